This design comes from an exercise in tuning for a short achievable clock period and few clock cycles on the open sky130 flow, not from production work. Where RTL was checked, it was by simulation tests only, not by an equivalence proof against the original. Runs are listed by start time; runs that overlapped did not see each other's results, and the first one shown may already differ from the original design. Not every run is shown, and edits may drop behaviour that the tests do not exercise. For runs 4, 5 and 8, only the layout was checked, not whether the RTL still works. The flow treats the clock pin as an ideal source, which a real chip does not have.

## design/flow/design.v

```verilog
module anc_encoder (
    input  wire        clk,
    input  wire        rst,
    input  wire        in_valid,
    output wire        in_ready,
    input  wire [31:0] in_data,
    input  wire [2:0]  in_nbytes,
    output reg         out_valid,
    input  wire        out_ready,
    output reg  [31:0] out_data,
    output reg         out_last
);
    localparam [3:0] S_PHDR  = 4'd0,
                     S_MHDR  = 4'd1,
                     S_LINE  = 4'd2,
                     S_HOFF  = 4'd3,
                     S_DSF   = 4'd4,
                     S_SNUM  = 4'd5,
                     S_MID   = 4'd6,
                     S_SDID  = 4'd7,
                     S_DCP   = 4'd8,
                     S_DC    = 4'd9,
                     S_UDW   = 4'd10,
                     S_CS    = 4'd11,
                     S_PAD   = 4'd12,
                     S_FLUSH = 4'd13;
    reg  [3:0]  state;
    reg  [63:0] acc;
    reg  [6:0]  acc_cnt;
    reg  [7:0]  msg_left;
    reg  [31:0] mhdr;
    reg  [9:0]  f_sdid;
    reg  [7:0]  f_dc;
    reg  [7:0]  udw_left;
    reg  [23:0] hold;           
    reg  [1:0]  hold_n;
    reg  [8:0]  sum;
    function [1:0] parity_pair;
        input [7:0] x;
        begin
            parity_pair = {^x, ~^x};
        end
    endfunction
    function [5:0] align_width;
        input [7:0] d;
        reg   [4:0] r;
        begin
            r = d * 10 + 8;
            align_width = 6'd32 - {1'b0, r};
        end
    endfunction
    wire need_tok = (state == S_PHDR) || (state == S_MHDR) || (state == S_MID) ||
                    (state == S_UDW && hold_n == 2'd0);
    wire [7:0] udw_byte = (hold_n == 2'd0) ? in_data[31:24] : hold[23:16];
    reg [5:0]  width;
    reg [31:0] value;
    always @(*) begin
        case (state)
            S_PHDR:  begin width = 6'd32; value = in_data;                           end
            S_MHDR:  begin width = 6'd1;  value = {31'd0, in_data[31]};              end
            S_LINE:  begin width = 6'd11; value = {21'd0, mhdr[30:20]};              end
            S_HOFF:  begin width = 6'd12; value = {20'd0, mhdr[19:8]};               end
            S_DSF:   begin width = 6'd1;  value = {31'd0, mhdr[7]};                  end
            S_SNUM:  begin width = 6'd7;  value = {25'd0, mhdr[6:0]};                end
            S_MID:   begin width = 6'd10; value = {22'd0, in_data[29:20]};           end
            S_SDID:  begin width = 6'd10; value = {22'd0, f_sdid};                   end
            S_DCP:   begin width = 6'd2;  value = {30'd0, parity_pair(f_dc)};        end
            S_DC:    begin width = 6'd8;  value = {24'd0, f_dc};                     end
            S_UDW:   begin width = 6'd10; value = {22'd0, parity_pair(udw_byte), udw_byte}; end
            S_CS:    begin width = 6'd10; value = {22'd0, ~sum[8], sum};             end
            S_PAD:   begin width = align_width(f_dc); value = 32'd0;                 end
            default: begin width = 6'd0;  value = 32'd0;                             end
        endcase
    end
    wire        out_free = !out_valid || out_ready;
    wire        emit     = out_free && (acc_cnt >= 7'd32);
    wire [63:0] acc_em   = emit ? {acc[31:0], 32'd0} : acc;
    wire [6:0]  cnt_em   = emit ? acc_cnt - 7'd32 : acc_cnt;
    wire        fits     = ({1'b0, cnt_em} + {2'b0, width}) <= 8'd64;
    wire        writing  = (state != S_FLUSH) && fits && (!need_tok || in_valid);
    assign      in_ready = (state != S_FLUSH) && fits && need_tok;
    wire [63:0] val_top  = {value, 32'd0} << (6'd32 - width);
    wire [63:0] acc_wr   = acc_em | (val_top >> cnt_em);
    wire [6:0]  cnt_wr   = cnt_em + {1'b0, width};
    always @(posedge clk) begin
        if (rst) begin
            state     <= S_PHDR;
            acc       <= 64'd0;
            acc_cnt   <= 7'd0;
            hold_n    <= 2'd0;
            out_valid <= 1'b0;
            out_last  <= 1'b0;
        end else begin
            if (emit) begin
                out_valid <= 1'b1;
                out_data  <= acc[63:32];
                out_last  <= (state == S_FLUSH) && (acc_cnt == 7'd32);
            end else if (out_ready) begin
                out_valid <= 1'b0;
            end
            if (writing) begin
                acc     <= acc_wr;
                acc_cnt <= cnt_wr;
            end else begin
                acc     <= acc_em;
                acc_cnt <= cnt_em;
            end
            if (writing) begin
                case (state)
                    S_PHDR: begin
                        msg_left <= in_data[31:24];
                        state    <= (in_data[31:24] == 8'd0) ? S_FLUSH : S_MHDR;
                    end
                    S_MHDR: begin
                        mhdr  <= in_data;
                        state <= S_LINE;
                    end
                    S_LINE: state <= S_HOFF;
                    S_HOFF: state <= S_DSF;
                    S_DSF:  state <= S_SNUM;
                    S_SNUM: state <= S_MID;
                    S_MID: begin
                        f_sdid <= in_data[19:10];
                        f_dc   <= in_data[7:0];
                        sum    <= {1'b0, in_data[28:20]} + {1'b0, in_data[18:10]};
                        state  <= S_SDID;
                    end
                    S_SDID: state <= S_DCP;
                    S_DCP:  state <= S_DC;
                    S_DC: begin
                        sum      <= sum + {~^f_dc, f_dc};
                        udw_left <= f_dc;
                        state    <= (f_dc == 8'd0) ? S_CS : S_UDW;
                    end
                    S_UDW: begin
                        sum      <= sum + {~^udw_byte, udw_byte};
                        udw_left <= udw_left - 8'd1;
                        if (hold_n == 2'd0) begin
                            hold   <= in_data[23:0];
                            hold_n <= in_nbytes[1:0] - 2'd1;    
                        end else begin
                            hold   <= {hold[15:0], 8'd0};
                            hold_n <= hold_n - 2'd1;
                        end
                        if (udw_left == 8'd1)
                            state <= S_CS;
                    end
                    S_CS:   state <= S_PAD;
                    S_PAD: begin
                        msg_left <= msg_left - 8'd1;
                        state    <= (msg_left == 8'd1) ? S_FLUSH : S_MHDR;
                    end
                    default: ;
                endcase
            end else if (state == S_FLUSH && emit && acc_cnt == 7'd32) begin
                state <= S_PHDR;
            end
        end
    end
endmodule
```

## design/flow/run.sh

```bash
#!/bin/bash
# synth_recipe.tcl (not shown) runs the flow's synth.tcl, then flattens the netlist and writes it again
# the make line also repeats each setting of config.mk as NAME=value (left out here)
make -C /OpenROAD-flow-scripts/flow DESIGN_CONFIG=/design/flow/config.mk WORK_HOME=/design/flow/orfs CLKGATE_MAP_FILE= SYNTH_SCRIPT=/design/flow/synth_recipe.tcl finish
```

## design/flow/config.mk

```make
export PLATFORM = sky130hd
export DESIGN_NAME = anc_encoder
export DESIGN_NICKNAME = anc_encoder
export VERILOG_FILES = /design/flow/design.v
export SDC_FILE = /design/flow/constraint.sdc
export NUM_CORES = 4
export LEC_CHECK = 0
export CAP_MARGIN = 20
export CORE_MARGIN = 2
export CORE_UTILIZATION = 40
export SLEW_MARGIN = 20
```

## design/flow/constraint.sdc

```tcl
create_clock -name core_clock -period 8.0 [get_ports {clk}]
set_input_delay 1.6000 -clock core_clock [delete_from_list [all_inputs] [get_ports {clk}]]
set_output_delay 1.6000 -clock core_clock [all_outputs]
set_load 0.01 [all_outputs]
```

==> results of run 1 <==
## area by class of cell
class	instances	area (µm²)
Inverter	47	176.4
Multi-Input combinational cell	1237	8511
Fill cell	3499	19840
Tap cell	468	585.6
Clock inverter	16	121.4
Timing Repair Buffer	109	993.5
Sequential cell	209	5489
Clock buffer	26	629.4
## flip-flops by register name (all words and copies together), names as in the netlist
register	count
acc	64
out_data	32
mhdr	31
hold	24
f_sdid	10
sum	9
f_dc	8
msg_left	8
udw_left	8
acc_cnt	7
state	4
hold_n	2
out_last	1
out_valid	1
## layer usage
metal  up-vias  share of wire  track usage  wire length [µm]
li1       6151              -            -                 -
met1      6512           0.46       0.3888             23290
met2       582           0.44       0.4120             22510
met3        85          0.072      0.02832              3663
met4         0          0.024      0.06503              1236
met5         -              0            0                 0
## stage by stage
step,hold slack [ps],std cells,utilization
detailed placement,419.1,2070,0.4335
global placement,414.9,2070,0.4335
finish,430.3,2112,0.4541
floorplan,407.6,1607,-
global route,435.4,2112,0.4541
CTS,433.5,2112,0.4541
## synth_stat cells, types with 8 or more instances
library cell  count  area share
o21a_1           11      0.0056
a22oi_1          23       0.012
o211ai_1         13      0.0067
ha_1             34       0.029
nor4_1           10      0.0043
a22o_1           12      0.0072
o22ai_1          28       0.012
o21ai_0          71       0.024
buf_2            22      0.0075
clkbuf_1         78       0.020
o221ai_1          9      0.0054
nand3_1          28      0.0096
inv_1            42       0.011
a2bb2oi_1        11      0.0066
dfxtp_1          79        0.11
mux2_2           51       0.039
mux4_2            9       0.014
nand2_1         167       0.043
edfxtp_1        130        0.27
xnor2_1          48       0.029
a32oi_1          13      0.0078
a211oi_1         16      0.0082
nor3_1           42       0.014
o32ai_1          17       0.010
mux2i_1          67       0.046
a221oi_1         10      0.0060
a21o_1           15      0.0077
nor2b_1          13      0.0056
and2_1           19      0.0081
nor2_1          141       0.036
nand2b_1         10      0.0043
xor2_1           15      0.0090
o21bai_1         11      0.0056
nand3b_1         15      0.0077
or3_1            12      0.0051
a31oi_1          34       0.015
a21oi_1          99       0.034
o2bb2ai_1        11      0.0066
nand4_1           8      0.0034
## cell families (layout without fill, tap and decap cells)
logic type | count (synthesis) | in the layout | share of synthesized area
simple gates | 510 | 510 | 0.1655
mux | 131 | 131 | 0.1037
flops | 209 | 209 | 0.3744
compound gates | 494 | 494 | 0.2372
buf+inv | 161 | 198 | 0.04620
xor+xnor | 65 | 65 | 0.03988
fa+ha+maj | 37 | 37 | 0.03314
## worst max-delay path: stages, from the launching register on
cell,delay [ps]
dfxtp_1,670
buf_4,500
nor2b_1,240
nor3_1,60
a31oi_1,350
inv_1,140
fa_1,410
xor2_1,160
or3_1,310
or3_1,420
o21ai_0,160
nand2_1,90
a211oi_1,430
clkdlybuf4s50_1,630
## how the worst max path moves through the flow
stage	from	to	slack, ps	cells past startpoint
detailed placement	out_ready	in_ready	1380	13
global placement	out_ready	in_ready	1360	13
floorplan	out_ready	mhdr[0]	1510	15
CTS	state[0]	in_ready	1360	13
finish	state[0]	in_ready	1290	13
global route	state[0]	in_ready	1020	15
==> run notes, run 1 <==
* Status: timing/DRC/antenna clean
* FF-to-FF Start: state[0]
* Critical path class: reg -> out
* Syn_area_per_cell at 9.117 µm²
* RSZ-0062 raised after global routing: no
* Final worst slack at roughly 1300 ps
* Post-CTS Setup Bufs at 0
* Hpwl dp at ~38,000 µm
* Register clock-pin slew on the reported worst setup and hold paths at 60 ps
* Nets at 1,704
* Core area at between 30,000 and 40,000 µm²
* Commonest non-fill, non-tap cells in the layout: 167 x nand2_1, 138 x nor2_1, 130 x edfxtp_1
* Post-synth ARST share at 0
* Register-to-Register Path Depth at 17
* Dpl cell area at between 15,000 and 20,000 µm²
* Clock Tree Root: clkbuf_16
* CTS tree: done
* EDFF count, synth at 130
* Flops & latches, synth at between 200 and 250
* Final setup viols at 0
* Detailed Route Iter0 Violations at 1,443
* Final GP Congestion at approximately 1.0
* Internal reg-to-reg setup slack at between 1500 and 2000 ps
* R2R Path End: acc[12]
* CP Launch Type: register
* Crit end category: output port
* CTS Hold Bufs at 0
* Total CTS buffers at 24
* Final period util at 0.8387
* Hold_sp: acc[49]
* Achievable clock frequency at around 150 MHz
* Num Clock Sinks at between 200 and 250
* PortBufs at slightly above 70
* Yosys warning total at 1
* Final hold vios at 0
* Hold crit path type: reg -> reg
* Clk_skew at approximately 11 ps
* Share of cells above drive strength 1 at 0.1107
* Number of detailed-route iterations in the first pass at 6
* Most common cell after layout, fill and taps aside: nand2_1
* Dpl ws at roughly 1400 ps
* Setup TNS at 0 ps
* Largest net degree at the start of global routing at 74
* Period minus WS final at around 6700 ps
* Req. time, crit path at 6400 ps
* Mapped Cells at approximately 1,600
* Netlist cell types at 93
* Worst slew margin at 0.3106
* Vias per std cell at 6.312
* First-pass GRT wire length at 78,120 µm
* Max_cap viols at 0
* Global route overflow at 0
* Area Overhead vs Synth at 12.67%
* Cts repair resizes at 0
* Die area at 38,170 µm²
* Via Count at 13,330
* Final Slew Violations at 0
* Seq/Total Area, Yosys at 0.3744
* IO Count at 74
* Initial antenna violation count at 0
* Fin area at around 17,000 µm²
* Avg WL per Cell at 24.01 µm
* Drc violations at 0
* H-tree lvl count at 1
* Syn_nets at around 1,700
* Hold EP: out_data[17]
* Die Wd at just under 200 µm
* ANT cells at 0
* Synth Cell Area at between 10,000 and 15,000 µm²
* Die Ht at just under 200 µm
* Final ANT Viol Nets at 0
* Clock Path Buffers at 3
* Total wire length at 50,700 µm
* Synth Flop Type: edfxtp_1
* Slew @ Worst Pin at about 1000 ps
* Initial Util at 0.4031
* Total track usage at 0.2634
* Hold path cells at 0
* Vias in the first global route at roughly 13,000
* Row cnt at 70
* Crit-path max FO at 41
* Worst-skew pair later-pin latency at roughly 530 ps
* Worst EP arrival at between 5000 and 6000 ps
Testbench counts, summed over its fixed seeds: cycles 67,336.
Power of run 1 is not shown: the default activity estimate is doubtful for this run.
==> run 2: changes to the inputs <==
==> design/flow/design.v (replaced) <==
module anc_encoder (
    input  wire        clk,
    input  wire        rst,
    input  wire        in_valid,
    output wire        in_ready,
    input  wire [31:0] in_data,
    input  wire [2:0]  in_nbytes,
    output reg         out_valid,
    input  wire        out_ready,
    output reg  [31:0] out_data,
    output reg         out_last
);
    localparam integer QN = 20;           
    localparam integer RW = 6;            
    function [9:0] sym;
        input [7:0] b;
        begin
            sym = {^b, ~^b, b};
        end
    endfunction
    reg        in_rdy_r;
    reg        hv, tv;
    reg [34:0] hq, tq;                    
    wire       issue;
    wire       push = in_valid && in_rdy_r;
    assign in_ready = in_rdy_r;
    always @(posedge clk) begin
        if (rst) begin
            hv       <= 1'b0;
            tv       <= 1'b0;
            in_rdy_r <= 1'b1;
        end else begin
            if (tv) begin
                if (issue) begin
                    tv       <= 1'b0;
                    in_rdy_r <= 1'b1;
                end
            end else if (hv) begin
                if (push && !issue) begin
                    tv       <= 1'b1;
                    in_rdy_r <= 1'b0;
                end
                if (issue && !push)
                    hv <= 1'b0;
            end else begin
                if (push)
                    hv <= 1'b1;
            end
        end
        if (tv) begin
            if (issue) hq <= tq;
        end else if (!hv || issue) begin
            hq <= {in_nbytes, in_data};
        end
        if (!tv)
            tq <= {in_nbytes, in_data};
    end
    localparam [1:0] P_PHDR = 2'd0, P_MHDR = 2'd1, P_IDS = 2'd2, P_UDW = 2'd3;
    reg  [1:0] pst;
    reg  [7:0] msg_left;
    reg        last_msg;                  
    reg  [7:0] udw_left;
    reg  [4:0] po;                        
    reg  [RW-1:0] reserved;               
    reg           a_v;
    reg  [1:0]    a_c;
    wire credit_ok = a_v ? (reserved <= QN - 6) : (reserved <= QN - 3);
    assign issue = hv && credit_ok;
    wire [31:0] hd  = hq[31:0];
    wire [2:0]  hnb = (hq[33:32] == 2'd0) ? 3'd4 : {1'b0, hq[33:32]};
    wire       ul_end = (udw_left <= {5'd0, hnb});
    wire [2:0] nb_eff = ul_end ? udw_left[2:0] : hnb;
    reg        p_word, p_ids, p_end, p_last;
    reg  [2:0] p_nsym;                    
    reg  [1:0] p_c;                       
    reg  [4:0] p_o;                       
    reg  [4:0] p_onext;
    reg  [6:0] p_bits;
    always @(*) begin
        p_word = 1'b0; p_ids = 1'b0; p_end = 1'b0; p_last = 1'b0;
        p_nsym = 3'd0; p_o = 5'd0;
        case (pst)
            P_PHDR: begin p_word = 1'b1; p_last = (hd[31:24] == 8'd0); end
            P_MHDR: begin p_word = 1'b1; end
            P_IDS:  begin p_ids = 1'b1; p_nsym = 3'd3; p_end = (hd[7:0] == 8'd0); end
            default: begin p_nsym = nb_eff; p_end = ul_end; p_o = po; end
        endcase
        if (p_end) p_last = last_msg;
        p_bits  = {2'd0, p_o} + 7'd10 * ({4'd0, p_nsym} + {6'd0, p_end});
        p_onext = p_bits[4:0];
        if (p_word)     p_c = 2'd1;
        else if (p_end) p_c = p_bits[6:5] + 2'd1;
        else            p_c = p_bits[6:5];
    end
    always @(posedge clk) begin
        if (rst) begin
            pst <= P_PHDR;
        end else if (issue) begin
            case (pst)
                P_PHDR: begin
                    msg_left <= hd[31:24];
                    last_msg <= (hd[31:24] == 8'd1);
                    if (hd[31:24] != 8'd0) pst <= P_MHDR;
                end
                P_MHDR: pst <= P_IDS;
                P_IDS: begin
                    udw_left <= hd[7:0];
                    po       <= p_onext;
                    pst      <= p_end ? (last_msg ? P_PHDR : P_MHDR) : P_UDW;
                end
                default: begin
                    udw_left <= udw_left - {5'd0, hnb};
                    po       <= p_onext;
                    if (p_end) pst <= last_msg ? P_PHDR : P_MHDR;
                end
            endcase
            if (p_end) begin
                msg_left <= msg_left - 8'd1;
                last_msg <= (msg_left == 8'd2);
            end
        end
    end
    reg        a_word, a_ids, a_end, a_last;
    reg [2:0]  a_nsym;
    reg [4:0]  a_o;
    reg [31:0] a_d;
    always @(posedge clk) begin
        a_v <= !rst && issue;
        a_word <= p_word;
        a_ids  <= p_ids;
        a_end  <= p_end;
        a_last <= p_last;
        a_nsym <= p_nsym;
        a_o    <= p_o;
        a_c    <= p_c;
        a_d    <= hd;
    end
    reg [49:0] a_slots;                   
    reg [4:0]  a_csel;                    
    integer j;
    always @(*) begin
        if (a_word) begin
            a_slots = {a_d, 18'd0};
        end else if (a_ids) begin
            a_slots = {a_d[29:20], a_d[19:10], sym(a_d[7:0]), 20'd0};
        end else begin
            for (j = 0; j < 4; j = j + 1)
                a_slots[49 - 10 * j -: 10] = (j < a_nsym) ? sym(a_d[31 - 8 * j -: 8]) : 10'd0;
            a_slots[9:0] = 10'd0;
        end
        for (j = 0; j < 5; j = j + 1)
            a_csel[j] = a_end && (a_nsym == j);
    end
    reg        b_v, b_word, b_ids, b_last;
    reg [1:0]  b_c;
    reg [4:0]  b_o, b_csel;
    reg [49:0] b_slots;
    always @(posedge clk) begin
        b_v     <= !rst && a_v;
        b_word  <= a_word;
        b_ids   <= a_ids;
        b_last  <= a_last;
        b_c     <= a_c;
        b_o     <= a_o;
        b_csel  <= a_csel;
        b_slots <= a_slots;
    end
    wire [8:0] b_tsum = b_slots[48:40] + b_slots[38:30] + b_slots[28:20] + b_slots[18:10];
    reg        c_v, c_word, c_ids, c_last;
    reg [1:0]  c_c;
    reg [4:0]  c_o, c_csel;
    reg [49:0] c_slots;
    reg [8:0]  c_tsum;
    reg [8:0]  s_run;
    always @(posedge clk) begin
        c_v     <= !rst && b_v;
        c_word  <= b_word;
        c_ids   <= b_ids;
        c_last  <= b_last;
        c_c     <= b_c;
        c_o     <= b_o;
        c_csel  <= b_csel;
        c_slots <= b_slots;
        c_tsum  <= b_tsum;
    end
    wire [8:0] c_sum = (c_ids ? 9'd0 : s_run) + c_tsum;
    reg        d_v, d_last;
    reg [1:0]  d_c;
    reg [4:0]  d_o, d_csel;
    reg [49:0] d_slots;
    reg [8:0]  d_sum;
    always @(posedge clk) begin
        if (c_v && !c_word) s_run <= c_sum;
        d_v     <= !rst && c_v;
        d_last  <= c_last;
        d_c     <= c_c;
        d_o     <= c_o;
        d_csel  <= c_csel;
        d_slots <= c_slots;
        d_sum   <= c_sum;
    end
    wire [9:0]  d_cs = {~d_sum[8], d_sum};
    reg  [49:0] d_chunk;
    always @(*) begin
        d_chunk = d_slots;
        for (j = 0; j < 5; j = j + 1)
            if (d_csel[j]) d_chunk[49 - 10 * j -: 10] = d_cs;
    end
    wire [79:0] d_sh = {d_chunk, 30'd0} >> d_o;
    reg        e_v, e_last, e_first;
    reg [1:0]  e_c;
    reg [31:0] e_w0, e_w1, e_w2;
    reg [31:0] pw;                        
    always @(posedge clk) begin
        e_v     <= !rst && d_v;
        e_last  <= d_last;
        e_c     <= d_c;
        e_first <= (d_o == 5'd0);
        e_w0    <= d_sh[79:48];
        e_w1    <= d_sh[47:16];
        e_w2    <= {d_sh[15:0], 16'd0};
    end
    wire [31:0] x0 = (e_first ? 32'd0 : pw) | e_w0;
    wire [31:0] x1 = e_w1;
    wire [31:0] x2 = e_w2;
    wire [1:0]  e_n = e_v ? e_c : 2'd0;   
    always @(posedge clk) begin
        if (e_v) begin
            case (e_c)
                2'd0:    pw <= x0;
                2'd1:    pw <= x1;
                default: pw <= x2;
            endcase
        end
    end
    reg [32:0]   q [0:QN-1];              
    reg [QN-1:0] wr, rd;                  
    reg [RW-1:0] qcnt;
    reg          qne;
    reg          sv;
    wire         pop = qne && !sv;
    wire [QN-1:0] wr1 = {wr[QN-2:0], wr[QN-1]};
    wire [QN-1:0] wr2 = {wr[QN-3:0], wr[QN-1:QN-2]};
    wire [QN-1:0] wr3 = {wr[QN-4:0], wr[QN-1:QN-3]};
    integer i;
    always @(posedge clk) begin
        for (i = 0; i < QN; i = i + 1) begin
            if (wr[i] && e_n != 2'd0)
                q[i] <= {e_last && (e_c == 2'd1), x0};
            else if (wr1[i] && e_n[1])
                q[i] <= {e_last && (e_c == 2'd2), x1};
            else if (wr2[i] && e_n == 2'd3)
                q[i] <= {e_last, x2};
        end
    end
    wire [RW-1:0] qcnt_nx = qcnt + {{(RW-2){1'b0}}, e_n} - {{(RW-1){1'b0}}, pop};
    always @(posedge clk) begin
        if (rst) begin
            wr       <= {{(QN-1){1'b0}}, 1'b1};
            rd       <= {{(QN-1){1'b0}}, 1'b1};
            qcnt     <= {RW{1'b0}};
            qne      <= 1'b0;
            reserved <= {RW{1'b0}};
        end else begin
            case (e_n)
                2'd0:    wr <= wr;
                2'd1:    wr <= wr1;
                2'd2:    wr <= wr2;
                default: wr <= wr3;
            endcase
            if (pop) rd <= {rd[QN-2:0], rd[QN-1]};
            qcnt     <= qcnt_nx;
            qne      <= (qcnt_nx != {RW{1'b0}});
            reserved <= reserved + (a_v ? {{(RW-2){1'b0}}, a_c} : {RW{1'b0}})
                                 - {{(RW-1){1'b0}}, pop};
        end
    end
    reg [32:0] qh;
    always @(*) begin
        qh = 33'd0;
        for (i = 0; i < QN; i = i + 1)
            qh = qh | ({33{rd[i]}} & q[i]);
    end
    reg [32:0] sd;
    always @(posedge clk) begin
        if (rst) begin
            out_valid <= 1'b0;
            sv        <= 1'b0;
        end else if (!out_valid || out_ready) begin
            out_valid <= sv || pop;
            sv        <= 1'b0;
        end else if (pop) begin
            sv        <= 1'b1;
        end
        if (!out_valid || out_ready) begin
            {out_last, out_data} <= sv ? sd : qh;
        end
        if (pop) sd <= qh;
    end
endmodule
==> run 2 against run 1 <==
  * Global-route usage rose by 0.22 points
  * Via count rose to 3.3 times the previous value
  * Synthesized cell count grew to 3.3 times the previous value
  * Non-clock buffer count up 77
  * Register-to-register slack improved by 970 ps
  * Cell area grew to 3.9 times the previous value
  * First-iteration DRC count rose to 4.8 times the previous value
  * Flip-flop and latch count rose by 1024
  * Critical path type is now reg -> reg
  * Largest cell class is now flip-flops and latches
  * Highest routed layer unchanged
==> run notes, run 2 <==
* Avg WL per Cell at 29.08 µm (was 24.01 µm)
* Num Clock Sinks at 1,233 (was 209)
* EDFF count, synth at 857 (was 130)
* Achievable clock frequency at 193.7 MHz (was 149.0 MHz)
* Seq/Total Area, Yosys at 0.5671 (was 0.3744)
* Clock Tree Root: clkbuf_16 (unchanged)
* Post-CTS Setup Bufs at 0 (unchanged)
* Die area at 149,700 µm² (was 38,170 µm²)
* Largest net degree at the start of global routing at 68 (was 74)
* Via Count at 44,210 (was 13,330)
* CTS Hold Bufs at 0 (unchanged)
* Status: timing/DRC/antenna clean (unchanged)
* Max_cap viols at 0 (unchanged)
* Synth area leader: edfxtp_1 (unchanged)
* Top-count cell post-synth: edfxtp_1 (was nand2_1)
* Final hold vios at 0 (unchanged)
* Vias in the first global route at 41,930 (was 12,540)
* Slew @ Worst Pin at 1205 ps (was 1029 ps)
* Total track usage at 0.2656 (was 0.2634)
* Final ANT Viol Nets at 0 (unchanged)
* Die Wd at 386.9 µm (was 195.4 µm)
* Hpwl dp at 110,200 µm (was 37,510 µm)
* Synth top area cells: edfxtp_1 44%, dfxtp_1 13%, mux2i_1 7.3% (was edfxtp_1 27%, dfxtp_1 11%, mux2i_1 4.6%)
* Critical path class: reg -> reg (was reg -> out)
* Register clock-pin slew on the reported worst setup and hold paths at 70 ps (was 60 ps)
* H-tree lvl count at 4 (was 1)
* Crit end category: register (was output port)
* Hold crit path type: reg -> reg (unchanged)
* Number of detailed-route iterations in the first pass at 19 (was 6)
* Share of cells above drive strength 1 at 0.1118 (was 0.1107)
* Final setup viols at 0 (unchanged)
* Initial antenna violation count at 0 (unchanged)
* Fill count at 13,250 (was 3,499)
* Worst EP arrival at 5820 ps (was 5110 ps)
* Most common cell after layout, fill and taps aside: edfxtp_1 (was nand2_1)
* Final Slew Violations at 0 (unchanged)
* Storage cell area at 33,300 µm² (was 5489 µm²)
* Detailed Route Iter0 Violations at 6,887 (was 1,443)
* Cts repair resizes at 0 (unchanged)
* Crit-path max FO at 4 (was 41)
* Clk_skew at 46.49 ps (was 10.76 ps)
* IO Count at 74 (unchanged)
* Total CTS buffers at 135 (was 24)
* Final period util at 0.6455 (was 0.8387)
* Post-synth ARST share at 0 (unchanged)
* Row cnt at 140 (was 70)
* Setup TNS at 0 ps (unchanged)
* Core area at 145,600 µm² (was 36,350 µm²)
* Drc violations at 0 (unchanged)
* Yosys warning total at 2 (was 1)
* PortBufs at 72 (unchanged)
* Final GP Congestion at 0.9245 (was 1.005)
* Area Overhead vs Synth at 10.68% (was 12.67%)
* Mapped Cells at 5,285 (was 1,607)
* Netlist cell types at 79 (was 93)
* Syn_nets at 5,399 (was 1,683)
* Period minus WS final at 5164 ps (was 6710 ps)
* Syn_area_per_cell at 11.10 µm² (was 9.117 µm²)
* Vias per std cell at 6.282 (was 6.312)
* Nets at 5,126 (was 1,704)
* Top reg by flops: q (was acc)
* Finished Core Util at 0.4459 (was 0.4541)
* Worst-skew pair later-pin latency at 800 ps (was 530 ps)
* RSZ-0062 raised after global routing: no (unchanged)
* Area of the multi-input gates at 23,010 µm² (was 8511 µm²)
* Yosys top cell area share at 0.4388 (was 0.2665)
* Worst slew margin at 0.1955 (was 0.3106)
* CTS tree: done (unchanged)
* Commonest non-fill, non-tap cells in the layout: 857 x edfxtp_1, 497 x nor2_1, 493 x nand2_1 (was 167 x nand2_1, 138 x nor2_1, 130 x edfxtp_1)
* Synth Flop Type: edfxtp_1 (unchanged)
* Global route overflow at 0 (unchanged)
* First-pass GRT wire length at 293,200 µm (was 78,120 µm)
* Total wire length at 204,700 µm (was 50,700 µm)
* Top cells by count, synth: 857 x edfxtp_1, 513 x nand2_1, 497 x nor2_1 (was 167 x nand2_1, 141 x nor2_1, 130 x edfxtp_1)
* Largest register FFs at 660 (was 64)
* Req. time, crit path at 8660 ps (was 6400 ps)
* Flops & latches, synth at 1,233 (was 209)
* Die Ht at 386.9 µm (was 195.4 µm)
* Clock Path Buffers at 3 (unchanged)
* Hold WS at 318.3 ps (was 430.3 ps)
* Synth Cell Area at 58,650 µm² (was 14,650 µm²)
* CP Launch Type: register (unchanged)
* Initial Util at 0.4029 (was 0.4031)
==> run 2: changes by cell type after synthesis, sizes merged, moves of 297 or more <==
cell	delta
clkbuf	+416
o22ai	+311
a21oi	+340
dfxtp	+297
mux2i	+362
nor2	+356
edfxtp	+727
nand2	+346
==> run 2: path summary, 6_finish.rpt <==
kind | start | endpoint | slack (ps) | depth (start not counted)
max | hq[33] | a_c[1] | 2840 | 19
min reg2reg | c_o[0] | d_o[0] | 320 | 0
min | c_o[0] | d_o[0] | 320 | 0
max reg2reg | hq[33] | a_c[1] | 2840 | 19
==> run 2: cells by family after synthesis <==
logic type	synth area share
DFF	0.5671
and+or+nand+nor	0.08717
buffers and inverters	0.04606
adders and majority gates	0.01882
muxes	0.1123
xor gates and xnor gates	0.01120
AOI/OAI and AO/OA	0.1574
==> run 2: area by class of cell <==
class,instances,area share
Sequential cell,1233,0.5130
Tap cell,1917,0.03695
Clock inverter,54,0.007305
Inverter,78,0.004510
Antenna cell,4,0.0001542
Timing Repair Buffer,186,0.02463
Multi-Input combinational cell,3378,0.3545
Clock buffer,188,0.05893
==> run 2: routing by layer <==
metal / share of wire / vias up / routed length (µm) / GRT usage
li1: - / 19130 / - / -
met4: 0.057 / 0 / 11560 / 0.1330
met1: 0.37 / 21430 / 76300 / 0.3447
met2: 0.45 / 3000 / 92360 / 0.4202
met3: 0.12 / 657 / 24440 / 0.05644
met5: 0 / - / 0 / 0
==> run 2: metrics by stage <==
step / setup WS, ps / instances / cell area (µm²)
global placement: 2873 / 6790 / 60550
global route: 2406 / 7034 / 64900
floorplan: 3390 / 5285 / 58650
CTS: 2840 / 7032 / 64860
finish: 2836 / 7038 / 64910
detailed placement: 2878 / 6790 / 60560
==> run 2: worst max-delay path, cell delays in order, from the launching register on <==
cell and delay, ps:
edfxtp_1 470, or2_2 340, ha_1 340, nor2b_1 170, o21ai_0 360, nand2_1 180, a21oi_1 210, a21oi_1 120
ha_1 280, ha_1 340, ha_1 300, ha_1 140, inv_1 50, fa_1 570, and3b_1 180, a221oi_1 330
xor2_1 140, nor3_1 260, o2111a_1 230, nor3_1 50
Testbench counts for the RTL of run 2, summed over its fixed seeds: cycles 20,709.
Power of run 2 is not shown: the default activity estimate is doubtful for this run.
==> run 3: changes to the inputs <==
--- a/design/flow/config.mk
+++ b/design/flow/config.mk
@@ -7,2 +7,3 @@
 export LEC_CHECK = 0
+export ABC_CLOCK_PERIOD_IN_PS = 2500
 export CAP_MARGIN = 20
@@ -10,2 +11,4 @@
 export CORE_UTILIZATION = 40
+export SETUP_SLACK_MARGIN = 5
 export SLEW_MARGIN = 20
+export TNS_END_PERCENT = 100
==> run 3 against run 2 <==
  * Cell area increased by 1.8%
  * Synthesized cell count unchanged
  * Wire length increased by 8.4%
  * Cell count increased by 0.87%
  * Fmax increased by 20%
  * Critical endpoint unchanged
  * Largest cell class unchanged
==> run notes, run 3 <==
* Initial antenna violation count at 4 (was 0)
* Hold EP: c_ids (was d_o[0])
* Num Clock Sinks at 1,233 (unchanged)
* Post-synth ARST share at 0 (unchanged)
* Clock Tree Root: clkbuf_16 (unchanged)
* R2R Path End: a_c[1] (unchanged)
* Number of detailed-route iterations in the first pass at 7 (was 19)
* Detailed Route Iter0 Violations at 8,055 (was 6,887)
* Nets at 5,180 (was 5,126)
* Worst-skew pair later-pin latency at 810 ps (was 800 ps)
* Area Overhead vs Synth at 12.67% (was 10.68%)
* Register clock-pin slew on the reported worst setup and hold paths at 60 ps (was 70 ps)
* Slowest stage delay, CP at 520 ps (was 570 ps)
* First-pass GRT wire length at 313,100 µm (was 293,200 µm)
* Final hold vios at 0 (unchanged)
* Crit end category: register (unchanged)
* Hpwl dp at 111,800 µm (was 110,200 µm)
* Synth Cell Area at 58,650 µm² (unchanged)
* CP Launch Type: register (unchanged)
* Crit-path max FO at 3 (was 4)
* Via Count at 45,960 (was 44,210)
* Synth Flop Type: edfxtp_1 (unchanged)
* Most common cell after layout, fill and taps aside: edfxtp_1 (unchanged)
* Post-synthesis simple-gate area fraction at 0.08717 (unchanged)
* Post-synthesis adder-cell area fraction at 0.01882 (unchanged)
* Netlist cell types at 79 (unchanged)
* Die Wd at 386.9 µm (unchanged)
* Complex-gate fraction of the synthesized area at 0.1574 (unchanged)
* Vias per std cell at 6.474 (was 6.282)
* Die area at 149,700 µm² (unchanged)
* Initial Util at 0.4029 (unchanged)
* IO Count at 74 (unchanged)
* Hold crit path type: reg -> reg (unchanged)
* H-tree lvl count at 4 (unchanged)
* CP cell instances: ha_2 -> fa_2 -> nor2b_4 -> o21ai_4 -> nand2_2 -> nor2_2 -> a21oi_2 -> a21oi_2 -> ha_4 -> ha_4 -> xnor2_2 -> inv_2 -> ha_4 -> ha_4 -> inv_2 -> fa_1 -> and3b_1 -> a221oi_2 -> xor2_1 -> nor3_1 -> a311oi_1 -> nor3_1 (was or2_2 -> ha_1 -> nor2b_1 -> o21ai_0 -> nand2_1 -> a21oi_1 -> a21oi_1 -> ha_1 -> ha_1 -> ha_1 -> ha_1 -> inv_1 -> fa_1 -> and3b_1 -> a221oi_1 -> xor2_1 -> nor3_1 -> o2111a_1 -> nor3_1)
* Storage cell area at 33,310 µm² (was 33,300 µm²)
* Period minus WS final at 4298 ps (was 5164 ps)
* Critical path class: reg -> reg (unchanged)
* Slowest stage cell, crit path: fa_1 (unchanged)
* Yosys top cell area share at 0.4388 (unchanged)
* Worst slew margin at 0.1617 (was 0.1955)
* Flops & latches, synth at 1,233 (unchanged)
* Internal reg-to-reg setup slack at 3700 ps (was 2840 ps)
* Synth top area cells: edfxtp_1 44%, dfxtp_1 13%, mux2i_1 7.3% (unchanged)
* Yosys warning total at 2 (unchanged)
* PortBufs at 72 (unchanged)
* Hold_sp: b_ids (was c_o[0])
* Synth area leader: edfxtp_1 (unchanged)
* Avg WL per Cell at 31.26 µm (was 29.08 µm)
* Drc violations at 0 (unchanged)
* Worst EP arrival at 4950 ps (was 5820 ps)
* Setup TNS at 0 ps (unchanged)
* Final period util at 0.5372 (was 0.6455)
* Final ANT Viol Nets at 0 (unchanged)
* CP most frequent cell: ha_4 (was ha_1)
* Top cells by count, synth: 857 x edfxtp_1, 513 x nand2_1, 497 x nor2_1 (unchanged)
* Top-count cell post-synth: edfxtp_1 (unchanged)
* Hold path cells at 0 (unchanged)
* Req. time, crit path at 8650 ps (was 8660 ps)
* Max_cap viols at 0 (unchanged)
* Fill count at 13,100 (was 13,250)
* CTS tree: done (unchanged)
* Syn_nets at 5,399 (unchanged)
* Seq/Total Area, Yosys at 0.5671 (unchanged)
* Die Ht at 386.9 µm (unchanged)
* Mapped Cells at 5,285 (unchanged)
* Register-to-Register Path Depth at 22 (was 19)
* Final GP Congestion at 0.8913 (was 0.9245)
* Area of the multi-input gates at 23,570 µm² (was 23,010 µm²)
* Multiplexer share of the synthesized area at 0.1123 (unchanged)
* Final Slew Violations at 0 (unchanged)
* Clock Path Buffers at 3 (unchanged)
* EDFF count, synth at 857 (unchanged)
* Row cnt at 140 (unchanged)
* Total wire length at 221,900 µm (was 204,700 µm)
* CTS Hold Bufs at 0 (unchanged)
* Vias in the first global route at 43,310 (was 41,930)
* Total track usage at 0.2870 (was 0.2656)
* Clk_skew at 44.70 ps (was 46.49 ps)
* Status: timing/DRC/antenna clean (unchanged)
* Global route overflow at 0 (unchanged)
* Total CTS buffers at 137 (was 135)
* Achievable clock frequency at 232.7 MHz (was 193.7 MHz)
* Post-synthesis xor/xnor area fraction at 0.01120 (unchanged)
* Share of cells above drive strength 1 at 0.1376 (was 0.1118)
* FF-to-FF Start: hq[32] (was hq[33])
* Syn_area_per_cell at 11.10 µm² (unchanged)
* Commonest non-fill, non-tap cells in the layout: 857 x edfxtp_1, 496 x nor2_1, 491 x nand2_1 (was 857 x edfxtp_1, 497 x nor2_1, 493 x nand2_1)
* Final setup viols at 0 (unchanged)
* RSZ-0062 raised after global routing: yes (was no)
* Top reg by flops: q (unchanged)
* Largest register FFs at 660 (unchanged)
* Slew @ Worst Pin at 1258 ps (was 1205 ps)
* Largest net degree at the start of global routing at 81 (was 68)
* Largest family of logic cells by synthesized area: compound AO/OA/AOI/OAI gates (unchanged)
* ANT cells at 0 (was 4)
* Core area at 145,600 µm² (unchanged)
run 3: cell count changes in the layout (fill, tap and decap cells not counted), sizes merged:
cell | before | now
a31oi | 5 | 6
buf | 115 | 175
bufinv | 3 | 7
clkbuf | 188 | 192
clkdlybuf4s15 | 0 | 4
clkdlybuf4s50 | 71 | 36
clkinv | 40 | 46
clkinvlp | 0 | 4
diode | 4 | 0
inv | 89 | 85
nand2b | 30 | 50
nand3 | 28 | 29
run 3: what timing repair did:
item | CTS | global route
setup buffers | 24 | 5
pin swaps | 14 | 6
setup endpoints to repair | 1401 | 714
gates cloned | 22 | 0
gates resized for setup | 237 | 10
run 3: layer usage:
| metal | global-route usage | part of all wire | vias up |
|---|---|---|---|
| li1 | - | - | 19270 |
| met1 | 0.3636 | 0.36 | 22070 |
| met2 | 0.4379 | 0.44 | 3700 |
| met3 | 0.07783 | 0.14 | 917 |
| met4 | 0.1738 | 0.072 | 6 |
| met5 | 0 | 0.00018 | - |
run 3: kinds of logic after synthesis:
group / after synthesis
AND/OR/NAND/NOR: 1226
AO/OA/AOI/OAI: 1411
flip-flops: 1233
multiplexers: 591
adder cells (fa/ha/maj): 75
XOR/XNOR: 75
buffers and inverters: 674
run 3: final cells by class:
| type | instances | area share |
|---|---|---|
| Clock buffer | 191 | 0.05974 |
| Multi-Input combinational cell | 3400 | 0.3567 |
| Sequential cell | 1233 | 0.5041 |
| Timing Repair Buffer | 216 | 0.02867 |
| Clock inverter | 64 | 0.009808 |
| Tap cell | 1917 | 0.03630 |
| Inverter | 78 | 0.004601 |
run 3: critical path: cells and delay by family, from the launching register on:
| kind | cells | cell delay, ps |
|---|---|---|
| compound gates | 5 | 800 |
| xor+xnor | 2 | 360 |
| fa+ha+maj | 7 | 1740 |
| buf+inv | 2 | 120 |
| flops | 1 | 440 |
| simple gates | 6 | 680 |
run 3: how the worst max path moves through the flow:
stage	slack [ps]	to	from
CTS	3660	a_c[1]	hq[33]
detailed placement	2830	a_c[1]	pst[0]
global route	3430	a_c[1]	hq[33]
floorplan	3920	a_c[1]	hq[33]
finish	3700	a_c[1]	hq[32]
global placement	3000	a_c[1]	pst[0]
run 3: per-stage QoR:
stage	setup slack, ps	util	cells	hold slack (ps)	instance area, µm²
after floorplan	3922	-	5285	309.6	58870
after global placement	2995	0.4167	6792	311.0	60650
after detailed placement	2830	0.4168	6793	312.1	60680
after CTS	3663	0.4536	7094	317.3	66020
after global routing	3434	0.4540	7099	323.3	66080
final	3702	0.4540	7099	317.5	66080
Power of run 3 is not shown: the default activity estimate is doubtful for this run.
==> run 4: changes to the inputs <==
--- a/design/flow/design.v
+++ b/design/flow/design.v
@@ -12,3 +12,3 @@
 );
-    localparam integer QN = 20;           
+    localparam integer QN = 12;           
     localparam integer RW = 6;            
@@ -65,3 +65,3 @@
     reg           a_v;
-    reg  [1:0]    a_c;
+    wire [1:0]    a_c;
     wire credit_ok = a_v ? (reserved <= QN - 6) : (reserved <= QN - 3);
@@ -74,6 +74,4 @@
     reg  [2:0] p_nsym;                    
-    reg  [1:0] p_c;                       
     reg  [4:0] p_o;                       
-    reg  [4:0] p_onext;
-    reg  [6:0] p_bits;
+    reg  [4:0] p_10nb;
     always @(*) begin
@@ -88,7 +86,8 @@
         if (p_end) p_last = last_msg;
-        p_bits  = {2'd0, p_o} + 7'd10 * ({4'd0, p_nsym} + {6'd0, p_end});
-        p_onext = p_bits[4:0];
-        if (p_word)     p_c = 2'd1;
-        else if (p_end) p_c = p_bits[6:5] + 2'd1;
-        else            p_c = p_bits[6:5];
+        case (hnb)                        
+            3'd1:    p_10nb = 5'd10;
+            3'd2:    p_10nb = 5'd20;
+            3'd3:    p_10nb = 5'd30;
+            default: p_10nb = 5'd8;
+        endcase
     end
@@ -107,3 +106,3 @@
                     udw_left <= hd[7:0];
-                    po       <= p_onext;
+                    po       <= 5'd30;
                     pst      <= p_end ? (last_msg ? P_PHDR : P_MHDR) : P_UDW;
@@ -112,3 +111,3 @@
                     udw_left <= udw_left - {5'd0, hnb};
-                    po       <= p_onext;
+                    po       <= po + p_10nb;
                     if (p_end) pst <= last_msg ? P_PHDR : P_MHDR;
@@ -134,9 +133,113 @@
         a_o    <= p_o;
-        a_c    <= p_c;
         a_d    <= hd;
     end
+    reg [1:0] a_c_t;
+    always @(*) begin
+        case ({a_o[4:1], a_nsym + {2'd0, a_end}})
+            {4'd0, 3'd4}: a_c_t = 2'd1;
+            {4'd0, 3'd5}: a_c_t = 2'd1;
+            {4'd0, 3'd6}: a_c_t = 2'd1;
+            {4'd0, 3'd7}: a_c_t = 2'd2;
+            {4'd1, 3'd3}: a_c_t = 2'd1;
+            {4'd1, 3'd4}: a_c_t = 2'd1;
+            {4'd1, 3'd5}: a_c_t = 2'd1;
+            {4'd1, 3'd6}: a_c_t = 2'd1;
+            {4'd1, 3'd7}: a_c_t = 2'd2;
+            {4'd2, 3'd3}: a_c_t = 2'd1;
+            {4'd2, 3'd4}: a_c_t = 2'd1;
+            {4'd2, 3'd5}: a_c_t = 2'd1;
+            {4'd2, 3'd6}: a_c_t = 2'd2;
+            {4'd2, 3'd7}: a_c_t = 2'd2;
+            {4'd3, 3'd3}: a_c_t = 2'd1;
+            {4'd3, 3'd4}: a_c_t = 2'd1;
+            {4'd3, 3'd5}: a_c_t = 2'd1;
+            {4'd3, 3'd6}: a_c_t = 2'd2;
+            {4'd3, 3'd7}: a_c_t = 2'd2;
+            {4'd4, 3'd3}: a_c_t = 2'd1;
+            {4'd4, 3'd4}: a_c_t = 2'd1;
+            {4'd4, 3'd5}: a_c_t = 2'd1;
+            {4'd4, 3'd6}: a_c_t = 2'd2;
+            {4'd4, 3'd7}: a_c_t = 2'd2;
+            {4'd5, 3'd3}: a_c_t = 2'd1;
+            {4'd5, 3'd4}: a_c_t = 2'd1;
+            {4'd5, 3'd5}: a_c_t = 2'd1;
+            {4'd5, 3'd6}: a_c_t = 2'd2;
+            {4'd5, 3'd7}: a_c_t = 2'd2;
+            {4'd6, 3'd2}: a_c_t = 2'd1;
+            {4'd6, 3'd3}: a_c_t = 2'd1;
+            {4'd6, 3'd4}: a_c_t = 2'd1;
+            {4'd6, 3'd5}: a_c_t = 2'd1;
+            {4'd6, 3'd6}: a_c_t = 2'd2;
+            {4'd6, 3'd7}: a_c_t = 2'd2;
+            {4'd7, 3'd2}: a_c_t = 2'd1;
+            {4'd7, 3'd3}: a_c_t = 2'd1;
+            {4'd7, 3'd4}: a_c_t = 2'd1;
+            {4'd7, 3'd5}: a_c_t = 2'd2;
+            {4'd7, 3'd6}: a_c_t = 2'd2;
+            {4'd7, 3'd7}: a_c_t = 2'd2;
+            {4'd8, 3'd2}: a_c_t = 2'd1;
+            {4'd8, 3'd3}: a_c_t = 2'd1;
+            {4'd8, 3'd4}: a_c_t = 2'd1;
+            {4'd8, 3'd5}: a_c_t = 2'd2;
+            {4'd8, 3'd6}: a_c_t = 2'd2;
+            {4'd8, 3'd7}: a_c_t = 2'd2;
+            {4'd9, 3'd2}: a_c_t = 2'd1;
+            {4'd9, 3'd3}: a_c_t = 2'd1;
+            {4'd9, 3'd4}: a_c_t = 2'd1;
+            {4'd9, 3'd5}: a_c_t = 2'd2;
+            {4'd9, 3'd6}: a_c_t = 2'd2;
+            {4'd9, 3'd7}: a_c_t = 2'd2;
+            {4'd10, 3'd2}: a_c_t = 2'd1;
+            {4'd10, 3'd3}: a_c_t = 2'd1;
+            {4'd10, 3'd4}: a_c_t = 2'd1;
+            {4'd10, 3'd5}: a_c_t = 2'd2;
+            {4'd10, 3'd6}: a_c_t = 2'd2;
+            {4'd10, 3'd7}: a_c_t = 2'd2;
+            {4'd11, 3'd1}: a_c_t = 2'd1;
+            {4'd11, 3'd2}: a_c_t = 2'd1;
+            {4'd11, 3'd3}: a_c_t = 2'd1;
+            {4'd11, 3'd4}: a_c_t = 2'd1;
+            {4'd11, 3'd5}: a_c_t = 2'd2;
+            {4'd11, 3'd6}: a_c_t = 2'd2;
+            {4'd11, 3'd7}: a_c_t = 2'd2;
+            {4'd12, 3'd1}: a_c_t = 2'd1;
+            {4'd12, 3'd2}: a_c_t = 2'd1;
+            {4'd12, 3'd3}: a_c_t = 2'd1;
+            {4'd12, 3'd4}: a_c_t = 2'd2;
+            {4'd12, 3'd5}: a_c_t = 2'd2;
+            {4'd12, 3'd6}: a_c_t = 2'd2;
+            {4'd12, 3'd7}: a_c_t = 2'd2;
+            {4'd13, 3'd1}: a_c_t = 2'd1;
+            {4'd13, 3'd2}: a_c_t = 2'd1;
+            {4'd13, 3'd3}: a_c_t = 2'd1;
+            {4'd13, 3'd4}: a_c_t = 2'd2;
+            {4'd13, 3'd5}: a_c_t = 2'd2;
+            {4'd13, 3'd6}: a_c_t = 2'd2;
+            {4'd13, 3'd7}: a_c_t = 2'd3;
+            {4'd14, 3'd1}: a_c_t = 2'd1;
+            {4'd14, 3'd2}: a_c_t = 2'd1;
+            {4'd14, 3'd3}: a_c_t = 2'd1;
+            {4'd14, 3'd4}: a_c_t = 2'd2;
+            {4'd14, 3'd5}: a_c_t = 2'd2;
+            {4'd14, 3'd6}: a_c_t = 2'd2;
+            {4'd14, 3'd7}: a_c_t = 2'd3;
+            {4'd15, 3'd1}: a_c_t = 2'd1;
+            {4'd15, 3'd2}: a_c_t = 2'd1;
+            {4'd15, 3'd3}: a_c_t = 2'd1;
+            {4'd15, 3'd4}: a_c_t = 2'd2;
+            {4'd15, 3'd5}: a_c_t = 2'd2;
+            {4'd15, 3'd6}: a_c_t = 2'd2;
+            {4'd15, 3'd7}: a_c_t = 2'd3;
+            default: a_c_t = 2'd0;
+        endcase
+    end
+    assign a_c = a_word ? 2'd1 : (a_c_t + {1'b0, a_end});
     reg [49:0] a_slots;                   
     reg [4:0]  a_csel;                    
+    reg [8:0]  a_x0, a_x1, a_x2, a_x3;    
+    reg        a_pb;
     integer j;
     always @(*) begin
+        a_x0 = 9'd0; a_x1 = 9'd0; a_x2 = 9'd0; a_x3 = 9'd0;
+        a_pb = 1'b0;
         if (a_word) begin
@@ -145,2 +248,6 @@
             a_slots = {a_d[29:20], a_d[19:10], sym(a_d[7:0]), 20'd0};
+            a_x0 = a_d[28:20];
+            a_x1 = a_d[18:10];
+            a_x2 = {1'b0, a_d[7:0]};
+            a_pb = ~^a_d[7:0];
         end else begin
@@ -149,2 +256,7 @@
             a_slots[9:0] = 10'd0;
+            a_x0 = {1'b0, a_slots[47:40]};
+            a_x1 = {1'b0, a_slots[37:30]};
+            a_x2 = {1'b0, a_slots[27:20]};
+            a_x3 = {1'b0, a_slots[17:10]};
+            a_pb = a_slots[48] ^ a_slots[38] ^ a_slots[28] ^ a_slots[18];
         end
@@ -153,2 +265,3 @@
     end
+    wire [8:0] a_tsum = (a_x0 + a_x1 + a_x2 + a_x3) ^ {a_pb, 8'd0};
     reg        b_v, b_word, b_ids, b_last;
@@ -157,2 +270,4 @@
     reg [49:0] b_slots;
+    reg [8:0]  b_tsum;
+    reg [8:0]  s_run;
     always @(posedge clk) begin
@@ -166,22 +281,9 @@
         b_slots <= a_slots;
+        b_tsum  <= a_tsum;
     end
-    wire [8:0] b_tsum = b_slots[48:40] + b_slots[38:30] + b_slots[28:20] + b_slots[18:10];
-    reg        c_v, c_word, c_ids, c_last;
-    reg [1:0]  c_c;
-    reg [4:0]  c_o, c_csel;
-    reg [49:0] c_slots;
-    reg [8:0]  c_tsum;
-    reg [8:0]  s_run;
-    always @(posedge clk) begin
-        c_v     <= !rst && b_v;
-        c_word  <= b_word;
-        c_ids   <= b_ids;
-        c_last  <= b_last;
-        c_c     <= b_c;
-        c_o     <= b_o;
-        c_csel  <= b_csel;
-        c_slots <= b_slots;
-        c_tsum  <= b_tsum;
-    end
-    wire [8:0] c_sum = (c_ids ? 9'd0 : s_run) + c_tsum;
+    wire [8:0] c_sum = (b_ids ? 9'd0 : s_run) + b_tsum;
+    wire       c_v = b_v, c_word = b_word, c_last = b_last;
+    wire [1:0] c_c = b_c;
+    wire [4:0] c_o = b_o, c_csel = b_csel;
+    wire [49:0] c_slots = b_slots;
     reg        d_v, d_last;
@@ -206,5 +308,5 @@
         for (j = 0; j < 5; j = j + 1)
-            if (d_csel[j]) d_chunk[49 - 10 * j -: 10] = d_cs;
+            d_chunk[49 - 10 * j -: 10] = d_slots[49 - 10 * j -: 10] | ({10{d_csel[j]}} & d_cs);
     end
-    wire [79:0] d_sh = {d_chunk, 30'd0} >> d_o;
+    wire [79:0] d_sh = {d_chunk, 30'd0} >> {d_o[4:1], 1'b0};    
     reg        e_v, e_last, e_first;
--- a/design/flow/config.mk
+++ b/design/flow/config.mk
@@ -10,3 +10,4 @@
 export CORE_MARGIN = 2
-export CORE_UTILIZATION = 40
+export CORE_UTILIZATION = 65
+export PLACE_DENSITY = 0.75
 export SETUP_SLACK_MARGIN = 5
==> run 4 against run 3 <==
  * Worst hold slack improved by 6.6 ps
  * Critical path type unchanged
  * Flip-flop and latch count is 342 lower
  * Global-route usage increased by 9.6 points
  * Still clean
  * Critical endpoint is now b_tsum[8]
  * Cell count down 35%
==> run notes, run 4 <==
* Synth area leader: edfxtp_1 (unchanged)
* Critical path class: reg -> reg (unchanged)
* Total track usage at 0.3833 (was 0.2870)
* Row cnt at 92 (was 140)
* CP cell instances: buf_4 -> buf_6 -> o31a_4 -> buf_12 -> a22o_4 -> fa_1 -> inv_1 -> fa_1 -> inv_2 -> ha_4 -> nand3_4 -> o22ai_4 -> nor3_2 -> nor2_1 -> nor2_1 -> xnor2_1 -> xnor2_1 (was ha_2 -> fa_2 -> nor2b_4 -> o21ai_4 -> nand2_2 -> nor2_2 -> a21oi_2 -> a21oi_2 -> ha_4 -> ha_4 -> xnor2_2 -> inv_2 -> ha_4 -> ha_4 -> inv_2 -> fa_1 -> and3b_1 -> a221oi_2 -> xor2_1 -> nor3_1 -> a311oi_1 -> nor3_1)
* CTS tree: done (unchanged)
* Largest net degree at the start of global routing at 78 (was 81)
* Worst-skew pair later-pin latency at 670 ps (was 810 ps)
* Post-synth ARST share at 0 (unchanged)
* Die Ht at 257.0 µm (was 386.9 µm)
* Fill count at 4,234 (was 13,100)
* Flops & latches, synth at 891 (was 1,233)
* Seq/Total Area, Yosys at 0.5712 (was 0.5671)
* Share of cells above drive strength 1 at 0.1328 (was 0.1376)
* Total wire length at 129,800 µm (was 221,900 µm)
* Most common cell after layout, fill and taps aside: edfxtp_1 (unchanged)
* Hold crit path type: reg -> reg (unchanged)
* Netlist cell types at 62 (was 79)
* Fin cells at 4,627 (was 7,099)
* Final worst slack at 4234 ps (was 3702 ps)
* Register clock-pin slew on the reported worst setup and hold paths at 60 ps (about the same)
* Core area at 63,200 µm² (was 145,600 µm²)
* Hold path cells at 0 (unchanged)
* ANT cells at 0 (unchanged)
* Synth top area cells: edfxtp_1 43%, dfxtp_1 14%, mux2i_1 6.7% (was edfxtp_1 44%, dfxtp_1 13%, mux2i_1 7.3%)
* Number of detailed-route iterations in the first pass at 17 (was 7)
* Die Wd at 257.0 µm (was 386.9 µm)
* Post-synthesis xor/xnor area fraction at 0.01576 (was 0.01120)
* Slowest stage cell, crit path: fa_1 (unchanged)
* Vias per std cell at 6.880 (was 6.474)
* Num Clock Sinks at 891 (was 1,233)
* H-tree lvl count at 3 (was 4)
* Crit end category: register (unchanged)
* Top cells by count, synth: 592 x edfxtp_1, 380 x a21oi_1, 362 x nor2_1 (was 857 x edfxtp_1, 513 x nand2_1, 497 x nor2_1)
* First-pass GRT wire length at 190,000 µm (was 313,100 µm)
* Post-Place Cells at 4,412 (was 6,793)
* Syn_nets at 3,915 (was 5,399)
* Clock Tree Root: clkbuf_16 (unchanged)
* Initial antenna violation count at 5 (was 4)
* Synth Flop Type: edfxtp_1 (unchanged)
* Buffers and inverters on the worst path at 5 (was 2)
* Drc violations at 0 (unchanged)
* Achievable clock frequency at 265.5 MHz (was 232.7 MHz)
* PortBufs at 72 (unchanged)
* Period minus WS final at 3766 ps (was 4298 ps)
* Crit-path leading delay family: adder cells (unchanged)
* Setup TNS at 0 ps (unchanged)
* Final GP Congestion at 0.9226 (was 0.8913)
* Final Slew Violations at 0 (unchanged)
* Die area at 66,050 µm² (was 149,700 µm²)
* Slowest stage delay, CP at 610 ps (was 520 ps)
* Avg WL per Cell at 28.04 µm (was 31.26 µm)
* IO Count at 74 (unchanged)
* RSZ-0062 raised after global routing: yes (unchanged)
* Largest family of logic cells by synthesized area: compound AO/OA/AOI/OAI gates (unchanged)
* Top-count cell post-synth: edfxtp_1 (unchanged)
* Crit-path max FO at 5 (was 3)
* Final period util at 0.4708 (was 0.5372)
* Worst EP arrival at 4300 ps (was 4950 ps)
* Worst slew margin at 0.2184 (was 0.1617)
* Detailed Route Iter0 Violations at 4,295 (was 8,055)
* Final ANT Viol Nets at 0 (unchanged)
* Max_cap viols at 0 (unchanged)
* Status: timing/DRC/antenna clean (unchanged)
* Register-to-Register Path Depth at 17 (was 22)
* Nets at 3,815 (was 5,180)
* Instance count on the critical path at 17 (was 22)
* Clock Path Buffers at 3 (unchanged)
* EDFF count, synth at 592 (was 857)
* CP Launch Type: register (unchanged)
* Slew @ Worst Pin at 1172 ps (was 1258 ps)
* Global route overflow at 0 (unchanged)
* Commonest non-fill, non-tap cells in the layout: 592 x edfxtp_1, 367 x a21oi_1, 357 x nor2_1 (was 857 x edfxtp_1, 496 x nor2_1, 491 x nand2_1)
* Post-synthesis adder-cell area fraction at 0.02514 (was 0.01882)
* Syn_area_per_cell at 10.93 µm² (was 11.10 µm²)
* Via Count at 31,830 (was 45,960)
* Top reg by flops: q (unchanged)
* Req. time, crit path at 8530 ps (was 8650 ps)
* Complex-gate fraction of the synthesized area at 0.1560 (was 0.1574)
* Hpwl dp at 71,820 µm (was 111,800 µm)
* Synth Cell Area at 41,600 µm² (was 58,650 µm²)
* Regs by FF count: q: 396 flops, b_slots: 40 flops, d_slots: 40 flops
* Final setup viols at 0 (unchanged)
* Vias in the first global route at 30,800 (was 43,310)
* Mapped Cells at 3,805 (was 5,285)
* Post-synthesis simple-gate area fraction at 0.08833 (was 0.08717)
* Final hold vios at 0 (unchanged)
* Internal reg-to-reg setup slack at 4230 ps (was 3700 ps)
* Total CTS buffers at 89 (was 137)
* Initial Util at 0.6583 (was 0.4029)
* Area Overhead vs Synth at 12.52% (was 12.67%)
* Yosys top cell area share at 0.4273 (was 0.4388)
* Yosys warning total at 2 (unchanged)
* Largest register FFs at 396 (was 660)
* Dpl ws at 3643 ps (was 2830 ps)
* Clk_skew at 30.96 ps (was 44.70 ps)
* Multiplexer share of the synthesized area at 0.09912 (was 0.1123)
* Finished Core Util at 0.7408 (was 0.4540)
## run 4: cell count changes after synthesis, sizes merged, moves of 57 or more
cell,change
o22ai,-135
a22oi,-97
nor2,-134
nand2,-163
mux2i,-152
clkbuf,-206
edfxtp,-265
dfxtp,-77
a21oi,-57
## run 4: what timing repair did
action | CTS | global route
pin swaps | 33 | 30
gates resized for setup | 109 | 42
gates cloned | 6 | 1
hold buffers | 0 | 0
setup endpoints to repair | 855 | 78
setup buffers | 29 | 10
## run 4: cell families (layout without fill, tap and decap cells)
group	Yosys count	count (layout)
and+or+nand+nor	881	885
buffers and inverters	485	457
AOI/OAI and AO/OA	1013	1013
muxes	390	390
xor gates and xnor gates	74	74
adders and majority gates	71	71
DFF	891	891
## run 4: layout make-up
| class | instances | area, µm² | share of cell area |
|---|---|---|---|
| Clock buffer | 131 | 2749 | 0.05872 |
| Clock inverter | 36 | 320.3 | 0.006842 |
| Inverter | 117 | 446.7 | 0.009542 |
| Multi-Input combinational cell | 2433 | 16720 | 0.3573 |
| Sequential cell | 891 | 23800 | 0.5085 |
| Tap cell | 846 | 1059 | 0.02261 |
| Timing Repair Buffer | 173 | 1710 | 0.03654 |
## run 4: through the flow
step	hold WS (ps)	instance area [µm²]
6_report	324.1	46810
5_1_grt	328.9	46810
4_1_cts	321.2	46480
3_5_place_dp	312.1	42710
3_3_place_gp	310.0	42710
2_1_floorplan	309.6	41850
## run 4: worst paths after layout
check	start	to
worst min-delay path	b_slots[28]	d_slots[28]
worst max-delay path	a_nsym[0]	b_tsum[8]
worst min register to register	b_slots[28]	d_slots[28]
worst max register to register	a_nsym[0]	b_tsum[8]
## run 4: worst register-to-register path: stages (launching register included)
cell and delay, ps:
dfxtp_4 350, buf_4 140, buf_6 130, o31a_4 370, buf_12 140, a22o_4 220, fa_1 610, inv_1 70
fa_1 500, inv_2 60, ha_4 300, nand3_4 80, o22ai_4 200, nor3_2 60, nor2_1 100, nor2_1 50
xnor2_1 130, xnor2_1 140
## run 4: per-layer routing
| layer | vias to the layer above | track usage | share of wire |
|---|---|---|---|
| met1 | 15080 | 0.4721 | 0.34 |
| li1 | 13780 | - | - |
| met4 | 8 | 0.2246 | 0.071 |
| met2 | 2339 | 0.6199 | 0.46 |
| met3 | 628 | 0.09003 | 0.13 |
| met5 | - | 0 | 0.00042 |
Power of run 4 is not shown: the default activity estimate is doubtful for this run.
==> run 5: changes to the inputs <==
--- a/design/flow/config.mk
+++ b/design/flow/config.mk
@@ -10,4 +10,3 @@
 export CORE_MARGIN = 2
-export CORE_UTILIZATION = 65
-export PLACE_DENSITY = 0.75
+export CORE_UTILIZATION = 40
 export SETUP_SLACK_MARGIN = 5
==> run 5 against run 4 <==
  * Still clean
  * Flip-flop and latch count unchanged
  * Cell count increased by 12%
  * Worst setup slack better by 110 ps
  * Fmax rose by 3.0%
  * Non-clock buffer count is 14 higher
  * Worst hold slack worse by 1.6 ps
  * Register-to-register slack improved by 110 ps
  * Largest cell class unchanged
  * Synthesized cell count unchanged
  * Clock skew up 22 ps
  * Highest routed layer is now met4
==> run notes, run 5 <==
* Initial antenna violation count at 3 (was 5)
* Commonest non-fill, non-tap cells in the layout: 592 x edfxtp_1, 367 x a21oi_1, 358 x nor2_1 (was 592 x edfxtp_1, 367 x a21oi_1, 357 x nor2_1)
* Synth top area cells: edfxtp_1 43%, dfxtp_1 14%, mux2i_1 6.7% (unchanged)
* FF-to-FF Start: a_nsym[0] (unchanged)
* Final Slew Violations at 0 (unchanged)
* RSZ-0062 raised after global routing: yes (unchanged)
* Flops & latches, synth at 891 (unchanged)
* Worst-skew pair later-pin latency at 690 ps (was 670 ps)
* Top reg by flops: q (unchanged)
* Crit end category: register (unchanged)
* Total CTS buffers at 94 (was 89)
* Seq/Total Area, Yosys at 0.5712 (unchanged)
* Period minus WS final at 3655 ps (was 3766 ps)
* Global route overflow at 0 (unchanged)
* Register clock-pin slew on the reported worst setup and hold paths at 60 ps (about the same)
* Number of detailed-route iterations in the first pass at 6 (was 17)
* Achievable clock frequency at 273.6 MHz (was 265.5 MHz)
* CP cell instances: ha_4 -> ha_4 -> xor2_4 -> inv_2 -> o21ai_1 -> a221o_1 -> a2111oi_4 -> a21o_1 -> ha_2 -> xnor2_1 -> nor2_1 -> nand2_1 -> ha_1 -> inv_2 -> ha_4 -> a21o_1 -> a21oi_2 -> o21bai_1 -> a21oi_2 -> xnor2_1 -> nor2_1 (was buf_4 -> buf_6 -> o31a_4 -> buf_12 -> a22o_4 -> fa_1 -> inv_1 -> fa_1 -> inv_2 -> ha_4 -> nand3_4 -> o22ai_4 -> nor3_2 -> nor2_1 -> nor2_1 -> xnor2_1 -> xnor2_1)
* Nets at 3,835 (was 3,815)
* Initial Util at 0.4026 (was 0.6583)
* Max_cap viols at 0 (unchanged)
* Slowest stage delay, CP at 350 ps (was 610 ps)
* Largest net degree at the start of global routing at 78 (unchanged)
* Drc violations at 0 (unchanged)
* Regs by FF count: q: 396 flops, b_slots: 40 flops, d_slots: 40 flops (unchanged)
* Die Ht at 326.5 µm (was 257.0 µm)
* Final period util at 0.4569 (was 0.4708)
* H-tree lvl count at 3 (unchanged)
* Largest register FFs at 396 (unchanged)
* Critical path class: reg -> reg (unchanged)
* Yosys top cell area share at 0.4273 (unchanged)
* Clock Path Buffers at 3 (unchanged)
* EDFF count, synth at 592 (unchanged)
* Avg WL per Cell at 24.64 µm (was 28.04 µm)
* Post-synth ARST share at 0 (unchanged)
* Hpwl dp at 71,340 µm (was 71,820 µm)
* CTS Hold Bufs at 0 (unchanged)
* Total track usage at 0.2325 (was 0.3833)
* Syn_nets at 3,915 (unchanged)
* Share of cells above drive strength 1 at 0.1357 (was 0.1328)
* Die Wd at 326.5 µm (was 257.0 µm)
* CP Launch Type: register (unchanged)
* Vias in the first global route at 28,910 (was 30,800)
* Mapped Cells at 3,805 (unchanged)
* Synth area leader: edfxtp_1 (unchanged)
* Hold_sp: b_slots[44] (was b_slots[28])
* Crit-path leading delay family: compound AO/OA/AOI/OAI gates (was adder cells)
* CP most frequent cell: ha_4
* Vias per std cell at 5.865 (was 6.880)
* Worst slew margin at 0.2091 (was 0.2184)
* Slowest stage cell, crit path: dfxtp_4 (was fa_1)
* Row cnt at 118 (was 92)
* Slew @ Worst Pin at 1186 ps (was 1172 ps)
* Top-count cell post-synth: edfxtp_1 (unchanged)
* Detailed Route Iter0 Violations at 3,409 (was 4,295)
* Clock Tree Root: clkbuf_16 (unchanged)
* Finished Core Util at 0.4605 (was 0.7408)
* Core area at 103,300 µm² (was 63,200 µm²)
* Top cells by count, synth: 592 x edfxtp_1, 380 x a21oi_1, 362 x nor2_1 (unchanged)
* Final setup viols at 0 (unchanged)
* Num Clock Sinks at 891 (unchanged)
* PortBufs at 72 (unchanged)
* CTS tree: done (unchanged)
* Syn_area_per_cell at 10.93 µm² (unchanged)
* Yosys warning total at 2 (unchanged)
* Final hold vios at 0 (unchanged)
* First-pass GRT wire length at 187,000 µm (was 190,000 µm)
* Die area at 106,600 µm² (was 66,050 µm²)
* Crit-path max FO at 5 (unchanged)
* Synth Flop Type: edfxtp_1 (unchanged)
* Req. time, crit path at 8530 ps (about the same)
* Worst EP arrival at 4190 ps (was 4300 ps)
* Synth Cell Area at 41,600 µm² (unchanged)
* Final ANT Viol Nets at 0 (unchanged)
* Total wire length at 127,800 µm (was 129,800 µm)
* IO Count at 74 (unchanged)
* Final GP Congestion at 0.8502 (was 0.9226)
* Via Count at 30,410 (was 31,830)
* Clk_skew at 52.53 ps (was 30.96 ps)
* Most common cell after layout, fill and taps aside: edfxtp_1 (unchanged)
* Crit path from: a_nsym[0] (unchanged)
* Netlist cell types at 62 (unchanged)
* Area Overhead vs Synth at 14.40% (was 12.52%)
* Setup TNS at 0 ps (unchanged)
* Status: timing/DRC/antenna clean (unchanged)
* Hold crit path type: reg -> reg (unchanged)
* Buffers and inverters on the worst path at 2 (was 5)
==> run 5: changes by cell type in the layout (fill, tap and decap cells not counted), moves of 4 or more <==
cell,delta
buf_4,+19
dfxtp_2,+12
dfxtp_1,-11
clkinv_2,+10
inv_4,-9
clkinv_1,+6
buf_12,-4
buf_8,+4
clkbuf_8,-4
nand2_2,-4
==> run 5: final cells by class <==
type	instances	area, µm²
Sequential cell	891	23820
Tap cell	1380	1727
Antenna cell	3	7.507
Timing Repair Buffer	187	1788
Fill cell	9484	55750
Multi-Input combinational cell	2434	16650
Clock inverter	47	455.4
Inverter	117	474.2
Clock buffer	126	2673
==> run 5: cell families after synthesis <==
group,Yosys count,synth area share
compound gates,1013,0.1560
flops,891,0.5712
simple gates,881,0.08833
buf+inv,485,0.04445
mux,390,0.09912
xor+xnor,74,0.01576
fa+ha+maj,71,0.02514
==> run 5: final timing paths <==
| path | endpoint | slack (ps) | cells past startpoint |
|---|---|---|---|
| max reg2reg | reserved[5] | 4340 | 21 |
| min reg2reg | d_slots[44] | 320 | 0 |
| min | d_slots[44] | 320 | 0 |
| max | reserved[5] | 4340 | 21 |
==> run 5: per-layer routing <==
metal | part of all wire | vias up | track usage | wire length (µm)
met5 | 0 | - | 0 | 0
met4 | 0.048 | 0 | 0.1067 | 6131
met3 | 0.097 | 365 | 0.04554 | 12350
met2 | 0.47 | 1703 | 0.3780 | 59490
met1 | 0.39 | 14520 | 0.2998 | 49790
li1 | - | 13820 | - | -
==> run 5: metrics by stage <==
step	setup WS (ps)	cells	instance area (µm²)	hold WS, ps
global route	4130	5182	47590	325.9
floorplan	4485	3805	41850	309.6
finish	4345	5185	47590	322.4
detailed placement	3404	4955	43490	312.0
CTS	4360	5168	47330	323.7
global placement	3422	4953	43460	310.7
==> run 5: what timing repair did <==
| item | in CTS | in global routing |
|---|---|---|
| endpoints found under the setup margin | 865 | 176 |
| cloned | 6 | 0 |
| pin swaps | 36 | 31 |
| gates resized for setup | 120 | 24 |
| setup buffers | 34 | 13 |
Power of run 5 is not shown: the default activity estimate is doubtful for this run.
==> run 6: changes to the inputs <==
==> design/flow/design.v (replaced) <==
module anc_encoder (
    input  wire        clk,
    input  wire        rst,
    input  wire        in_valid,
    output wire        in_ready,
    input  wire [31:0] in_data,
    input  wire [2:0]  in_nbytes,
    output reg         out_valid,
    input  wire        out_ready,
    output reg  [31:0] out_data,
    output reg         out_last
);
    localparam integer QN = 12;           
    localparam integer RW = 5;            
    function [9:0] sym;
        input [7:0] b;
        begin
            sym = {^b, ~^b, b};
        end
    endfunction
    function [17:0] csa;
        input [8:0] x, y, z;
        reg   [8:0] cy;
        begin
            cy  = (x & y) | (x & z) | (y & z);
            csa = {x ^ y ^ z, cy[7:0], 1'b0};
        end
    endfunction
    function [8:0] add9;
        input [8:0] x, y;
        reg   [8:0] g, p, gg, pp;
        integer   k, d;
        begin
            g = x & y;
            p = x ^ y;
            gg = g;
            pp = p;
            for (d = 1; d < 9; d = d * 2)
                for (k = 8; k >= d; k = k - 1) begin
                    gg[k] = gg[k] | (pp[k] & gg[k - d]);
                    pp[k] = pp[k] & pp[k - d];
                end
            add9 = p ^ {gg[7:0], 1'b0};
        end
    endfunction
    reg        in_rdy_r;
    reg        hv, tv;
    reg [34:0] hq, tq;                    
    wire       issue;
    wire       push = in_valid && in_rdy_r;
    assign in_ready = in_rdy_r;
    always @(posedge clk) begin
        if (rst) begin
            hv       <= 1'b0;
            tv       <= 1'b0;
            in_rdy_r <= 1'b1;
        end else begin
            if (tv) begin
                if (issue) begin
                    tv       <= 1'b0;
                    in_rdy_r <= 1'b1;
                end
            end else if (hv) begin
                if (push && !issue) begin
                    tv       <= 1'b1;
                    in_rdy_r <= 1'b0;
                end
                if (issue && !push)
                    hv <= 1'b0;
            end else begin
                if (push)
                    hv <= 1'b1;
            end
        end
        if (tv) begin
            if (issue) hq <= tq;
        end else if (!hv || issue) begin
            hq <= {in_nbytes, in_data};
        end
        if (!tv)
            tq <= {in_nbytes, in_data};
    end
    localparam [1:0] P_PHDR = 2'd0, P_MHDR = 2'd1, P_IDS = 2'd2, P_UDW = 2'd3;
    reg  [1:0] pst;
    reg  [7:0] msg_left;
    reg        last_msg;                  
    reg  [7:0] udw_left;
    reg  [4:0] po;                        
    reg  [RW-1:0] reserved;               
    reg           a_v;
    reg  [1:0]    a_c;
    wire credit_ok = a_v ? (reserved <= QN - 6) : (reserved <= QN - 3);
    assign issue = hv && credit_ok;
    wire [31:0] hd  = hq[31:0];
    wire [2:0]  hnb = (hq[33:32] == 2'd0) ? 3'd4 : {1'b0, hq[33:32]};
    wire        ul_end = (udw_left <= {5'd0, hnb});
    wire [2:0]  nb_eff = ul_end ? udw_left[2:0] : hnb;
    wire [31:0] p_mask = {8'hff, {8{nb_eff >= 3'd2}}, {8{nb_eff >= 3'd3}}, {8{nb_eff == 3'd4}}};
    reg        p_word, p_ids, p_end, p_last;
    reg  [2:0] p_nsym;                    
    reg  [2:0] p_k;                       
    reg  [4:0] p_o;                       
    reg  [4:0] p_10nb;
    always @(*) begin
        p_word = 1'b0; p_ids = 1'b0; p_end = 1'b0; p_last = 1'b0;
        p_nsym = 3'd0; p_o = 5'd0;
        case (pst)
            P_PHDR: begin p_word = 1'b1; p_last = (hd[31:24] == 8'd0); end
            P_MHDR: begin p_word = 1'b1; end
            P_IDS:  begin p_ids = 1'b1; p_nsym = 3'd3; p_end = (hd[7:0] == 8'd0); end
            default: begin p_nsym = nb_eff; p_end = ul_end; p_o = po; end
        endcase
        case (pst)
            P_PHDR, P_MHDR: p_k = 3'd4;
            P_IDS:          p_k = (hd[7:0] == 8'd0) ? 3'd4 : 3'd3;
            default:        p_k = ul_end ? udw_left[2:0] + 3'd1 : hnb;
        endcase
        if (p_end) p_last = last_msg;
        case (hnb)                        
            3'd1:    p_10nb = 5'd10;
            3'd2:    p_10nb = 5'd20;
            3'd3:    p_10nb = 5'd30;
            default: p_10nb = 5'd8;
        endcase
    end
    always @(posedge clk) begin
        if (rst) begin
            pst <= P_PHDR;
        end else if (issue) begin
            case (pst)
                P_PHDR: begin
                    msg_left <= hd[31:24];
                    last_msg <= (hd[31:24] == 8'd1);
                    if (hd[31:24] != 8'd0) pst <= P_MHDR;
                end
                P_MHDR: pst <= P_IDS;
                P_IDS: begin
                    udw_left <= hd[7:0];
                    po       <= 5'd30;
                    pst      <= p_end ? (last_msg ? P_PHDR : P_MHDR) : P_UDW;
                end
                default: begin
                    udw_left <= udw_left - {5'd0, hnb};
                    po       <= po + p_10nb;
                    if (p_end) pst <= last_msg ? P_PHDR : P_MHDR;
                end
            endcase
            if (p_end) begin
                msg_left <= msg_left - 8'd1;
                last_msg <= (msg_left == 8'd2);
            end
        end
    end
    reg        a_word, a_ids, a_end, a_last;
    reg [2:0]  a_nsym, a_k;
    reg [4:0]  a_o;
    reg [31:0] a_d;
    always @(posedge clk) begin
        a_v    <= !rst && issue;
        a_word <= p_word;
        a_ids  <= p_ids;
        a_end  <= p_end;
        a_last <= p_last;
        a_nsym <= p_nsym;
        a_k    <= p_k;
        a_o    <= p_o;
        a_d    <= (pst == P_UDW) ? (hd & p_mask) : hd;    
    end
    reg [1:0] a_fl;
    always @(*) begin
        case (a_k)
            3'd1:    a_fl = {1'b0, a_o >= 5'd22};
            3'd2:    a_fl = {1'b0, a_o >= 5'd12};
            3'd3:    a_fl = {1'b0, a_o >= 5'd2};
            3'd4:    a_fl = (a_o >= 5'd24) ? 2'd2 : 2'd1;
            3'd5:    a_fl = (a_o >= 5'd14) ? 2'd2 : 2'd1;
            default: a_fl = 2'd0;
        endcase
        a_c = a_fl + {1'b0, a_end};
    end
    reg [49:0] a_slots;                   
    reg [4:0]  a_csel;                    
    reg [8:0]  a_x0, a_x1, a_x2, a_x3;    
    reg        a_pb;
    integer j;
    always @(*) begin
        a_x0 = 9'd0; a_x1 = 9'd0; a_x2 = 9'd0; a_x3 = 9'd0;
        a_pb = 1'b0;
        if (a_word) begin
            a_slots = {a_d, 18'd0};
        end else if (a_ids) begin
            a_slots = {a_d[29:20], a_d[19:10], sym(a_d[7:0]), 20'd0};
            a_x0 = a_d[28:20];
            a_x1 = a_d[18:10];
            a_x2 = {1'b0, a_d[7:0]};
            a_pb = ~^a_d[7:0];
        end else begin
            for (j = 0; j < 4; j = j + 1)
                a_slots[49 - 10 * j -: 10] = (j < a_nsym) ? sym(a_d[31 - 8 * j -: 8]) : 10'd0;
            a_slots[9:0] = 10'd0;
            a_x0 = {1'b0, a_d[31:24]};
            a_x1 = {1'b0, a_d[23:16]};
            a_x2 = {1'b0, a_d[15:8]};
            a_x3 = {1'b0, a_d[7:0]};
            a_pb = a_slots[48] ^ a_slots[38] ^ a_slots[28] ^ a_slots[18];
        end
        for (j = 0; j < 5; j = j + 1)
            a_csel[j] = a_end && (a_nsym == j);
    end
    wire [17:0] a_t1 = csa(a_x0, a_x1, a_x2);
    wire [17:0] a_t2 = csa(a_t1[17:9], a_t1[8:0], a_x3);
    wire [8:0]  a_ts = a_t2[17:9] ^ {a_pb, 8'd0};
    wire [8:0]  a_tc = a_t2[8:0];
    reg        b_v, b_word, b_ids, b_last;
    reg [1:0]  b_c;
    reg [4:0]  b_o, b_csel;
    reg [49:0] b_slots;
    reg [8:0]  b_ts, b_tc;
    reg [8:0]  rs, rc;                    
    always @(posedge clk) begin
        b_v     <= !rst && a_v;
        b_word  <= a_word;
        b_ids   <= a_ids;
        b_last  <= a_last;
        b_c     <= a_c;
        b_o     <= a_o;
        b_csel  <= a_csel;
        b_slots <= a_slots;
        b_ts    <= a_ts;
        b_tc    <= a_tc;
    end
    wire [8:0]  b_rs = b_ids ? 9'd0 : rs;
    wire [8:0]  b_rc = b_ids ? 9'd0 : rc;
    wire [17:0] b_u1 = csa(b_rs, b_rc, b_ts);
    wire [17:0] b_u2 = csa(b_u1[17:9], b_u1[8:0], b_tc);
    reg        c_v, c_last;
    reg [1:0]  c_c;
    reg [4:0]  c_o, c_csel;
    reg [49:0] c_slots;
    reg [8:0]  c_ss, c_sc;
    always @(posedge clk) begin
        if (b_v && !b_word) begin
            rs <= b_u2[17:9];
            rc <= b_u2[8:0];
        end
        c_v     <= !rst && b_v;
        c_last  <= b_last;
        c_c     <= b_c;
        c_o     <= b_o;
        c_csel  <= b_csel;
        c_slots <= b_slots;
        c_ss    <= b_u2[17:9];
        c_sc    <= b_u2[8:0];
    end
    wire [8:0]  c_sum = add9(c_ss, c_sc);
    wire [9:0]  c_cs  = {~c_sum[8], c_sum};
    reg  [49:0] c_chunk;
    always @(*) begin
        for (j = 0; j < 5; j = j + 1)
            c_chunk[49 - 10 * j -: 10] = c_slots[49 - 10 * j -: 10] | ({10{c_csel[j]}} & c_cs);
    end
    reg        d_v, d_last;
    reg [1:0]  d_c;
    reg [4:0]  d_o;
    reg [49:0] d_chunk;
    always @(posedge clk) begin
        d_v     <= !rst && c_v;
        d_last  <= c_last;
        d_c     <= c_c;
        d_o     <= c_o;
        d_chunk <= c_chunk;
    end
    wire [79:0] d_sh = {d_chunk, 30'd0} >> {d_o[4:1], 1'b0};    
    reg          e_v, e_last, e_first;
    reg [1:0]    e_c;
    reg [31:0]   e_w0, e_w1, e_w2;
    reg [31:0]   pw;                      
    reg [QN-1:0] wr;                      
    reg [QN-1:0] e_s0, e_s1, e_s2;        
    wire [1:0]    e_n = e_v ? e_c : 2'd0;  
    reg  [QN-1:0] wr_nx;
    always @(*) begin
        case (e_n)
            2'd0:    wr_nx = wr;
            2'd1:    wr_nx = {wr[QN-2:0], wr[QN-1]};
            2'd2:    wr_nx = {wr[QN-3:0], wr[QN-1:QN-2]};
            default: wr_nx = {wr[QN-4:0], wr[QN-1:QN-3]};
        endcase
    end
    always @(posedge clk) begin
        e_v     <= !rst && d_v;
        e_last  <= d_last;
        e_c     <= d_c;
        e_first <= (d_o == 5'd0);
        e_w0    <= d_sh[79:48];
        e_w1    <= d_sh[47:16];
        e_w2    <= {d_sh[15:0], 16'd0};
        if (rst) begin
            wr   <= {{(QN-1){1'b0}}, 1'b1};
            e_s0 <= {QN{1'b0}};
            e_s1 <= {QN{1'b0}};
            e_s2 <= {QN{1'b0}};
        end else begin
            wr   <= wr_nx;
            e_s0 <= (d_v && d_c != 2'd0) ? wr_nx : {QN{1'b0}};
            e_s1 <= (d_v && d_c[1]) ? {wr_nx[QN-2:0], wr_nx[QN-1]} : {QN{1'b0}};
            e_s2 <= (d_v && d_c == 2'd3) ? {wr_nx[QN-3:0], wr_nx[QN-1:QN-2]} : {QN{1'b0}};
        end
    end
    wire [31:0] x0 = (e_first ? 32'd0 : pw) | e_w0;
    wire [31:0] x1 = e_w1;
    wire [31:0] x2 = e_w2;
    always @(posedge clk) begin
        if (e_v) begin
            case (e_c)
                2'd0:    pw <= x0;
                2'd1:    pw <= x1;
                default: pw <= x2;
            endcase
        end
    end
    reg [32:0]   q [0:QN-1];              
    reg [QN-1:0] rd;                      
    reg [RW-1:0] qcnt;
    reg          qne;
    reg          sv;
    wire         pop = qne && !sv;
    integer i;
    always @(posedge clk) begin
        for (i = 0; i < QN; i = i + 1) begin
            if (e_s0[i])
                q[i] <= {e_last && (e_c == 2'd1), x0};
            else if (e_s1[i])
                q[i] <= {e_last && (e_c == 2'd2), x1};
            else if (e_s2[i])
                q[i] <= {e_last, x2};
        end
    end
    wire [RW-1:0] qsum    = qcnt + {{(RW-2){1'b0}}, e_n};
    wire [RW-1:0] qsum_m1 = qsum - {{(RW-1){1'b0}}, 1'b1};
    wire [RW-1:0] rsum    = reserved + (a_v ? {{(RW-2){1'b0}}, a_c} : {RW{1'b0}});
    wire [RW-1:0] rsum_m1 = rsum - {{(RW-1){1'b0}}, 1'b1};
    always @(posedge clk) begin
        if (rst) begin
            rd       <= {{(QN-1){1'b0}}, 1'b1};
            qcnt     <= {RW{1'b0}};
            qne      <= 1'b0;
            reserved <= {RW{1'b0}};
        end else begin
            if (pop) rd <= {rd[QN-2:0], rd[QN-1]};
            qcnt     <= pop ? qsum_m1 : qsum;
            qne      <= pop ? (qsum_m1 != {RW{1'b0}}) : (qsum != {RW{1'b0}});
            reserved <= pop ? rsum_m1 : rsum;
        end
    end
    reg [32:0] qh;
    always @(*) begin
        qh = 33'd0;
        for (i = 0; i < QN; i = i + 1)
            qh = qh | ({33{rd[i]}} & q[i]);
    end
    reg [32:0] sd;
    always @(posedge clk) begin
        if (rst) begin
            out_valid <= 1'b0;
            sv        <= 1'b0;
        end else if (!out_valid || out_ready) begin
            out_valid <= sv || pop;
            sv        <= 1'b0;
        end else if (pop) begin
            sv        <= 1'b1;
        end
        if (!out_valid || out_ready) begin
            {out_last, out_data} <= sv ? sd : qh;
        end
        if (pop) sd <= qh;
    end
endmodule
--- a/design/flow/config.mk
+++ b/design/flow/config.mk
@@ -10,3 +10,4 @@
 export CORE_MARGIN = 2
-export CORE_UTILIZATION = 40
+export CORE_UTILIZATION = 65
+export PLACE_DENSITY = 0.75
 export SETUP_SLACK_MARGIN = 5
==> run 6 against run 5 <==
  * Worst setup slack better by 710 ps
  * Clock-buffer cell count increased by 11
  * Via count rose by 6.3%
  * Flip-flop and latch count increased by 117
  * Critical path depth fell by 20
  * Clock skew decreased by 23 ps
  * Synthesized cell count rose by 8.6%
  * Fmax increased by 24%
  * Wire length fell by 0.35%
  * Worst hold slack worse by 1.7 ps
  * Register-to-register slack gained 770 ps
  * Highest routed layer is now met5
  * Global-route usage grew 13 points
==> run notes, run 6 <==
* Slew @ Worst Pin at 1080 ps (was 1186 ps)
* Mapped Cells at 4,132 (was 3,805)
* IO Count at 74 (unchanged)
* Total CTS buffers at 100 (was 94)
* Crit end category: output port (was register)
* Final ANT Viol Nets at 0 (unchanged)
* Post-Place Cells at 4,771 (was 4,955)
* Syn_area_per_cell at 10.86 µm² (was 10.93 µm²)
* FF-to-FF Start: hq[32] (was a_nsym[0])
* Final GP Congestion at 0.9367 (was 0.8502)
* Top cells by count, synth: 754 x nand2_1, 599 x edfxtp_1, 485 x o21ai_0 (was 592 x edfxtp_1, 380 x a21oi_1, 362 x nor2_1)
* Detailed Route Iter0 Violations at 4,414 (was 3,409)
* Die Wd at 266.8 µm (was 326.5 µm)
* Buffers and inverters on the worst path at 1 (was 2)
* Synth top area cells: edfxtp_1 40%, dfxtp_1 18%, mux2i_1 6.4% (was edfxtp_1 43%, dfxtp_1 14%, mux2i_1 6.7%)
* Commonest non-fill, non-tap cells in the layout: 754 x nand2_1, 599 x edfxtp_1, 484 x o21ai_0 (was 592 x edfxtp_1, 367 x a21oi_1, 358 x nor2_1)
* Clock Tree Root: clkbuf_16 (unchanged)
* Critical path class: reg -> out (was reg -> reg)
* Fill count at 4,754 (was 9,484)
* Crit path from: out_data[19] (was a_nsym[0])
* Vias per std cell at 6.494 (was 5.865)
* Syn_nets at 4,231 (was 3,915)
* Area of the multi-input gates at 17,080 µm² (was 16,650 µm²)
* Row cnt at 96 (was 118)
* Synth Flop Type: edfxtp_1 (unchanged)
* Setup TNS at 0 ps (unchanged)
* Slowest stage cell, crit path: edfxtp_1 (was dfxtp_4)
* Global route overflow at 0 (unchanged)
* Largest register FFs at 396 (unchanged)
* Crit-path leading delay family: flip-flops (was compound AO/OA/AOI/OAI gates)
* PortBufs at 72 (unchanged)
* Slowest stage delay, CP at 380 ps (was 350 ps)
* Crit-path max FO at 1 (was 5)
* Instance count on the critical path at 1 (was 21)
* First-pass GRT wire length at 190,600 µm (was 187,000 µm)
* Nets at 4,104 (was 3,835)
* Die area at 71,160 µm² (was 106,600 µm²)
* Max_cap viols at 0 (unchanged)
* Die Ht at 266.8 µm (was 326.5 µm)
* Register-to-Register Path Depth at 10 (was 21)
* Top-count cell post-synth: nand2_1 (was edfxtp_1)
* Clock Path Buffers at 3 (unchanged)
* Core area at 68,470 µm² (was 103,300 µm²)
* Number of detailed-route iterations in the first pass at 9 (was 6)
* Vias in the first global route at 30,920 (was 28,910)
* Req. time, crit path at 6400 ps (was 8530 ps)
* Hold crit path type: reg -> reg (unchanged)
* Worst-skew pair later-pin latency at 670 ps (was 690 ps)
* Final period util at 0.3678 (was 0.4569)
* RSZ-0062 raised after global routing: no (was yes)
* Fin cells at 4,976 (was 5,185)
* Register clock-pin slew on the reported worst setup and hold paths at 60 ps (about the same)
* Avg WL per Cell at 25.59 µm (was 24.64 µm)
* CP cell instances: dlygate4sd2_1 (was ha_4 -> ha_4 -> xor2_4 -> inv_2 -> o21ai_1 -> a221o_1 -> a2111oi_4 -> a21o_1 -> ha_2 -> xnor2_1 -> nor2_1 -> nand2_1 -> ha_1 -> inv_2 -> ha_4 -> a21o_1 -> a21oi_2 -> o21bai_1 -> a21oi_2 -> xnor2_1 -> nor2_1)
* Hold WS at 320.7 ps (was 322.4 ps)
* Clk_skew at 29.70 ps (was 52.53 ps)
* Final hold vios at 0 (unchanged)
* Yosys top cell area share at 0.4008 (was 0.4273)
* Synth Cell Area at 44,880 µm² (was 41,600 µm²)
* Finished Core Util at 0.7215 (was 0.4605)
* EDFF count, synth at 599 (was 592)
* Post-synth ARST share at 0 (unchanged)
* Total wire length at 127,300 µm (was 127,800 µm)
* Flops & latches, synth at 1,008 (was 891)
* Num Clock Sinks at 1,008 (was 891)
* Yosys warning total at 2 (unchanged)
* Status: timing/DRC/antenna clean (unchanged)
* Area Overhead vs Synth at 10.06% (was 14.40%)
* R2R Path End: msg_left[3] (was reserved[5])
* Share of cells above drive strength 1 at 0.1011 (was 0.1357)
* Top reg by flops: q (unchanged)
* Seq/Total Area, Yosys at 0.5832 (was 0.5712)
* Most common cell after layout, fill and taps aside: nand2_1 (was edfxtp_1)
* H-tree lvl count at 3 (unchanged)
* Total track usage at 0.3605 (was 0.2325)
* Synth area leader: edfxtp_1 (unchanged)
* Period minus WS final at 2943 ps (was 3655 ps)
* Worst EP arrival at 1340 ps (was 4190 ps)
* CP Launch Type: register (unchanged)
* Storage cell area at 26,240 µm² (was 23,820 µm²)
* Internal reg-to-reg setup slack at 5110 ps (was 4340 ps)
* Worst slew margin at 0.2803 (was 0.2091)
* Setup crit end: out_data[19] (was reserved[5])
* Achievable clock frequency at 339.8 MHz (was 273.6 MHz)
* Drc violations at 0 (unchanged)
* Initial antenna violation count at 5 (was 3)
* Netlist cell types at 57 (was 62)
* Final Slew Violations at 0 (unchanged)
* Via Count at 32,310 (was 30,410)
* Initial Util at 0.6555 (was 0.4026)
* Regs by FF count: q: 396 flops, d_chunk: 50 flops (was q: 396 flops, b_slots: 40 flops, d_slots: 40 flops)
* CTS tree: done (unchanged)
* Final setup viols at 0 (unchanged)
* Largest net degree at the start of global routing at 83 (was 78)
* Hpwl dp at 71,280 µm (was 71,340 µm)
-- run 6: cell types whose count changed in the layout (fill, tap and decap cells not counted), sizes merged, moves of 33 or more --
cell	change
o22ai	-198
a21o	+64
and2	+33
dfxtp	+110
buf	-43
a21oi	-263
nand2	+404
o21ai	+397
inv	-44
nor2	-196
-- run 6: layout make-up --
class	instances	area share
timing repair buffer	143	0.02541
multi-input combinational	2678	0.3458
clock buffer	137	0.05874
clock inverter	53	0.01092
sequential	1008	0.5312
antenna	1	0.00005066
inverter	74	0.005623
tap	882	0.02234
-- run 6: what timing repair did --
action,4_1_cts,5_1_grt
hold buffers,0,0
gates resized for setup,37,9
setup buffers,6,5
gates cloned,0,2
endpoints found under the setup margin,71,30
pin swaps,0,3
-- run 6: per-layer routing --
metal | routed length [µm] | part of all wire | vias up | GRT usage
met5 | 53 | 0.00042 | - | 0
li1 | - | - | 14460 | -
met4 | 7378 | 0.058 | 8 | 0.1981
met1 | 46090 | 0.36 | 15280 | 0.4648
met2 | 58940 | 0.46 | 2090 | 0.5789
met3 | 14860 | 0.12 | 480 | 0.06809
-- run 6: metrics by stage --
| step | area [µm²] | setup WS, ps |
|---|---|---|
| detailed placement | 45820 | 4763 |
| floorplan | 44900 | 4905 |
| CTS | 49270 | 5005 |
| global route | 49390 | 4986 |
| finish | 49390 | 5057 |
| global placement | 45820 | 4755 |
-- run 6: worst min-delay path by stage --
stage,from,endpoint,slack (ps),cells past startpoint
floorplan,a_last,b_last,310,0
global placement,c_last,d_last,310,0
detailed placement,b_slots[13],c_slots[13],310,0
CTS,b_slots[12],c_slots[12],320,0
global route,b_slots[48],c_slots[48],330,0
finish,b_slots[12],c_slots[12],320,0
-- run 6: kinds of logic (layout without fill, tap and decap cells) --
kind of cell | count (synthesis) | in the layout | share of synthesized area
and+or+nand+nor | 1169 | 1169 | 0.1102
DFF | 1008 | 1008 | 0.5832
AOI/OAI and AO/OA | 982 | 983 | 0.1365
buffers and inverters | 447 | 407 | 0.03778
muxes | 391 | 391 | 0.09537
xor gates and xnor gates | 75 | 75 | 0.01464
adders and majority gates | 60 | 60 | 0.02225
other | 0 | 1 | 0
Testbench counts for the RTL of run 6, summed over its fixed seeds: cycles 20,709.
Power of run 6 is not shown: the default activity estimate is doubtful for this run.
==> run 7: changes to the inputs <==
==> design/flow/flow/run.sh (new file) <==
#!/bin/bash
set -euo pipefail
cd "$(dirname "$0")/.."
bash standard.sh SETUP_SLACK_MARGIN=5.4 finish > standard_make.log 2>&1
==> design/flow/standard.sh (new file) <==
#!/bin/bash
# synth_recipe.tcl (not shown) runs the flow's synth.tcl, then flattens the netlist and writes it again
# the make line also repeats each setting of config.mk as NAME=value (left out here)
make -C /OpenROAD-flow-scripts/flow DESIGN_CONFIG=/design/flow/config.mk WORK_HOME=/design/flow/orfs CLKGATE_MAP_FILE= SYNTH_SCRIPT=/design/flow/synth_recipe.tcl "${@:-finish}"
removed: design/flow/run.sh
==> run 7 against run 6 <==
  * Critical path depth unchanged
  * Non-clock buffer count is 19 higher
  * Critical endpoint is now out_data[14]
  * Global-route usage shrank 0.17 points
  * Via count increased by 0.35%
  * Fmax up 5.9%
  * Clock-buffer cell count rose by 6
  * Clock skew shrank 7.1 ps
  * Wire length is 0.56% higher
  * Die area is the same
  * Register-to-register slack gained 150 ps
  * Flip-flop and latch count stayed put
  * Largest cell class unchanged
==> run notes, run 7 <==
* Status: timing/DRC/antenna clean (unchanged)
* Final period util at 0.3475 (was 0.3678)
* CP cell instances: buf_2 (was dlygate4sd2_1)
* Mapped Cells at 4,132 (unchanged)
* Detailed Route Iter0 Violations at 4,049 (was 4,414)
* Area Overhead vs Synth at 10.60% (was 10.06%)
* R2R Path End: reserved[4] (was msg_left[3])
* Setup TNS at 0 ps (unchanged)
* Largest net degree at the start of global routing at 83 (unchanged)
* Share of cells above drive strength 1 at 0.1232 (was 0.1011)
* Syn_area_per_cell at 10.86 µm² (unchanged)
* Synth area leader: edfxtp_1 (unchanged)
* PortBufs at 72 (unchanged)
* Synth Flop Type: edfxtp_1 (unchanged)
* Clock Tree Root: clkbuf_16 (unchanged)
* Post-synth ARST share at 0 (unchanged)
* Regs by FF count: q: 396 flops, d_chunk: 50 flops (unchanged)
* Crit-path leading delay family: flip-flops (unchanged)
* Drc violations at 0 (unchanged)
* Die Ht at 266.8 µm (unchanged)
* Clk_skew at 22.61 ps (was 29.70 ps)
* Hpwl dp at 70,490 µm (was 71,280 µm)
* Worst-skew pair later-pin latency at 670 ps (about the same)
* Commonest non-fill, non-tap cells in the layout: 752 x nand2_1, 599 x edfxtp_1, 482 x o21ai_0 (was 754 x nand2_1, 599 x edfxtp_1, 484 x o21ai_0)
* Period minus WS final at 2780 ps (was 2943 ps)
* Hold path cells at 0 (unchanged)
* IO Count at 74 (unchanged)
* Yosys warning total at 2 (unchanged)
* Avg WL per Cell at 25.62 µm (was 25.59 µm)
* Final setup viols at 0 (unchanged)
* Top cells by count, synth: 754 x nand2_1, 599 x edfxtp_1, 485 x o21ai_0 (unchanged)
* Dpl cell area at 45,830 µm² (was 45,820 µm²)
* Fin area at 49,640 µm² (was 49,390 µm²)
* Nets at 4,125 (was 4,104)
* Largest register FFs at 396 (unchanged)
* Netlist cell types at 57 (unchanged)
* First-pass GRT wire length at 190,200 µm (was 190,600 µm)
* Crit-path max FO at 1 (unchanged)
* Core area at 68,470 µm² (unchanged)
* Die Wd at 266.8 µm (unchanged)
* Max_cap viols at 0 (unchanged)
* Crit end category: output port (unchanged)
* Buffers and inverters on the worst path at 1 (unchanged)
* Worst slew margin at 0.2935 (was 0.2803)
* Die area at 71,160 µm² (unchanged)
* Slowest stage delay, CP at 370 ps (was 380 ps)
* CP Launch Type: register (unchanged)
* Final ANT Viol Nets at 0 (unchanged)
* Yosys top cell area share at 0.4008 (unchanged)
* RSZ-0062 raised after global routing: yes (was no)
* Hold crit path type: reg -> reg (unchanged)
* Num Clock Sinks at 1,008 (unchanged)
* Final Slew Violations at 0 (unchanged)
* Flops & latches, synth at 1,008 (unchanged)
* FF-to-FF Start: a_o[2] (was hq[32])
* Synth Cell Area at 44,880 µm² (unchanged)
* Top reg by flops: q (unchanged)
* Register clock-pin slew on the reported worst setup and hold paths at 60 ps (about the same)
* Slowest stage cell, crit path: edfxtp_1 (unchanged)
* Finished Core Util at 0.7250 (was 0.7215)
* Hold EP: c_csel[0] (was c_slots[12])
* Initial antenna violation count at 7 (was 5)
* Achievable clock frequency at 359.7 MHz (was 339.8 MHz)
* Top-count cell post-synth: nand2_1 (unchanged)
* Total wire length at 128,000 µm (was 127,300 µm)
* Internal reg-to-reg setup slack at 5260 ps (was 5110 ps)
* Final GP Congestion at 0.9235 (was 0.9367)
* Register-to-Register Path Depth at 12 (was 10)
* Hold_sp: b_csel[0] (was b_slots[12])
* Slew @ Worst Pin at 1060 ps (was 1080 ps)
* H-tree lvl count at 3 (unchanged)
* Critical path class: reg -> out (unchanged)
* Synth top area cells: edfxtp_1 40%, dfxtp_1 18%, mux2i_1 6.4% (unchanged)
* CTS tree: done (unchanged)
* Initial Util at 0.6555 (unchanged)
* Seq/Total Area, Yosys at 0.5832 (unchanged)
* EDFF count, synth at 599 (unchanged)
* Via Count at 32,430 (was 32,310)
* Worst EP arrival at 1180 ps (was 1340 ps)
* Most common cell after layout, fill and taps aside: nand2_1 (unchanged)
* Total CTS buffers at 100 (unchanged)
* Total track usage at 0.3588 (was 0.3605)
* Syn_nets at 4,231 (unchanged)
* Number of detailed-route iterations in the first pass at 7 (was 9)
* Vias in the first global route at 30,530 (was 30,920)
* Req. time, crit path at 6400 ps (about the same)
* Vias per std cell at 6.489 (was 6.494)
* Final hold vios at 0 (unchanged)
* Row cnt at 96 (unchanged)
* Global route overflow at 0 (unchanged)
* Clock Path Buffers at 3 (unchanged)
-- run 7: through the flow --
stage                     cells  setup slack (ps)  hold slack, ps
after floorplan            4132              5269           309.6
after global placement     4765              4696           309.7
after detailed placement   4765              4692           312.1
after CTS                  4982              5190           323.9
after global routing       4996              5031           330.8
final                      4997              5220           323.8
-- run 7: layout make-up --
cell class / instances / area [µm²]
Timing Repair inverter: 1 / 7.507
Clock inverter: 47 / 455.4
Inverter: 74 / 281.5
Sequential cell: 1008 / 26260
Fill cell: 4753 / 18830
Antenna cell: 1 / 2.502
Clock buffer: 143 / 2863
Tap cell: 882 / 1104
Timing Repair Buffer: 162 / 1389
Multi-Input combinational cell: 2679 / 17270
-- run 7: timing repair --
action | CTS | global route
gates resized for setup | 176 | 31
setup buffers | 24 | 10
pin swaps | 19 | 22
cloned | 3 | 2
hold buffers | 0 | 0
endpoints found under the setup margin | 103 | 136
-- run 7: logic make-up after synthesis --
family          count (synthesis)  share of synthesized area
fa+ha+maj                      60                    0.02225
flops                        1008                     0.5832
simple gates                 1169                     0.1102
compound gates                982                     0.1365
xor+xnor                       75                    0.01464
buf+inv                       447                    0.03778
mux                           391                    0.09537
-- run 7: how the worst max path moves through the flow --
stage,start,endpoint,cells after the start
floorplan,rst,po[1],2
global placement,rst,udw_left[3],2
detailed placement,rst,udw_left[5],2
CTS,out_data[14],out_data[14],1
global route,a_o[2],reserved[4],15
finish,out_data[14],out_data[14],1
-- run 7: routing by layer --
metal / up-vias / share of wire / global-route usage
li1: 14500 / - / -
met1: 15380 / 0.37 / 0.4664
met2: 2023 / 0.46 / 0.5719
met3: 509 / 0.11 / 0.07288
met4: 12 / 0.060 / 0.1889
met5: - / 0.00059 / 0
Power of run 7 is not shown: the default activity estimate is doubtful for this run.
==> run 8: changes to the inputs <==
--- a/design/flow/design.v
+++ b/design/flow/design.v
@@ -361,3 +361,7 @@
     end
-    reg [32:0] sd;
+    reg  [32:0] sd;
+    wire        o_free = !out_valid || out_ready;
+    wire        o_hold = !o_free;
+    wire        o_ldsd = o_free && sv;
+    wire        o_ldq  = o_free && !sv;
     always @(posedge clk) begin
@@ -366,3 +370,3 @@
             sv        <= 1'b0;
-        end else if (!out_valid || out_ready) begin
+        end else if (o_free) begin
             out_valid <= sv || pop;
@@ -372,5 +376,5 @@
         end
-        if (!out_valid || out_ready) begin
-            {out_last, out_data} <= sv ? sd : qh;
-        end
+        {out_last, out_data} <= ({33{o_hold}} & {out_last, out_data})
+                              | ({33{o_ldsd}} & sd)
+                              | ({33{o_ldq}}  & qh);
         if (pop) sd <= qh;
==> design/flow/flow/run.sh (replaced) <==
#!/bin/bash
set -euo pipefail
cd "$(dirname "$0")/.."
bash standard.sh SETUP_SLACK_MARGIN=5.5 finish > standard_make.log 2>&1
==> run 8 against run 7 <==
  * Still clean on timing, DRC and antenna
  * Critical path depth up 10
  * Cell count up 1.8%
  * Worst hold slack worse by 12 ps
  * Via count up 1.1%
  * Die area down 0.16%
  * Clock-buffer cell count up 9
  * Sequential share of layout area down 1.2 points
  * Clock skew up 6.3 ps
  * Utilization up 0.84 points
  * First-iteration DRC count up 5.3%
  * Global-route usage up 0.43 points
  * Cell area up 1.2%
  * Critical path type is now reg -> reg
  * Critical endpoint is now msg_left[2]
  * Largest cell class unchanged
==> run notes, run 8 <==
* Area Overhead vs Synth at 12.05% (was 10.60%)
* Largest register FFs at 396 (unchanged)
* Share of cells above drive strength 1 at 0.1359 (was 0.1232)
* Vias in the first global route at 31,030 (was 30,530)
* H-tree lvl count at 3 (unchanged)
* Post-Place Cells at 4,839 (was 4,765)
* Total wire length at 130,200 µm (was 128,000 µm)
* Core area at 68,470 µm² (unchanged)
* Synth Flop Type: edfxtp_1 (unchanged)
* Via Count at 32,770 (was 32,430)
* Finished Core Util at 0.7334 (was 0.7250)
* Register clock-pin slew on the reported worst setup and hold paths at 70 ps (was 60 ps)
* Max_cap viols at 0 (unchanged)
* Crit end category: register (was output port)
* Final Slew Violations at 0 (unchanged)
* Req. time, crit path at 8520 ps (was 6400 ps)
* Clock Tree Root: clkbuf_16 (unchanged)
* Commonest non-fill, non-tap cells in the layout: 763 x nand2_1, 566 x edfxtp_1, 489 x o21ai_0 (was 752 x nand2_1, 599 x edfxtp_1, 482 x o21ai_0)
* Seq/Total Area, Yosys at 0.5768 (was 0.5832)
* Synth top area cells: edfxtp_1 38%, dfxtp_1 20%, mux2i_1 7.3% (was edfxtp_1 40%, dfxtp_1 18%, mux2i_1 6.4%)
* Syn_area_per_cell at 10.65 µm² (was 10.86 µm²)
* PortBufs at 72 (unchanged)
* Worst slew margin at 0.3548 (was 0.2935)
* Avg WL per Cell at 25.61 µm (was 25.62 µm)
* Post-synth ARST share at 0 (unchanged)
* Netlist cell types at 57 (unchanged)
* Top cells by count, synth: 768 x nand2_1, 566 x edfxtp_1, 491 x o21ai_0 (was 754 x nand2_1, 599 x edfxtp_1, 485 x o21ai_0)
* Nets at 4,212 (was 4,125)
* Row cnt at 96 (unchanged)
* Die area at 71,050 µm² (was 71,160 µm²)
* Initial antenna violation count at 3 (was 7)
* Final GP Congestion at 0.9411 (was 0.9235)
* EDFF count, synth at 566 (was 599)
* Synth Cell Area at 44,810 µm² (was 44,880 µm²)
* Register-to-Register Path Depth at 11 (was 12)
* Hpwl dp at 70,480 µm (was 70,490 µm)
* Detailed Route Iter0 Violations at 4,263 (was 4,049)
* First-pass GRT wire length at 192,200 µm (was 190,200 µm)
* Yosys warning total at 2 (unchanged)
* Global route overflow at 0 (unchanged)
* Crit-path max FO at 5 (was 1)
* Initial Util at 0.6545 (was 0.6555)
* CTS Hold Bufs at 0 (unchanged)
* Syn_nets at 4,305 (was 4,231)
* Worst-skew pair later-pin latency at 680 ps (was 670 ps)
* Num Clock Sinks at 1,008 (unchanged)
* Largest net degree at the start of global routing at 83 (unchanged)
* CTS tree: done (unchanged)
* Flops & latches, synth at 1,008 (unchanged)
* Final setup viols at 0 (unchanged)
* Status: timing/DRC/antenna clean (unchanged)
* Achievable clock frequency at 362.1 MHz (was 359.7 MHz)
* Hold path cells at 0 (unchanged)
* Regs by FF count: q: 396 flops, d_chunk: 50 flops (unchanged)
* Final period util at 0.3452 (was 0.3475)
* Clock Path Buffers at 3 (unchanged)
* Final hold vios at 0 (unchanged)
* Die Wd at 266.6 µm (was 266.8 µm)
* Top reg by flops: q (unchanged)
* Number of detailed-route iterations in the first pass at 6 (was 7)
* Die Ht at 266.6 µm (was 266.8 µm)
* IO Count at 74 (unchanged)
* Total track usage at 0.3631 (was 0.3588)
* Total CTS buffers at 101 (was 100)
* RSZ-0062 raised after global routing: yes (unchanged)
* Period minus WS final at 2762 ps (was 2780 ps)
* Synth area leader: edfxtp_1 (unchanged)
* Most common cell after layout, fill and taps aside: nand2_1 (unchanged)
* Drc violations at 0 (unchanged)
* Clk_skew at 28.90 ps (was 22.61 ps)
* Worst EP arrival at 3280 ps (was 1180 ps)
* Vias per std cell at 6.444 (was 6.489)
* Mapped Cells at 4,206 (was 4,132)
* CP Launch Type: register (unchanged)
* Hold crit path type: reg -> reg (unchanged)
* Final ANT Viol Nets at 0 (unchanged)
* Slew @ Worst Pin at 967.8 ps (was 1060 ps)
* Fin cells at 5,085 (was 4,997)
* Critical path class: reg -> reg (was reg -> out)
* Top-count cell post-synth: nand2_1 (unchanged)
* Fill count at 4,663 (was 4,753)
* Yosys top cell area share at 0.3793 (was 0.4008)
* Setup TNS at 0 ps (unchanged)
==> run 8: timing repair <==
| item | CTS | global route |
|---|---|---|
| endpoints found under the setup margin | 174 | 148 |
| setup buffers | 23 | 20 |
| cloned | 6 | 3 |
| pin swaps | 19 | 22 |
| gates resized for setup | 252 | 66 |
==> run 8: final cells by class <==
cell class / count / area, µm² / area share
Sequential cell: 1008 / 25970 / 0.5173
Tap cell: 882 / 1104 / 0.02198
Multi-Input combinational cell: 2748 / 17660 / 0.3517
Timing Repair Buffer: 181 / 1836 / 0.03656
Inverter: 72 / 280.3 / 0.005582
Clock buffer: 152 / 3007 / 0.05988
Clock inverter: 40 / 341.6 / 0.006803
Antenna cell: 1 / 2.502 / 0.00004984
Timing Repair inverter: 1 / 7.507 / 0.0001495
==> run 8: critical path: stages, from the launching register on <==
cell      delay (ps)
edfxtp_1         490
nor2_4           170
inv_2             50
ha_4             220
nor2b_4          130
o21ai_2          110
or4b_4           550
mux2_4           350
nor2_4           170
buf_6            170
nor2_1            60
a21oi_2          120
==> run 8: cells by family after synthesis <==
| family | after synthesis | share of synthesized area |
|---|---|---|
| simple gates | 1207 | 0.1133 |
| mux | 396 | 0.09572 |
| fa+ha+maj | 60 | 0.02228 |
| compound gates | 1006 | 0.1387 |
| buf+inv | 453 | 0.03834 |
| xor+xnor | 76 | 0.01486 |
| flops | 1008 | 0.5768 |
==> run 8: through the flow <==
stage	area (µm²)	worst slack [ps]	hold slack, ps
6_report	50210	5238	312.3
2_1_floorplan	44960	5292	309.6
5_1_grt	50210	5162	325.9
3_3_place_gp	45800	4746	309.9
3_5_place_dp	45800	4709	312.1
4_1_cts	49700	5207	313.4
==> run 8: layer usage <==
| layer | vias up | share of wire | global-route usage |
|---|---|---|---|
| li1 | 14740 | - | - |
| met2 | 2126 | 0.46 | 0.5885 |
| met3 | 490 | 0.12 | 0.07777 |
| met4 | 2 | 0.058 | 0.1814 |
| met5 | - | 0.00010 | 0 |
| met1 | 15420 | 0.36 | 0.4644 |
==> run 8: worst paths after layout <==
kind | startpoint | end | slack [ps]
setup / recovery | hq[32] | msg_left[2] | 5240
hold / removal | b_slots[36] | c_slots[36] | 310
setup reg to reg | hq[32] | msg_left[2] | 5240
hold reg to reg | b_slots[36] | c_slots[36] | 310
Power of run 8 is not shown: the default activity estimate is doubtful for this run.
==> run 9: changes to the inputs <==
--- a/design/flow/design.v
+++ b/design/flow/design.v
@@ -51,2 +51,5 @@
     assign in_ready = in_rdy_r;
+    wire hq_ldt  = tv && issue;
+    wire hq_ldi  = !tv && (!hv || issue);
+    wire hq_hold = !hq_ldt && !hq_ldi;
     always @(posedge clk) begin
@@ -74,7 +77,3 @@
         end
-        if (tv) begin
-            if (issue) hq <= tq;
-        end else if (!hv || issue) begin
-            hq <= {in_nbytes, in_data};
-        end
+        hq <= ({35{hq_ldt}} & tq) | ({35{hq_ldi}} & {in_nbytes, in_data}) | ({35{hq_hold}} & hq);
         if (!tv)
@@ -89,14 +88,38 @@
     reg  [RW-1:0] reserved;               
+    reg           ok3, ok6;               
     reg           a_v;
     reg  [1:0]    a_c;
-    wire credit_ok = a_v ? (reserved <= QN - 6) : (reserved <= QN - 3);
-    assign issue = hv && credit_ok;
+    assign issue = hv && (a_v ? ok6 : ok3);
     wire [31:0] hd  = hq[31:0];
     wire [2:0]  hnb = (hq[33:32] == 2'd0) ? 3'd4 : {1'b0, hq[33:32]};
-    wire        ul_end = (udw_left <= {5'd0, hnb});
+    reg  [4:1]  ule;
+    reg         ul_end;
+    always @(*) begin
+        case (hq[33:32])
+            2'd1:    ul_end = ule[1];
+            2'd2:    ul_end = ule[2];
+            2'd3:    ul_end = ule[3];
+            default: ul_end = ule[4];
+        endcase
+    end
     wire [2:0]  nb_eff = ul_end ? udw_left[2:0] : hnb;
-    wire [31:0] p_mask = {8'hff, {8{nb_eff >= 3'd2}}, {8{nb_eff >= 3'd3}}, {8{nb_eff == 3'd4}}};
+    wire [31:0] p_mask = {8'hff, {8{hnb > 3'd1 && !ule[1]}}, {8{hnb > 3'd2 && !ule[2]}},
+                          {8{hnb == 3'd4 && !ule[3]}}};
+    reg  [8:2]  ult;                      
+    reg  [4:1]  ule_u;
+    integer m;
+    always @(*) begin
+        for (m = 2; m <= 8; m = m + 1)
+            ult[m] = (udw_left <= m);
+        case (hq[33:32])
+            2'd1:    ule_u = ult[5:2];
+            2'd2:    ule_u = ult[6:3];
+            2'd3:    ule_u = ult[7:4];
+            default: ule_u = ult[8:5];
+        endcase
+    end
     reg        p_word, p_ids, p_end, p_last;
     reg  [2:0] p_nsym;                    
-    reg  [2:0] p_k;                       
+    reg  [1:0] p_c;
+    reg        p_pb;
     reg  [4:0] p_o;                       
@@ -112,8 +135,27 @@
         endcase
+        if (p_end) p_last = last_msg;
         case (pst)
-            P_PHDR, P_MHDR: p_k = 3'd4;
-            P_IDS:          p_k = (hd[7:0] == 8'd0) ? 3'd4 : 3'd3;
-            default:        p_k = ul_end ? udw_left[2:0] + 3'd1 : hnb;
+            P_PHDR, P_MHDR: p_c = 2'd1;
+            P_IDS:          p_c = (hd[7:0] == 8'd0) ? 2'd2 : 2'd0;
+            default:
+                if (ul_end)
+                    case (udw_left[2:0])
+                        3'd1:    p_c = (po >= 5'd12) ? 2'd2 : 2'd1;
+                        3'd2:    p_c = (po >= 5'd2)  ? 2'd2 : 2'd1;
+                        3'd3:    p_c = (po >= 5'd24) ? 2'd3 : 2'd2;
+                        default: p_c = (po >= 5'd14) ? 2'd3 : 2'd2;
+                    endcase
+                else
+                    case (hq[33:32])
+                        2'd1:    p_c = {1'b0, po >= 5'd22};
+                        2'd2:    p_c = {1'b0, po >= 5'd12};
+                        2'd3:    p_c = {1'b0, po >= 5'd2};
+                        default: p_c = (po >= 5'd24) ? 2'd2 : 2'd1;
+                    endcase
         endcase
-        if (p_end) p_last = last_msg;
+        if (pst == P_IDS)
+            p_pb = ~^hd[7:0];
+        else
+            p_pb = ~^hd[31:24] ^ (p_mask[16] & ~^hd[23:16]) ^ (p_mask[8] & ~^hd[15:8])
+                   ^ (p_mask[0] & ~^hd[7:0]);
         case (hnb)                        
@@ -125,28 +167,51 @@
     end
+    reg  [1:0] pst_nx;
+    reg  [7:0] msg_left_nx, udw_left_nx;
+    reg        last_msg_nx;
+    reg  [4:0] po_nx;
+    reg  [4:1] ule_nx;
+    always @(*) begin
+        pst_nx      = pst;
+        msg_left_nx = msg_left;
+        last_msg_nx = last_msg;
+        udw_left_nx = udw_left;
+        po_nx       = po;
+        ule_nx      = ule;
+        case (pst)
+            P_PHDR: begin
+                msg_left_nx = hd[31:24];
+                last_msg_nx = (hd[31:24] == 8'd1);
+                if (hd[31:24] != 8'd0) pst_nx = P_MHDR;
+            end
+            P_MHDR: pst_nx = P_IDS;
+            P_IDS: begin
+                udw_left_nx = hd[7:0];
+                for (m = 1; m <= 4; m = m + 1)
+                    ule_nx[m] = (hd[7:0] <= m);
+                po_nx  = 5'd30;
+                pst_nx = p_end ? (last_msg ? P_PHDR : P_MHDR) : P_UDW;
+            end
+            default: begin
+                udw_left_nx = udw_left - {5'd0, hnb};
+                ule_nx      = ule_u;
+                po_nx       = po + p_10nb;
+                if (p_end) pst_nx = last_msg ? P_PHDR : P_MHDR;
+            end
+        endcase
+        if (p_end) begin
+            msg_left_nx = msg_left - 8'd1;
+            last_msg_nx = (msg_left == 8'd2);
+        end
+    end
     always @(posedge clk) begin
-        if (rst) begin
+        if (rst)
             pst <= P_PHDR;
-        end else if (issue) begin
-            case (pst)
-                P_PHDR: begin
-                    msg_left <= hd[31:24];
-                    last_msg <= (hd[31:24] == 8'd1);
-                    if (hd[31:24] != 8'd0) pst <= P_MHDR;
-                end
-                P_MHDR: pst <= P_IDS;
-                P_IDS: begin
-                    udw_left <= hd[7:0];
-                    po       <= 5'd30;
-                    pst      <= p_end ? (last_msg ? P_PHDR : P_MHDR) : P_UDW;
-                end
-                default: begin
-                    udw_left <= udw_left - {5'd0, hnb};
-                    po       <= po + p_10nb;
-                    if (p_end) pst <= last_msg ? P_PHDR : P_MHDR;
-                end
-            endcase
-            if (p_end) begin
-                msg_left <= msg_left - 8'd1;
-                last_msg <= (msg_left == 8'd2);
-            end
+        else if (issue)
+            pst <= pst_nx;
+        if (issue) begin
+            msg_left <= msg_left_nx;
+            last_msg <= last_msg_nx;
+            udw_left <= udw_left_nx;
+            po       <= po_nx;
+            ule      <= ule_nx;
         end
@@ -154,3 +219,4 @@
     reg        a_word, a_ids, a_end, a_last;
-    reg [2:0]  a_nsym, a_k;
+    reg [2:0]  a_nsym;
+    reg        a_pb;
     reg [4:0]  a_o;
@@ -164,3 +230,4 @@
         a_nsym <= p_nsym;
-        a_k    <= p_k;
+        a_c    <= p_c;
+        a_pb   <= p_pb;
         a_o    <= p_o;
@@ -168,14 +235,2 @@
     end
-    reg [1:0] a_fl;
-    always @(*) begin
-        case (a_k)
-            3'd1:    a_fl = {1'b0, a_o >= 5'd22};
-            3'd2:    a_fl = {1'b0, a_o >= 5'd12};
-            3'd3:    a_fl = {1'b0, a_o >= 5'd2};
-            3'd4:    a_fl = (a_o >= 5'd24) ? 2'd2 : 2'd1;
-            3'd5:    a_fl = (a_o >= 5'd14) ? 2'd2 : 2'd1;
-            default: a_fl = 2'd0;
-        endcase
-        a_c = a_fl + {1'b0, a_end};
-    end
     reg [49:0] a_slots;                   
@@ -183,3 +238,2 @@
     reg [8:0]  a_x0, a_x1, a_x2, a_x3;    
-    reg        a_pb;
     integer j;
@@ -187,3 +241,2 @@
         a_x0 = 9'd0; a_x1 = 9'd0; a_x2 = 9'd0; a_x3 = 9'd0;
-        a_pb = 1'b0;
         if (a_word) begin
@@ -195,3 +248,2 @@
             a_x2 = {1'b0, a_d[7:0]};
-            a_pb = ~^a_d[7:0];
         end else begin
@@ -204,3 +256,2 @@
             a_x3 = {1'b0, a_d[7:0]};
-            a_pb = a_slots[48] ^ a_slots[38] ^ a_slots[28] ^ a_slots[18];
         end
@@ -279,3 +330,3 @@
     reg [QN-1:0] e_s0, e_s1, e_s2;        
-    wire [1:0]    e_n = e_v ? e_c : 2'd0;  
+    reg  [1:0]    e_n;                    
     reg  [QN-1:0] wr_nx;
@@ -293,2 +344,3 @@
         e_c     <= d_c;
+        e_n     <= (!rst && d_v) ? d_c : 2'd0;
         e_first <= (d_o == 5'd0);
@@ -338,6 +390,39 @@
     end
-    wire [RW-1:0] qsum    = qcnt + {{(RW-2){1'b0}}, e_n};
-    wire [RW-1:0] qsum_m1 = qsum - {{(RW-1){1'b0}}, 1'b1};
-    wire [RW-1:0] rsum    = reserved + (a_v ? {{(RW-2){1'b0}}, a_c} : {RW{1'b0}});
-    wire [RW-1:0] rsum_m1 = rsum - {{(RW-1){1'b0}}, 1'b1};
+    reg  [RW-1:0] q_nx;
+    reg           qne_nx;
+    always @(*) begin
+        if (pop)
+            case (e_n)
+                2'd0:    begin q_nx = qcnt - 1'b1; qne_nx = (qcnt > 5'd1); end
+                2'd1:    begin q_nx = qcnt;        qne_nx = (qcnt != 5'd0); end
+                2'd2:    begin q_nx = qcnt + 2'd1; qne_nx = 1'b1; end
+                default: begin q_nx = qcnt + 2'd2; qne_nx = 1'b1; end
+            endcase
+        else
+            case (e_n)
+                2'd0:    begin q_nx = qcnt;        qne_nx = (qcnt != 5'd0); end
+                2'd1:    begin q_nx = qcnt + 2'd1; qne_nx = 1'b1; end
+                2'd2:    begin q_nx = qcnt + 2'd2; qne_nx = 1'b1; end
+                default: begin q_nx = qcnt + 2'd3; qne_nx = 1'b1; end
+            endcase
+    end
+    wire [1:0]    r_add = a_v ? a_c : 2'd0;
+    reg  [RW-1:0] r_nx;
+    reg           ok3_nx, ok6_nx;
+    always @(*) begin
+        if (pop)
+            case (r_add)
+                2'd0:    begin r_nx = reserved - 1'b1; ok3_nx = (reserved <= QN - 2); ok6_nx = (reserved <= QN - 5); end
+                2'd1:    begin r_nx = reserved;        ok3_nx = (reserved <= QN - 3); ok6_nx = (reserved <= QN - 6); end
+                2'd2:    begin r_nx = reserved + 2'd1; ok3_nx = (reserved <= QN - 4); ok6_nx = (reserved <= QN - 7); end
+                default: begin r_nx = reserved + 2'd2; ok3_nx = (reserved <= QN - 5); ok6_nx = (reserved <= QN - 8); end
+            endcase
+        else
+            case (r_add)
+                2'd0:    begin r_nx = reserved;        ok3_nx = (reserved <= QN - 3); ok6_nx = (reserved <= QN - 6); end
+                2'd1:    begin r_nx = reserved + 2'd1; ok3_nx = (reserved <= QN - 4); ok6_nx = (reserved <= QN - 7); end
+                2'd2:    begin r_nx = reserved + 2'd2; ok3_nx = (reserved <= QN - 5); ok6_nx = (reserved <= QN - 8); end
+                default: begin r_nx = reserved + 2'd3; ok3_nx = (reserved <= QN - 6); ok6_nx = (reserved <= QN - 9); end
+            endcase
+    end
     always @(posedge clk) begin
@@ -348,7 +433,11 @@
             reserved <= {RW{1'b0}};
+            ok3      <= 1'b1;
+            ok6      <= 1'b1;
         end else begin
             if (pop) rd <= {rd[QN-2:0], rd[QN-1]};
-            qcnt     <= pop ? qsum_m1 : qsum;
-            qne      <= pop ? (qsum_m1 != {RW{1'b0}}) : (qsum != {RW{1'b0}});
-            reserved <= pop ? rsum_m1 : rsum;
+            qcnt     <= q_nx;
+            qne      <= qne_nx;
+            reserved <= r_nx;
+            ok3      <= ok3_nx;
+            ok6      <= ok6_nx;
         end
==> run 9 against run 8 <==
  * Worst hold slack improved by 3.4 ps
  * Cell count rose by 5.4%
  * Wire length increased by 1.2%
  * First-iteration DRC count is 9.3% higher
  * Worst setup slack gained 34 ps
  * Sequential share of layout area is 1.0 points lower
  * Still clean
  * Utilization decreased by 0.92 points
  * Global-route usage fell by 0.84 points
  * Critical endpoint is now out_last
  * Critical path depth fell by 10
  * Clock-buffer cell count up 4
  * Register-to-register slack better by 310 ps
==> run notes, run 9 <==
* CP cell instances: buf_6 (was nor2_4 -> inv_2 -> ha_4 -> nor2b_4 -> o21ai_2 -> or4b_4 -> mux2_4 -> nor2_4 -> buf_6 -> nor2_1 -> a21oi_2)
* Initial Util at 0.6587 (was 0.6545)
* Slew @ Worst Pin at 1047 ps (was 967.8 ps)
* Netlist cell types at 71 (was 57)
* Via Count at 34,550 (was 32,770)
* Mapped Cells at 4,482 (was 4,206)
* Avg WL per Cell at 24.59 µm (was 25.61 µm)
* Vias per std cell at 6.449 (was 6.444)
* Hold crit path type: reg -> reg (unchanged)
* Synth top area cells: edfxtp_1 35%, dfxtp_1 21%, mux2i_1 6.8% (was edfxtp_1 38%, dfxtp_1 20%, mux2i_1 7.3%)
* Syn_nets at 4,610 (was 4,305)
* Clock Path Buffers at 3 (unchanged)
* Final GP Congestion at 0.9384 (was 0.9411)
* Buffers and inverters on the worst path at 1 (was 2)
* Clock Tree Root: clkbuf_16 (unchanged)
* Period minus WS final at 2727 ps (was 2762 ps)
* Dpl ws at 4239 ps (was 4709 ps)
* Num Clock Sinks at 1,016 (was 1,008)
* Hold EP: c_slots[16] (was c_slots[36])
* Syn_area_per_cell at 10.33 µm² (was 10.65 µm²)
* Status: timing/DRC/antenna clean (unchanged)
* H-tree lvl count at 3 (unchanged)
* Total track usage at 0.3547 (was 0.3631)
* IO Count at 74 (unchanged)
* Worst EP arrival at 1130 ps (was 3280 ps)
* Slowest stage delay, CP at 350 ps (was 550 ps)
* Crit-path max FO at 2 (was 5)
* Synth Flop Type: edfxtp_1 (unchanged)
* Top reg by flops: q (unchanged)
* Seq/Total Area, Yosys at 0.5553 (was 0.5768)
* Area Overhead vs Synth at 9.936% (was 12.05%)
* Number of detailed-route iterations in the first pass at 8 (was 6)
* EDFF count, synth at 536 (was 566)
* RSZ-0062 raised after global routing: yes (unchanged)
* Internal reg-to-reg setup slack at 5550 ps (was 5240 ps)
* Die Ht at 270.9 µm (was 266.6 µm)
* Final ANT Viol Nets at 0 (unchanged)
* FF-to-FF Start: rd[1] (was hq[32])
* CP Launch Type: register (unchanged)
* Drc violations at 0 (unchanged)
* Register clock-pin slew on the reported worst setup and hold paths at 60 ps (was 70 ps)
* Total CTS buffers at 100 (was 101)
* Worst-skew pair later-pin latency at 670 ps (was 680 ps)
* First-pass GRT wire length at 198,100 µm (was 192,200 µm)
* Commonest non-fill, non-tap cells in the layout: 777 x nand2_1, 536 x edfxtp_1, 504 x o21ai_0 (was 763 x nand2_1, 566 x edfxtp_1, 489 x o21ai_0)
* Setup TNS at 0 ps (unchanged)
* Largest net degree at the start of global routing at 82 (was 83)
* Initial antenna violation count at 3 (unchanged)
* Hold path cells at 0 (unchanged)
* Post-synth ARST share at 0 (unchanged)
* Yosys warning total at 2 (unchanged)
* Most common cell after layout, fill and taps aside: nand2_1 (unchanged)
* Req. time, crit path at 6400 ps (was 8520 ps)
* Worst slew margin at 0.2997 (was 0.3548)
* Crit path from: out_last (was hq[32])
* Synth Cell Area at 46,290 µm² (was 44,810 µm²)
* Synth area leader: edfxtp_1 (unchanged)
* Vias in the first global route at 32,450 (was 31,030)
* Die Wd at 270.9 µm (was 266.6 µm)
* Critical path class: reg -> out (was reg -> reg)
* Slowest stage cell, crit path: dfxtp_4 (was or4b_4)
* Hpwl dp at 73,660 µm (was 70,480 µm)
* Global route overflow at 0 (unchanged)
* Final worst slack at 5273 ps (was 5238 ps)
* CTS tree: done (unchanged)
* Final Slew Violations at 0 (unchanged)
* Detailed Route Iter0 Violations at 4,658 (was 4,263)
* Top-count cell post-synth: nand2_1 (unchanged)
* Final hold vios at 0 (unchanged)
* R2R Path End: out_data[31] (was msg_left[2])
* Hold_sp: b_slots[16] (was b_slots[36])
* Yosys top cell area share at 0.3477 (was 0.3793)
* Largest register FFs at 396 (unchanged)
* Register-to-Register Path Depth at 6 (was 11)
* Flops & latches, synth at 1,016 (was 1,008)
* Die area at 73,370 µm² (was 71,050 µm²)
* Row cnt at 97 (was 96)
* Max_cap viols at 0 (unchanged)
* Crit end category: output port (was register)
* Achievable clock frequency at 366.7 MHz (was 362.1 MHz)
* Final period util at 0.3409 (was 0.3452)
* PortBufs at 72 (unchanged)
* Crit-path leading delay family: flip-flops (was simple AND/OR/NAND/NOR gates)
* Top cells by count, synth: 780 x nand2_1, 536 x edfxtp_1, 506 x o21ai_0 (was 768 x nand2_1, 566 x edfxtp_1, 491 x o21ai_0)
* Final setup viols at 0 (unchanged)
* Hold WS at 315.7 ps (was 312.3 ps)
* Share of cells above drive strength 1 at 0.09925 (was 0.1359)
* Total wire length at 131,700 µm (was 130,200 µm)
* Regs by FF count: q: 396 flops, d_chunk: 50 flops (unchanged)
* Nets at 4,453 (was 4,212)
* Clk_skew at 18.84 ps (was 28.90 ps)
* Core area at 70,270 µm² (was 68,470 µm²)
* Fill count at 4,888 (was 4,663)
[run 9: cell count changes in the layout (fill, tap and decap cells not counted), sizes merged, moves of 13 or more]
cell | previous run | this run
mux2i | 326 | 313
a31oi | 6 | 22
a222oi | 0 | 46
edfxtp | 566 | 536
mux2 | 50 | 18
buf | 141 | 108
dfxtp | 442 | 480
inv | 78 | 143
nor2 | 202 | 225
ha | 27 | 58
[run 9: final cells by class]
type	instances	area (µm²)	area share
flip-flops and latches	1016	25810	0.5073
multi-input cells	2919	18550	0.3645
clock buffers	156	3058	0.06009
repair buffers	146	1369	0.02690
well taps	940	1176	0.02311
inverters	141	533.0	0.01047
clock inverters	34	366.6	0.007204
diodes	5	12.51	0.0002459
repair inverters	1	7.507	0.0001475
[run 9: cells by family after synthesis]
group,count (synthesis),share of synthesized area
mux,351,0.08179
buf+inv,547,0.04614
compound gates,1135,0.1564
xor+xnor,90,0.01733
simple gates,1254,0.1140
flops,1016,0.5553
fa+ha+maj,89,0.02908
[run 9: worst max-delay path by stage]
| stage | end | cells past startpoint |
|---|---|---|
| final | out_last | 1 |
| after global routing | in_ready | 1 |
| after CTS | out_last | 1 |
| after detailed placement | e_s0[9] | 7 |
| after global placement | e_s0[5] | 7 |
| after floorplan | b_ts[6] | 7 |
[run 9: what timing repair did]
item | CTS | global route
pin swaps | 0 | 2
cloned | 0 | 1
gates resized for setup | 230 | 27
endpoints found under the setup margin | 95 | 104
setup buffers | 5 | 5
hold buffers | 0 | 0
[run 9: per-stage QoR]
stage               instance area (µm²)  cells  utilization
CTS                               50740   5347       0.7221
global placement                  47130   5152       0.6707
detailed placement                47130   5152       0.6707
floorplan                         46300   4482            -
finish                            50890   5358       0.7242
global route                      50880   5353       0.7240
[run 9: layer usage]
layer,global-route usage,routed length [µm],vias to the layer above
met5,0,0,-
li1,-,-,15630
met4,0.1730,6841,0
met2,0.5649,60890,2154
met1,0.4635,48490,16340
met3,0.07526,15520,437
Testbench counts for the RTL of run 9, summed over its fixed seeds: cycles 20,709.
Power of run 9 is not shown: the default activity estimate is doubtful for this run.
==> run 10: changes to the inputs <==
--- a/design/flow/design.v
+++ b/design/flow/design.v
@@ -12,3 +12,3 @@
 );
-    localparam integer QN = 12;           
+    localparam integer QN = 10;           
     localparam integer RW = 5;            
@@ -45,2 +45,6 @@
     endfunction
+    reg rst_r;
+    always @(posedge clk)
+        rst_r <= rst;
+    wire rst_i = rst_r;
     reg        in_rdy_r;
@@ -58,2 +62,6 @@
             tv       <= 1'b0;
+            in_rdy_r <= 1'b0;
+        end else if (rst_i) begin
+            hv       <= 1'b0;
+            tv       <= 1'b0;
             in_rdy_r <= 1'b1;
@@ -88,6 +96,6 @@
     reg  [RW-1:0] reserved;               
-    reg           ok3, ok6;               
+    reg  [3:0]    okk;                    
     reg           a_v;
     reg  [1:0]    a_c;
-    assign issue = hv && (a_v ? ok6 : ok3);
+    assign issue = hv && okk[a_v ? a_c : 2'd0];
     wire [31:0] hd  = hq[31:0];
@@ -206,3 +214,3 @@
     always @(posedge clk) begin
-        if (rst)
+        if (rst_i)
             pst <= P_PHDR;
@@ -224,3 +232,3 @@
     always @(posedge clk) begin
-        a_v    <= !rst && issue;
+        a_v    <= !rst_i && issue;
         a_word <= p_word;
@@ -271,3 +279,3 @@
     always @(posedge clk) begin
-        b_v     <= !rst && a_v;
+        b_v     <= !rst_i && a_v;
         b_word  <= a_word;
@@ -296,3 +304,3 @@
         end
-        c_v     <= !rst && b_v;
+        c_v     <= !rst_i && b_v;
         c_last  <= b_last;
@@ -317,3 +325,3 @@
     always @(posedge clk) begin
-        d_v     <= !rst && c_v;
+        d_v     <= !rst_i && c_v;
         d_last  <= c_last;
@@ -341,6 +349,6 @@
     always @(posedge clk) begin
-        e_v     <= !rst && d_v;
+        e_v     <= !rst_i && d_v;
         e_last  <= d_last;
         e_c     <= d_c;
-        e_n     <= (!rst && d_v) ? d_c : 2'd0;
+        e_n     <= (!rst_i && d_v) ? d_c : 2'd0;
         e_first <= (d_o == 5'd0);
@@ -349,3 +357,3 @@
         e_w2    <= {d_sh[15:0], 16'd0};
-        if (rst) begin
+        if (rst_i) begin
             wr   <= {{(QN-1){1'b0}}, 1'b1};
@@ -410,3 +418,5 @@
     reg  [RW-1:0] r_nx;
-    reg           ok3_nx, ok6_nx;
+    reg  [2:0]    r_d;                    
+    reg  [3:0]    okk_nx;
+    integer k;
     always @(*) begin
@@ -414,6 +424,6 @@
             case (r_add)
-                2'd0:    begin r_nx = reserved - 1'b1; ok3_nx = (reserved <= QN - 2); ok6_nx = (reserved <= QN - 5); end
-                2'd1:    begin r_nx = reserved;        ok3_nx = (reserved <= QN - 3); ok6_nx = (reserved <= QN - 6); end
-                2'd2:    begin r_nx = reserved + 2'd1; ok3_nx = (reserved <= QN - 4); ok6_nx = (reserved <= QN - 7); end
-                default: begin r_nx = reserved + 2'd2; ok3_nx = (reserved <= QN - 5); ok6_nx = (reserved <= QN - 8); end
+                2'd0:    begin r_nx = reserved - 1'b1; r_d = 3'd0; end
+                2'd1:    begin r_nx = reserved;        r_d = 3'd1; end
+                2'd2:    begin r_nx = reserved + 2'd1; r_d = 3'd2; end
+                default: begin r_nx = reserved + 2'd2; r_d = 3'd3; end
             endcase
@@ -421,6 +431,14 @@
             case (r_add)
-                2'd0:    begin r_nx = reserved;        ok3_nx = (reserved <= QN - 3); ok6_nx = (reserved <= QN - 6); end
-                2'd1:    begin r_nx = reserved + 2'd1; ok3_nx = (reserved <= QN - 4); ok6_nx = (reserved <= QN - 7); end
-                2'd2:    begin r_nx = reserved + 2'd2; ok3_nx = (reserved <= QN - 5); ok6_nx = (reserved <= QN - 8); end
-                default: begin r_nx = reserved + 2'd3; ok3_nx = (reserved <= QN - 6); ok6_nx = (reserved <= QN - 9); end
+                2'd0:    begin r_nx = reserved;        r_d = 3'd1; end
+                2'd1:    begin r_nx = reserved + 2'd1; r_d = 3'd2; end
+                2'd2:    begin r_nx = reserved + 2'd2; r_d = 3'd3; end
+                default: begin r_nx = reserved + 2'd3; r_d = 3'd4; end
+            endcase
+        for (k = 0; k < 4; k = k + 1)
+            case (r_d)
+                3'd0:    okk_nx[k] = (reserved <= QN - 2 - k);
+                3'd1:    okk_nx[k] = (reserved <= QN - 3 - k);
+                3'd2:    okk_nx[k] = (reserved <= QN - 4 - k);
+                3'd3:    okk_nx[k] = (reserved <= QN - 5 - k);
+                default: okk_nx[k] = (reserved <= QN - 6 - k);
             endcase
@@ -428,3 +446,3 @@
     always @(posedge clk) begin
-        if (rst) begin
+        if (rst_i) begin
             rd       <= {{(QN-1){1'b0}}, 1'b1};
@@ -433,4 +451,3 @@
             reserved <= {RW{1'b0}};
-            ok3      <= 1'b1;
-            ok6      <= 1'b1;
+            okk      <= 4'hf;
         end else begin
@@ -440,4 +457,3 @@
             reserved <= r_nx;
-            ok3      <= ok3_nx;
-            ok6      <= ok6_nx;
+            okk      <= okk_nx;
         end
@@ -456,3 +472,3 @@
     always @(posedge clk) begin
-        if (rst) begin
+        if (rst || rst_i) begin
             out_valid <= 1'b0;
==> design/flow/flow/run.sh (replaced) <==
#!/bin/bash
set -euo pipefail
cd "$(dirname "$0")/.."
export CTS_ARGS="-sink_clustering_enable -repair_clock_nets -sink_clustering_size 30 -sink_clustering_max_diameter 100"
export POST_CTS_TCL="$PWD/flow/post_cts.tcl"
bash standard.sh SETUP_SLACK_MARGIN=5.6 "CTS_ARGS=$CTS_ARGS" "POST_CTS_TCL=$POST_CTS_TCL" finish > standard_make.log 2>&1
==> design/flow/flow/post_cts.tcl (new file) <==
set block [ord::get_db_block]
set clk_net [$block findNet clk]
set roots {}
foreach it [$clk_net getITerms] {
  lappend roots [$it getInst]
}
if {[llength $roots] == 1} {
  set root [lindex $roots 0]
  set out_net ""
  foreach it [$root getITerms] {
    if {[$it isOutputSignal]} { set out_net [$it getNet] }
  }
  if {$out_net ne ""} {
    set sinks {}
    foreach it [$out_net getITerms] {
      if {[$it isInputSignal]} { lappend sinks $it }
    }
    if {[llength $sinks] <= 4 && [llength $sinks] > 0} {
      puts "post_cts: removing root clock buffer [$root getName], port now drives [llength $sinks] buffers"
      foreach it $sinks {
        $it disconnect
        $it connect $clk_net
      }
      foreach it [$root getITerms] { $it disconnect }
      odb::dbInst_destroy $root
      odb::dbNet_destroy $out_net
      estimate_parasitics -placement
      report_checks -path_delay max -format end -group_path_count 5
    } else {
      puts "post_cts: root buffer drives [llength $sinks] sinks, kept"
    }
  }
}
==> run 10 against run 9 <==
  * Worst hold slack improved by 0.58 ps
  * Fmax rose by 9.6%
  * Highest routed layer unchanged
  * First-iteration DRC count fell by 14%
  * Die area fell by 7.7%
  * Non-clock buffer count rose by 13
  * Wire length fell by 15%
  * Clock-buffer cell count fell by 94
  * Clock skew rose by 25 ps
  * Area after synthesis fell by 7.8%
  * Worst setup slack improved by 240 ps
  * Largest cell class unchanged
  * Register-to-register slack improved by 130 ps
==> run notes, run 10 <==
* Status: timing/DRC/antenna clean (unchanged)
* Synth Cell Area at 42,670 µm² (was 46,290 µm²)
* Flops & latches, synth at 943 (was 1,016)
* Achievable clock frequency at 401.7 MHz (was 366.7 MHz)
* Crit end category: output port (unchanged)
* First-pass GRT wire length at 168,700 µm (was 198,100 µm)
* Buffers and inverters on the worst path at 1 (unchanged)
* Drc violations at 0 (unchanged)
* Crit-path leading delay family: flip-flops (unchanged)
* Row cnt at 93 (was 97)
* Global route overflow at 0 (unchanged)
* Period minus WS final at 2489 ps (was 2727 ps)
* Commonest non-fill, non-tap cells in the layout: 676 x nand2_1, 470 x edfxtp_1, 428 x o21ai_0 (was 777 x nand2_1, 536 x edfxtp_1, 504 x o21ai_0)
* Crit-path max FO at 2 (unchanged)
* Seq/Total Area, Yosys at 0.5526 (was 0.5553)
* Slowest stage delay, CP at 350 ps (about the same)
* Most common cell after layout, fill and taps aside: nand2_1 (unchanged)
* FF-to-FF Start: a_ids (was rd[1])
* Top cells by count, synth: 677 x nand2_1, 473 x dfxtp_1, 470 x edfxtp_1 (was 780 x nand2_1, 536 x edfxtp_1, 506 x o21ai_0)
* Final hold vios at 0 (unchanged)
* Setup TNS at 0 ps (unchanged)
* Largest net degree at the start of global routing at 82 (unchanged)
* Slew @ Worst Pin at 979.8 ps (was 1047 ps)
* Synth area leader: edfxtp_1 (unchanged)
* Worst slew margin at 0.3468 (was 0.2997)
* Share of cells above drive strength 1 at 0.08060 (was 0.09925)
* Die Ht at 260.2 µm (was 270.9 µm)
* Max_cap viols at 0 (unchanged)
* CTS tree: done (unchanged)
* Final GP Congestion at 0.9543 (was 0.9384)
* Internal reg-to-reg setup slack at 5680 ps (was 5550 ps)
* Netlist cell types at 69 (was 71)
* Worst EP arrival at 890 ps (was 1130 ps)
* EDFF count, synth at 470 (was 536)
* Syn_area_per_cell at 10.30 µm² (was 10.33 µm²)
* Synth top area cells: edfxtp_1 33%, dfxtp_1 22%, mux2i_1 6.7% (was edfxtp_1 35%, dfxtp_1 21%, mux2i_1 6.8%)
* Core area at 64,700 µm² (was 70,270 µm²)
* Crit path from: out_data[30] (was out_last)
* Yosys top cell area share at 0.3307 (was 0.3477)
* PortBufs at 72 (unchanged)
* Critical path class: reg -> out (unchanged)
* Final ANT Viol Nets at 0 (unchanged)
* Register clock-pin slew on the reported worst setup and hold paths at 120 ps (was 60 ps)
* Initial antenna violation count at 2 (was 3)
* Nets at 4,098 (was 4,453)
* Initial Util at 0.6596 (was 0.6587)
* IO Count at 74 (unchanged)
* Worst-skew pair later-pin latency at 420 ps (was 670 ps)
* Top-count cell post-synth: nand2_1 (unchanged)
* Regs by FF count: q: 330 flops, d_chunk: 50 flops (was q: 396 flops, d_chunk: 50 flops)
* Syn_nets at 4,273 (was 4,610)
* Area Overhead vs Synth at 5.873% (was 9.936%)
* Die area at 67,720 µm² (was 73,370 µm²)
* Req. time, crit path at 6400 ps (about the same)
* Die Wd at 260.2 µm (was 270.9 µm)
* Hold crit path type: reg -> reg (unchanged)
* Total track usage at 0.3241 (was 0.3547)
* Yosys warning total at 2 (unchanged)
* Clk_skew at 44.00 ps (was 18.84 ps)
* Register-to-Register Path Depth at 6 (unchanged)
* Num Clock Sinks at 943 (was 1,016)
* Top reg by flops: q (unchanged)
* Synth Flop Type: dfxtp_1 (was edfxtp_1)
* Largest register FFs at 330 (was 396)
* R2R Path End: b_ts[1] (was out_data[31])
* Instance count on the critical path at 1 (unchanged)
* Mapped Cells at 4,144 (was 4,482)
* CP cell instances: buf_6 (unchanged)
* Hpwl dp at 65,980 µm (was 73,660 µm)
* Final setup viols at 0 (unchanged)
* Total wire length at 112,200 µm (was 131,700 µm)
* Final Slew Violations at 0 (unchanged)
* Number of detailed-route iterations in the first pass at 8 (unchanged)
* Post-synth ARST share at 0 (unchanged)
* Final period util at 0.3112 (was 0.3409)
* RSZ-0062 raised after global routing: yes (unchanged)
* Slowest stage cell, crit path: dfxtp_2 (was dfxtp_4)
* CP Launch Type: register (unchanged)
* Vias per std cell at 6.340 (was 6.449)
* Setup crit end: out_data[30] (was out_last)
* Detailed Route Iter0 Violations at 3,983 (was 4,658)
* Avg WL per Cell at 23.12 µm (was 24.59 µm)
* Via Count at 30,780 (was 34,550)
* Vias in the first global route at 28,540 (was 32,450)
## run 10: how the worst min path moves through the flow
stage	start	to	slack (ps)	depth (start not counted)
after global placement	b_csel[1]	c_csel[1]	310	0
final	b_slots[26]	c_slots[26]	320	0
after floorplan	a_last	b_last	310	0
after detailed placement	b_csel[0]	c_csel[0]	310	0
after global routing	b_slots[21]	c_slots[21]	340	0
## run 10: per-layer routing
layer  track usage  share of wire
met5             0              0
met4        0.1392          0.044
met3       0.04298          0.091
met2        0.5349           0.47
met1        0.4326           0.39
## run 10: cell type report
cell class | count | area (µm²)
multi-input cells | 2691 | 17290
flip-flops and latches | 943 | 23670
clock buffers | 62 | 998.5
well taps | 855 | 1070
inverters | 137 | 526.8
repair inverters | 1 | 7.507
repair buffers | 159 | 1585
clock inverters | 2 | 20.02
diodes | 5 | 12.51
fillers | 4816 | 19520
## run 10: logic make-up after synthesis
family | share of synthesized area
XOR/XNOR | 0.01879
adder cells (fa/ha/maj) | 0.03184
flip-flops | 0.5526
AND/OR/NAND/NOR | 0.1165
AO/OA/AOI/OAI | 0.1514
buffers and inverters | 0.04641
multiplexers | 0.08239
## run 10: through the flow
stage	utilization	worst slack, ps	instance area, µm²	hold slack [ps]	cells
2_1_floorplan	-	5602	42700	309.6	4144
3_3_place_gp	0.6724	5005	43500	311.0	4757
3_5_place_dp	0.6724	4914	43500	312.1	4757
5_1_grt	0.6981	5490	45170	335.5	4850
6_report	0.6983	5511	45180	316.3	4855
Testbench counts for the RTL of run 10, summed over its fixed seeds: cycles 20,717.
Power of run 10 is not shown: the default activity estimate is doubtful for this run.
==> run 11: changes to the inputs <==
==> design/flow/flow/run.sh (replaced) <==
#!/bin/bash
set -euo pipefail
cd "$(dirname "$0")/.."
export CTS_ARGS="-sink_clustering_enable -repair_clock_nets -sink_clustering_size 24 -sink_clustering_max_diameter 100"
export POST_CTS_TCL="$PWD/flow/post_cts.tcl"
bash standard.sh SETUP_SLACK_MARGIN=5.8 "CTS_ARGS=$CTS_ARGS" "POST_CTS_TCL=$POST_CTS_TCL" finish > standard_make.log 2>&1
==> run 11 against run 10 <==
  * Critical endpoint is now out_data[14]
  * Still clean on timing, DRC and antenna
  * Via count is 1.0% higher
  * Clock skew shrank 10 ps
  * Synthesized cell count stayed put
  * Area after synthesis unchanged
==> run notes, run 11 <==
* Status: timing/DRC/antenna clean (unchanged)
* Post-synth ARST share at 0 (unchanged)
* Synth top area cells: edfxtp_1 33%, dfxtp_1 22%, mux2i_1 6.7% (unchanged)
* Final setup viols at 0 (unchanged)
* Via Count at 31,090 (was 30,780)
* Slowest stage cell, crit path: dfxtp_4 (was dfxtp_2)
* Total track usage at 0.3301 (was 0.3241)
* CP cell instances: buf_6 (unchanged)
* Final worst slack at 5482 ps (was 5511 ps)
* Top-count cell post-synth: nand2_1 (unchanged)
* Worst slew margin at 0.3115 (was 0.3468)
* Register clock-pin slew on the reported worst setup and hold paths at 100 ps (was 120 ps)
* Final ANT Viol Nets at 0 (unchanged)
* Buffers and inverters on the worst path at 1 (unchanged)
* Final period util at 0.3148 (was 0.3112)
* Core area at 64,700 µm² (unchanged)
* EDFF count, synth at 470 (unchanged)
* Synth Flop Type: dfxtp_1 (unchanged)
* Avg WL per Cell at 23.38 µm (was 23.12 µm)
* Vias in the first global route at 29,080 (was 28,540)
* Dpl ws at 4844 ps (was 4914 ps)
* Period minus WS final at 2518 ps (was 2489 ps)
* Top cells by count, synth: 677 x nand2_1, 473 x dfxtp_1, 470 x edfxtp_1 (unchanged)
* Req. time, crit path at 6400 ps (about the same)
* Clk_skew at 33.52 ps (was 44.00 ps)
* First-pass GRT wire length at 171,700 µm (was 168,700 µm)
* Total wire length at 114,100 µm (was 112,200 µm)
* RSZ-0062 raised after global routing: yes (unchanged)
* Met2 WL at 54,280 µm (was 53,240 µm)
* Hold crit path type: reg -> reg (unchanged)
* Crit end category: output port (unchanged)
* Netlist cell types at 69 (unchanged)
* Synth area leader: edfxtp_1 (unchanged)
* Worst-skew pair later-pin latency at 430 ps (was 420 ps)
* Final hold vios at 0 (unchanged)
* Drc violations at 0 (unchanged)
* CP Launch Type: register (unchanged)
* Vias per std cell at 6.371 (was 6.340)
* Largest net degree at the start of global routing at 83 (was 82)
* Flops & latches, synth at 943 (unchanged)
* Share of cells above drive strength 1 at 0.09945 (was 0.08060)
* Final GP Congestion at 0.9621 (was 0.9543)
* Crit-path max FO at 2 (unchanged)
* Slew @ Worst Pin at 1033 ps (was 979.8 ps)
* Achievable clock frequency at 397.1 MHz (was 401.7 MHz)
* Setup TNS at 0 ps (unchanged)
* Crit-path leading delay family: flip-flops (unchanged)
* Largest register FFs at 330 (unchanged)
* Area Overhead vs Synth at 7.474% (was 5.873%)
* FF-to-FF Start: rd[7] (was a_ids)
* Hold_sp: b_o[4] (was b_slots[26])
* Initial antenna violation count at 3 (was 2)
* Die area at 67,720 µm² (unchanged)
* Synth Cell Area at 42,670 µm² (unchanged)
* Most common cell after layout, fill and taps aside: nand2_1 (unchanged)
* Seq/Total Area, Yosys at 0.5526 (unchanged)
* Number of detailed-route iterations in the first pass at 9 (was 8)
* IO Count at 74 (unchanged)
* CTS tree: done (unchanged)
* Die Wd at 260.2 µm (unchanged)
* Mapped Cells at 4,144 (unchanged)
* Yosys warning total at 2 (unchanged)
* Initial Util at 0.6596 (unchanged)
* Syn_nets at 4,273 (unchanged)
* Critical path class: reg -> out (unchanged)
* Crit path from: out_data[14] (was out_data[30])
* Global route overflow at 0 (unchanged)
* Row cnt at 93 (unchanged)
* Top routing layer used: met5 (was met4)
* Max_cap viols at 0 (unchanged)
* Num Clock Sinks at 943 (unchanged)
* Worst EP arrival at 920 ps (was 890 ps)
* DRT met1 WL at 43,520 µm (was 43,840 µm)
* Top reg by flops: q (unchanged)
* Detailed Route Iter0 Violations at 3,850 (was 3,983)
* Hpwl dp at 68,050 µm (was 65,980 µm)
* PortBufs at 72 (unchanged)
* Slowest stage delay, CP at 370 ps (was 350 ps)
* Syn_area_per_cell at 10.30 µm² (unchanged)
* Final Slew Violations at 0 (unchanged)
* Yosys top cell area share at 0.3307 (unchanged)
* Nets at 4,120 (was 4,098)
* Commonest non-fill, non-tap cells in the layout: 673 x nand2_1, 470 x edfxtp_1, 421 x o21ai_0 (was 676 x nand2_1, 470 x edfxtp_1, 428 x o21ai_0)
* WL met3 at 11,040 µm (was 10,230 µm)
* Regs by FF count: q: 330 flops, d_chunk: 50 flops (unchanged)
* Die Ht at 260.2 µm (unchanged)
[run 11: cell counts after synthesis]
Identical to the previous run, type by type.
[run 11: kinds of logic (layout without fill, tap and decap cells)]
family | count (synthesis) | in the layout | synth area share
simple gates | 1157 | 1163 | 0.1165
compound gates | 1029 | 1029 | 0.1514
flops | 943 | 943 | 0.5526
buf+inv | 511 | 383 | 0.04641
mux | 324 | 324 | 0.08239
fa+ha+maj | 90 | 90 | 0.03184
xor+xnor | 90 | 90 | 0.01879
other cells | 0 | 3 | 0
[run 11: final cells by class]
type	count	area, µm²
tap	855	1070
timing repair inverter	2	12.51
clock inverter	2	17.52
antenna	3	7.507
clock buffer	75	1231
sequential	943	23690
inverter	137	538.0
timing repair buffer	167	1672
multi-input combinational	2696	17620
fill	4802	18830
[run 11: metal layers]
layer  vias up  track usage
met5         -            0
met4         2       0.1411
met3       339      0.04698
met2      1734       0.5491
met1     14700       0.4344
li1      14320            -
[run 11: worst paths after layout]
| kind | end | slack, ps | cells past startpoint |
|---|---|---|---|
| setup / recovery | out_data[14] | 5480 | 1 |
| hold / removal | c_o[4] | 320 | 0 |
| setup reg to reg | out_data[17] | 5780 | 5 |
| hold reg to reg | c_o[4] | 320 | 0 |
[run 11: through the flow]
stage          area [µm²]  utilization  std cells  hold WS, ps
2_1_floorplan       42940            -       4144        309.6
3_3_place_gp        43640       0.6745       4755        310.0
3_5_place_dp        43640       0.6745       4755        312.1
5_1_grt             45860       0.7088       4877        332.7
6_report            45860       0.7089       4880        316.8
Power of run 11 is not shown: the default activity estimate is doubtful for this run.

[re-timing with driven ports]
How much do the figures lean on ideal ports? The routed layouts below were timed once more, with nothing changed but the port constraints.
Step 1 (the two cells are an assumption about what drives the block):
set clk [get_ports {clk}]
set_driving_cell -lib_cell sky130_fd_sc_hd__clkbuf_16 $clk
set_driving_cell -lib_cell sky130_fd_sc_hd__buf_2 [delete_from_list [all_inputs] $clk]
Step 2 adds t to the input delays and takes it off the output delays; t is the mean of the earliest and latest rising clock arrival at the registers after step 1. Input paths then give back, and output paths get back, about the clock's delay inside the block.
Slacks: no drivers / after step 1 / after step 2; pairs: no drivers / after step 1.
run	t (ns)	setup WS [ns]	worst setup path at the end
run 1	0.573	1.290 / 1.242 / 1.292	input to output
run 2	0.855	2.836 / 2.836 / 2.836	register to register
run 3	0.861	3.702 / 3.702 / 3.702	register to register
run 4	0.720	4.234 / 4.234 / 4.234	register to register
run 5	0.731	4.345 / 4.345 / 4.345	register to register
run 6	0.723	5.057 / 4.994 / 4.770	input to register
run 7	0.725	5.220 / 5.154 / 4.850	input to register
run 8	0.725	5.238 / 5.203 / 4.977	input to register
run 9	0.724	5.273 / 5.208 / 4.971	input to register
run 10	0.528	5.511 / 5.387 / 5.285	input to register
run 11	0.541	5.482 / 5.355 / 5.398	input to register
After both steps setup and hold are still met in every run listed. For run 7, which loses most, drivers alone change the setup slack by -0.066 ns; drivers and shift together by -0.370 ns.
